What follows belongs to an exercise in optimizing a design on an open flow for small area, a short achievable clock period and few clock cycles; a production flow would make more cautious choices. Where RTL was checked, it was by simulation tests only, not by an equivalence proof against the original. Runs are listed by start time; runs that overlapped did not see each other's results, and the first one shown may already differ from the original design. The series may have gaps, and a smaller design here may also do less where the tests do not look. For runs 1, 2, 4, 10 to 13, 16, 19 to 21, 24 and 25, only the layout was checked, not whether the RTL still works. No activity file was given, so power comes from the tool's default toggle rates.

<file path="design/flow/constraint.sdc">
create_clock -name core_clock -period 13.0 [get_ports {clk}]
set_input_delay 2.6000 -clock core_clock [delete_from_list [all_inputs] [get_ports {clk}]]
set_output_delay 2.6000 -clock core_clock [all_outputs]
set_load 0.01 [all_outputs]
</file>
<file path="design/flow/run.sh">
#!/bin/bash
# synth_recipe.tcl (not shown) runs the flow's synth.tcl, then flattens the netlist and writes it again
# the make line also repeats each setting of config.mk as NAME=value (left out here)
make -C /OpenROAD-flow-scripts/flow DESIGN_CONFIG=/design/flow/config.mk WORK_HOME=/design/flow/orfs CLKGATE_MAP_FILE= SYNTH_SCRIPT=/design/flow/synth_recipe.tcl finish
</file>
<file path="design/flow/design.v">
module sixel_encoder (
    input  wire        clk,
    input  wire        rst,           
    input  wire        start,         
    input  wire [15:0] width,
    input  wire [15:0] height,
    input  wire [15:0] dbuf_base,
    input  wire [7:0]  ncols,
    output reg         busy,
    output reg         done,
    output reg  [2:0]  err_code,
    output reg         mem_req,
    output reg  [15:0] mem_addr,
    input  wire [7:0]  mem_rdata,
    output reg         out_valid,
    output reg  [7:0]  out_data,
    input  wire        out_ready
);
    localparam E_NONE    = 3'd0;
    localparam E_PRECOND = 3'd3;
    localparam E_BUS     = 3'd6;
    localparam E_CONFIG  = 3'd7;
    localparam S_IDLE      = 5'd0;
    localparam S_CHECK     = 5'd1;
    localparam S_FINISH    = 5'd2;
    localparam S_SEG_START = 5'd3;
    localparam S_SEG_PC    = 5'd4;
    localparam S_COL_START = 5'd5;
    localparam S_ROW_REQ   = 5'd6;
    localparam S_ROW_WAIT  = 5'd7;
    localparam S_ROW_CAP   = 5'd8;
    localparam S_COL_DONE  = 5'd9;
    localparam S_COL_NEWRUN= 5'd10;
    localparam S_COL_ADV   = 5'd11;
    localparam S_RUN       = 5'd12;
    localparam S_LIT       = 5'd13;
    localparam S_RUN_NUM   = 5'd14;
    localparam S_RUN_CH    = 5'd15;
    localparam S_TERM      = 5'd16;
    localparam S_SEG_NEXT  = 5'd17;
    localparam S_NUM_START = 5'd18;
    localparam S_NUM_DIG   = 5'd19;
    localparam S_EMIT_WAIT = 5'd20;
    reg [4:0]  state;
    reg [4:0]  emit_ret;      
    reg [4:0]  num_ret;       
    reg [4:0]  run_ret;       
    reg [15:0] c_w, c_h, c_base;
    reg [7:0]  c_n;
    reg [15:0] band_base;     
    reg [15:0] rows_left;     
    reg [7:0]  pc;
    reg [15:0] col;
    reg [2:0]  k;             
    reg [15:0] row_addr;      
    reg [5:0]  mask;
    reg [7:0]  cur_ch;
    reg [7:0]  new_ch;
    reg [15:0] run_len;
    reg [1:0]  rep;
    reg [15:0] num;
    reg [2:0]  dig;
    wire [32:0] wh      = c_w * c_h;
    wire [32:0] dbr_end = {17'd0, c_base} + wh;
    reg  [2:0]  chk_err;
    always @(*) begin
        if (c_n == 8'd0)                               chk_err = E_PRECOND;
        else if (c_w == 16'd0 || c_h == 16'd0)         chk_err = E_CONFIG;
        else if (dbr_end > 33'h10000)                  chk_err = E_BUS;
        else                                           chk_err = E_NONE;
    end
    function [19:0] to_bcd;
        input [15:0] bin;
        integer i;
        reg [35:0] s;
        begin
            s = {20'd0, bin};
            for (i = 0; i < 16; i = i + 1) begin
                if (s[19:16] >= 4'd5) s[19:16] = s[19:16] + 4'd3;
                if (s[23:20] >= 4'd5) s[23:20] = s[23:20] + 4'd3;
                if (s[27:24] >= 4'd5) s[27:24] = s[27:24] + 4'd3;
                if (s[31:28] >= 4'd5) s[31:28] = s[31:28] + 4'd3;
                if (s[35:32] >= 4'd5) s[35:32] = s[35:32] + 4'd3;
                s = s << 1;
            end
            to_bcd = s[35:16];
        end
    endfunction
    wire [19:0] bcd = to_bcd(num);
    wire [2:0]  ndig = (bcd[19:16] != 4'd0) ? 3'd5 :
                       (bcd[15:12] != 4'd0) ? 3'd4 :
                       (bcd[11:8]  != 4'd0) ? 3'd3 :
                       (bcd[7:4]   != 4'd0) ? 3'd2 : 3'd1;
    reg  [3:0]  dig_val;
    always @(*) begin
        case (dig)
            3'd4:    dig_val = bcd[19:16];
            3'd3:    dig_val = bcd[15:12];
            3'd2:    dig_val = bcd[11:8];
            3'd1:    dig_val = bcd[7:4];
            default: dig_val = bcd[3:0];
        endcase
    end
    wire [7:0] sixchar  = 8'h3F + {2'b00, mask};
    wire       last_col = (col + 16'd1 == c_w);
    wire       last_pc  = (pc == c_n);
    wire       row_here = ({13'd0, k} < rows_left);
    always @(posedge clk) begin
        if (rst) begin
            state     <= S_IDLE;
            emit_ret  <= S_IDLE;
            num_ret   <= S_IDLE;
            run_ret   <= S_IDLE;
            busy      <= 1'b0;
            done      <= 1'b0;
            err_code  <= E_NONE;
            mem_req   <= 1'b0;
            mem_addr  <= 16'd0;
            out_valid <= 1'b0;
            out_data  <= 8'd0;
            c_w       <= 16'd0;
            c_h       <= 16'd0;
            c_base    <= 16'd0;
            c_n       <= 8'd0;
            band_base <= 16'd0;
            rows_left <= 16'd0;
            pc        <= 8'd0;
            col       <= 16'd0;
            k         <= 3'd0;
            row_addr  <= 16'd0;
            mask      <= 6'd0;
            cur_ch    <= 8'd0;
            new_ch    <= 8'd0;
            run_len   <= 16'd0;
            rep       <= 2'd0;
            num       <= 16'd0;
            dig       <= 3'd0;
        end else begin
            done    <= 1'b0;
            mem_req <= 1'b0;
            case (state)
                S_IDLE: begin
                    if (start) begin
                        c_w    <= width;
                        c_h    <= height;
                        c_base <= dbuf_base;
                        c_n    <= ncols;
                        busy   <= 1'b1;
                        state  <= S_CHECK;
                    end
                end
                S_CHECK: begin
                    band_base <= c_base;
                    rows_left <= c_h;
                    pc        <= 8'd0;
                    col       <= 16'd0;
                    err_code  <= chk_err;
                    state     <= (chk_err != E_NONE) ? S_FINISH : S_SEG_START;
                end
                S_SEG_START: begin
                    out_valid <= 1'b1;
                    out_data  <= 8'h23;
                    emit_ret  <= S_SEG_PC;
                    state     <= S_EMIT_WAIT;
                end
                S_SEG_PC: begin
                    num     <= {8'd0, pc};
                    num_ret <= S_COL_START;
                    state   <= S_NUM_START;
                end
                S_COL_START: begin
                    k        <= 3'd0;
                    mask     <= 6'd0;
                    row_addr <= band_base + col;
                    state    <= S_ROW_REQ;
                end
                S_ROW_REQ: begin
                    if (row_here) begin
                        mem_req  <= 1'b1;
                        mem_addr <= row_addr;
                        state    <= S_ROW_WAIT;
                    end else begin
                        state    <= S_COL_DONE;
                    end
                end
                S_ROW_WAIT: state <= S_ROW_CAP;
                S_ROW_CAP: begin
                    if (mem_rdata == pc) mask[k] <= 1'b1;
                    k        <= k + 3'd1;
                    row_addr <= row_addr + c_w;
                    state    <= (k == 3'd5) ? S_COL_DONE : S_ROW_REQ;
                end
                S_COL_DONE: begin
                    if (col == 16'd0) begin
                        cur_ch  <= sixchar;
                        run_len <= 16'd1;
                        state   <= S_COL_ADV;
                    end else if (sixchar == cur_ch) begin
                        run_len <= run_len + 16'd1;
                        state   <= S_COL_ADV;
                    end else begin
                        new_ch  <= sixchar;
                        run_ret <= S_COL_NEWRUN;
                        state   <= S_RUN;
                    end
                end
                S_COL_NEWRUN: begin
                    cur_ch  <= new_ch;
                    run_len <= 16'd1;
                    state   <= S_COL_ADV;
                end
                S_COL_ADV: begin
                    if (last_col) begin
                        run_ret <= S_TERM;
                        state   <= S_RUN;
                    end else begin
                        col   <= col + 16'd1;
                        state <= S_COL_START;
                    end
                end
                S_RUN: begin
                    if (run_len <= 16'd3) begin
                        rep   <= run_len[1:0];
                        state <= S_LIT;
                    end else begin
                        out_valid <= 1'b1;
                        out_data  <= 8'h21;
                        emit_ret  <= S_RUN_NUM;
                        state     <= S_EMIT_WAIT;
                    end
                end
                S_LIT: begin
                    if (rep == 2'd0) begin
                        state <= run_ret;
                    end else begin
                        rep       <= rep - 2'd1;
                        out_valid <= 1'b1;
                        out_data  <= cur_ch;
                        emit_ret  <= S_LIT;
                        state     <= S_EMIT_WAIT;
                    end
                end
                S_RUN_NUM: begin
                    num     <= run_len;
                    num_ret <= S_RUN_CH;
                    state   <= S_NUM_START;
                end
                S_RUN_CH: begin
                    out_valid <= 1'b1;
                    out_data  <= cur_ch;
                    emit_ret  <= run_ret;
                    state     <= S_EMIT_WAIT;
                end
                S_TERM: begin
                    out_valid <= 1'b1;
                    out_data  <= last_pc ? 8'h2D : 8'h24;
                    emit_ret  <= S_SEG_NEXT;
                    state     <= S_EMIT_WAIT;
                end
                S_SEG_NEXT: begin
                    col <= 16'd0;
                    if (last_pc) begin
                        pc <= 8'd0;
                        if (rows_left <= 16'd6) begin
                            state <= S_FINISH;
                        end else begin
                            band_base <= band_base + {c_w[13:0], 2'b00} + {c_w[14:0], 1'b0};
                            rows_left <= rows_left - 16'd6;
                            state     <= S_SEG_START;
                        end
                    end else begin
                        pc    <= pc + 8'd1;
                        state <= S_SEG_START;
                    end
                end
                S_NUM_START: begin
                    dig   <= ndig - 3'd1;
                    state <= S_NUM_DIG;
                end
                S_NUM_DIG: begin
                    out_valid <= 1'b1;
                    out_data  <= 8'h30 + {4'd0, dig_val};
                    emit_ret  <= (dig == 3'd0) ? num_ret : S_NUM_DIG;
                    dig       <= dig - 3'd1;
                    state     <= S_EMIT_WAIT;
                end
                S_EMIT_WAIT: begin
                    if (out_ready) begin
                        out_valid <= 1'b0;
                        state     <= emit_ret;
                    end
                end
                S_FINISH: begin
                    busy  <= 1'b0;
                    done  <= 1'b1;
                    state <= S_IDLE;
                end
                default: state <= S_IDLE;
            endcase
        end
    end
endmodule
</file>
<file path="design/flow/config.mk">
export PLATFORM = sky130hd
export DESIGN_NAME = sixel_encoder
export DESIGN_NICKNAME = sixel_encoder
export VERILOG_FILES = /design/flow/design.v
export SDC_FILE = /design/flow/constraint.sdc
export NUM_CORES = 4
export LEC_CHECK = 0
export CAP_MARGIN = 20
export CORE_MARGIN = 2
export CORE_UTILIZATION = 40
export SLEW_MARGIN = 20
</file>
==> results of run 1 <==
==> power by group through the flow <==
stage	sequential [mW]	combinational (mW)	clock [mW]
2_1_floorplan	0.772	0.385	0
3_3_place_gp	0.809	0.528	0
3_5_place_dp	0.809	0.534	0
4_1_cts	0.793	0.538	0.828
5_1_grt	0.796	0.605	0.848
6_report	0.794	0.533	0.810
==> synthesized netlist by cell type, types with 13 or more instances <==
library cell and n:
dfxtp_1 232, and3_1 32, nor2b_1 28, nor4_1 33
a21o_1 43, nor3_1 94, and2_1 99, nand2_1 504
o2111ai_1 17, fa_1 227, or3_1 19, mux2i_1 43
clkbuf_1 180, o21a_1 27, a21oi_1 232, buf_2 14
a311oi_1 13, a22oi_1 38, nand2b_1 39, buf_1 18
xnor2_1 68, o22ai_1 20, xor2_1 71, o221ai_1 14
nand3_1 80, nand4_1 30, o211ai_1 30, inv_1 353
o21ai_0 143, a211oi_1 54, a31oi_1 31, o31ai_1 16
ha_1 211, nor2_1 315
==> stage by stage <==
step | cells | setup WS (ps)
5_1_grt | 4564 | -120.7
4_1_cts | 4547 | 7.908
2_1_floorplan | 3624 | 554.8
3_3_place_gp | 4494 | 95.67
6_report | 4565 | 829.8
3_5_place_dp | 4494 | -212.1
==> per-layer routing <==
layer,share of wire,vias to the layer above
met5,0,-
met2,0.47,717
met1,0.45,12220
met4,0.025,0
met3,0.049,121
li1,-,12410
==> placed cells by master (no fill, tap or decap), types with 37 or more instances in the layout <==
master           count
nor3_1              93
nand2_1            501
buf_4               77
o21ai_0            142
and2_1              97
fa_1               227
clkdlybuf4s50_1     96
ha_1               208
a21oi_1            227
nor2_1             313
xnor2_1             65
xor2_1              71
a211oi_1            52
a21o_1              43
nand2b_1            39
dfxtp_1            231
a22oi_1             37
mux2i_1             42
inv_1              351
nand3_1             78
==> layout make-up <==
type	instances	share of cell area
Timing Repair Buffer	174	0.05019
Clock buffer	37	0.02540
Clock inverter	15	0.005185
Tap cell	931	0.03771
Sequential cell	232	0.1504
Inverter	358	0.04350
Multi-Input combinational cell	2817	0.6875
Antenna cell	1	0.00008101
==> cells by family (layout without fill, tap and decap cells) <==
group / count (synthesis) / after routing / share of synthesized area
adder cells (fa/ha/maj): 439 / 439 / 0.2588
AND/OR/NAND/NOR: 1329 / 1329 / 0.2214
flip-flops: 232 / 232 / 0.1671
AO/OA/AOI/OAI: 848 / 848 / 0.2053
buffers and inverters: 575 / 584 / 0.07935
multiplexers: 59 / 59 / 0.02273
other: 1 / 2 / 0.0001349
XOR/XNOR: 141 / 141 / 0.04519
==> worst reg2reg max path: cells and delay by family (launching register included) <==
| family | cells | cell delay [ps] |
|---|---|---|
| AOI/OAI and AO/OA | 18 | 3510 |
| xor gates and xnor gates | 5 | 980 |
| adders and majority gates | 12 | 2690 |
| buffers and inverters | 6 | 550 |
| DFF | 1 | 400 |
| muxes | 2 | 800 |
| and+or+nand+nor | 17 | 3190 |
==> path summary, 6_finish.rpt <==
path         endpoint  cells past startpoint
max            dig[1]                     60
min           c_w[13]                      2
max reg2reg    dig[1]                     60
min reg2reg   c_w[13]                      2
==> what timing repair did <==
item / in CTS / in global routing
endpoints found under the setup margin: 2 / 7
endpoints found under the hold margin: 0 / 0
cloned: 0 / 0
gates resized for setup: 7 / 48
setup buffers: 1 / 16
pin swaps: 2 / 14
==> summary.txt, run 1 <==
outcome no timing/DRC/antenna violations; worst-path maximum fanout 9; Synth Instances around 3600; IO Port Bufs 97; Synth area leader dfxtp_1; Clock Latency Late Sink approximately 600 ps; ys async rst share 0; VDD IR max approximately 0.082 mV; busiest grt layer met2; Int Pwr between 1 and 1.5 mW; Placer Congestion roughly 0.94; startpoint type of the worst setup path flop; I/O pin count a little under 100; Die W ~270 um; Sequential Power Share 0.371; area of the multi-input gates ~21000 um2; initial antenna violation count 0; routing usage on met2 0.3813; Max-cap violations 0; clk slew on worst S/H paths roughly 60 ps; Clock Skew roughly 41 ps; Routed Antenna Nets 0; Comb power frac 0.250; vias in the first global route 24470; drt pass-1 iters 6; area grow syn2layout 11.12%; Die Area around 72000 um2; CTS tree built; Cell variety after synth between 100 and 150; Post-Syn Area per Cell approximately 7.7 um2; crit end category flop; Crit-path slowest cell or4b_1; nets@finish about 4000; warnings from Yosys 1; wire per inst between 15 and 20 um; DRC Markers 0; CP Buf/Inv Count 6; Post-Route WL ~80000 um; DP Area just under 30000 um2; Switching Share 0.3386; CP max stage delay approximately 580 ps; Hold WC Path Type flop to flop; CP arrival 12700 ps; total core area between 60000 and 70000 um2; Slew Limit Fails 0; post-route clock period utilization 0.9362; total CTS buffers 28; cts-stage hold buffer count 0; Final Hold Fails 0; Lkg Pwr approximately 14 nW; Fin Hold WS 454.1 ps; CP Class flop to flop; min-delay src c_w[13]; met3 GRT Util 0.01903; #FFs+latches synth 232; Worst R2R Start num[14]; # rows 96; met1 Use GR 0.3015; Initial DRC Count 1960; setup violators final 0; setup TNS 0 ps; htree depth 1; Worst setup startpoint num[14]; Clock Tree Root clkbuf_16; cell area after synthesis around 28000 um2; register area between 4000 and 5000 um2; Worst Path Required around 14000 ps; fillcell total 6944; worst-margin pin slew between 1000 and 1500 ps; FMAX 82.17 MHz; syn_nets just over 4000; initial cell density of the core 0.4046; Area contributors post-synth dfxtp_1, fa_1, ha_1, nand2_1, inv_1; via/cell ratio between 5 and 6; CP top delay family compound AO/OA/AOI/OAI gates; Slew headroom 0.2939; Net Switching between 0.7 and 0.8 mW; post-DP HPWL 59930 um; area fraction of the dominant cell type after synthesis 0.1671; layout cell share with drive strength beyond 1 0.06716; Most common cell on crit path ha_1; Total GRT Usage 0.2221; Final Critical Period 12170 ps; pwr dens between 60 and 70 nW/um2; Die Y ~270 um; clk sinks around 230; clock power share 0.379; Vias 25470; Post-synth EDFFs 0; wire length of the first global-routing pass approximately 130000 um; final instance area 30890 um2; total grt overflow 0; Longest Clk Path Bufs 3; largest net degree at the start of global routing between 90 and 100; r2r setup slk about 830 ps; Most used DFF post-synth dfxtp_1; total chip power between 2 and 2.5 mW; sequential-to-total area share from yosys stat 0.1671; final core utilization 0.4496
==> run 2: changes to the inputs <==
==> design/flow/design.v (replaced) <==
module sixel_encoder (
    input  wire        clk,
    input  wire        rst,           
    input  wire        start,         
    input  wire [15:0] width,
    input  wire [15:0] height,
    input  wire [15:0] dbuf_base,
    input  wire [7:0]  ncols,
    output reg         busy,
    output reg         done,
    output reg  [2:0]  err_code,
    output reg         mem_req,
    output reg  [15:0] mem_addr,
    input  wire [7:0]  mem_rdata,
    output reg         out_valid,
    output reg  [7:0]  out_data,
    input  wire        out_ready
);
    localparam E_NONE    = 3'd0;
    localparam E_PRECOND = 3'd3;
    localparam E_BUS     = 3'd6;
    localparam E_CONFIG  = 3'd7;
    localparam RS_IDLE = 3'd0;
    localparam RS_CHK  = 3'd1;    
    localparam RS_RD   = 3'd2;    
    localparam RS_CAP  = 3'd3;    
    localparam RS_ADV  = 3'd4;    
    localparam RS_END  = 3'd5;    
    localparam E_IDLE  = 4'd0;
    localparam E_HASH  = 4'd1;    
    localparam E_PCD   = 4'd2;    
    localparam E_FIRST = 4'd3;    
    localparam E_ACC   = 4'd4;    
    localparam E_RUN   = 4'd5;    
    localparam E_RDIG  = 4'd6;    
    localparam E_RCH   = 4'd7;    
    localparam E_TERM  = 4'd8;    
    localparam E_FIN   = 4'd9;    
    reg [15:0] w_r;
    reg [7:0]  n_r;
    reg        w1;            
    reg [2:0]  rs;
    reg [15:0] band_base;     
    reg [15:0] rows_left;     
    reg [15:0] col_rem;       
    reg [2:0]  k;             
    reg        dir;           
    reg        col0;          
    reg [7:0]  pc;            
    reg        cq_res;        
    reg        v_d;
    reg [2:0]  k_d;
    reg        cend_d;
    reg        slast_d;
    reg [5:0]  mask;
    reg [5:0]  colq;
    reg        colq_v;
    reg        colq_l;        
    reg [3:0]  es;
    reg [5:0]  cur;
    reg [2:0]  d4;
    reg [3:0]  d3, d2, d1, d0;
    reg [2:0]  di;
    reg        fin;
    wire       more_bands = (rows_left > 16'd6);
    wire [2:0] rlast      = more_bands ? 3'd5 : (rows_left[2:0] - 3'd1);
    wire       cend       = dir ? (k == 3'd0) : (k == rlast);
    wire       slast      = (col_rem == 16'd1);
    wire       lastpc     = (pc == n_r);
    wire       capnow     = lastpc && col0 && !dir && (k == 3'd5) && more_bands && !w_r[0];
    reg  [15:0] opnd;
    reg         cin;
    always @(*) begin
        opnd = w_r;
        cin  = 1'b0;
        if (rs == RS_RD || rs == RS_ADV) begin
            if (cend) begin
                opnd = 16'd0;
                cin  = 1'b1;
            end else if (dir) begin
                opnd = ~w_r;
                cin  = 1'b1;
            end
        end
    end
    wire [16:0] sum = {1'b0, mem_addr} + {1'b0, opnd} + {16'd0, cin};
    wire [2:0] k_next   = dir ? (k - 3'd1) : (k + 3'd1);
    wire       nxt_cend = dir ? (k_next == 3'd0) : (k_next == rlast);
    wire       can_res  = !cq_res && !(w1 && es != E_FIRST);
    wire       seg_cend = lastpc ? (rows_left == 16'd7) : (rlast == 3'd0);
    wire       out_free = !out_valid || out_ready;
    wire       len_le3  = (d4 == 3'd0) && (d3 == 4'd0) && (d2 == 4'd0) &&
                          (d1 == 4'd0) && (d0[3:2] == 2'b00);
    wire [2:0] len_top  = (d4 != 3'd0) ? 3'd4 :
                          (d3 != 4'd0) ? 3'd3 :
                          (d2 != 4'd0) ? 3'd2 :
                          (d1 != 4'd0) ? 3'd1 : 3'd0;
    wire       c0 = (d0 == 4'd9);
    wire       c1 = c0 && (d1 == 4'd9);
    wire       c2 = c1 && (d2 == 4'd9);
    wire       c3 = c2 && (d3 == 4'd9);
    wire [3:0] i0 = c0 ? 4'd0 : d0 + 4'd1;
    wire [3:0] i1 = c0 ? (c1 ? 4'd0 : d1 + 4'd1) : d1;
    wire [3:0] i2 = c1 ? (c2 ? 4'd0 : d2 + 4'd1) : d2;
    wire [3:0] i3 = c2 ? (c3 ? 4'd0 : d3 + 4'd1) : d3;
    wire [2:0] i4 = c3 ? d4 + 3'd1 : d4;
    function [9:0] pc_bcd;
        input [7:0] bin;
        integer i;
        reg [17:0] s;
        begin
            s = {10'd0, bin};
            for (i = 0; i < 8; i = i + 1) begin
                if (s[11:8]  >= 4'd5) s[11:8]  = s[11:8]  + 4'd3;
                if (s[15:12] >= 4'd5) s[15:12] = s[15:12] + 4'd3;
                s = s << 1;
            end
            pc_bcd = s[17:8];
        end
    endfunction
    wire [9:0] pcb    = pc_bcd(pc);
    wire [2:0] pc_top = (pcb[9:8] != 2'd0) ? 3'd2 : (pcb[7:4] != 4'd0) ? 3'd1 : 3'd0;
    reg [3:0] digit;
    always @(*) begin
        if (es == E_PCD) begin
            case (di[1:0])
                2'd2:    digit = {2'b00, pcb[9:8]};
                2'd1:    digit = pcb[7:4];
                default: digit = pcb[3:0];
            endcase
        end else begin
            case (di)
                3'd4:    digit = {1'b0, d4};
                3'd3:    digit = d3;
                3'd2:    digit = d2;
                3'd1:    digit = d1;
                default: digit = d0;
            endcase
        end
    end
    wire [7:0] sixchar = 8'h3F + {2'b00, cur};
    reg consume;
    always @(posedge clk) begin
        if (rst) begin
            rs        <= RS_IDLE;
            es        <= E_IDLE;
            busy      <= 1'b0;
            done      <= 1'b0;
            mem_req   <= 1'b0;
            out_valid <= 1'b0;
            cq_res    <= 1'b0;
            colq_v    <= 1'b0;
            v_d       <= 1'b0;
            cend_d    <= 1'b0;
        end else begin
            done <= 1'b0;
            v_d     <= mem_req;
            k_d     <= k;
            cend_d  <= mem_req && cend;
            slast_d <= slast;
            if (v_d) begin
                if (cend_d) begin
                    colq   <= mask | ({5'd0, mem_rdata == pc} << k_d);
                    colq_v <= 1'b1;
                    colq_l <= slast_d;
                    mask   <= 6'd0;
                    if (slast_d) pc <= lastpc ? 8'd0 : pc + 8'd1;
                end else begin
                    mask   <= mask | ({5'd0, mem_rdata == pc} << k_d);
                end
            end
            case (rs)
                RS_IDLE: begin
                    if (start) begin
                        w_r       <= width;
                        n_r       <= ncols;
                        w1        <= (width == 16'd1);
                        rows_left <= height;
                        band_base <= dbuf_base;
                        mem_addr  <= dbuf_base;
                        col_rem   <= height;
                        busy      <= 1'b1;
                        rs        <= RS_CHK;
                    end
                end
                RS_CHK: begin
                    if (n_r == 8'd0) begin
                        err_code <= E_PRECOND;
                        done     <= 1'b1;
                        busy     <= 1'b0;
                        rs       <= RS_IDLE;
                    end else if (w_r == 16'd0 || rows_left == 16'd0) begin
                        err_code <= E_CONFIG;
                        done     <= 1'b1;
                        busy     <= 1'b0;
                        rs       <= RS_IDLE;
                    end else if (sum[16] && (sum[15:0] != 16'd0 || !slast)) begin
                        err_code <= E_BUS;
                        done     <= 1'b1;
                        busy     <= 1'b0;
                        rs       <= RS_IDLE;
                    end else if (slast) begin
                        err_code <= E_NONE;
                        mem_addr <= band_base;
                        col_rem  <= w_r;
                        k        <= 3'd0;
                        dir      <= 1'b0;
                        col0     <= 1'b1;
                        pc       <= 8'd0;
                        mem_req  <= !(w1 && rows_left == 16'd1);
                        mask     <= 6'd0;
                        rs       <= RS_RD;
                        es       <= E_HASH;
                    end else begin
                        mem_addr <= sum[15:0];
                        col_rem  <= col_rem - 16'd1;
                    end
                end
                RS_RD: begin
                    if (mem_req && capnow) begin
                        mem_req <= 1'b0;
                        rs      <= RS_CAP;
                        cq_res  <= 1'b1;       
                    end else if (mem_req) begin
                        if (cend) begin
                            cq_res <= 1'b1;
                            if (slast) begin
                                if (lastpc && !more_bands) begin
                                    mem_req <= 1'b0;
                                    rs      <= RS_END;
                                end else begin
                                    if (lastpc) rows_left <= rows_left - 16'd6;
                                    if (lastpc && w_r[0]) begin
                                        mem_addr  <= sum[15:0];
                                        band_base <= sum[15:0];
                                    end else begin
                                        mem_addr  <= band_base;
                                    end
                                    col_rem  <= w_r;
                                    k        <= 3'd0;
                                    dir      <= 1'b0;
                                    col0     <= 1'b1;
                                    mem_req  <= !seg_cend;
                                end
                            end else begin
                                mem_addr <= sum[15:0];
                                col_rem  <= col_rem - 16'd1;
                                dir      <= ~dir;
                                col0     <= 1'b0;
                                mem_req  <= (rlast != 3'd0);
                            end
                        end else begin
                            mem_addr <= sum[15:0];
                            k        <= k_next;
                            mem_req  <= !nxt_cend || can_res;
                        end
                    end else begin
                        mem_req <= !cend || can_res;
                    end
                end
                RS_CAP: begin
                    band_base <= sum[15:0];
                    rs        <= RS_ADV;
                end
                RS_ADV: begin
                    mem_addr <= sum[15:0];
                    col_rem  <= col_rem - 16'd1;
                    dir      <= 1'b1;
                    col0     <= 1'b0;
                    mem_req  <= 1'b1;
                    rs       <= RS_RD;
                end
                default: ;
            endcase
            consume = 1'b0;
            case (es)
                E_HASH: if (out_free) begin
                    out_valid <= 1'b1;
                    out_data  <= 8'h23;
                    di        <= pc_top;
                    es        <= E_PCD;
                end
                E_PCD: if (out_free) begin
                    out_valid <= 1'b1;
                    out_data  <= {4'h3, digit};
                    di        <= di - 3'd1;
                    if (di == 3'd0) es <= E_FIRST;
                end
                E_FIRST: begin
                    if (out_ready) out_valid <= 1'b0;
                    if (colq_v) begin
                        consume = 1'b1;
                        cur <= colq;
                        {d4, d3, d2, d1, d0} <= 19'd1;
                        if (colq_l) begin
                            fin <= 1'b1;
                            es  <= E_RUN;
                        end else begin
                            es  <= E_ACC;
                        end
                    end
                end
                E_ACC: begin
                    if (out_ready) out_valid <= 1'b0;
                    if (colq_v) begin
                        if (colq == cur) begin
                            consume = 1'b1;
                            {d4, d3, d2, d1, d0} <= {i4, i3, i2, i1, i0};
                            if (colq_l) begin
                                fin <= 1'b1;
                                es  <= E_RUN;
                            end
                        end else begin
                            fin <= 1'b0;
                            es  <= E_RUN;
                        end
                    end
                end
                E_RUN: if (out_free) begin
                    out_valid <= 1'b1;
                    if (len_le3) begin
                        out_data <= sixchar;
                        d0       <= d0 - 4'd1;
                        if (d0 == 4'd1) begin
                            if (fin) begin
                                es <= E_TERM;
                            end else begin
                                consume = 1'b1;
                                cur <= colq;
                                {d4, d3, d2, d1, d0} <= 19'd1;
                                fin <= colq_l;
                                es  <= colq_l ? E_RUN : E_ACC;
                            end
                        end
                    end else begin
                        out_data <= 8'h21;
                        di       <= len_top;
                        es       <= E_RDIG;
                    end
                end
                E_RDIG: if (out_free) begin
                    out_valid <= 1'b1;
                    out_data  <= {4'h3, digit};
                    di        <= di - 3'd1;
                    if (di == 3'd0) es <= E_RCH;
                end
                E_RCH: if (out_free) begin
                    out_valid <= 1'b1;
                    out_data  <= sixchar;
                    if (fin) begin
                        es <= E_TERM;
                    end else begin
                        consume = 1'b1;
                        cur <= colq;
                        {d4, d3, d2, d1, d0} <= 19'd1;
                        fin <= colq_l;
                        es  <= colq_l ? E_RUN : E_ACC;
                    end
                end
                E_TERM: if (out_free) begin
                    out_valid <= 1'b1;
                    out_data  <= (pc == 8'd0) ? 8'h2D : 8'h24;
                    es        <= (rs == RS_END) ? E_FIN : E_HASH;
                end
                E_FIN: if (out_free) begin
                    out_valid <= 1'b0;
                    done      <= 1'b1;
                    busy      <= 1'b0;
                    rs        <= RS_IDLE;
                    es        <= E_IDLE;
                end
                default: ;
            endcase
            if (consume) begin
                colq_v <= 1'b0;
                cq_res <= 1'b0;
            end
        end
    end
endmodule
==> run 2 against run 1 <==
Clock skew shrank 25 ps. Critical path depth shrank 30. Largest cell class unchanged. Routed wire length shrank 56%. Setup slack gained 4500 ps. Highest routed layer unchanged. Still clean. Largest power group is now sequential cells. Sequential cell count shrank 59. Sequential share of layout area grew 20 points. Core utilization grew 1.9 points. Synthesized cell count shrank 63%. Combinational power shrank 25%. Cell count shrank 60%. Area after synthesis shrank 56%.
==> summary.txt, run 2 <==
Cell variety after synth 82 (-25%); Lkg Pwr 5.266 nW (-61%); most frequent cells in the layout edfxtp_1, nor2_1, o21ai_0; Sequential Power Share 0.427 (+0.056); Routed Antenna Nets 0 (unchanged); Longest Clk Path Bufs 2 (-1); total CTS buffers 17 (-39%); VDD IR max 0.08291 mV (+1.1%); area grow syn2layout 15.69%; setup violators final 0 (unchanged); fillcell total 2955 (-57%); CTS tree built; wire per inst 19.09 um (+9.0%); Worst Path Required 13200 ps (-330 ps); vias in the first global route 10200 (-58%); Synth area leader edfxtp_1; htree depth 4 (+3); Synth Instances 1347 (-63%); RSZ-0062 raised after global routing no; Placer Congestion 0.9477 (+0.68%); Total GRT Usage 0.2121 (-0.009973); area fraction of the dominant cell type after synthesis 0.3836 (+0.2165); Post-Syn Area per Cell 9.182 um2 (+20%); cell area after synthesis 12370 um2 (-56%); pwr dens 109.1 nW/um2 (+58%); Post-Route WL 34820 um (-56%); total core area 30510 um2 (-56%); Clock Tree Root clkbuf_16; wire length of the first global-routing pass 55220 um (-58%); worst-path maximum fanout 11 (+2); DRC Markers 0 (unchanged); largest net degree at the start of global routing 36 (-61%); drt pass-1 iters 6 (unchanged); Vias 10660 (-58%); Most used DFF post-synth edfxtp_1; Net Switching 0.5019 mW (-31%); Post-synth EDFFs 158 (+158); Final Hold Fails 0 (unchanged); ys async rst share 0 (unchanged); layout cell share with drive strength beyond 1 0.05742 (-0.009739); CP Class flop to flop; Switching Share 0.3216 (-0.01695); Final Critical Period 7679 ps (-4492 ps); top-count cell post-synth edfxtp_1; clk sinks 173 (-25%); worst-margin pin slew 1038 ps (-21.56 ps); Die Y 179.8 um (-33%); IO Port Bufs 97 (unchanged); startpoint type of the worst setup path flop; initial cell density of the core 0.4054 (+0.0007778); CP arrival 7880 ps (-4820 ps); Crit-path slowest cell a2111oi_1; post_cts resized 0 (-7); n_diodes 0 (-1); warnings from Yosys 1 (unchanged); Hold WC Path Type flop to flop; Area contributors post-synth edfxtp_1, ha_1, xnor2_1, o21ai_0, nor2_1; Comb power frac 0.255 (+0.005); post-route clock period utilization 0.5907 (-0.3455); setup TNS 0 ps (unchanged); crit end category flop; initial antenna violation count 0 (unchanged); total grt overflow 0 (unchanged); nets@finish 1552 (-62%); Setup Buffers After CTS 0 (-1); via/cell ratio 5.846 (+4.8%); clock power share 0.318 (-0.061); FMAX 130.2 MHz (+58%); Max-cap violations 0 (unchanged); Die Area 32340 um2 (-55%); outcome no timing/DRC/antenna violations; Most common cell on crit path ha_1; commonest non-fill, non-tap cell in the layout edfxtp_1; Slew headroom 0.3030 (+0.009051); Fin Hold WS 471.9 ps (+17.78 ps); Die W 179.8 um (-33%); clk slew on worst S/H paths 80 ps (+20 ps); Int Pwr 1.059 mW (-25%); post-DP HPWL 26610 um (-56%); sequential-to-total area share from yosys stat 0.4079 (+0.2408); CP max stage delay 670 ps (+90 ps); Initial DRC Count 935 (-52%); Clock Skew 15.71 ps (-25.45 ps); cts-stage hold buffer count 0 (unchanged); Clock Latency Late Sink 440 ps (-150 ps); syn_nets 1484 (-64%); Slew Limit Fails 0 (unchanged); # rows 64 (-33%); top cells by count, synth edfxtp_1, nor2_1, o21ai_0; #FFs+latches synth 173 (-25%); I/O pin count 99 (unchanged)
==> run 2: cell type report <==
class / count / area (um2) / area share
Clock buffer: 18 / 429.2 / 0.02999
Clock inverter: 14 / 123.9 / 0.008657
Inverter: 78 / 292.8 / 0.02046
Multi-Input combinational cell: 1034 / 6847 / 0.4785
Sequential cell: 173 / 5045 / 0.3526
Tap cell: 396 / 495.5 / 0.03463
Timing Repair Buffer: 111 / 1076 / 0.07520
==> run 2: path summary, 6_finish.rpt <==
path                 from     endpoint  slack [ps]  cells past startpoint
hold reg to reg   colq[2]       cur[2]         470                      0
setup / recovery    pc[5]  out_data[2]        5320                     30
setup reg to reg    pc[5]  out_data[2]        5320                     30
hold / removal    colq[2]       cur[2]         470                      0
==> run 2: logic make-up after synthesis <==
family	after synthesis	share of synthesized area
other	1	0.0003032
buffers and inverters	140	0.04350
muxes	30	0.02509
xor gates and xnor gates	95	0.06727
AOI/OAI and AO/OA	381	0.2008
DFF	173	0.4079
and+or+nand+nor	458	0.1835
adders and majority gates	69	0.07162
==> run 2: power by group through the flow <==
| stage | combinational [mW] | clock, mW | sequential [mW] |
|---|---|---|---|
| floorplan | 0.275 | 0 | 0.670 |
| global placement | 0.388 | 0 | 0.679 |
| detailed placement | 0.392 | 0 | 0.679 |
| CTS | 0.395 | 0.507 | 0.667 |
| global route | 0.441 | 0.531 | 0.670 |
| finish | 0.398 | 0.496 | 0.667 |
==> run 2: routing by layer <==
layer / track usage / routed length, um / vias up / part of all wire
met1: 0.2844 / 15370 / 5094 / 0.44
met4: 0.06049 / 762 / 0 / 0.022
met3: 0.02755 / 1814 / 43 / 0.052
met2: 0.3591 / 16870 / 368 / 0.48
li1: - / - / 5159 / -
met5: 0 / 0 / - / 0
==> run 2: stage by stage <==
step | setup WS [ps] | instances | instance area [um2] | power, mW | util
2_1_floorplan | 5565 | 1347 | 12370 | 0.9447 | -
3_3_place_gp | 5533 | 1792 | 13740 | 1.067 | 0.4502
3_5_place_dp | 5360 | 1792 | 13750 | 1.071 | 0.4505
4_1_cts | 5367 | 1824 | 14300 | 1.569 | 0.4687
5_1_grt | 4551 | 1824 | 14310 | 1.642 | 0.4690
6_report | 5321 | 1824 | 14310 | 1.561 | 0.4690
==> run 2: critical path, delay by kind of cell, from the launching register on <==
| kind | cells | cell delay [ps] |
|---|---|---|
| DFF | 1 | 620 |
| muxes | 2 | 360 |
| xor gates and xnor gates | 2 | 690 |
| AOI/OAI and AO/OA | 7 | 2330 |
| buffers and inverters | 3 | 320 |
| and+or+nand+nor | 10 | 1730 |
| adders and majority gates | 6 | 1420 |
==> run 3: changes to the inputs <==
--- a/design/flow/design.v
+++ b/design/flow/design.v
@@ -62,6 +62,7 @@
     reg [3:0]  d3, d2, d1, d0;
     reg [2:0]  di;
     reg        fin;
+    wire       consume;       
     wire       more_bands = (rows_left > 16'd6);
     wire [2:0] rlast      = more_bands ? 3'd5 : (rows_left[2:0] - 3'd1);
     wire       cend       = dir ? (k == 3'd0) : (k == rlast);
@@ -86,7 +87,7 @@
     wire [16:0] sum = {1'b0, mem_addr} + {1'b0, opnd} + {16'd0, cin};
     wire [2:0] k_next   = dir ? (k - 3'd1) : (k + 3'd1);
     wire       nxt_cend = dir ? (k_next == 3'd0) : (k_next == rlast);
-    wire       can_res  = !cq_res && !(w1 && es != E_FIRST);
+    wire       can_res  = w1 ? (!cq_res && es == E_FIRST) : (!cq_res || consume);
     wire       seg_cend = lastpc ? (rows_left == 16'd7) : (rlast == 3'd0);
     wire       out_free = !out_valid || out_ready;
     wire       len_le3  = (d4 == 3'd0) && (d3 == 4'd0) && (d2 == 4'd0) &&
@@ -139,7 +140,8 @@
         end
     end
     wire [7:0] sixchar = 8'h3F + {2'b00, cur};
-    reg consume;
+    assign consume = colq_v && (es == E_FIRST || (es == E_ACC && colq == cur)) ||
+                   out_free && !fin && ((es == E_RUN && len_le3 && d0 == 4'd1) || es == E_RCH);
     always @(posedge clk) begin
         if (rst) begin
             rs        <= RS_IDLE;
@@ -272,7 +274,6 @@
                 end
                 default: ;
             endcase
-            consume = 1'b0;
             case (es)
                 E_HASH: if (out_free) begin
                     out_valid <= 1'b1;
@@ -289,7 +290,6 @@
                 E_FIRST: begin
                     if (out_ready) out_valid <= 1'b0;
                     if (colq_v) begin
-                        consume = 1'b1;
                         cur <= colq;
                         {d4, d3, d2, d1, d0} <= 19'd1;
                         if (colq_l) begin
@@ -304,8 +304,7 @@
                     if (out_ready) out_valid <= 1'b0;
                     if (colq_v) begin
                         if (colq == cur) begin
-                            consume = 1'b1;
-                            {d4, d3, d2, d1, d0} <= {i4, i3, i2, i1, i0};
+                                {d4, d3, d2, d1, d0} <= {i4, i3, i2, i1, i0};
                             if (colq_l) begin
                                 fin <= 1'b1;
                                 es  <= E_RUN;
@@ -325,8 +324,7 @@
                             if (fin) begin
                                 es <= E_TERM;
                             end else begin
-                                consume = 1'b1;
-                                cur <= colq;
+                                        cur <= colq;
                                 {d4, d3, d2, d1, d0} <= 19'd1;
                                 fin <= colq_l;
                                 es  <= colq_l ? E_RUN : E_ACC;
@@ -350,7 +348,6 @@
                     if (fin) begin
                         es <= E_TERM;
                     end else begin
-                        consume = 1'b1;
                         cur <= colq;
                         {d4, d3, d2, d1, d0} <= 19'd1;
                         fin <= colq_l;
==> run 3 against run 2 <==
Fmax increased by 6.0%. Routed wire length is 3.9% lower. Largest power group unchanged. Register-to-register slack improved by 430 ps. Hold slack worse by 3.4 ps. First-iteration DRC count is 22% lower. Cell count is 0.44% higher. Sequential power hardly changed.
==> summary.txt, run 3 <==
largest net degree at the start of global routing 38 (+5.6%); post-DP HPWL 25060 um (-5.8%); commonest non-fill, non-tap cell in the layout edfxtp_1; wire per inst 18.25 um (-4.4%); drt pass-1 iters 5 (-1); initial cell density of the core 0.4055 (about the same); layout cell share with drive strength beyond 1 0.05084 (-0.006587); I/O pin count 99 (unchanged); Post-Route WL 33440 um (-3.9%); Vias 10490 (-1.7%); DRC Markers 0 (unchanged); Die Y 180.1 um (+0.14%); CP Class flop to flop; pwr dens 107.8 nW/um2 (-1.2%); nets@finish 1558 (+0.39%); Longest Clk Path Bufs 2 (unchanged); Worst Path Required 13140 ps (-60 ps); Setup Buffers After CTS 0 (unchanged); Area contributors post-synth edfxtp_1, ha_1, xnor2_1, nor2_1, o21ai_0; Hold WC Path Type flop to flop; warnings from Yosys 1 (unchanged); Clock Tree Root clkbuf_16; Synth area leader edfxtp_1; Max-cap violations 0 (unchanged); Post-synth EDFFs 158 (unchanged); Clock Skew 15.73 ps (+0.01390 ps); CTS tree built; htree depth 4 (unchanged); IO Port Bufs 97 (unchanged); total chip power 1.543 mW (-1.1%); Initial DRC Count 728 (-22%); CP arrival 7380 ps (-500 ps); clk slew on worst S/H paths 80 ps (about the same); Die Area 32440 um2 (+0.29%); syn_nets 1497 (+0.88%); Lkg Pwr 5.281 nW (+0.28%); post-route clock period utilization 0.5573 (-0.03341); Most used DFF post-synth edfxtp_1; vias in the first global route 10150 (-0.45%); via/cell ratio 5.723 (-2.1%); crit end category flop; VDD IR max 0.09646 mV (+16%); ys async rst share 0 (unchanged); wire length of the first global-routing pass 53700 um (-2.8%); initial antenna violation count 0 (unchanged); clk sinks 173 (unchanged); Die W 180.1 um (+0.14%); setup violators final 0 (unchanged); n_diodes 0 (unchanged); worst-path maximum fanout 19 (+8); #FFs+latches synth 173 (unchanged); Final Critical Period 7244 ps (-434.4 ps); Final Hold Fails 0 (unchanged); Clock Latency Late Sink 460 ps (+20 ps); area grow syn2layout 15.42%; Slew Limit Fails 0 (unchanged); setup TNS 0 ps (unchanged); most frequent cells in the layout edfxtp_1, nor2_1, nand2_1; total grt overflow 0 (unchanged); total CTS buffers 17 (unchanged); Post-Syn Area per Cell 9.107 um2 (-0.81%); startpoint type of the worst setup path flop; # rows 64 (unchanged); Synth Instances 1362 (+1.1%); area fraction of the dominant cell type after synthesis 0.3825 (-0.001122); cts-stage hold buffer count 0 (unchanged); cell area after synthesis 12400 um2 (+0.29%); top cells by count, synth edfxtp_1, nor2_1, nand2_1; outcome no timing/DRC/antenna violations; RSZ-0062 raised after global routing no; Total GRT Usage 0.2055 (-0.006548); post_cts resized 0 (unchanged); Placer Congestion 0.8785 (-7.3%); Cell variety after synth 85 (+3.7%); FMAX 138.0 MHz (+6.0%); Slew headroom 0.3225 (+0.01958); Routed Antenna Nets 0 (unchanged); worst-margin pin slew 1008 ps (-29.15 ps); sequential-to-total area share from yosys stat 0.4067 (-0.001193); total core area 30590 um2 (+0.26%)
[run 3: changes by cell type after synthesis, moves of 7 or more]
| cell | previous run | this run |
|---|---|---|
| a211oi_1 | 16 | 8 |
| nor4_1 | 31 | 19 |
| nor2_1 | 149 | 158 |
| a31oi_1 | 16 | 5 |
| a21boi_0 | 3 | 11 |
| inv_1 | 78 | 48 |
| a22oi_1 | 17 | 24 |
| o21ai_0 | 114 | 105 |
| xnor2_1 | 68 | 76 |
| clkbuf_1 | 54 | 63 |
| nand2_1 | 95 | 132 |
[run 3: metrics by stage]
stage	cells	setup slack [ps]	util	hold slack [ps]	cell area (um2)
after floorplan	1362	6749	-	424.4	12400
after global placement	1800	6042	0.4489	460.5	13730
after detailed placement	1800	5846	0.4489	461.8	13730
after CTS	1832	5815	0.4677	467.9	14310
after global routing	1832	5286	0.4681	477.7	14320
final	1832	5756	0.4681	468.5	14320
[run 3: routing by layer]
| metal | GRT usage | share of wire | up-vias |
|---|---|---|---|
| met5 | 0 | 0 | - |
| met4 | 0.06194 | 0.022 | 0 |
| met3 | 0.03981 | 0.055 | 52 |
| met2 | 0.3405 | 0.48 | 314 |
| met1 | 0.2726 | 0.45 | 4988 |
| li1 | - | - | 5131 |
[run 3: layout make-up]
class	count	area (um2)
clock inverters	15	150.1
multi-input cells	1070	6938
clock buffers	17	425.4
fillers	2911	16270
repair buffers	111	1076
flip-flops and latches	173	5045
inverters	50	187.7
well taps	396	495.5
[run 3: logic make-up after synthesis]
kind of cell,synth area share
xor gates and xnor gates,0.07172
adders and majority gates,0.06940
DFF,0.4067
buffers and inverters,0.03641
muxes,0.02038
and+or+nand+nor,0.2058
other,0.0003023
AOI/OAI and AO/OA,0.1893
[run 3: path summary, 6_finish.rpt]
check	start	endpoint	slack, ps	depth (start not counted)
max reg2reg	rs[0]	mem_addr[10]	5760	19
max	rs[0]	mem_addr[10]	5760	19
min reg2reg	colq[1]	cur[1]	470	0
min	colq[1]	cur[1]	470	0
[run 3: critical path: stages, from the launching register on]
cell and delay (ps):
dfxtp_1 730, nor2b_1 580, nor2_1 140, or2_2 330, nand2_1 300, and3_1 780
xor2_1 190, o21ai_0 130, fa_1 420, inv_1 100, fa_1 480, nand3b_1 190
or4_1 510, or4b_4 510, nor4_4 180, a22oi_2 250, o21ba_1 240, o32a_1 220
a2111oi_4 320, buf_4 320
[run 3: power by group]
group / internal (mW) / total [mW] / switching (mW)
logic: 0.160 / 0.370 / 0.210
clock network: 0.255 / 0.507 / 0.251
registers: 0.639 / 0.667 / 0.0274
Testbench counts for the RTL of run 3, summed over its fixed seeds: cycles 135,089.
==> run 4: changes to the inputs <==
==> design/flow/design.v (replaced) <==
module sixel_encoder (
    input  wire        clk,
    input  wire        rst,           
    input  wire        start,         
    input  wire [15:0] width,
    input  wire [15:0] height,
    input  wire [15:0] dbuf_base,
    input  wire [7:0]  ncols,
    output reg         busy,
    output reg         done,
    output reg  [2:0]  err_code,
    output reg         mem_req,
    output reg  [15:0] mem_addr,
    input  wire [7:0]  mem_rdata,
    output reg         out_valid,
    output reg  [7:0]  out_data,
    input  wire        out_ready
);
    localparam E_NONE    = 3'd0;
    localparam E_PRECOND = 3'd3;
    localparam E_BUS     = 3'd6;
    localparam E_CONFIG  = 3'd7;
    localparam RS_IDLE = 3'd0;
    localparam RS_CHK  = 3'd1;    
    localparam RS_RD   = 3'd2;    
    localparam RS_CAP  = 3'd3;    
    localparam RS_ADV  = 3'd4;    
    localparam RS_END  = 3'd5;    
    localparam E_IDLE  = 4'd0;
    localparam E_HASH  = 4'd1;    
    localparam E_PCD   = 4'd2;    
    localparam E_FIRST = 4'd3;    
    localparam E_ACC   = 4'd4;    
    localparam E_RUN   = 4'd5;    
    localparam E_RDIG  = 4'd6;    
    localparam E_RCH   = 4'd7;    
    localparam E_TERM  = 4'd8;    
    localparam E_FIN   = 4'd9;    
    reg [15:0] w_r;
    reg [7:0]  n_r;
    reg        w1;            
    reg [2:0]  rs;
    reg [15:0] band_base;     
    reg [15:0] rows_left;     
    reg        mb_r;          
    reg [2:0]  rl_r;          
    reg [15:0] col_rem;       
    reg        sl_r;          
    reg [2:0]  k;             
    reg        dir;           
    reg        col0;          
    reg        cend_r;        
    reg        cy;            
    reg [7:0]  pc;            
    reg        lp_r;          
    reg [1:0]  pch;           
    reg [3:0]  pct, pcu;
    reg        cq_res;        
    reg        v_d;
    reg [2:0]  k_d;
    reg        cend_d;
    reg        slast_d;
    reg [5:0]  mask;
    reg [5:0]  colq;
    reg        colq_v;
    reg        colq_l;        
    reg [3:0]  es;
    reg [5:0]  cur;
    reg [2:0]  d4;            
    reg [3:0]  d3, d2, d1, d0;
    reg [2:0]  di;
    reg        fin;
    wire       len_le3  = (d4 == 3'd0) && (d3 == 4'd0) && (d2 == 4'd0) &&
                          (d1 == 4'd0) && (d0[3:2] == 2'b00);
    wire [2:0] len_top  = (d4 != 3'd0) ? 3'd4 :
                          (d3 != 4'd0) ? 3'd3 :
                          (d2 != 4'd0) ? 3'd2 :
                          (d1 != 4'd0) ? 3'd1 : 3'd0;
    wire [2:0] pc_top   = (pch != 2'd0) ? 3'd2 : (pct != 4'd0) ? 3'd1 : 3'd0;
    wire       c0 = (d0 == 4'd9);
    wire       c1 = c0 && (d1 == 4'd9);
    wire       c2 = c1 && (d2 == 4'd9);
    wire       c3 = c2 && (d3 == 4'd9);
    wire [3:0] i0 = c0 ? 4'd0 : d0 + 4'd1;
    wire [3:0] i1 = c0 ? (c1 ? 4'd0 : d1 + 4'd1) : d1;
    wire [3:0] i2 = c1 ? (c2 ? 4'd0 : d2 + 4'd1) : d2;
    wire [3:0] i3 = c2 ? (c3 ? 4'd0 : d3 + 4'd1) : d3;
    wire [2:0] i4 = c3 ? d4 + 3'd1 : d4;
    reg [3:0] digit;
    always @(*) begin
        case (di)
            3'd4:    digit = {1'b0, d4};
            3'd3:    digit = d3;
            3'd2:    digit = d2;
            3'd1:    digit = d1;
            default: digit = d0;
        endcase
    end
    wire [7:0] sixchar = 8'h3F + {2'b00, cur};
    reg        s_valid;
    reg  [7:0] s_data;
    wire       o_free = !out_valid || out_ready;
    wire       room   = !s_valid;
    reg        emit;
    reg  [7:0] ebyte;
    always @(*) begin
        emit  = room;
        ebyte = sixchar;
        case (es)
            E_HASH:  ebyte = 8'h23;
            E_PCD:   ebyte = {4'h3, digit};
            E_RUN:   ebyte = len_le3 ? sixchar : 8'h21;
            E_RDIG:  ebyte = {4'h3, digit};
            E_RCH:   ebyte = sixchar;
            E_TERM:  ebyte = (pc == 8'd0) ? 8'h2D : 8'h24;
            default: emit  = 1'b0;
        endcase
    end
    wire consume = colq_v && (es == E_FIRST || (es == E_ACC && colq == cur)) ||
                   room && !fin && ((es == E_RUN && len_le3 && d0 == 4'd1) || es == E_RCH);
    wire       rd_any = (rs == RS_RD) || (rs == RS_ADV);
    wire       add_one = rd_any && cend_r;
    wire       add_neg = (rs == RS_RD) && !cend_r && dir;
    wire [15:0] opnd  = add_one ? 16'd0 : (add_neg ? ~w_r : w_r);
    wire [16:0] sum   = {1'b0, mem_addr} + {1'b0, opnd} + {16'd0, add_one | add_neg};
    wire       capnow  = lp_r && col0 && !dir && (k == 3'd5) && mb_r && !w_r[0];
    wire       can_res = w1 ? (!cq_res && es == E_FIRST) : (!cq_res || consume);
    wire [2:0] k_next  = dir ? (k - 3'd1) : (k + 3'd1);
    wire       kn_end  = dir ? (k_next == 3'd0) : (k_next == rl_r);
    wire       col_rem0 = (col_rem == 16'd0);
    wire       nb_more = (rows_left > 16'd12);
    wire [2:0] nb_rl   = nb_more ? 3'd5 : (rows_left[2:0] - 3'd7);
    wire       seg_odd = lp_r && w_r[0];
    always @(posedge clk) begin
        begin
            done <= 1'b0;
            v_d     <= mem_req;
            k_d     <= k;
            cend_d  <= mem_req && cend_r;
            slast_d <= sl_r;
            if (v_d) begin
                if (cend_d) begin
                    colq   <= mask | ({5'd0, mem_rdata == pc} << k_d);
                    colq_v <= 1'b1;
                    colq_l <= slast_d;
                    mask   <= 6'd0;
                    if (slast_d) begin
                        if (lp_r) begin
                            pc   <= 8'd0;
                            lp_r <= 1'b0;
                            pch  <= 2'd0;
                            pct  <= 4'd0;
                            pcu  <= 4'd0;
                        end else begin
                            pc   <= pc + 8'd1;
                            lp_r <= (pc + 8'd1 == n_r);
                            if (pcu == 4'd9) begin
                                pcu <= 4'd0;
                                if (pct == 4'd9) begin
                                    pct <= 4'd0;
                                    pch <= pch + 2'd1;
                                end else begin
                                    pct <= pct + 4'd1;
                                end
                            end else begin
                                pcu <= pcu + 4'd1;
                            end
                        end
                    end
                end else begin
                    mask   <= mask | ({5'd0, mem_rdata == pc} << k_d);
                end
            end
            case (rs)
                RS_IDLE: begin
                    w_r       <= width;
                    n_r       <= ncols;
                    rows_left <= height;
                    band_base <= dbuf_base;
                    mem_addr  <= dbuf_base;
                    col_rem   <= height;
                    cy        <= 1'b0;
                    if (start) begin
                        busy <= 1'b1;
                        rs   <= RS_CHK;
                    end
                end
                RS_CHK: begin
                    w1   <= (w_r == 16'd1);
                    mb_r <= (rows_left > 16'd6);
                    rl_r <= (rows_left > 16'd5) ? 3'd5 : (rows_left[2:0] - 3'd1);
                    if (n_r == 8'd0) begin
                        err_code <= E_PRECOND;
                        done     <= 1'b1;
                        busy     <= 1'b0;
                        rs       <= RS_IDLE;
                    end else if (w_r == 16'd0 || rows_left == 16'd0) begin
                        err_code <= E_CONFIG;
                        done     <= 1'b1;
                        busy     <= 1'b0;
                        rs       <= RS_IDLE;
                    end else if (cy && (!col_rem0 || mem_addr != 16'd0)) begin
                        err_code <= E_BUS;
                        done     <= 1'b1;
                        busy     <= 1'b0;
                        rs       <= RS_IDLE;
                    end else if (col_rem0) begin
                        err_code <= E_NONE;
                        mem_addr <= band_base;
                        col_rem  <= w_r;
                        sl_r     <= w1;
                        k        <= 3'd0;
                        dir      <= 1'b0;
                        col0     <= 1'b1;
                        cend_r   <= (rl_r == 3'd0);
                        pc       <= 8'd0;
                        lp_r     <= 1'b0;
                        pch      <= 2'd0;
                        pct      <= 4'd0;
                        pcu      <= 4'd0;
                        mem_req  <= !(w1 && rl_r == 3'd0);
                        mask     <= 6'd0;
                        rs       <= RS_RD;
                        es       <= E_HASH;
                    end else begin
                        mem_addr <= sum[15:0];
                        cy       <= sum[16];
                        col_rem  <= col_rem - 16'd1;
                    end
                end
                RS_RD: begin
                    if (mem_req && capnow) begin
                        mem_req <= 1'b0;
                        cq_res  <= 1'b1;
                        rs      <= RS_CAP;
                    end else if (mem_req) begin
                        if (!cend_r) begin
                            mem_addr <= sum[15:0];
                            k        <= k_next;
                            cend_r   <= kn_end;
                            mem_req  <= !kn_end || can_res;
                        end else begin
                            cq_res <= 1'b1;
                            if (!sl_r) begin
                                mem_addr <= sum[15:0];
                                col_rem  <= col_rem - 16'd1;
                                sl_r     <= (col_rem == 16'd2);
                                dir      <= ~dir;
                                col0     <= 1'b0;
                                cend_r   <= (rl_r == 3'd0);
                                mem_req  <= (rl_r != 3'd0);
                            end else if (lp_r && !mb_r) begin
                                mem_req <= 1'b0;
                                rs      <= RS_END;
                            end else begin
                                mem_addr <= seg_odd ? sum[15:0] : band_base;
                                if (seg_odd) band_base <= sum[15:0];
                                col_rem  <= w_r;
                                sl_r     <= w1;
                                k        <= 3'd0;
                                dir      <= 1'b0;
                                col0     <= 1'b1;
                                if (lp_r) begin
                                    rows_left <= rows_left - 16'd6;
                                    mb_r      <= nb_more;
                                    rl_r      <= nb_rl;
                                    cend_r    <= (nb_rl == 3'd0);
                                    mem_req   <= (nb_rl != 3'd0);
                                end else begin
                                    cend_r    <= (rl_r == 3'd0);
                                    mem_req   <= (rl_r != 3'd0);
                                end
                            end
                        end
                    end else begin
                        mem_req <= !cend_r || can_res;
                    end
                end
                RS_CAP: begin
                    band_base <= sum[15:0];
                    rs        <= RS_ADV;
                end
                RS_ADV: begin
                    mem_addr <= sum[15:0];
                    col_rem  <= col_rem - 16'd1;
                    sl_r     <= (col_rem == 16'd2);
                    dir      <= 1'b1;
                    col0     <= 1'b0;
                    cend_r   <= 1'b0;
                    mem_req  <= 1'b1;
                    rs       <= RS_RD;
                end
                default: ;
            endcase
            if (room) begin
                case (es)
                    E_HASH: begin
                        {d4, d3, d2, d1, d0} <= {3'd0, 4'd0, 2'd0, pch, pct, pcu};
                        di <= pc_top;
                        es <= E_PCD;
                    end
                    E_PCD: begin
                        di <= di - 3'd1;
                        if (di == 3'd0) es <= E_FIRST;
                    end
                    E_RUN: begin
                        if (len_le3) begin
                            d0 <= d0 - 4'd1;
                            if (d0 == 4'd1) begin
                                if (fin) begin
                                    es <= E_TERM;
                                end else begin
                                    cur <= colq;
                                    {d4, d3, d2, d1, d0} <= 19'd1;
                                    fin <= colq_l;
                                    es  <= colq_l ? E_RUN : E_ACC;
                                end
                            end
                        end else begin
                            di <= len_top;
                            es <= E_RDIG;
                        end
                    end
                    E_RDIG: begin
                        di <= di - 3'd1;
                        if (di == 3'd0) es <= E_RCH;
                    end
                    E_RCH: begin
                        if (fin) begin
                            es <= E_TERM;
                        end else begin
                            cur <= colq;
                            {d4, d3, d2, d1, d0} <= 19'd1;
                            fin <= colq_l;
                            es  <= colq_l ? E_RUN : E_ACC;
                        end
                    end
                    E_TERM: es <= (rs == RS_END) ? E_FIN : E_HASH;
                    default: ;
                endcase
            end
            case (es)
                E_FIRST: begin
                    if (colq_v) begin
                        cur <= colq;
                        {d4, d3, d2, d1, d0} <= 19'd1;
                        fin <= colq_l;
                        es  <= colq_l ? E_RUN : E_ACC;
                    end
                end
                E_ACC: begin
                    if (colq_v) begin
                        if (colq == cur) begin
                            {d4, d3, d2, d1, d0} <= {i4, i3, i2, i1, i0};
                            if (colq_l) begin
                                fin <= 1'b1;
                                es  <= E_RUN;
                            end
                        end else begin
                            fin <= 1'b0;
                            es  <= E_RUN;
                        end
                    end
                end
                E_FIN: begin
                    if (o_free && !s_valid) begin
                        done <= 1'b1;
                        busy <= 1'b0;
                        rs   <= RS_IDLE;
                        es   <= E_IDLE;
                    end
                end
                default: ;
            endcase
            if (o_free) begin
                out_valid <= s_valid || emit;
                out_data  <= s_valid ? s_data : ebyte;
                s_valid   <= 1'b0;
            end else if (emit) begin
                s_valid <= 1'b1;
                s_data  <= ebyte;
            end
            if (consume) begin
                colq_v <= 1'b0;
                cq_res <= 1'b0;
            end
        end
        if (rst) begin
            rs        <= RS_IDLE;
            es        <= E_IDLE;
            busy      <= 1'b0;
            done      <= 1'b0;
            mem_req   <= 1'b0;
            out_valid <= 1'b0;
            s_valid   <= 1'b0;
            cq_res    <= 1'b0;
            colq_v    <= 1'b0;
            v_d       <= 1'b0;
            cend_d    <= 1'b0;
        end
    end
endmodule
==> run 4 against run 3 <==
Still clean on timing, DRC and antenna. Critical path depth decreased by 5. Area after synthesis decreased by 1.2%. Sequential power increased by 22%. Clock power increased by 6.5%. Clock-buffer cell count unchanged. Cell area decreased by 0.94%. Total power increased by 12%. Sequential share of layout area increased by 2.9 points. Critical path type unchanged. Critical endpoint unchanged.
==> summary.txt, run 4 <==
Hold WC Path Type flop to flop; Cell variety after synth 90 (+5.9%); Vias 10020 (-4.4%); Place WS 8313 ps (+2467 ps); ys async rst share 0 (unchanged); Placer Congestion 0.8964 (+2.0%); Most used DFF post-synth edfxtp_1; startpoint type of the worst setup path flop; drt pass-1 iters 8 (+3); n_diodes 0 (unchanged); Post-Syn Area per Cell 9.449 um2 (+3.8%); commonest non-fill, non-tap cell in the layout edfxtp_1; warnings from Yosys 1 (unchanged); I/O pin count 99 (unchanged); #FFs+latches synth 199 (+15%); Die Y 179.0 um (-0.59%); layout cell share with drive strength beyond 1 0.07091 (+0.02008); IO Port Bufs 97 (unchanged); Most common cell on crit path nor2_1; area grow syn2layout 15.73%; wire length of the first global-routing pass 51460 um (-4.2%); FMAX 210.7 MHz (+53%); VDD IR max 0.07114 mV (-26%); crit end category flop; CP max stage delay 740 ps (-40 ps); Post-Route WL 32270 um (-3.5%); sequential-to-total area share from yosys stat 0.4419 (+0.03516); final core utilization 0.4673 (-0.0007070); Area contributors post-synth edfxtp_1, dfxtp_1, ha_1, nor2_1, o21ai_0; Initial DRC Count 731 (+0.41%); Routed Antenna Nets 0 (unchanged); fillcell total 2832 (-2.7%); DRC Markers 0 (unchanged); largest net degree at the start of global routing 49 (+29%); CTS tree built; Final Critical Period 4747 ps (-2497 ps); Slew Limit Fails 0 (unchanged); post-synthesis mux area share 0.02277 (+0.002391); Post-synth EDFFs 143 (-9.5%); Slew headroom 0.3343 (+0.01175); Max-cap violations 0 (unchanged); Setup Buffers After CTS 0 (unchanged); CP arrival 4950 ps (-2430 ps); Worst R2R Start rs[2]; Worst Setup EP mem_addr[10]; initial antenna violation count 0 (unchanged); clk sinks 199 (+15%); CP Class flop to flop; Longest Clk Path Bufs 2 (unchanged); Die Area 32060 um2 (-1.2%); top-count cell post-synth edfxtp_1; syn_nets 1420 (-5.1%); cell area after synthesis 12260 um2 (-1.2%); via/cell ratio 5.635 (-1.5%); Synth Instances 1297 (-4.8%); total grt overflow 0 (unchanged); clk slew on worst S/H paths 80 ps (about the same); nets@finish 1492 (-4.2%); CP Cell Sequence nand2b_1 -> nor2_1 -> nor2_1 -> nor2b_1 -> nor2_1 -> fa_1 -> fa_1 -> a211oi_1 -> o21ai_0 -> a31oi_1 -> o21ai_0 -> xor2_1 -> a222oi_1 -> inv_1; register area 5415 um2 (+7.3%); area of the multi-input gates 6394 um2 (-7.8%); setup violators final 0 (unchanged); htree depth 4 (unchanged); cts-stage hold buffer count 0 (unchanged); r2r worst-path depth 14 (-5); Compound-Gate Fraction of Synth Area 0.1756 (-0.01373); RSZ-0062 raised after global routing no; post-synthesis adder-cell area fraction 0.05799 (-0.01141); post-DP HPWL 23610 um (-5.8%); Synth area leader edfxtp_1; Final Hold Fails 0 (unchanged); worst-path maximum fanout 17 (-2); Crit-path slowest cell nor2b_1; post-route clock period utilization 0.3652 (-0.1921); Crit. path cell count 14 (-5); CP top delay family simple AND/OR/NAND/NOR gates; total CTS buffers 17 (unchanged); simple-gate share of the synthesized area 0.1979 (-0.007914); Die W 179.0 um (-0.59%); reg2reg end mem_addr[10]; setup TNS 0 ps (unchanged); r2r setup slk 8250 ps (+2500 ps); worst-margin pin slew 991.9 ps (-16.53 ps); CP Buf/Inv Count 1 (-1); vias in the first global route 9716 (-4.3%); outcome no timing/DRC/antenna violations; main combinational cell family by area after synthesis simple AND/OR/NAND/NOR gates; post_cts resized 0 (unchanged); Lkg Pwr 5.296 nW (+0.28%); most frequent cells in the layout edfxtp_1, nor2_1, nand2_1; Clock Skew 15.56 ps (-0.1639 ps); top cells by count, synth edfxtp_1, nor2_1, nand2_1; Clock Tree Root clkbuf_16; initial cell density of the core 0.4038 (-0.001696); Clock Latency Late Sink 450 ps (about the same); area fraction of the dominant cell type after synthesis 0.3504 (-0.03211); Total GRT Usage 0.2044 (-0.001096); pwr dens 121.3 nW/um2 (+13%); XOR/XNOR share of the synthesized area 0.06575 (-0.005969); wire per inst 18.15 um (-0.57%); # rows 64 (unchanged); Worst Path Required 13200 ps (+60 ps); Final WS setup 8253 ps (+2497 ps); Worst setup startpoint rs[2]; total core area 30350 um2 (-0.79%)
[run 4: changes by cell type after synthesis, sizes merged, moves of 15 or more]
cell / before / now
dfxtp: 15 / 56
xor2: 23 / 45
edfxtp: 158 / 143
clkbuf: 63 / 39
nor2: 161 / 142
xnor2: 76 / 47
[run 4: layer usage]
| layer | global-route usage | wire, um | part of all wire | vias to the layer above |
|---|---|---|---|---|
| li1 | - | - | - | 4884 |
| met1 | 0.2697 | 14550 | 0.45 | 4811 |
| met2 | 0.3436 | 15690 | 0.49 | 278 |
| met3 | 0.02799 | 1297 | 0.040 | 46 |
| met4 | 0.07080 | 727 | 0.023 | 0 |
| met5 | 0 | 0 | 0 | - |
[run 4: final cells by class]
class                      count  area share
clock buffer                  17     0.02999
clock inverter                15     0.01209
inverter                      57     0.01508
multi-input combinational    984      0.4508
sequential                   199      0.3818
tap                          396     0.03493
timing repair buffer         110     0.07533
[run 4: logic make-up after synthesis]
group | count (synthesis)
AOI/OAI and AO/OA | 337
xor gates and xnor gates | 92
adders and majority gates | 55
other | 1
and+or+nand+nor | 474
buffers and inverters | 114
DFF | 199
muxes | 25
[run 4: worst reg2reg max path: cells and delay by family, from the launching register on]
kind	cells	cell delay, ps
AOI/OAI and AO/OA	5	1250
xor gates and xnor gates	1	170
adders and majority gates	2	920
buffers and inverters	1	60
DFF	1	660
and+or+nand+nor	5	1430
[run 4: metrics by stage]
stage	instances	total power, mW	instance area (um2)	hold slack, ps
final	1778	1.721	14180	475.3
after global routing	1778	1.805	14180	483.4
after CTS	1778	1.730	14180	473.8
after detailed placement	1746	1.191	13590	455.7
after global placement	1746	1.187	13590	441.2
after floorplan	1297	1.052	12260	346.2
[run 4: worst min path at each step]
stage              end  cells after the start    start
2_1_floorplan  slast_d                      0     sl_r
3_3_place_gp    colq_l                      0  slast_d
3_5_place_dp    colq_l                      0  slast_d
5_1_grt         colq_l                      0  slast_d
6_report        colq_l                      0  slast_d
4_1_cts         colq_l                      0  slast_d
[run 4: power by group]
group	internal [mW]	leakage [nW]	switching, mW
Clock	0.261	0.294	0.279
Combinational	0.171	3.07	0.195
Sequential	0.747	1.93	0.0675
==> run 5: changes to the inputs <==
--- a/design/flow/design.v
+++ b/design/flow/design.v
@@ -118,11 +118,9 @@
     end
     wire consume = colq_v && (es == E_FIRST || (es == E_ACC && colq == cur)) ||
                    room && !fin && ((es == E_RUN && len_le3 && d0 == 4'd1) || es == E_RCH);
-    wire       rd_any = (rs == RS_RD) || (rs == RS_ADV);
-    wire       add_one = rd_any && cend_r;
-    wire       add_neg = (rs == RS_RD) && !cend_r && dir;
-    wire [15:0] opnd  = add_one ? 16'd0 : (add_neg ? ~w_r : w_r);
-    wire [16:0] sum   = {1'b0, mem_addr} + {1'b0, opnd} + {16'd0, add_one | add_neg};
+    wire [15:0] opnd  = cend_r ? 16'd0 : (dir ? ~w_r : w_r);
+    wire [17:0] sum2  = {1'b0, mem_addr, 1'b1} + {1'b0, opnd, cend_r | dir};
+    wire [16:0] sum   = sum2[17:1];
     wire       capnow  = lp_r && col0 && !dir && (k == 3'd5) && mb_r && !w_r[0];
     wire       can_res = w1 ? (!cq_res && es == E_FIRST) : (!cq_res || consume);
     wire [2:0] k_next  = dir ? (k - 3'd1) : (k + 3'd1);
@@ -180,6 +178,8 @@
                     mem_addr  <= dbuf_base;
                     col_rem   <= height;
                     cy        <= 1'b0;
+                    cend_r    <= 1'b0;
+                    dir       <= 1'b0;
                     if (start) begin
                         busy <= 1'b1;
                         rs   <= RS_CHK;
@@ -232,6 +232,7 @@
                     if (mem_req && capnow) begin
                         mem_req <= 1'b0;
                         cq_res  <= 1'b1;
+                        cend_r  <= 1'b0;       
                         rs      <= RS_CAP;
                     end else if (mem_req) begin
                         if (!cend_r) begin
@@ -278,6 +279,7 @@
                 end
                 RS_CAP: begin
                     band_base <= sum[15:0];
+                    cend_r    <= 1'b1;         
                     rs        <= RS_ADV;
                 end
                 RS_ADV: begin
==> run 5 against run 4 <==
Still clean. Cell count is 0.73% higher. Sequential share of layout area is essentially flat. Via count up 2.0%. Sequential cell count stayed put. Combinational power grew 37%. Clock skew is 0.92 ps higher. Setup slack improved by 470 ps. Global-route usage rose by 0.96 points. Core utilization fell by 0.18 points. Critical endpoint is now mem_req. Largest cell class unchanged. Largest power group unchanged.
==> summary.txt, run 5 <==
crit end category output pin; CP Buf/Inv Count 1 (unchanged); # rows 64 (unchanged); total CTS buffers 17 (unchanged); Lkg Pwr 5.179 nW (-2.2%); warnings from Yosys 1 (unchanged); via/cell ratio 5.708 (+1.3%); largest net degree at the start of global routing 43 (-12%); wire per inst 18.63 um (+2.6%); CP Class flop to output pin; Clock Skew 16.48 ps (+0.9205 ps); CP top delay family buffers and inverters; syn_nets 1435 (+1.1%); IO Port Bufs 97 (unchanged); Clock Tree Root clkbuf_16; area grow syn2layout 15.44%; CP arrival 1680 ps (-3270 ps); worst-path maximum fanout 12 (-5); Post-Route WL 33370 um (+3.4%); setup TNS 0 ps (unchanged); sequential-to-total area share from yosys stat 0.4413 (-0.0005857); ys async rst share 0 (unchanged); fillcell total 2940 (+3.8%); startpoint type of the worst setup path flop; cts-stage hold buffer count 0 (unchanged); Vias 10220 (+2.0%); Worst Path Required 10400 ps (-2800 ps); outcome no timing/DRC/antenna violations; Routed Antenna Nets 0 (unchanged); Post-synth EDFFs 143 (unchanged); CP Cell Sequence clkdlybuf4s50_1; n_diodes 0 (unchanged); Most used DFF post-synth edfxtp_1; drt pass-1 iters 5 (-3); Slew headroom 0.3236 (-0.01069); Initial DRC Count 832 (+14%); htree depth 4 (unchanged); post-DP HPWL 24660 um (+4.5%); DRC Markers 0 (unchanged); Die W 179.2 um (about the same); vias in the first global route 9675 (-0.42%); Die Y 179.2 um (about the same); I/O pin count 99 (unchanged); Post-Syn Area per Cell 9.353 um2 (-1.0%); Max-cap violations 0 (unchanged); Area contributors post-synth edfxtp_1, dfxtp_1, ha_1, xnor2_1, nor2_1; #FFs+latches synth 199 (unchanged); cell area after synthesis 12270 um2 (+0.13%); Final Hold Fails 0 (unchanged); CP max stage delay 670 ps (-70 ps); area fraction of the dominant cell type after synthesis 0.3499 (-0.0004644); Longest Clk Path Bufs 2 (unchanged); VDD IR max 0.09307 mV (+31%); clk sinks 199 (unchanged); top cells by count, synth edfxtp_1, nor2_1, nand2_1; Cell variety after synth 91 (+1.1%); Synth Instances 1312 (+1.2%); worst-margin pin slew 1007 ps (+14.94 ps); wire length of the first global-routing pass 53550 um (+4.1%); Clock Latency Late Sink 460 ps (about the same); Total GRT Usage 0.2140 (+0.009598); setup violators final 0 (unchanged); initial antenna violation count 0 (unchanged); Hold WC Path Type flop to flop; final core utilization 0.4655 (-0.001805); Final Critical Period 4282 ps (-465.4 ps); pwr dens 129.5 nW/um2 (+6.8%); FMAX 233.6 MHz (+11%); Setup Buffers After CTS 0 (unchanged); post_cts resized 0 (unchanged); layout cell share with drive strength beyond 1 0.06810 (-0.002811); most frequent cells in the layout edfxtp_1, nor2_1, nand2_1; clk slew on worst S/H paths 80 ps (about the same); Synth area leader edfxtp_1; Die Area 32100 um2 (+0.13%); post-route clock period utilization 0.3294 (-0.03580); Placer Congestion 0.8766 (-2.2%); RSZ-0062 raised after global routing no; total core area 30430 um2 (+0.26%); Slew Limit Fails 0 (unchanged); commonest non-fill, non-tap cell in the layout edfxtp_1; CTS tree built; initial cell density of the core 0.4033 (-0.0005281); nets@finish 1505 (+0.87%); total grt overflow 0 (unchanged); Crit-path slowest cell clkdlybuf4s50_1
[run 5: logic make-up (layout without fill, tap and decap cells)]
group | count (synthesis) | after routing | share of synthesized area
xor gates and xnor gates | 87 | 87 | 0.06209
buffers and inverters | 113 | 196 | 0.03752
AOI/OAI and AO/OA | 354 | 354 | 0.1844
and+or+nand+nor | 481 | 481 | 0.1980
other | 1 | 1 | 0.0003056
DFF | 199 | 199 | 0.4413
adders and majority gates | 55 | 55 | 0.05730
muxes | 22 | 22 | 0.01907
[run 5: through the flow]
stage	hold slack (ps)	setup WS (ps)	area (um2)	cells	power (mW)
floorplan	346.2	9349	12270	1312	1.151
global placement	453.2	8646	13620	1759	1.323
detailed placement	435.3	8589	13620	1759	1.328
CTS	444.7	8710	14170	1791	1.842
global route	458.1	8625	14170	1791	1.930
finish	447.0	8718	14170	1791	1.835
[run 5: where the power goes]
group,switching [mW],total [mW],internal [mW]
logic,0.277,0.502,0.224
registers,0.0724,0.821,0.748
clock network,0.263,0.513,0.250
total,0.613,1.83,1.22
[run 5: final cells by class]
class	count	area [um2]	area share
Multi-Input combinational cell	1000	6430	0.4539
Sequential cell	199	5415	0.3823
Timing Repair Buffer	113	1091	0.07702
Tap cell	396	495.5	0.03498
Clock buffer	17	425.4	0.03003
Inverter	51	191.4	0.01351
Clock inverter	15	117.6	0.008302
[run 5: per-layer routing]
layer | vias to the layer above | share of wire | global-route usage
li1 | 4961 | - | -
met1 | 4930 | 0.46 | 0.2967
met2 | 294 | 0.47 | 0.3450
met3 | 38 | 0.050 | 0.03944
met4 | 0 | 0.016 | 0.05309
met5 | - | 0 | 0
[run 5: worst paths after layout]
check,from,endpoint,slack (ps),cells past startpoint
worst max-delay path,mem_req,mem_req,8720,1
worst min-delay path,k[2],k_d[2],450,0
worst max register to register,dir,band_base[15],9590,11
worst min register to register,k[2],k_d[2],450,0
Testbench counts for the RTL of run 5, summed over its fixed seeds: cycles 158,972.
==> run 6: changes to the inputs <==
==> design/flow/flow/run.sh (new file) <==
#!/bin/bash
# The standard layout (standard.sh, unchanged synthesis and steps),
# with one change: the input and output port buffers that global placement
# inserts are sky130_fd_sc_hd__buf_2 instead of the cell buffer_ports picks
# by default (a slow, larger delay buffer). Every port is still buffered.
set -euo pipefail
export BUFFER_PORTS_ARGS="-buffer_cell sky130_fd_sc_hd__buf_2"
bash standard.sh > standard_flow.log 2>&1
==> design/flow/standard.sh (new file) <==
#!/bin/bash
# synth_recipe.tcl (not shown) runs the flow's synth.tcl, then flattens the netlist and writes it again
# the make line also repeats each setting of config.mk as NAME=value (left out here)
make -C /OpenROAD-flow-scripts/flow DESIGN_CONFIG=/design/flow/config.mk WORK_HOME=/design/flow/orfs CLKGATE_MAP_FILE= SYNTH_SCRIPT=/design/flow/synth_recipe.tcl "${@:-finish}"
removed: design/flow/run.sh
==> run 6 against run 5 <==
Largest cell class unchanged. Combinational power fell by 5.6%. Die area stayed put. Clock skew shrank 0.89 ps. Fmax up 11%. Clock-buffer cell count is 3 higher. Via count hardly changed. Clock power up 9.9%.
==> summary.txt, run 6 <==
Placer Congestion 0.8879 (+1.3%); area of the multi-input gates 6439 um2 (+0.14%); fillcell total 2988 (+1.6%); Post-synth EDFFs 143 (unchanged); Routed Antenna Nets 0 (unchanged); Longest Clk Path Bufs 2 (unchanged); post-DP HPWL 24310 um (-1.5%); Hold WC Path Type flop to flop; Die Area 32100 um2 (unchanged); I/O pin count 99 (unchanged); Crit-path slowest cell dfxtp_1; initial cell density of the core 0.4033 (unchanged); Clock Tree Root clkbuf_16; area fraction of the dominant cell type after synthesis 0.3499 (unchanged); CP max stage delay 560 ps (-110 ps); Clock Latency Late Sink 460 ps (about the same); Synth Instances 1312 (unchanged); startpoint type of the worst setup path flop; Final Critical Period 3847 ps (-434.2 ps); layout cell share with drive strength beyond 1 0.1379 (+0.06983); Cell variety after synth 91 (unchanged); CP Cell Sequence buf_2; post-synthesis adder-cell area fraction 0.05730 (unchanged); drt pass-1 iters 6 (+1); worst-margin pin slew 964.2 ps (-42.63 ps); commonest non-fill, non-tap cell in the layout edfxtp_1; total core area 30430 um2 (unchanged); clk slew on worst S/H paths 80 ps (about the same); DRC Markers 0 (unchanged); Die Y 179.2 um (unchanged); Final Hold Fails 0 (unchanged); Slew Limit Fails 0 (unchanged); cts-stage hold buffer count 0 (unchanged); setup violators final 0 (unchanged); Post-Route WL 33030 um (-1.0%); Most used DFF post-synth edfxtp_1; clk sinks 199 (unchanged); CP arrival 1250 ps (-430 ps); CP Class flop to output pin; Area contributors post-synth edfxtp_1, dfxtp_1, ha_1, xnor2_1, nor2_1; Post-Syn Area per Cell 9.353 um2 (unchanged); crit end category output pin; ys async rst share 0 (unchanged); CP top delay family flip-flops; FMAX 259.9 MHz (+11%); largest net degree at the start of global routing 43 (unchanged); setup TNS 0 ps (unchanged); pwr dens 135.3 nW/um2 (+4.5%); CTS tree built; wire per inst 18.47 um (-0.84%); Synth area leader edfxtp_1; post-route clock period utilization 0.2960 (-0.03340); sequential-to-total area share from yosys stat 0.4413 (unchanged); wire length of the first global-routing pass 52870 um (-1.3%); worst-path maximum fanout 12 (unchanged); Lkg Pwr 5.219 nW (+0.78%); Worst Path Required 10400 ps (about the same); initial antenna violation count 0 (unchanged); Final WS setup 9153 ps (+434.2 ps); # rows 64 (unchanged); Total GRT Usage 0.2115 (-0.002505); most frequent cells in the layout edfxtp_1, nor2_1, nand2_1; nets@finish 1502 (-0.20%); register area 5415 um2 (unchanged); r2r setup slk 9700 ps (+110 ps); total grt overflow 0 (unchanged); total CTS buffers 17 (unchanged); warnings from Yosys 1 (unchanged); CP Buf/Inv Count 1 (unchanged); via/cell ratio 5.713 (about the same); Slew headroom 0.3517 (+0.02809); vias in the first global route 9684 (+0.093%); post-synthesis mux area share 0.01907 (unchanged); area grow syn2layout 11.99%; Clock Skew 15.60 ps (-0.8877 ps); Die W 179.2 um (unchanged); IO Port Bufs 97 (unchanged); syn_nets 1435 (unchanged); Initial DRC Count 970 (+17%); simple-gate share of the synthesized area 0.1980 (unchanged); Setup Buffers After CTS 0 (unchanged); post_cts resized 0 (unchanged); n_diodes 0 (unchanged); top cells by count, synth edfxtp_1, nor2_1, nand2_1; XOR/XNOR share of the synthesized area 0.06209 (unchanged); #FFs+latches synth 199 (unchanged); Place WS 8954 ps (+365.1 ps); Compound-Gate Fraction of Synth Area 0.1844 (unchanged); outcome no timing/DRC/antenna violations; Max-cap violations 0 (unchanged); RSZ-0062 raised after global routing no; Vias 10210 (-0.088%); cell area after synthesis 12270 um2 (unchanged); htree depth 4 (unchanged); main combinational cell family by area after synthesis simple AND/OR/NAND/NOR gates; VDD IR max 0.1003 mV (+7.8%)
run 6: cell families (layout without fill, tap and decap cells):
kind of cell	Yosys count	after routing
other	1	1
DFF	199	199
AOI/OAI and AO/OA	354	354
xor gates and xnor gates	87	87
muxes	22	22
and+or+nand+nor	481	481
adders and majority gates	55	55
buffers and inverters	113	193
run 6: final cells by class:
type	instances	share of cell area
clock buffer	20	0.03560
multi-input combinational	1000	0.4685
inverter	51	0.01393
sequential	199	0.3940
clock inverter	12	0.009468
tap	396	0.03605
timing repair buffer	110	0.04243
run 6: worst register-to-register path: cells and delay by family (launching register included):
family | cells | cell delay [ps]
and+or+nand+nor | 2 | 220
DFF | 1 | 330
buffers and inverters | 1 | 350
adders and majority gates | 1 | 330
xor gates and xnor gates | 1 | 180
muxes | 1 | 360
AOI/OAI and AO/OA | 5 | 1390
run 6: worst paths after layout:
check,cells after the start,end,startpoint
max,1,mem_req,mem_req
min,0,k_d[2],k[2]
max reg2reg,11,band_base[15],dir
min reg2reg,0,k_d[2],k[2]
run 6: stage by stage:
stage | cells | hold slack (ps) | power, mW | area, um2 | util
3_5_place_dp | 1756 | 436.9 | 1.301 | 13120 | 0.4312
6_report | 1788 | 449.0 | 1.860 | 13740 | 0.4516
2_1_floorplan | 1312 | 346.2 | 1.151 | 12270 | -
3_3_place_gp | 1756 | 438.1 | 1.295 | 13120 | 0.4311
4_1_cts | 1788 | 443.9 | 1.865 | 13740 | 0.4516
5_1_grt | 1788 | 454.3 | 1.952 | 13740 | 0.4516
run 6: layer usage:
layer | up-vias | routed length, um | GRT usage
met5 | - | 0 | 0
met4 | 0 | 746 | 0.07594
met3 | 52 | 2009 | 0.03796
met2 | 332 | 15190 | 0.3399
met1 | 4865 | 15080 | 0.2854
li1 | 4965 | - | -
run 6: where the power goes:
part	switching (mW)	total [mW]	internal, mW
clock	0.265	0.564	0.299
sequential	0.0735	0.822	0.748
combinational	0.278	0.474	0.197
total	0.616	1.86	1.24
==> run 7: changes to the inputs <==
--- a/design/flow/config.mk
+++ b/design/flow/config.mk
@@ -7,5 +7,7 @@
 export LEC_CHECK = 0
 export CAP_MARGIN = 20
 export CORE_MARGIN = 2
-export CORE_UTILIZATION = 40
+export CORE_UTILIZATION = 60
+export CTS_BUF_LIST = sky130_fd_sc_hd__clkbuf_4 sky130_fd_sc_hd__clkbuf_8
+export PLACE_DENSITY = 0.72
 export SLEW_MARGIN = 20
==> run 7 against run 6 <==
Area after synthesis unchanged. Register-to-register slack worse by 260 ps. Synthesized cell count unchanged. Clock power down 24%. Routed wire length down 5.1%. Sequential share of layout area up 1.0 points.
==> summary.txt, run 7 <==
Vias 10350 (+1.4%); Worst Path Required 10400 ps (about the same); Post-synth EDFFs 143 (unchanged); startpoint type of the worst setup path flop; CP Buf/Inv Count 1 (unchanged); RSZ-0062 raised after global routing no; initial antenna violation count 1 (+1); Sequential Power Share 0.478 (+0.036); Hold WC Path Type flop to flop; CP arrival 1250 ps (about the same); Die W 147.0 um (-18%); VDD IR max 0.1160 mV (+16%); Cell variety after synth 91 (unchanged); Routed Antenna Nets 0 (unchanged); htree depth 4 (unchanged); Synth area leader edfxtp_1; area fraction of the dominant cell type after synthesis 0.3499 (unchanged); Comb power frac 0.271 (+0.016); Post-Place Cells 1631 (-7.1%); layout cell share with drive strength beyond 1 0.1378 (about the same); drt pass-1 iters 5 (-1); fillcell total 1669 (-44%); top cells by count, synth edfxtp_1, nor2_1, nand2_1; ys async rst share 0 (unchanged); IO Port Bufs 97 (unchanged); CTS tree built; sequential-to-total area share from yosys stat 0.4413 (unchanged); total grt overflow 0 (unchanged); Net Switching 0.5952 mW (-3.4%); Die Area 21610 um2 (-33%); crit end category output pin; Slew headroom 0.2993 (-0.05239); Final WS setup 9148 ps (-4.950 ps); via/cell ratio 6.222 (+8.9%); CP max stage delay 560 ps (about the same); Clock Latency Late Sink 500 ps (+40 ps); syn_nets 1435 (unchanged); wire length of the first global-routing pass 51090 um (-3.4%); cts-stage hold buffer count 0 (unchanged); Longest Clk Path Bufs 2 (unchanged); initial cell density of the core 0.6084 (+0.2051); final instance area 13390 um2 (-2.6%); warnings from Yosys 1 (unchanged); pwr dens 128.5 nW/um2 (-5.1%); worst-path maximum fanout 12 (unchanged); post_cts resized 0 (unchanged); Die Y 147.0 um (-18%); CP Cell Sequence buf_2; post-DP HPWL 23310 um (-4.1%); Post-Syn Area per Cell 9.353 um2 (unchanged); I/O pin count 99 (unchanged); nets@finish 1503 (+0.067%); DRC Markers 0 (unchanged); largest net degree at the start of global routing 43 (unchanged); Placer Congestion 0.9023 (+1.6%); total chip power 1.720 mW (-7.5%); #FFs+latches synth 199 (unchanged); Final Critical Period 3852 ps (+4.950 ps); total CTS buffers 17 (unchanged); outcome no timing/DRC/antenna violations; vias in the first global route 10030 (+3.6%); Synth Instances 1312 (unchanged); Clock Tree Root clkbuf_8; Max-cap violations 0 (unchanged); Clock Skew 24.86 ps (+9.263 ps); non-filler cells, final 1664 (-6.9%); area of the multi-input gates 6434 um2 (about the same); # rows 52 (-19%); cell area after synthesis 12270 um2 (unchanged); final core utilization 0.6638 (+0.2122); setup violators final 0 (unchanged); Most used DFF post-synth edfxtp_1; Place WS 8981 ps (+26.01 ps); clk sinks 199 (unchanged); DP Area 12960 um2 (-1.2%); most frequent cells in the layout edfxtp_1, nor2_1, nand2_1; Lkg Pwr 5.127 nW (-1.8%); total core area 20170 um2 (-34%); Area contributors post-synth edfxtp_1, dfxtp_1, ha_1, xnor2_1, nor2_1; post-route clock period utilization 0.2963 (+0.0003808); commonest non-fill, non-tap cell in the layout edfxtp_1; Initial DRC Count 772 (-20%); Crit-path slowest cell dfxtp_1; clock power share 0.251 (-0.052); setup TNS 0 ps (unchanged); Switching Share 0.3460 (+0.01480); worst-margin pin slew 1051 ps (+86.82 ps); FMAX 259.6 MHz (-0.13%); CP top delay family flip-flops; wire per inst 18.85 um (+2.0%); clk slew on worst S/H paths 100 ps (+20 ps); CP Class flop to output pin; Setup Buffers After CTS 0 (unchanged); register area 5415 um2 (unchanged); Total GRT Usage 0.2963 (+0.08475); Int Pwr 1.125 mW (-9.5%); Post-Route WL 31360 um (-5.1%); Slew Limit Fails 0 (unchanged); Final Hold Fails 0 (unchanged); Fin Hold WS 442.7 ps (-6.362 ps); area grow syn2layout 9.105%
==> run 7: power groups by stage <==
stage	Combinational (mW)	Clock, mW	Sequential [mW]
3_5_place_dp	0.461	0	0.834
2_1_floorplan	0.340	0	0.811
3_3_place_gp	0.453	0	0.834
5_1_grt	0.518	0.461	0.830
6_report	0.467	0.431	0.823
4_1_cts	0.465	0.435	0.820
==> run 7: layer usage <==
metal / up-vias / wire (um) / share of wire / global-route usage
met5: - / 0 / 0 / 0
met2: 391 / 15600 / 0.50 / 0.5160
li1: 4966 / - / - / -
met4: 0 / 1257 / 0.040 / 0.1380
met3: 90 / 1850 / 0.059 / 0.04534
met1: 4907 / 12660 / 0.40 / 0.3639
==> run 7: layout make-up <==
cell class                 instances  area share
antenna                            1   0.0001869
clock buffer                      17     0.01747
clock inverter                    15     0.01374
inverter                          51     0.01430
multi-input combinational       1000      0.4805
sequential                       199      0.4044
tap                              270     0.02523
timing repair buffer             111     0.04411
==> run 7: cell families after synthesis <==
group,Yosys count,synth area share
AO/OA/AOI/OAI,354,0.1844
AND/OR/NAND/NOR,481,0.1980
buffers and inverters,113,0.03752
multiplexers,22,0.01907
flip-flops,199,0.4413
XOR/XNOR,87,0.06209
adder cells (fa/ha/maj),55,0.05730
other,1,0.0003056
==> run 7: path summary, 6_finish.rpt <==
kind | end | slack (ps) | from | cells past startpoint
worst min-delay path | k_d[2] | 440 | k[2] | 0
worst max register to register | band_base[15] | 9440 | dir | 11
worst min register to register | k_d[2] | 440 | k[2] | 0
worst max-delay path | mem_req | 9150 | mem_req | 1
==> run 8: changes to the inputs <==
--- a/design/flow/flow/run.sh
+++ b/design/flow/flow/run.sh
@@ -5,4 +5,5 @@
 # by default (a slow, larger delay buffer). Every port is still buffered.
 set -euo pipefail
 export BUFFER_PORTS_ARGS="-buffer_cell sky130_fd_sc_hd__buf_2"
+export SETUP_SLACK_MARGIN=9.3
 bash standard.sh > standard_flow.log 2>&1
--- a/design/flow/config.mk
+++ b/design/flow/config.mk
@@ -8,6 +8,6 @@
 export CAP_MARGIN = 20
 export CORE_MARGIN = 2
 export CORE_UTILIZATION = 60
-export CTS_BUF_LIST = sky130_fd_sc_hd__clkbuf_4 sky130_fd_sc_hd__clkbuf_8
+export CTS_BUF_LIST = sky130_fd_sc_hd__clkbuf_8 sky130_fd_sc_hd__clkbuf_16
 export PLACE_DENSITY = 0.72
 export SLEW_MARGIN = 20
==> run 8 against run 7 <==
Critical path type unchanged. Critical endpoint is now mem_addr[0]. Clock skew shrank 10 ps. Largest power group unchanged. Total power grew 8.8%. Core utilization grew 1.5 points.
==> summary.txt, run 8 <==
CP Cell Sequence buf_2; Hold EP k_d[2]; wire per inst 19.09 um (+1.3%); syn_nets 1435 (unchanged); DRC Markers 0 (unchanged); Die Area 21610 um2 (unchanged); Vias 10410 (+0.57%); total chip power 1.871 mW (+8.8%); WHS Path Cells 0 (unchanged); CP Buf/Inv Count 1 (unchanged); Post-synth EDFFs 143 (unchanged); Crit-path slowest cell edfxtp_1; final core utilization 0.6793 (+0.01545); Synth Instances 1312 (unchanged); Placer Congestion 0.9023 (unchanged); Post-Route WL 32010 um (+2.1%); Worst Path Required 10400 ps (about the same); reg2reg end band_base[15]; Cell variety after synth 91 (unchanged); Clock Tree Root clkbuf_16; nets@finish 1517 (+0.93%); sequential-to-total area share from yosys stat 0.4413 (unchanged); crit end category output pin; total core area 20170 um2 (unchanged); Post-Syn Area per Cell 9.353 um2 (unchanged); Clock Skew 14.58 ps (-10.28 ps); Max-cap violations 0 (unchanged); Place WS 8981 ps (unchanged); IO Port Bufs 97 (unchanged); warnings from Yosys 1 (unchanged); Post-Place Cells 1631 (unchanged); clk sinks 199 (unchanged); DP Area 12960 um2 (unchanged); FMAX 267.5 MHz (+3.1%); I/O pin count 99 (unchanged); r2r worst-path depth 11 (unchanged); Longest Clk Path Bufs 2 (unchanged); initial cell density of the core 0.6084 (unchanged); Clock Latency Late Sink 440 ps (-60 ps); area grow syn2layout 11.64%; Routed Antenna Nets 0 (unchanged); initial antenna violation count 0 (-1); min-delay src k[2]; cts-stage hold buffer count 0 (unchanged); Most used DFF post-synth edfxtp_1; n_diodes 0 (-1); cell area after synthesis 12270 um2 (unchanged); fillcell total 1636 (-2.0%); Final WS setup 9262 ps (+114.3 ps); outcome no timing/DRC/antenna violations; wire length of the first global-routing pass 51850 um (+1.5%); Slew Limit Fails 0 (unchanged); area fraction of the dominant cell type after synthesis 0.3499 (unchanged); Die W 147.0 um (unchanged); r2r setup slk 9540 ps (+100 ps); Die Y 147.0 um (unchanged); Worst R2R Start dir; most frequent cells in the layout edfxtp_1, nor2_1, nand2_1; Lkg Pwr 5.288 nW (+3.2%); CP Class flop to output pin; worst-path maximum fanout 4 (-8); post-route clock period utilization 0.2875 (-0.008791); ys async rst share 0 (unchanged); non-filler cells, final 1677 (+0.78%); worst-margin pin slew 1040 ps (-10.88 ps); CTS tree built; RSZ-0062 raised after global routing yes; CP top delay family flip-flops; clk slew on worst S/H paths 80 ps (-20 ps); CP max stage delay 500 ps (-60 ps); Initial DRC Count 724 (-6.2%); largest net degree at the start of global routing 43 (unchanged); Final Critical Period 3738 ps (-114.3 ps); layout cell share with drive strength beyond 1 0.1471 (+0.009290); commonest non-fill, non-tap cell in the layout edfxtp_1; Final Hold Fails 0 (unchanged); pwr dens 136.6 nW/um2 (+6.3%); Hold WC Path Type flop to flop; total CTS buffers 17 (unchanged); CP arrival 1140 ps (-110 ps); post-DP HPWL 23310 um (unchanged); htree depth 4 (unchanged); #FFs+latches synth 199 (unchanged); Total GRT Usage 0.3010 (+0.004695); Synth area leader edfxtp_1; via/cell ratio 6.209 (-0.21%); setup violators final 0 (unchanged); top cells by count, synth edfxtp_1, nor2_1, nand2_1; vias in the first global route 10150 (+1.2%); # rows 52 (unchanged); Slew headroom 0.3028 (+0.003473); final instance area 13700 um2 (+2.3%); Area contributors post-synth edfxtp_1, dfxtp_1, ha_1, xnor2_1, nor2_1; drt pass-1 iters 5 (unchanged); startpoint type of the worst setup path flop; total grt overflow 0 (unchanged); Fin Hold WS 439.3 ps (-3.371 ps); VDD IR max 0.1229 mV (+6.0%); setup TNS 0 ps (unchanged)
==> run 8: cell counts after synthesis <==
No cell type changed its count.
==> run 8: worst max-delay path by stage <==
stage	slack, ps	depth (start not counted)	end	startpoint
finish	9260	1	mem_addr[0]	mem_addr[0]
global route	9230	1	mem_addr[0]	mem_addr[0]
CTS	9250	1	mem_addr[0]	mem_addr[0]
detailed placement	8980	7	mask[5]	mem_rdata[0]
global placement	9060	7	mask[4]	mem_rdata[6]
floorplan	9350	2	s_data[0]	out_ready
==> run 8: timing repair <==
action,in CTS,in global routing
resized for setup,1,4
setup buffers,3,10
pin swaps,0,0
setup endpoints to repair,6,13
==> run 8: logic make-up (layout without fill, tap and decap cells) <==
| kind of cell | Yosys count | in the layout | share of synthesized area |
|---|---|---|---|
| compound gates | 354 | 354 | 0.1844 |
| xor+xnor | 87 | 87 | 0.06209 |
| fa+ha+maj | 55 | 55 | 0.05730 |
| buf+inv | 113 | 208 | 0.03752 |
| flops | 199 | 199 | 0.4413 |
| mux | 22 | 22 | 0.01907 |
| other cells | 1 | 1 | 0.0003056 |
| simple gates | 481 | 481 | 0.1980 |
==> run 8: cell type report <==
class,instances,area [um2],share of cell area
repair buffers,125,709.4,0.05178
multi-input cells,1000,6434,0.4696
flip-flops and latches,199,5419,0.3955
clock inverters,15,183.9,0.01342
well taps,270,337.8,0.02466
clock buffers,17,425.4,0.03105
inverters,51,191.4,0.01397
==> run 8: report_power, final <==
part | total [mW] | internal, mW | switching [mW]
registers | 0.819 | 0.748 | 0.0713
clock network | 0.561 | 0.294 | 0.267
logic | 0.491 | 0.210 | 0.281
==> run 8: metal layers <==
metal,up-vias,part of all wire,global-route usage
met4,0,0.044,0.1433
met5,-,0,0
li1,5004,-,-
met1,4920,0.40,0.3698
met3,97,0.057,0.04255
met2,392,0.50,0.5251
==> run 9: changes to the inputs <==
--- a/design/flow/flow/run.sh
+++ b/design/flow/flow/run.sh
@@ -5,5 +5,4 @@
 # by default (a slow, larger delay buffer). Every port is still buffered.
 set -euo pipefail
 export BUFFER_PORTS_ARGS="-buffer_cell sky130_fd_sc_hd__buf_2"
-export SETUP_SLACK_MARGIN=9.3
 bash standard.sh > standard_flow.log 2>&1
==> run 9 against run 8 <==
Still clean. Clock-buffer cell count is the same. Clock power about the same. Cell area down 0.88%. Total power down 0.83%. Clock skew rose by 3.6 ps. Global-route usage shrank 0.080 points. Fmax down 1.5%. Largest power group unchanged.
==> summary.txt, run 9 <==
Clock Tree Root clkbuf_16; Switching Share 0.3324 (+0.001578); Hold WC Path Type flop to flop; sequential-to-total area share from yosys stat 0.4413 (unchanged); outcome no timing/DRC/antenna violations; clock power share 0.303 (+0.003); final core utilization 0.6733 (-0.005955); Lkg Pwr 5.214 nW (-1.4%); Synth Instances 1312 (unchanged); crit end category output pin; Sequential Power Share 0.444 (+0.006); post-DP HPWL 23310 um (unchanged); initial cell density of the core 0.6084 (unchanged); Max-cap violations 0 (unchanged); via/cell ratio 6.220 (+0.17%); Clock Skew 18.19 ps (+3.617 ps); post-route clock period utilization 0.2920 (+0.004492); Post-synth EDFFs 143 (unchanged); warnings from Yosys 1 (unchanged); Comb power frac 0.253 (-0.009); Net Switching 0.6168 mW (-0.36%); CP arrival 1200 ps (+60 ps); top cells by count, synth edfxtp_1, nor2_1, nand2_1; final instance area 13580 um2 (-0.88%); Crit-path slowest cell dfxtp_1; Initial DRC Count 747 (+3.2%); Setup Buffers After CTS 0 (-3); Most used DFF post-synth edfxtp_1; Synth area leader edfxtp_1; RSZ-0062 raised after global routing no; Fin Hold WS 438.3 ps (-0.9620 ps); # rows 52 (unchanged); largest net degree at the start of global routing 43 (unchanged); Vias 10340 (-0.66%); pwr dens 136.6 nW/um2 (about the same); clk slew on worst S/H paths 70 ps (about the same); startpoint type of the worst setup path flop; Die Area 21610 um2 (unchanged); CP top delay family flip-flops; commonest non-fill, non-tap cell in the layout edfxtp_1; cts-stage hold buffer count 0 (unchanged); VDD IR max 0.1206 mV (-1.9%); n_diodes 0 (unchanged); Slew headroom 0.2931 (-0.009727); total core area 20170 um2 (unchanged); Placer Congestion 0.9023 (unchanged); post_cts resized 0 (-1); worst-margin pin slew 1055 ps (+14.51 ps); I/O pin count 99 (unchanged); Worst Path Required 10400 ps (about the same); htree depth 4 (unchanged); total grt overflow 0 (unchanged); Final Hold Fails 0 (unchanged); Post-Syn Area per Cell 9.353 um2 (unchanged); CP Buf/Inv Count 1 (unchanged); wire length of the first global-routing pass 51760 um (-0.17%); Die Y 147.0 um (unchanged); setup TNS 0 ps (unchanged); CTS tree built; #FFs+latches synth 199 (unchanged); DP Area 12960 um2 (unchanged); Area contributors post-synth edfxtp_1, dfxtp_1, ha_1, xnor2_1, nor2_1; wire per inst 19.20 um (+0.59%); CP max stage delay 540 ps (+40 ps); Post-Route WL 31930 um (-0.25%); Longest Clk Path Bufs 2 (unchanged); syn_nets 1435 (unchanged); layout cell share with drive strength beyond 1 0.1385 (-0.008572); vias in the first global route 10110 (-0.41%); Slew Limit Fails 0 (unchanged); Total GRT Usage 0.3002 (-0.0008049); initial antenna violation count 0 (unchanged); Final Critical Period 3796 ps (+58.40 ps); drt pass-1 iters 8 (+3); clk sinks 199 (unchanged); CP Class flop to output pin; CP Cell Sequence buf_2; most frequent cells in the layout edfxtp_1, nor2_1, nand2_1; IO Port Bufs 97 (unchanged); Die W 147.0 um (unchanged); area fraction of the dominant cell type after synthesis 0.3499 (unchanged); ys async rst share 0 (unchanged); nets@finish 1503 (-0.92%); setup violators final 0 (unchanged); area grow syn2layout 10.66%; Cell variety after synth 91 (unchanged); Int Pwr 1.239 mW (-1.1%); FMAX 263.4 MHz (-1.5%); cell area after synthesis 12270 um2 (unchanged); total CTS buffers 17 (unchanged); DRC Markers 0 (unchanged); Routed Antenna Nets 0 (unchanged); Clock Latency Late Sink 450 ps (about the same); worst-path maximum fanout 12 (+8)
## run 9: cell counts after synthesis
No cell type changed its count.
## run 9: worst register-to-register path: cells and delay by family (launching register included)
kind | cells | cell delay (ps)
AO/OA/AOI/OAI | 5 | 1450
adder cells (fa/ha/maj) | 1 | 330
multiplexers | 1 | 370
flip-flops | 1 | 540
buffers and inverters | 1 | 360
AND/OR/NAND/NOR | 2 | 220
XOR/XNOR | 1 | 160
## run 9: final timing paths
path | startpoint | endpoint | slack (ps) | cells past startpoint
worst max-delay path | mem_req | mem_req | 9200 | 1
worst min-delay path | k[2] | k_d[2] | 440 | 0
worst max register to register | dir | band_base[15] | 9380 | 11
worst min register to register | k[2] | k_d[2] | 440 | 0
## run 9: layer usage
layer,up-vias,global-route usage,share of wire
met4,0,0.1361,0.040
met1,4898,0.3706,0.40
met3,96,0.04317,0.055
li1,4970,-,-
met2,380,0.5244,0.50
met5,-,0,0
## run 9: through the flow
| step | cells | worst slack, ps | power (mW) |
|---|---|---|---|
| 6_report | 1663 | 9204 | 1.855 |
| 5_1_grt | 1663 | 9104 | 1.940 |
| 4_1_cts | 1663 | 9201 | 1.853 |
| 3_5_place_dp | 1631 | 8981 | 1.295 |
| 3_3_place_gp | 1631 | 9059 | 1.287 |
| 2_1_floorplan | 1312 | 9349 | 1.151 |
## run 9: cell type report
type | instances | area [um2]
clock buffer | 17 | 425.4
clock inverter | 15 | 183.9
fill | 1649 | 6589
inverter | 51 | 191.4
multi-input combinational | 1000 | 6436
sequential | 199 | 5415
tap | 270 | 337.8
timing repair buffer | 111 | 590.6
## run 9: cell families (layout without fill, tap and decap cells)
group | Yosys count | in the layout | share of synthesized area
other cells | 1 | 1 | 0.0003056
simple gates | 481 | 481 | 0.1980
buf+inv | 113 | 194 | 0.03752
fa+ha+maj | 55 | 55 | 0.05730
compound gates | 354 | 354 | 0.1844
xor+xnor | 87 | 87 | 0.06209
flops | 199 | 199 | 0.4413
mux | 22 | 22 | 0.01907
## run 9: power by group through the flow
| stage | combinational, mW | clock [mW] | sequential, mW |
|---|---|---|---|
| 2_1_floorplan | 0.340 | 0 | 0.811 |
| 3_3_place_gp | 0.453 | 0 | 0.834 |
| 3_5_place_dp | 0.461 | 0 | 0.834 |
| 4_1_cts | 0.467 | 0.565 | 0.821 |
| 5_1_grt | 0.519 | 0.591 | 0.830 |
| 6_report | 0.469 | 0.563 | 0.824 |
==> run 10: changes to the inputs <==
--- a/design/flow/design.v
+++ b/design/flow/design.v
@@ -21,10 +21,9 @@
     localparam E_BUS     = 3'd6;
     localparam E_CONFIG  = 3'd7;
     localparam RS_IDLE = 3'd0;
-    localparam RS_CHK  = 3'd1;    
-    localparam RS_RD   = 3'd2;    
-    localparam RS_CAP  = 3'd3;    
-    localparam RS_ADV  = 3'd4;    
+    localparam RS_PRE  = 3'd1;    
+    localparam RS_CHK  = 3'd2;    
+    localparam RS_RD   = 3'd3;    
     localparam RS_END  = 3'd5;    
     localparam E_IDLE  = 4'd0;
     localparam E_HASH  = 4'd1;    
@@ -36,11 +35,10 @@
     localparam E_RCH   = 4'd7;    
     localparam E_TERM  = 4'd8;    
     localparam E_FIN   = 4'd9;    
-    reg [15:0] w_r;
+    reg [15:0] w_r;           
     reg [7:0]  n_r;
     reg        w1;            
     reg [2:0]  rs;
-    reg [15:0] band_base;     
     reg [15:0] rows_left;     
     reg        mb_r;          
     reg [2:0]  rl_r;          
@@ -48,7 +46,7 @@
     reg        sl_r;          
     reg [2:0]  k;             
     reg        dir;           
-    reg        col0;          
+    reg        walk;          
     reg        cend_r;        
     reg        cy;            
     reg [7:0]  pc;            
@@ -118,17 +116,19 @@
     end
     wire consume = colq_v && (es == E_FIRST || (es == E_ACC && colq == cur)) ||
                    room && !fin && ((es == E_RUN && len_le3 && d0 == 4'd1) || es == E_RCH);
-    wire [15:0] opnd  = cend_r ? 16'd0 : (dir ? ~w_r : w_r);
-    wire [17:0] sum2  = {1'b0, mem_addr, 1'b1} + {1'b0, opnd, cend_r | dir};
+    wire       walk_end = walk && (k == rl_r);
+    wire       op_one   = (cend_r && (!sl_r || (lp_r && !dir))) || walk_end;
+    wire       op_back  = cend_r && sl_r && !lp_r;
+    wire       op_up    = !cend_r && dir && !walk;
+    wire [15:0] opnd  = op_one ? 16'd0 : ((op_back || op_up) ? ~w_r : w_r);
+    wire [17:0] sum2  = {1'b0, mem_addr, 1'b1} + {1'b0, opnd, !op_up};
     wire [16:0] sum   = sum2[17:1];
-    wire       capnow  = lp_r && col0 && !dir && (k == 3'd5) && mb_r && !w_r[0];
     wire       can_res = w1 ? (!cq_res && es == E_FIRST) : (!cq_res || consume);
     wire [2:0] k_next  = dir ? (k - 3'd1) : (k + 3'd1);
     wire       kn_end  = dir ? (k_next == 3'd0) : (k_next == rl_r);
     wire       col_rem0 = (col_rem == 16'd0);
     wire       nb_more = (rows_left > 16'd12);
     wire [2:0] nb_rl   = nb_more ? 3'd5 : (rows_left[2:0] - 3'd7);
-    wire       seg_odd = lp_r && w_r[0];
     always @(posedge clk) begin
         begin
             done <= 1'b0;
@@ -174,44 +174,51 @@
                     w_r       <= width;
                     n_r       <= ncols;
                     rows_left <= height;
-                    band_base <= dbuf_base;
                     mem_addr  <= dbuf_base;
-                    col_rem   <= height;
+                    col_rem   <= width;
                     cy        <= 1'b0;
                     cend_r    <= 1'b0;
                     dir       <= 1'b0;
+                    walk      <= 1'b0;
+                    {d3, d2, d1, d0} <= dbuf_base;
                     if (start) begin
                         busy <= 1'b1;
-                        rs   <= RS_CHK;
+                        rs   <= RS_PRE;
                     end
                 end
-                RS_CHK: begin
-                    w1   <= (w_r == 16'd1);
-                    mb_r <= (rows_left > 16'd6);
-                    rl_r <= (rows_left > 16'd5) ? 3'd5 : (rows_left[2:0] - 3'd1);
+                RS_PRE: begin
+                    w_r     <= col_rem - 16'd1;
+                    col_rem <= rows_left;
+                    w1      <= (col_rem == 16'd1);
+                    mb_r    <= (rows_left > 16'd6);
+                    rl_r    <= (rows_left > 16'd5) ? 3'd5 : (rows_left[2:0] - 3'd1);
                     if (n_r == 8'd0) begin
                         err_code <= E_PRECOND;
                         done     <= 1'b1;
                         busy     <= 1'b0;
                         rs       <= RS_IDLE;
-                    end else if (w_r == 16'd0 || rows_left == 16'd0) begin
+                    end else if (col_rem0 || rows_left == 16'd0) begin
                         err_code <= E_CONFIG;
                         done     <= 1'b1;
                         busy     <= 1'b0;
                         rs       <= RS_IDLE;
-                    end else if (cy && (!col_rem0 || mem_addr != 16'd0)) begin
+                    end else begin
+                        rs       <= RS_CHK;
+                    end
+                end
+                RS_CHK: begin
+                    if (cy && (!col_rem0 || mem_addr != 16'd0)) begin
                         err_code <= E_BUS;
                         done     <= 1'b1;
                         busy     <= 1'b0;
                         rs       <= RS_IDLE;
                     end else if (col_rem0) begin
                         err_code <= E_NONE;
-                        mem_addr <= band_base;
+                        mem_addr <= {d3, d2, d1, d0};
                         col_rem  <= w_r;
                         sl_r     <= w1;
                         k        <= 3'd0;
                         dir      <= 1'b0;
-                        col0     <= 1'b1;
                         cend_r   <= (rl_r == 3'd0);
                         pc       <= 8'd0;
                         lp_r     <= 1'b0;
@@ -229,11 +236,22 @@
                     end
                 end
                 RS_RD: begin
-                    if (mem_req && capnow) begin
-                        mem_req <= 1'b0;
-                        cq_res  <= 1'b1;
-                        cend_r  <= 1'b0;       
-                        rs      <= RS_CAP;
+                    if (walk) begin
+                        mem_addr <= sum[15:0];
+                        if (walk_end) begin
+                            walk      <= 1'b0;
+                            k         <= 3'd0;
+                            dir       <= 1'b0;
+                            col_rem   <= w_r;
+                            sl_r      <= w1;
+                            rows_left <= rows_left - 16'd6;
+                            mb_r      <= nb_more;
+                            rl_r      <= nb_rl;
+                            cend_r    <= (nb_rl == 3'd0);
+                            mem_req   <= (nb_rl != 3'd0);
+                        end else begin
+                            k         <= k + 3'd1;
+                        end
                     end else if (mem_req) begin
                         if (!cend_r) begin
                             mem_addr <= sum[15:0];
@@ -245,53 +263,42 @@
                             if (!sl_r) begin
                                 mem_addr <= sum[15:0];
                                 col_rem  <= col_rem - 16'd1;
-                                sl_r     <= (col_rem == 16'd2);
+                                sl_r     <= (col_rem == 16'd1);
                                 dir      <= ~dir;
-                                col0     <= 1'b0;
                                 cend_r   <= (rl_r == 3'd0);
                                 mem_req  <= (rl_r != 3'd0);
-                            end else if (lp_r && !mb_r) begin
+                            end else if (!lp_r) begin
+                                mem_addr <= sum[15:0];
+                                col_rem  <= w_r;
+                                sl_r     <= w1;
+                                dir      <= ~dir;
+                                cend_r   <= (rl_r == 3'd0);
+                                mem_req  <= (rl_r != 3'd0);
+                            end else if (!mb_r) begin
                                 mem_req <= 1'b0;
                                 rs      <= RS_END;
+                            end else if (!dir) begin
+                                mem_addr  <= sum[15:0];
+                                k         <= 3'd0;
+                                col_rem   <= w_r;
+                                sl_r      <= w1;
+                                rows_left <= rows_left - 16'd6;
+                                mb_r      <= nb_more;
+                                rl_r      <= nb_rl;
+                                cend_r    <= (nb_rl == 3'd0);
+                                mem_req   <= (nb_rl != 3'd0);
                             end else begin
-                                mem_addr <= seg_odd ? sum[15:0] : band_base;
-                                if (seg_odd) band_base <= sum[15:0];
-                                col_rem  <= w_r;
-                                sl_r     <= w1;
-                                k        <= 3'd0;
-                                dir      <= 1'b0;
-                                col0     <= 1'b1;
-                                if (lp_r) begin
-                                    rows_left <= rows_left - 16'd6;
-                                    mb_r      <= nb_more;
-                                    rl_r      <= nb_rl;
-                                    cend_r    <= (nb_rl == 3'd0);
-                                    mem_req   <= (nb_rl != 3'd0);
-                                end else begin
-                                    cend_r    <= (rl_r == 3'd0);
-                                    mem_req   <= (rl_r != 3'd0);
-                                end
+                                mem_addr <= sum[15:0];
+                                k        <= 3'd1;
+                                walk     <= 1'b1;
+                                cend_r   <= 1'b0;
+                                mem_req  <= 1'b0;
                             end
                         end
                     end else begin
                         mem_req <= !cend_r || can_res;
                     end
                 end
-                RS_CAP: begin
-                    band_base <= sum[15:0];
-                    cend_r    <= 1'b1;         
-                    rs        <= RS_ADV;
-                end
-                RS_ADV: begin
-                    mem_addr <= sum[15:0];
-                    col_rem  <= col_rem - 16'd1;
-                    sl_r     <= (col_rem == 16'd2);
-                    dir      <= 1'b1;
-                    col0     <= 1'b0;
-                    cend_r   <= 1'b0;
-                    mem_req  <= 1'b1;
-                    rs       <= RS_RD;
-                end
                 default: ;
             endcase
             if (room) begin
==> run 10 against run 9 <==
First-iteration DRC count increased by 46%. Register-to-register slack worse by 600 ps. Total power shrank 7.0%. Critical path depth up 12. Largest power group unchanged.
==> summary.txt, run 10 <==
outcome no timing/DRC/antenna violations; Hold WC Path Type flop to flop; Worst R2R Start walk; Post-Route WL 31990 um (+0.18%); Clock Tree Root clkbuf_16; crit end category flop; total core area 19460 um2 (-3.5%); RSZ-0062 raised after global routing no; Die Area 20970 um2 (-3.0%); top-count cell post-synth nand2_1; met1 Use GR 0.4393 (+0.06865); Synth area leader edfxtp_1; post-route clock period utilization 0.3246 (+0.03251); area fraction of the dominant cell type after synthesis 0.3206 (-0.02928); warnings from Yosys 1 (unchanged); I/O pin count 99 (unchanged); Clock Skew 15.98 ps (-2.217 ps); reg2reg end mem_addr[15]; syn_nets 1430 (-0.35%); CP arrival 4490 ps (+3290 ps); Post-Syn Area per Cell 9.093 um2 (-2.8%); total chip power 1.726 mW (-7.0%); Slew headroom 0.2818 (-0.01126); CP Class flop to flop; register area 4935 um2 (-8.9%); Most used DFF post-synth edfxtp_1; initial cell density of the core 0.6111 (+0.002685); Die Y 144.8 um (-1.5%); via/cell ratio 6.312 (+1.5%); busiest grt layer met2; pwr dens 131.9 nW/um2 (-3.5%); Placer Congestion 0.9111 (+0.98%); Clock Latency Late Sink 440 ps (about the same); n_diodes 0 (unchanged); Lkg Pwr 5.018 nW (-3.8%); VDD IR max 0.09835 mV (-18%); Hold EP k_d[1]; # rows 51 (-1.9%); top cells by count, synth nand2_1, edfxtp_1, nor2_1; commonest non-fill, non-tap cell in the layout nand2_1; DRC Markers 0 (unchanged); Worst Path Required 13270 ps (+2870 ps); Crit-path slowest cell edfxtp_1; Fin Hold WS 447.6 ps (+9.313 ps); Initial DRC Count 1087 (+46%); Most common cell on crit path nor2b_1; Final Critical Period 4219 ps (+422.7 ps); nets@finish 1487 (-1.1%); r2r setup slk 8780 ps (-600 ps); cell area after synthesis 11890 um2 (-3.1%); fillcell total 1609 (-2.4%); Longest Clk Path Bufs 2 (unchanged); routing usage on met2 0.4868 (-0.03757); Max-cap violations 0 (unchanged); IO Port Bufs 97 (unchanged); htree depth 4 (unchanged); startpoint type of the worst setup path flop; #FFs+latches synth 183 (-8.0%); FMAX 237.0 MHz (-10%); drt pass-1 iters 10 (+2); clk slew on worst S/H paths 80 ps (about the same); ys async rst share 0 (unchanged); Vias 10370 (+0.25%); total CTS buffers 17 (unchanged); layout cell share with drive strength beyond 1 0.1263 (-0.01228); Slew Limit Fails 0 (unchanged); r2r worst-path depth 13 (+2); area grow syn2layout 10.04%; post-DP HPWL 23530 um (+0.94%); Total GRT Usage 0.3072 (+0.007056); Synth Instances 1308 (-0.30%); Die W 144.8 um (-1.5%); Cell variety after synth 86 (-5.5%); worst-margin pin slew 1069 ps (+14.41 ps); initial antenna violation count 0 (unchanged); Final Hold Fails 0 (unchanged); met3 GRT Util 0.04738 (+0.004216); area of the multi-input gates 6449 um2 (+0.19%); total grt overflow 0 (unchanged); WHS Path Cells 0 (unchanged); wire length of the first global-routing pass 49780 um (-3.8%); clk sinks 183 (-8.0%); Post-synth EDFFs 127 (-11%); vias in the first global route 9455 (-6.5%); min-delay src k[1]; CP max stage delay 620 ps (+80 ps); most frequent cells in the layout nand2_1, edfxtp_1, nor2_1; setup TNS 0 ps (unchanged); setup violators final 0 (unchanged); sequential-to-total area share from yosys stat 0.4149 (-0.02638); Setup Buffers After CTS 0 (unchanged); wire per inst 19.47 um (+1.4%); post_cts resized 0 (unchanged); worst-path maximum fanout 16 (+4); Routed Antenna Nets 0 (unchanged); cts-stage hold buffer count 0 (unchanged); largest net degree at the start of global routing 45 (+4.7%); CTS tree built; Area contributors post-synth edfxtp_1, dfxtp_1, ha_1, xnor2_1, nand2_1; CP Cell Sequence or3b_2 -> o21ai_2 -> xor2_1 -> nor2b_1 -> inv_1 -> fa_1 -> nor2b_1 -> o21ai_0 -> a2111o_1 -> a31oi_1 -> o41a_1 -> nor3_1 -> o31ai_1
[run 10: changes by cell type after synthesis, moves of 7 or more]
cell       change
o221ai_1       +8
xnor2_1        +7
inv_1         +13
nor2_1        -22
o21ai_1       +10
a2bb2oi_1      -7
nand2_1       +21
nor3_1        -14
a21oi_1       -16
o21ai_0        -8
edfxtp_1      -16
clkbuf_1      +10
[run 10: per-stage QoR]
| step | area (um2) | instances | worst slack (ps) | utilization |
|---|---|---|---|---|
| 3_5_place_dp | 12500 | 1611 | 8593 | 0.6421 |
| 3_3_place_gp | 12490 | 1611 | 8662 | 0.6419 |
| 5_1_grt | 13090 | 1643 | 8535 | 0.6725 |
| 4_1_cts | 13080 | 1643 | 8576 | 0.6723 |
| 6_report | 13090 | 1643 | 8781 | 0.6725 |
| 2_1_floorplan | 11890 | 1308 | 9259 | - |
[run 10: kinds of logic (layout without fill, tap and decap cells)]
kind of cell / count (synthesis) / in the layout / share of synthesized area
fa+ha+maj: 54 / 54 / 0.05744
other cells: 1 / 1 / 0.0003153
mux: 27 / 27 / 0.02388
simple gates: 465 / 465 / 0.1917
buf+inv: 132 / 202 / 0.04418
compound gates: 348 / 348 / 0.1955
xor+xnor: 98 / 98 / 0.07216
flops: 183 / 183 / 0.4149
[run 10: worst max-delay path by stage]
stage	end	slack [ps]	start
2_1_floorplan	mem_addr[15]	9260	cend_r
3_3_place_gp	mem_addr[15]	8660	rl_r[1]
3_5_place_dp	mem_addr[15]	8590	rl_r[1]
4_1_cts	mem_addr[15]	8580	rl_r[1]
5_1_grt	mem_addr[13]	8540	cend_r
6_report	mem_addr[15]	8780	walk
[run 10: final cells by class]
class                   instances  area share
clock buffers                  19     0.03633
clock inverters                13    0.008509
inverters                      66     0.01893
multi-input cells             993      0.4927
flip-flops and latches        183      0.3771
well taps                     265     0.02533
repair buffers                104     0.04111
[run 10: power by group]
part | switching [mW] | total [mW] | internal, mW
clock | 0.255 | 0.530 | 0.275
combinational | 0.248 | 0.433 | 0.185
sequential | 0.0757 | 0.763 | 0.688
total | 0.578 | 1.73 | 1.15
[run 10: worst max-delay path, delay by kind of cell, from the launching register on]
kind / cells / cell delay [ps]
buf+inv: 1 / 70
fa+ha+maj: 1 / 400
xor+xnor: 1 / 180
simple gates: 4 / 960
flops: 1 / 620
compound gates: 6 / 1830
[run 10: layer usage]
layer | vias to the layer above | routed length [um] | part of all wire
li1 | 4930 | - | -
met1 | 4928 | 14300 | 0.45
met4 | 0 | 481 | 0.015
met5 | - | 0 | 0
met2 | 465 | 14760 | 0.46
met3 | 47 | 2441 | 0.076
==> run 11: changes to the inputs <==
--- a/design/flow/flow/run.sh
+++ b/design/flow/flow/run.sh
@@ -5,4 +5,5 @@
 # by default (a slow, larger delay buffer). Every port is still buffered.
 set -euo pipefail
 export BUFFER_PORTS_ARGS="-buffer_cell sky130_fd_sc_hd__buf_2"
+export SETUP_SLACK_MARGIN=9.3
 bash standard.sh > standard_flow.log 2>&1
==> run 11 against run 10 <==
Still clean. Routed wire length increased by 0.76%. Sequential share of layout area down 0.55 points. Non-clock buffer count increased by 13. Register-to-register slack better by 620 ps. Fmax grew 14%. Clock skew shrank 1.7 ps. Die area unchanged. Critical path type is now flop to output pin. Critical endpoint is now mem_addr[15].
==> summary.txt, run 11 <==
startpoint type of the worst setup path flop; Net Switching 0.5952 mW (+3.0%); DRC Markers 0 (unchanged); Hold EP k_d[1]; post-DP HPWL 23620 um (+0.39%); area of the multi-input gates 6516 um2 (+1.0%); CP arrival 1090 ps (-3400 ps); clock power share 0.306 (about the same); top cells by count, synth nand2_1, edfxtp_1, nor2_1; Sequential Power Share 0.431 (-0.011); setup TNS 0 ps (unchanged); Area contributors post-synth edfxtp_1, dfxtp_1, ha_1, xnor2_1, nand2_1; via/cell ratio 6.270 (-0.66%); Max-cap violations 0 (unchanged); Hold WC Path Type flop to flop; r2r worst-path depth 12 (-1); CP max stage delay 470 ps (-150 ps); Final Critical Period 3688 ps (-531.4 ps); most frequent cells in the layout nand2_1, edfxtp_1, nor2_1; reg2reg end mem_addr[15]; I/O pin count 99 (unchanged); Die Y 144.8 um (unchanged); outcome no timing/DRC/antenna violations; Post-Place Cells 1612 (+0.062%); Total GRT Usage 0.3083 (+0.001082); pwr dens 132.3 nW/um2 (+0.36%); Clock Latency Late Sink 450 ps (about the same); initial antenna violation count 0 (unchanged); setup violators final 0 (unchanged); total CTS buffers 17 (unchanged); r2r setup slk 9400 ps (+620 ps); FMAX 271.2 MHz (+14%); n_diodes 0 (unchanged); Fin Hold WS 454.3 ps (+6.649 ps); initial cell density of the core 0.6111 (unchanged); worst-path maximum fanout 3 (-13); largest net degree at the start of global routing 45 (unchanged); htree depth 4 (unchanged); Synth Instances 1308 (unchanged); Worst R2R Start rl_r[1]; Slew headroom 0.2499 (-0.03189); WHS Path Cells 0 (unchanged); IO Port Bufs 97 (unchanged); total chip power 1.759 mW (+1.9%); drt pass-1 iters 6 (-4); wire per inst 19.46 um (about the same); CP Class flop to output pin; layout cell share with drive strength beyond 1 0.1416 (+0.01535); cell area after synthesis 11890 um2 (unchanged); sequential-to-total area share from yosys stat 0.4149 (unchanged); vias in the first global route 9418 (-0.39%); worst-margin pin slew 1117 ps (+47.47 ps); min-delay src k[1]; Placer Congestion 0.9292 (+2.0%); Longest Clk Path Bufs 2 (unchanged); Post-Route WL 32230 um (+0.76%); ys async rst share 0 (unchanged); syn_nets 1430 (unchanged); CP Buf/Inv Count 1 (unchanged); crit end category output pin; Worst setup startpoint mem_addr[15]; Die Area 20970 um2 (unchanged); Post-synth EDFFs 127 (unchanged); Synth area leader edfxtp_1; Slew Limit Fails 0 (unchanged); Final Hold Fails 0 (unchanged); Die W 144.8 um (unchanged); commonest non-fill, non-tap cell in the layout nand2_1; #FFs+latches synth 183 (unchanged); post-route clock period utilization 0.2837 (-0.04088); # rows 51 (unchanged); warnings from Yosys 1 (unchanged); area grow syn2layout 11.77%; RSZ-0062 raised after global routing yes; Crit-path slowest cell edfxtp_1; clk slew on worst S/H paths 70 ps (about the same); top-count cell post-synth nand2_1; Lkg Pwr 5.100 nW (+1.6%); total grt overflow 0 (unchanged); area fraction of the dominant cell type after synthesis 0.3206 (unchanged); VDD IR max 0.09653 mV (-1.9%); CP Cell Sequence buf_2; wire length of the first global-routing pass 50010 um (+0.47%); Comb power frac 0.263 (+0.012); Clock Skew 14.27 ps (-1.712 ps); Most used DFF post-synth edfxtp_1; Cell variety after synth 86 (unchanged); Int Pwr 1.164 mW (+1.4%); CTS tree built; fillcell total 1585 (-1.5%); Vias 10380 (+0.13%); CP top delay family flip-flops; clk sinks 183 (unchanged); non-filler cells, final 1656 (+0.79%); Routed Antenna Nets 0 (unchanged); Initial DRC Count 1211 (+11%); register area 4940 um2 (+0.10%); Post-Syn Area per Cell 9.093 um2 (unchanged); Clock Tree Root clkbuf_16; total core area 19460 um2 (unchanged); Switching Share 0.3383 (+0.003453); nets@finish 1500 (+0.87%); Worst Path Required 10400 ps (-2870 ps)
## run 11: cell counts after synthesis
No cell type changed its count.
## run 11: logic make-up after synthesis
family | Yosys count | synth area share
compound gates | 348 | 0.1955
simple gates | 465 | 0.1917
mux | 27 | 0.02388
buf+inv | 132 | 0.04418
other cells | 1 | 0.0003153
fa+ha+maj | 54 | 0.05744
xor+xnor | 98 | 0.07216
flops | 183 | 0.4149
## run 11: power groups by stage
stage | sequential (mW) | combinational (mW) | clock (mW)
finish | 0.758 | 0.463 | 0.538
global placement | 0.772 | 0.421 | 0
floorplan | 0.743 | 0.329 | 0
global route | 0.764 | 0.511 | 0.566
CTS | 0.756 | 0.445 | 0.541
detailed placement | 0.773 | 0.426 | 0
## run 11: final cells by class
class,count,share of cell area
Clock inverter,15,0.01393
Sequential cell,183,0.3716
Multi-Input combinational cell,993,0.4902
Clock buffer,17,0.03200
Inverter,66,0.01864
Timing Repair Buffer,117,0.04875
Tap cell,265,0.02494
## run 11: worst reg2reg max path: cells and delay by family, from the launching register on
kind	cells	cell delay [ps]
AO/OA/AOI/OAI	7	1700
XOR/XNOR	1	190
buffers and inverters	1	200
AND/OR/NAND/NOR	2	510
flip-flops	1	470
adder cells (fa/ha/maj)	1	350
## run 11: layer usage
layer  wire length (um)  up-vias  GRT usage
met5                  0        -          0
met4                583        0    0.07869
met3               2401       55    0.05364
met2              15160      457     0.4911
met1              14080     4917     0.4375
li1                   -     4954          -
## run 11: timing repair
action	4_1_cts	5_1_grt
cloned	0	0
resized for setup	9	6
endpoints found under the setup margin	8	7
setup buffers	9	3
pin swaps	1	1
hold buffers	0	0
## run 11: how the worst max path moves through the flow
stage,slack [ps],to,cells after the start
6_report,9310,mem_addr[15],1
5_1_grt,9260,mem_addr[15],12
4_1_cts,9300,mem_addr[3],1
3_5_place_dp,8800,mem_addr[13],13
3_3_place_gp,8650,mem_addr[15],11
2_1_floorplan,9310,mem_addr[15],12
## run 11: per-stage QoR
step,util,worst slack (ps),instance area [um2]
floorplan,-,9313,11900
global placement,0.6420,8647,12490
detailed placement,0.6424,8805,12500
CTS,0.6802,9305,13240
global route,0.6831,9256,13290
finish,0.6831,9312,13290
==> run 12: changes to the inputs <==
--- a/design/flow/design.v
+++ b/design/flow/design.v
@@ -116,10 +116,9 @@
     end
     wire consume = colq_v && (es == E_FIRST || (es == E_ACC && colq == cur)) ||
                    room && !fin && ((es == E_RUN && len_le3 && d0 == 4'd1) || es == E_RCH);
-    wire       walk_end = walk && (k == rl_r);
-    wire       op_one   = (cend_r && (!sl_r || (lp_r && !dir))) || walk_end;
+    wire       op_one   = cend_r && (!sl_r || (lp_r && !dir));
     wire       op_back  = cend_r && sl_r && !lp_r;
-    wire       op_up    = !cend_r && dir && !walk;
+    wire       op_up    = !cend_r && dir;
     wire [15:0] opnd  = op_one ? 16'd0 : ((op_back || op_up) ? ~w_r : w_r);
     wire [17:0] sum2  = {1'b0, mem_addr, 1'b1} + {1'b0, opnd, !op_up};
     wire [16:0] sum   = sum2[17:1];
@@ -236,31 +235,26 @@
                     end
                 end
                 RS_RD: begin
-                    if (walk) begin
-                        mem_addr <= sum[15:0];
-                        if (walk_end) begin
-                            walk      <= 1'b0;
-                            k         <= 3'd0;
-                            dir       <= 1'b0;
-                            col_rem   <= w_r;
-                            sl_r      <= w1;
-                            rows_left <= rows_left - 16'd6;
-                            mb_r      <= nb_more;
-                            rl_r      <= nb_rl;
-                            cend_r    <= (nb_rl == 3'd0);
-                            mem_req   <= (nb_rl != 3'd0);
-                        end else begin
-                            k         <= k + 3'd1;
-                        end
-                    end else if (mem_req) begin
+                    if (mem_req || walk) begin
                         if (!cend_r) begin
                             mem_addr <= sum[15:0];
                             k        <= k_next;
                             cend_r   <= kn_end;
-                            mem_req  <= !kn_end || can_res;
+                            mem_req  <= !walk && (!kn_end || can_res);
                         end else begin
-                            cq_res <= 1'b1;
-                            if (!sl_r) begin
+                            if (mem_req) cq_res <= 1'b1;
+                            if (walk || (sl_r && lp_r && mb_r && !dir)) begin
+                                mem_addr  <= sum[15:0];
+                                k         <= 3'd0;
+                                walk      <= 1'b0;
+                                col_rem   <= w_r;
+                                sl_r      <= w1;
+                                rows_left <= rows_left - 16'd6;
+                                mb_r      <= nb_more;
+                                rl_r      <= nb_rl;
+                                cend_r    <= (nb_rl == 3'd0);
+                                mem_req   <= (nb_rl != 3'd0);
+                            end else if (!sl_r) begin
                                 mem_addr <= sum[15:0];
                                 col_rem  <= col_rem - 16'd1;
                                 sl_r     <= (col_rem == 16'd1);
@@ -277,21 +271,13 @@
                             end else if (!mb_r) begin
                                 mem_req <= 1'b0;
                                 rs      <= RS_END;
-                            end else if (!dir) begin
-                                mem_addr  <= sum[15:0];
-                                k         <= 3'd0;
-                                col_rem   <= w_r;
-                                sl_r      <= w1;
-                                rows_left <= rows_left - 16'd6;
-                                mb_r      <= nb_more;
-                                rl_r      <= nb_rl;
-                                cend_r    <= (nb_rl == 3'd0);
-                                mem_req   <= (nb_rl != 3'd0);
                             end else begin
                                 mem_addr <= sum[15:0];
                                 k        <= 3'd1;
+                                dir      <= 1'b0;
+                                sl_r     <= 1'b0;
                                 walk     <= 1'b1;
-                                cend_r   <= 1'b0;
+                                cend_r   <= 1'b0;      
                                 mem_req  <= 1'b0;
                             end
                         end
--- a/design/flow/flow/run.sh
+++ b/design/flow/flow/run.sh
@@ -5,5 +5,4 @@
 # by default (a slow, larger delay buffer). Every port is still buffered.
 set -euo pipefail
 export BUFFER_PORTS_ARGS="-buffer_cell sky130_fd_sc_hd__buf_2"
-export SETUP_SLACK_MARGIN=9.3
 bash standard.sh > standard_flow.log 2>&1
==> run 12 against run 11 <==
Largest cell class unchanged. Critical path type is now flop to flop. Still clean on timing, DRC and antenna. Routed wire length down 4.7%. Sequential cell count unchanged. Hold slack better by 10 ps. First-iteration DRC count down 27%. Cell count down 1.1%. Via count down 2.3%.
==> summary.txt, run 12 <==
ys async rst share 0 (unchanged); DP Area 12390 um2 (-0.92%); Place WS 8419 ps (-385.6 ps); r2r setup slk 8580 ps (-820 ps); XOR/XNOR share of the synthesized area 0.06778 (-0.004385); Post-Syn Area per Cell 9.073 um2 (-0.22%); Worst Path Required 13310 ps (+2910 ps); fillcell total 1648 (+4.0%); initial antenna violation count 0 (unchanged); Cell variety after synth 83 (-3.5%); commonest non-fill, non-tap cell in the layout nand2_1; final core utilization 0.6720 (-0.01102); post_cts resized 0 (-9); final instance area 12990 um2 (-2.3%); Final WS setup 8579 ps (-733.1 ps); startpoint type of the worst setup path flop; most frequent cells in the layout nand2_1, edfxtp_1, nor2_1; htree depth 4 (unchanged); nets@finish 1482 (-1.2%); Slew headroom 0.3741 (+0.1242); Post-Place Cells 1605 (-0.43%); CP max stage delay 890 ps (+420 ps); Clock Latency Late Sink 440 ps (about the same); clk slew on worst S/H paths 70 ps (about the same); Area contributors post-synth edfxtp_1, dfxtp_1, ha_1, o21ai_0, xnor2_1; Final Critical Period 4421 ps (+733.1 ps); post-route clock period utilization 0.3401 (+0.05639); Total GRT Usage 0.3009 (-0.007406); #FFs+latches synth 183 (unchanged); Die Y 144.0 um (-0.56%); total core area 19330 um2 (-0.66%); cell area after synthesis 11760 um2 (-1.1%); # rows 51 (unchanged); main combinational cell family by area after synthesis simple AND/OR/NAND/NOR gates; Slew Limit Fails 0 (unchanged); top-count cell post-synth nand2_1; Placer Congestion 0.8904 (-4.2%); Vias 10140 (-2.3%); simple-gate share of the synthesized area 0.2048 (+0.01316); Clock Tree Root clkbuf_16; cts-stage hold buffer count 0 (unchanged); worst-margin pin slew 937.8 ps (-178.8 ps); setup TNS 0 ps (unchanged); area grow syn2layout 10.50%; RSZ-0062 raised after global routing no; post-synthesis adder-cell area fraction 0.05980 (+0.002363); Final Hold Fails 0 (unchanged); vias in the first global route 9169 (-2.6%); Die W 144.0 um (-0.56%); setup violators final 0 (unchanged); outcome no timing/DRC/antenna violations; Synth Instances 1296 (-0.92%); layout cell share with drive strength beyond 1 0.1327 (-0.008972); pwr dens 176.0 nW/um2 (+33%); n_diodes 0 (unchanged); total grt overflow 0 (unchanged); DRC Markers 0 (unchanged); total CTS buffers 17 (unchanged); CTS tree built; Post-synth EDFFs 127 (unchanged); Compound-Gate Fraction of Synth Area 0.1857 (-0.009778); warnings from Yosys 1 (unchanged); clk sinks 183 (unchanged); syn_nets 1419 (-0.77%); sequential-to-total area share from yosys stat 0.4197 (+0.004768); wire length of the first global-routing pass 48400 um (-3.2%); Most used DFF post-synth edfxtp_1; Die Area 20730 um2 (-1.1%); Crit-path slowest cell dfxtp_1; CP Class flop to flop; Setup Buffers After CTS 0 (-9); crit end category flop; Initial DRC Count 888 (-27%); post-synthesis mux area share 0.02618 (+0.002296); Post-Route WL 30710 um (-4.7%); post-DP HPWL 22600 um (-4.3%); Clock Skew 10.69 ps (-3.574 ps); worst-path maximum fanout 25 (+22); VDD IR max 0.1019 mV (+5.5%); top cells by count, synth nand2_1, edfxtp_1, nor2_1; CP Cell Sequence nand3b_1 -> nand2_1 -> xnor2_1 -> nor2_1 -> fa_1 -> a211oi_1 -> o211ai_1 -> a41oi_1 -> or2_2 -> a21oi_1 -> o311ai_0 -> o21a_1; via/cell ratio 6.195 (-1.2%); FMAX 226.2 MHz (-17%); wire per inst 18.76 um (-3.6%); I/O pin count 99 (unchanged); largest net degree at the start of global routing 48 (+6.7%); area fraction of the dominant cell type after synthesis 0.3243 (+0.003685); Max-cap violations 0 (unchanged); drt pass-1 iters 5 (-1); Longest Clk Path Bufs 2 (unchanged); non-filler cells, final 1637 (-1.1%); CP arrival 4730 ps (+3640 ps); Hold WC Path Type flop to flop; IO Port Bufs 97 (unchanged); Synth area leader edfxtp_1; Lkg Pwr 4.973 nW (-2.5%); Routed Antenna Nets 0 (unchanged); initial cell density of the core 0.6082 (-0.002955)
==> run 12: per-layer routing <==
layer,track usage,part of all wire
met4,0.09133,0.021
met1,0.4460,0.46
met5,0,0
met2,0.4559,0.44
met3,0.04636,0.076
==> run 12: cells by family after synthesis <==
family,after synthesis
adder cells (fa/ha/maj),55
AND/OR/NAND/NOR,488
other,1
buffers and inverters,105
multiplexers,29
XOR/XNOR,91
AO/OA/AOI/OAI,344
flip-flops,183
==> run 12: through the flow <==
step | hold slack, ps | power (mW)
global placement | 449.9 | 1.730
finish | 464.3 | 2.286
floorplan | 346.2 | 1.517
CTS | 462.3 | 2.278
global route | 479.6 | 2.428
detailed placement | 458.2 | 1.745
==> run 12: power by group <==
part	internal, mW	leakage, nW	switching, mW	total, mW
sequential	0.760	1.71	0.149	0.908
clock	0.285	0.298	0.250	0.535
combinational	0.365	2.97	0.479	0.843
==> run 12: path summary, 6_finish.rpt <==
kind | start | to | depth (start not counted)
worst max-delay path | lp_r | mem_addr[13] | 12
worst min-delay path | k[2] | k_d[2] | 0
worst max register to register | lp_r | mem_addr[13] | 12
worst min register to register | k[2] | k_d[2] | 0
==> run 12: worst max-delay path: cells and delay by family (launching register included) <==
| kind | cells | cell delay (ps) |
|---|---|---|
| compound gates | 6 | 1540 |
| xor+xnor | 1 | 380 |
| fa+ha+maj | 1 | 500 |
| flops | 1 | 890 |
| simple gates | 4 | 1000 |
==> run 12: layout make-up <==
class	count	area, um2	area share
Timing Repair Buffer	104	538.0	0.04141
Multi-Input combinational cell	1008	6417	0.4939
Clock buffer	18	450.4	0.03467
Sequential cell	183	4935	0.3798
Clock inverter	14	152.6	0.01175
Inverter	45	168.9	0.01300
Tap cell	265	331.6	0.02552
==> run 13: changes to the inputs <==
--- a/design/flow/flow/run.sh
+++ b/design/flow/flow/run.sh
@@ -5,4 +5,5 @@
 # by default (a slow, larger delay buffer). Every port is still buffered.
 set -euo pipefail
 export BUFFER_PORTS_ARGS="-buffer_cell sky130_fd_sc_hd__buf_2"
+export SETUP_SLACK_MARGIN=9.3
 bash standard.sh > standard_flow.log 2>&1
==> run 13 against run 12 <==
Still clean. Setup slack better by 740 ps. Die area unchanged. Total power grew 0.88%. Global-route usage increased by 0.13 points. Cell area increased by 1.1%. Cell count grew 0.73%. Clock skew about the same. Synthesized cell count is the same. Combinational power up 3.1%.
==> summary.txt, run 13 <==
outcome no timing/DRC/antenna violations; total core area 19330 um2 (unchanged); cell area after synthesis 11760 um2 (unchanged); Lkg Pwr 5.041 nW (+1.4%); clock power share 0.231 (-0.003); htree depth 4 (unchanged); Clock Skew 10.35 ps (-0.3384 ps); VDD IR max 0.1014 mV (-0.50%); Die Y 144.0 um (unchanged); area fraction of the dominant cell type after synthesis 0.3243 (unchanged); drt pass-1 iters 5 (unchanged); Cell variety after synth 83 (unchanged); DRC Markers 0 (unchanged); worst-path maximum fanout 3 (-88%); wire length of the first global-routing pass 48600 um (+0.40%); Slew Limit Fails 0 (unchanged); warnings from Yosys 1 (unchanged); Int Pwr 1.421 mW (+0.89%); Worst Path Required 10400 ps (-2910 ps); Die Area 20730 um2 (unchanged); WHS Path Cells 0 (unchanged); n_diodes 0 (unchanged); syn_nets 1419 (unchanged); CP arrival 1080 ps (-3650 ps); Sequential Power Share 0.392 (-0.005); Max-cap violations 0 (unchanged); IO Port Bufs 97 (unchanged); fillcell total 1629 (-1.2%); Synth Instances 1296 (unchanged); Placer Congestion 0.8904 (unchanged); min-delay src k[2]; register area 4940 um2 (+0.10%); Routed Antenna Nets 0 (unchanged); post-DP HPWL 22600 um (unchanged); initial antenna violation count 0 (unchanged); Final Hold Fails 0 (unchanged); DP Area 12390 um2 (unchanged); I/O pin count 99 (unchanged); Switching Share 0.3837 (about the same); clk sinks 183 (unchanged); startpoint type of the worst setup path flop; Final Critical Period 3679 ps (-742.2 ps); final core utilization 0.6792 (+0.007118); # rows 51 (unchanged); wire per inst 18.73 um (-0.15%); post-route clock period utilization 0.2830 (-0.05709); final instance area 13130 um2 (+1.1%); r2r setup slk 9560 ps (+980 ps); Post-Route WL 30890 um (+0.59%); commonest non-fill, non-tap cell in the layout nand2_1; CP Cell Sequence buf_2; area grow syn2layout 11.67%; Die W 144.0 um (unchanged); top-count cell post-synth nand2_1; Comb power frac 0.377 (+0.008); nets@finish 1494 (+0.81%); area of the multi-input gates 6447 um2 (+0.47%); via/cell ratio 6.160 (-0.56%); Post-Syn Area per Cell 9.073 um2 (unchanged); Synth area leader edfxtp_1; Initial DRC Count 925 (+4.2%); CP top delay family flip-flops; total CTS buffers 17 (unchanged); ys async rst share 0 (unchanged); Longest Clk Path Bufs 2 (unchanged); setup TNS 0 ps (unchanged); Hold EP k_d[2]; clk slew on worst S/H paths 70 ps (about the same); Crit. path cell count 1 (-11); CP Class flop to output pin; Slew headroom 0.3782 (+0.004058); Clock Latency Late Sink 440 ps (about the same); vias in the first global route 9207 (+0.41%); #FFs+latches synth 183 (unchanged); reg2reg end mem_addr[15]; Most used DFF post-synth edfxtp_1; initial cell density of the core 0.6082 (unchanged); FMAX 271.8 MHz (+20%); r2r worst-path depth 13 (+1); Crit-path slowest cell edfxtp_1; total grt overflow 0 (unchanged); most frequent cells in the layout nand2_1, edfxtp_1, nor2_1; CP Buf/Inv Count 1 (+1); RSZ-0062 raised after global routing no; sequential-to-total area share from yosys stat 0.4197 (unchanged); top cells by count, synth nand2_1, edfxtp_1, nor2_1; Vias 10160 (+0.17%); setup violators final 0 (unchanged); crit end category output pin; CP max stage delay 470 ps (-420 ps); Hold WC Path Type flop to flop; Worst R2R Start dir; pwr dens 175.6 nW/um2 (-0.18%); Net Switching 0.8849 mW (+0.84%); worst-margin pin slew 931.7 ps (-6.080 ps); Area contributors post-synth edfxtp_1, dfxtp_1, ha_1, o21ai_0, xnor2_1; Total GRT Usage 0.3022 (+0.001285); CTS tree built; largest net degree at the start of global routing 48 (unchanged); Post-synth EDFFs 127 (unchanged); layout cell share with drive strength beyond 1 0.1445 (+0.01186); Clock Tree Root clkbuf_16
-- run 13: cell types whose count changed in the layout (fill, tap and decap cells not counted), sizes merged --
cell	delta
buf	+12
-- run 13: how the worst max path moves through the flow --
stage                start            to  slack, ps
3_3_place_gp          lp_r  mem_addr[13]       8570
4_1_cts        mem_addr[3]   mem_addr[3]       9310
2_1_floorplan    out_ready     s_data[0]       9320
6_report       mem_addr[4]   mem_addr[4]       9320
5_1_grt        mem_addr[7]   mem_addr[7]       9300
3_5_place_dp          lp_r  mem_addr[13]       8420
-- run 13: power groups by stage --
stage | Combinational, mW | Clock, mW | Sequential [mW]
6_report | 0.869 | 0.534 | 0.904
5_1_grt | 0.973 | 0.560 | 0.917
4_1_cts | 0.848 | 0.540 | 0.900
3_5_place_dp | 0.829 | 0 | 0.916
3_3_place_gp | 0.816 | 0 | 0.914
2_1_floorplan | 0.657 | 0 | 0.859
-- run 13: cell type report --
class                   count  share of cell area
clock buffers              18             0.03430
clock inverters            14             0.01162
inverters                  45             0.01286
multi-input cells        1008              0.4910
flip-flops and latches    183              0.3762
well taps                 265             0.02525
repair buffers            116             0.04879
-- run 13: cell families after synthesis --
| kind of cell | Yosys count | synth area share |
|---|---|---|
| XOR/XNOR | 91 | 0.06778 |
| multiplexers | 29 | 0.02618 |
| other | 1 | 0.0003189 |
| AO/OA/AOI/OAI | 344 | 0.1857 |
| flip-flops | 183 | 0.4197 |
| AND/OR/NAND/NOR | 488 | 0.2048 |
| buffers and inverters | 105 | 0.03575 |
| adder cells (fa/ha/maj) | 55 | 0.05980 |
-- run 13: timing repair --
item,4_1_cts,5_1_grt
pin swaps,0,1
setup buffers,6,6
hold buffers,0,0
endpoints found under the setup margin,18,6
gates resized for setup,7,3
-- run 13: per-stage QoR --
step                hold WS, ps  setup slack, ps  power, mW  instances
floorplan                 346.2             9323      1.517       1296
global placement          449.9             8567      1.730       1605
detailed placement        458.2             8419      1.745       1605
CTS                       462.3             9308      2.287       1643
global route              479.6             9302      2.449       1649
finish                    463.9             9321      2.306       1649
-- run 13: per-layer routing --
layer | GRT usage | routed length, um
met1 | 0.4475 | 13990
met2 | 0.4574 | 13670
met3 | 0.04801 | 2582
met4 | 0.09133 | 646
met5 | 0 | 0
==> run 14: changes to the inputs <==
--- a/design/flow/design.v
+++ b/design/flow/design.v
@@ -130,7 +130,8 @@
     wire [2:0] nb_rl   = nb_more ? 3'd5 : (rows_left[2:0] - 3'd7);
     always @(posedge clk) begin
         begin
-            done <= 1'b0;
+            done     <= 1'b0;
+            err_code <= E_NONE;    
             v_d     <= mem_req;
             k_d     <= k;
             cend_d  <= mem_req && cend_r;
@@ -212,7 +213,6 @@
                         busy     <= 1'b0;
                         rs       <= RS_IDLE;
                     end else if (col_rem0) begin
-                        err_code <= E_NONE;
                         mem_addr <= {d3, d2, d1, d0};
                         col_rem  <= w_r;
                         sl_r     <= w1;
==> run 14 against run 13 <==
Still clean on timing, DRC and antenna. Clock skew rose by 0.98 ps. Setup slack got worse by 7.6 ps. Combinational power decreased by 44%. Die area fell by 0.43%. Largest cell class unchanged. Highest routed layer unchanged.
==> summary.txt, run 14 <==
outcome no timing/DRC/antenna violations; Sequential Power Share 0.430 (+0.038); clock power share 0.295 (+0.064); reg2reg end mem_addr[13]; cell area after synthesis 11710 um2 (-0.45%); Routed Antenna Nets 0 (unchanged); Initial DRC Count 804 (-13%); ys async rst share 0 (unchanged); cts-stage hold buffer count 0 (unchanged); commonest non-fill, non-tap cell in the layout nand2_1; DRC Markers 0 (unchanged); warnings from Yosys 1 (unchanged); VDD IR max 0.09215 mV (-9.1%); top-count cell post-synth nand2_1; met1 Use GR 0.4161 (-0.03132); wire length of the first global-routing pass 48600 um (about the same); #FFs+latches synth 183 (unchanged); Vias 10080 (-0.80%); CP Class flop to output pin; r2r worst-path depth 13 (unchanged); setup violators final 0 (unchanged); Worst Setup EP mem_addr[10]; Die Area 20640 um2 (-0.43%); Place WS 8462 ps (+42.50 ps); drt pass-1 iters 8 (+3); Fin Hold WS 408.0 ps (-55.85 ps); FMAX 271.3 MHz (-0.21%); most frequent cells in the layout nand2_1, nor2_1, edfxtp_1; Crit-path slowest cell edfxtp_1; worst-path maximum fanout 3 (unchanged); Worst R2R Start lp_r; Post-synth EDFFs 124 (-2.4%); n_diodes 0 (unchanged); area fraction of the dominant cell type after synthesis 0.3181 (-0.006240); Comb power frac 0.276 (-0.101); post-DP HPWL 23090 um (+2.1%); final instance area 13070 um2 (-0.50%); total chip power 1.778 mW (-23%); setup TNS 0 ps (unchanged); Placer Congestion 0.9453 (+6.2%); CP Buf/Inv Count 1 (unchanged); Post-Syn Area per Cell 8.950 um2 (-1.4%); Net Switching 0.5944 mW (-33%); crit end category output pin; IO Port Bufs 97 (unchanged); clk sinks 183 (unchanged); clk slew on worst S/H paths 70 ps (about the same); RSZ-0062 raised after global routing yes; htree depth 4 (unchanged); Crit. path cell count 1 (unchanged); CP max stage delay 470 ps (about the same); via/cell ratio 6.067 (-1.5%); total CTS buffers 17 (unchanged); CP top delay family flip-flops; DP Area 12320 um2 (-0.54%); Synth Instances 1308 (+0.93%); Worst Path Required 10400 ps (about the same); CP arrival 1090 ps (about the same); Cell variety after synth 79 (-4.8%); initial cell density of the core 0.6054 (-0.002718); layout cell share with drive strength beyond 1 0.1383 (-0.006257); nets@finish 1506 (+0.80%); r2r setup slk 9550 ps (about the same); syn_nets 1431 (+0.85%); Lkg Pwr 5.155 nW (+2.3%); sequential-to-total area share from yosys stat 0.4190 (-0.0006813); Total GRT Usage 0.3043 (+0.002063); busiest grt layer met2; largest net degree at the start of global routing 45 (-6.3%); Clock Tree Root clkbuf_16; startpoint type of the worst setup path flop; Slew Limit Fails 0 (unchanged); Post-Place Cells 1613 (+0.50%); Slew headroom 0.3165 (-0.06173); pwr dens 136.1 nW/um2 (-23%); routing usage on met2 0.4922 (+0.03484); CP Cell Sequence buf_2; met3 GRT Util 0.04432 (-0.003695); Final Hold Fails 0 (unchanged); Most used DFF post-synth edfxtp_1; total core area 19330 um2 (unchanged); Post-Route WL 31130 um (+0.77%); Area contributors post-synth edfxtp_1, dfxtp_1, ha_1, xnor2_1, o21ai_0; area grow syn2layout 11.61% (about the same); Clock Latency Late Sink 440 ps (about the same); I/O pin count 99 (unchanged); top cells by count, synth nand2_1, nor2_1, edfxtp_1; post-route clock period utilization 0.2836 (+0.0005838); Longest Clk Path Bufs 2 (unchanged); Clock Skew 11.33 ps (+0.9771 ps); Int Pwr 1.184 mW (-17%); Final Critical Period 3686 ps (+7.590 ps); non-filler cells, final 1661 (+0.73%); Max-cap violations 0 (unchanged); # rows 51 (unchanged); final core utilization 0.6757 (-0.003430); Die Y 143.7 um (-0.22%); total grt overflow 0 (unchanged); initial antenna violation count 0 (unchanged); worst-margin pin slew 1017 ps (+85.77 ps); Synth area leader edfxtp_1; CTS tree built; Switching Share 0.3343 (-0.04942); Die W 143.7 um (-0.22%); Worst setup startpoint mem_addr[10]; wire per inst 18.74 um (about the same); Hold WC Path Type flop to flop; Final WS setup 9314 ps (-7.590 ps); vias in the first global route 9169 (-0.41%)
[run 14: final cells by class]
| type | count | area [um2] |
|---|---|---|
| inverter | 52 | 195.2 |
| multi-input combinational | 1008 | 6380 |
| fill | 1615 | 6270 |
| timing repair buffer | 121 | 665.6 |
| clock inverter | 15 | 157.7 |
| tap | 265 | 331.6 |
| clock buffer | 17 | 425.4 |
| sequential | 183 | 4910 |
[run 14: kinds of logic after synthesis]
kind of cell | Yosys count | synth area share
AOI/OAI and AO/OA | 340 | 0.1818
xor gates and xnor gates | 98 | 0.07332
adders and majority gates | 55 | 0.06007
buffers and inverters | 117 | 0.04083
DFF | 183 | 0.4190
muxes | 28 | 0.02490
other | 1 | 0.0003203
and+or+nand+nor | 486 | 0.1998
[run 14: how the worst min path moves through the flow]
stage / start / endpoint / slack (ps) / cells after the start
floorplan: k[2] / k_d[2] / 370 / 0
global placement: k[2] / k_d[2] / 410 / 0
detailed placement: k[2] / k_d[2] / 400 / 0
CTS: k[2] / k_d[2] / 410 / 0
global route: k[2] / k_d[2] / 430 / 0
finish: k[2] / k_d[2] / 410 / 0
[run 14: worst reg2reg max path, cell delays in order (launching register included)]
cell and delay (ps):
dfxtp_4 460, inv_1 140, o21ai_0 170, and2_4 260, nor2_1 100, fa_1 440
a21o_1 170, a21o_1 230, a2111oi_4 400, or3_1 210, nand2_1 90, a21o_1 190
a211oi_1 240, o31ai_1 90
[run 14: timing repair]
action                                  CTS  global route
resized for setup                         6             5
pin swaps                                 0             1
cloned                                    0             0
endpoints found under the setup margin   18            12
setup buffers                             7             9
[run 14: power by group through the flow]
stage               Sequential (mW)  Combinational [mW]  Clock (mW)
finish                        0.764               0.490       0.524
global route                  0.770               0.547       0.548
CTS                           0.764               0.471       0.525
detailed placement            0.780               0.453           0
global placement              0.780               0.445           0
floorplan                     0.753               0.352           0
[run 14: layer usage]
metal | up-vias | wire length, um
li1 | 4888 | -
met1 | 4736 | 13470
met2 | 392 | 14650
met3 | 61 | 1976
met4 | 0 | 1026
met5 | - | 0
Testbench counts for the RTL of run 14, summed over its fixed seeds: cycles 153,244.
==> run 15: changes to the inputs <==
==> design/flow/flow/run.sh (replaced) <==
#!/bin/bash
# The standard layout (standard.sh: the standard synthesis and the
# standard ORFS steps, at the design's clock period and SDC), with two
# changes in how the layout is made:
#  - the port buffers that global placement inserts are
#    sky130_fd_sc_hd__buf_2 instead of the delay cell buffer_ports picks by
#    default; every port is still buffered;
#  - repair_timing works to a setup slack margin of MARGIN ns, so it sizes and
#    buffers the paths that set the achieved period. The clock period and the
#    constraints are the design's.
# ORFS writes each tool's log under orfs/logs; make's own output goes to
# standard_flow.log.
set -euo pipefail
export BUFFER_PORTS_ARGS="-buffer_cell sky130_fd_sc_hd__buf_2"
export SETUP_SLACK_MARGIN=9.6
bash standard.sh > standard_flow.log 2>&1
==> run 15 against run 14 <==
Still clean on timing, DRC and antenna. Die area is the same. Cell count grew 1.1%. Critical path depth is the same. Sequential power is essentially flat. First-iteration DRC count grew 19%. Setup slack gained 40 ps. Critical path type unchanged. Largest cell class unchanged. Highest routed layer unchanged.
==> summary.txt, run 15 <==
via/cell ratio 6.076 (+0.14%); Lkg Pwr 5.271 nW (+2.2%); Net Switching 0.6090 mW (+2.5%); FMAX 274.3 MHz (+1.1%); Sequential Power Share 0.427 (-0.003); top cells by count, synth nand2_1, nor2_1, edfxtp_1; vias in the first global route 9139 (-0.33%); sequential-to-total area share from yosys stat 0.4190 (unchanged); #FFs+latches synth 183 (unchanged); wire length of the first global-routing pass 48420 um (-0.37%); cts-stage hold buffer count 0 (unchanged); Fin Hold WS 414.5 ps (+6.516 ps); Die Area 20640 um2 (unchanged); commonest non-fill, non-tap cell in the layout nand2_1; clk slew on worst S/H paths 70 ps (about the same); Routed Antenna Nets 0 (unchanged); layout cell share with drive strength beyond 1 0.1597 (+0.02147); Hold WC Path Type flop to flop; outcome no timing/DRC/antenna violations; CP Buf/Inv Count 1 (unchanged); Most used DFF post-synth edfxtp_1; Die Y 143.7 um (unchanged); Final Critical Period 3646 ps (-40.45 ps); total core area 19330 um2 (unchanged); Die W 143.7 um (unchanged); fillcell total 1580 (-2.2%); area fraction of the dominant cell type after synthesis 0.3181 (unchanged); VDD IR max 0.1081 mV (+17%); I/O pin count 99 (unchanged); clk sinks 183 (unchanged); CP arrival 1050 ps (-40 ps); top-count cell post-synth nand2_1; Slew Limit Fails 0 (unchanged); initial antenna violation count 0 (unchanged); CP Class flop to output pin; post-route clock period utilization 0.2804 (-0.003112); Clock Skew 13.23 ps (+1.901 ps); drt pass-1 iters 5 (-3); DRC Markers 0 (unchanged); worst-path maximum fanout 2 (-1); Clock Tree Root clkbuf_16; Post-Syn Area per Cell 8.950 um2 (unchanged); CP max stage delay 440 ps (-30 ps); # rows 51 (unchanged); initial cell density of the core 0.6054 (unchanged); Post-synth EDFFs 124 (unchanged); CTS tree built; warnings from Yosys 1 (unchanged); Synth area leader edfxtp_1; pwr dens 134.4 nW/um2 (-1.3%); startpoint type of the worst setup path flop; cell area after synthesis 11710 um2 (unchanged); Area contributors post-synth edfxtp_1, dfxtp_1, ha_1, xnor2_1, o21ai_0; worst-margin pin slew 933.7 ps (-83.76 ps); IO Port Bufs 97 (unchanged); Worst Path Required 10400 ps (about the same); Vias 10210 (+1.3%); largest net degree at the start of global routing 45 (unchanged); Synth Instances 1308 (unchanged); Longest Clk Path Bufs 2 (unchanged); post-DP HPWL 23270 um (+0.78%); n_diodes 0 (unchanged); Int Pwr 1.178 mW (-0.53%); Cell variety after synth 79 (unchanged); Placer Congestion 0.9426 (-0.29%); Final Hold Fails 0 (unchanged); total CTS buffers 17 (unchanged); Total GRT Usage 0.3038 (-0.0004915); setup violators final 0 (unchanged); most frequent cells in the layout nand2_1, nor2_1, edfxtp_1; Switching Share 0.3409 (+0.006607); Comb power frac 0.286 (+0.010); ys async rst share 0 (unchanged); wire per inst 18.75 um (about the same); crit end category output pin; nets@finish 1525 (+1.3%); CP Cell Sequence buf_2; Initial DRC Count 957 (+19%); Max-cap violations 0 (unchanged); Slew headroom 0.3768 (+0.06039); syn_nets 1431 (unchanged); htree depth 4 (unchanged); area grow syn2layout 13.57%; Crit-path slowest cell edfxtp_1; Post-Route WL 31510 um (+1.2%); RSZ-0062 raised after global routing yes; CP top delay family flip-flops; total grt overflow 0 (unchanged); setup TNS 0 ps (unchanged); Clock Latency Late Sink 440 ps (about the same); clock power share 0.287 (-0.008)
[run 15: cell counts after synthesis]
No cell type changed its count.
[run 15: stage by stage]
step           power [mW]  cells  utilization  worst slack, ps  area, um2
3_5_place_dp        1.239   1612       0.6377             8773      12330
5_1_grt             1.873   1680       0.6876             9331      13300
4_1_cts             1.769   1666       0.6801             9340      13150
6_report            1.787   1680       0.6876             9354      13300
2_1_floorplan       1.105   1308            -             9344      11740
3_3_place_gp        1.227   1612       0.6377             8881      12330
[run 15: path summary, 6_finish.rpt]
path              slack, ps  depth (start not counted)           end         from
setup / recovery       9350                          1   mem_addr[4]  mem_addr[4]
hold / removal          410                          0        k_d[2]         k[2]
setup reg to reg       9630                         13  mem_addr[13]         lp_r
hold reg to reg         410                          0        k_d[2]         k[2]
[run 15: power groups by stage]
stage / Clock, mW / Sequential [mW] / Combinational [mW]
final: 0.513 / 0.762 / 0.511
after global routing: 0.539 / 0.768 / 0.565
after CTS: 0.516 / 0.760 / 0.493
after detailed placement: 0 / 0.783 / 0.456
after global placement: 0 / 0.782 / 0.445
after floorplan: 0 / 0.752 / 0.353
[run 15: cells by family (layout without fill, tap and decap cells)]
family,after synthesis,after routing,synth area share
and+or+nand+nor,486,486,0.1998
AOI/OAI and AO/OA,340,340,0.1818
DFF,183,183,0.4190
buffers and inverters,117,224,0.04083
xor gates and xnor gates,98,98,0.07332
adders and majority gates,55,55,0.06007
muxes,28,28,0.02490
other,1,1,0.0003203
[run 15: final cells by class]
class                           count  area [um2]  share of cell area
Sequential cell                   183        4917              0.3698
Multi-Input combinational cell   1008        6401              0.4815
Clock inverter                     15       153.9             0.01158
Clock buffer                       17       425.4             0.03200
Tap cell                          265       331.6             0.02494
Timing Repair Buffer              140       870.8             0.06550
Inverter                           52       195.2             0.01468
[run 15: timing repair]
action                                  4_1_cts  5_1_grt
endpoints found under the setup margin       46       71
setup buffers                                22       14
pin swaps                                     7        8
hold endpoints to repair                      0        0
resized for setup                            21       11
[run 15: metal layers]
layer | up-vias | GRT usage | share of wire
met3 | 71 | 0.03665 | 0.062
met2 | 420 | 0.4847 | 0.47
met5 | - | 0 | 0
met1 | 4771 | 0.4232 | 0.44
met4 | 0 | 0.1207 | 0.033
li1 | 4945 | - | -
[run 15: worst reg2reg max path: stages, from the launching register on]
cell	delay [ps]
dfxtp_4	390
inv_1	110
o21ai_0	190
and2_4	260
nor2_1	110
fa_1	430
a21o_1	180
a21o_1	220
a2111oi_2	420
or3_1	210
nand2_1	90
a21o_1	190
a211oi_1	220
o31ai_1	80
==> run 16: changes to the inputs <==
--- a/design/flow/design.v
+++ b/design/flow/design.v
@@ -47,6 +47,7 @@
     reg [2:0]  k;             
     reg        dir;           
     reg        walk;          
+    reg        stl;           
     reg        cend_r;        
     reg        cy;            
     reg [7:0]  pc;            
@@ -119,8 +120,8 @@
     wire       op_one   = cend_r && (!sl_r || (lp_r && !dir));
     wire       op_back  = cend_r && sl_r && !lp_r;
     wire       op_up    = !cend_r && dir;
-    wire [15:0] opnd  = op_one ? 16'd0 : ((op_back || op_up) ? ~w_r : w_r);
-    wire [17:0] sum2  = {1'b0, mem_addr, 1'b1} + {1'b0, opnd, !op_up};
+    wire [15:0] opnd  = (op_one || stl) ? 16'd0 : ((op_back || op_up) ? ~w_r : w_r);
+    wire [17:0] sum2  = {1'b0, mem_addr, 1'b1} + {1'b0, opnd, !op_up && !stl};
     wire [16:0] sum   = sum2[17:1];
     wire       can_res = w1 ? (!cq_res && es == E_FIRST) : (!cq_res || consume);
     wire [2:0] k_next  = dir ? (k - 3'd1) : (k + 3'd1);
@@ -129,6 +130,14 @@
     wire       nb_more = (rows_left > 16'd12);
     wire [2:0] nb_rl   = nb_more ? 3'd5 : (rows_left[2:0] - 3'd7);
     always @(posedge clk) begin
+        if (rs == RS_IDLE)
+            mem_addr <= dbuf_base;
+        else if (rs == RS_PRE || (rs == RS_CHK && col_rem0))
+            mem_addr <= {d3, d2, d1, d0};
+        else
+            mem_addr <= sum[15:0];
+    end
+    always @(posedge clk) begin
         begin
             done     <= 1'b0;
             err_code <= E_NONE;    
@@ -174,12 +183,12 @@
                     w_r       <= width;
                     n_r       <= ncols;
                     rows_left <= height;
-                    mem_addr  <= dbuf_base;
                     col_rem   <= width;
                     cy        <= 1'b0;
                     cend_r    <= 1'b0;
                     dir       <= 1'b0;
                     walk      <= 1'b0;
+                    stl       <= 1'b0;
                     {d3, d2, d1, d0} <= dbuf_base;
                     if (start) begin
                         busy <= 1'b1;
@@ -213,7 +222,6 @@
                         busy     <= 1'b0;
                         rs       <= RS_IDLE;
                     end else if (col_rem0) begin
-                        mem_addr <= {d3, d2, d1, d0};
                         col_rem  <= w_r;
                         sl_r     <= w1;
                         k        <= 3'd0;
@@ -225,26 +233,25 @@
                         pct      <= 4'd0;
                         pcu      <= 4'd0;
                         mem_req  <= !(w1 && rl_r == 3'd0);
+                        stl      <= (w1 && rl_r == 3'd0);
                         mask     <= 6'd0;
                         rs       <= RS_RD;
                         es       <= E_HASH;
                     end else begin
-                        mem_addr <= sum[15:0];
                         cy       <= sum[16];
                         col_rem  <= col_rem - 16'd1;
                     end
                 end
                 RS_RD: begin
-                    if (mem_req || walk) begin
+                    if (!stl) begin
                         if (!cend_r) begin
-                            mem_addr <= sum[15:0];
                             k        <= k_next;
                             cend_r   <= kn_end;
                             mem_req  <= !walk && (!kn_end || can_res);
+                            stl      <= !walk && kn_end && !can_res;
                         end else begin
-                            if (mem_req) cq_res <= 1'b1;
+                            if (!walk) cq_res <= 1'b1;
                             if (walk || (sl_r && lp_r && mb_r && !dir)) begin
-                                mem_addr  <= sum[15:0];
                                 k         <= 3'd0;
                                 walk      <= 1'b0;
                                 col_rem   <= w_r;
@@ -254,25 +261,26 @@
                                 rl_r      <= nb_rl;
                                 cend_r    <= (nb_rl == 3'd0);
                                 mem_req   <= (nb_rl != 3'd0);
+                                stl       <= (nb_rl == 3'd0);
                             end else if (!sl_r) begin
-                                mem_addr <= sum[15:0];
                                 col_rem  <= col_rem - 16'd1;
                                 sl_r     <= (col_rem == 16'd1);
                                 dir      <= ~dir;
                                 cend_r   <= (rl_r == 3'd0);
                                 mem_req  <= (rl_r != 3'd0);
+                                stl      <= (rl_r == 3'd0);
                             end else if (!lp_r) begin
-                                mem_addr <= sum[15:0];
                                 col_rem  <= w_r;
                                 sl_r     <= w1;
                                 dir      <= ~dir;
                                 cend_r   <= (rl_r == 3'd0);
                                 mem_req  <= (rl_r != 3'd0);
+                                stl      <= (rl_r == 3'd0);
                             end else if (!mb_r) begin
                                 mem_req <= 1'b0;
+                                stl     <= 1'b0;
                                 rs      <= RS_END;
                             end else begin
-                                mem_addr <= sum[15:0];
                                 k        <= 3'd1;
                                 dir      <= 1'b0;
                                 sl_r     <= 1'b0;
@@ -283,6 +291,7 @@
                         end
                     end else begin
                         mem_req <= !cend_r || can_res;
+                        stl     <= cend_r && !can_res;
                     end
                 end
                 default: ;
@@ -358,7 +367,7 @@
                     end
                 end
                 E_FIN: begin
-                    if (o_free && !s_valid) begin
+                    if (!out_valid && !s_valid) begin
                         done <= 1'b1;
                         busy <= 1'b0;
                         rs   <= RS_IDLE;
@@ -373,8 +382,8 @@
                 s_valid   <= 1'b0;
             end else if (emit) begin
                 s_valid <= 1'b1;
-                s_data  <= ebyte;
             end
+            if (!s_valid) s_data <= ebyte;
             if (consume) begin
                 colq_v <= 1'b0;
                 cq_res <= 1'b0;
==> design/flow/flow/run.sh (replaced) <==
#!/bin/bash
# The standard layout (standard.sh: the standard synthesis and the
# standard ORFS steps, at the design's clock period and SDC), with two
# changes in how the layout is made:
#  - the port buffers that global placement inserts are
#    sky130_fd_sc_hd__buf_2 instead of the delay cell buffer_ports picks by
#    default; every port is still buffered;
#  - repair_timing works to a setup slack margin of 9.3 ns, so it sizes and
#    buffers the paths that set the achieved period. The clock period and the
#    constraints are the design's.
# ORFS writes each tool's log under orfs/logs; make's own output goes to
# standard_flow.log.
set -euo pipefail
export BUFFER_PORTS_ARGS="-buffer_cell sky130_fd_sc_hd__buf_2"
export SETUP_SLACK_MARGIN=9.3
bash standard.sh > standard_flow.log 2>&1
==> run 16 against run 15 <==
Synthesized cell count rose by 2.1%. Still clean. Cell count is 0.42% lower. Hold slack improved by 3.4 ps. Combinational power down 2%. Global-route usage up 1.0 points. Die area decreased by 0.61%. Sequential share of layout area about the same. Fmax is 0.72% lower. Critical path type unchanged.
==> summary.txt, run 16 <==
most frequent cells in the layout nor2_1, nand2_1, edfxtp_1; pwr dens 139.7 nW/um2 (+3.9%); RSZ-0062 raised after global routing yes; Comb power frac 0.279 (-0.007); I/O pin count 99 (unchanged); FMAX 272.3 MHz (-0.72%); CTS tree built; commonest non-fill, non-tap cell in the layout nor2_1; Int Pwr 1.180 mW (+0.21%); setup violators final 0 (unchanged); crit end category output pin; final instance area 12860 um2 (-3.3%); worst-path maximum fanout 4 (+2); startpoint type of the worst setup path flop; largest net degree at the start of global routing 42 (-6.7%); min-delay src k[2]; area fraction of the dominant cell type after synthesis 0.2659 (-0.05219); Post-Place Cells 1639 (+1.7%); Crit-path slowest cell dfxtp_1; Slew headroom 0.3252 (-0.05167); clk sinks 186 (+1.6%); cell area after synthesis 11630 um2 (-0.63%); total core area 18890 um2 (-2.3%); outcome no timing/DRC/antenna violations; Routed Antenna Nets 0 (unchanged); ys async rst share 0 (unchanged); post-DP HPWL 23520 um (+1.1%); drt pass-1 iters 7 (+2); total CTS buffers 17 (unchanged); # rows 50 (-2.0%); Clock Skew 16.03 ps (+2.804 ps); Worst Path Required 10400 ps (about the same); nets@finish 1521 (-0.26%); VDD IR max 0.09665 mV (-11%); r2r worst-path depth 12 (-1); Placer Congestion 0.9449 (+0.24%); Slew Limit Fails 0 (unchanged); Max-cap violations 0 (unchanged); DP Area 12240 um2 (-0.74%); Hold WC Path Type flop to flop; Met1 Wirelength 13280 um (-3.2%); Most used DFF post-synth edfxtp_1; #FFs+latches synth 186 (+1.6%); r2r setup slk 9460 ps (-170 ps); warnings from Yosys 1 (unchanged); Net Switching 0.6159 mW (+1.1%); CP Class flop to output pin; Worst R2R Start dir; top cells by count, synth nand2_1, nor2_1, a21oi_1, edfxtp_1, o21ai_0; setup TNS 0 ps (unchanged); CP Buf/Inv Count 1 (unchanged); wire length of the first global-routing pass 50250 um (+3.8%); post-route clock period utilization 0.2825 (+0.002037); CP arrival 1070 ps (+20 ps); Final WS setup 9328 ps (-26.48 ps); Area contributors post-synth edfxtp_1, dfxtp_1, ha_1, xnor2_1, nand2_1; Initial DRC Count 1112 (+16%); area grow syn2layout 10.53%; WHS Path Cells 0 (unchanged); top layer reached by signal wires met4; Worst setup startpoint mem_addr[0]; Place WS 8722 ps (-51.05 ps); Die Area 20520 um2 (-0.61%); Post-synth EDFFs 103 (-17%); Synth area leader edfxtp_1; DRC Markers 0 (unchanged); Total GRT Usage 0.3139 (+0.01009); WL met3 2345 um (+21%); metal2 WL 15490 um (+4.6%); Hold EP k_d[2]; Post-Route WL 32100 um (+1.9%); IO Port Bufs 98 (+1.0%); clk slew on worst S/H paths 70 ps (about the same); reg2reg end cy; Cell variety after synth 78 (-1.3%); CP Cell Sequence buf_2; wire per inst 19.19 um (+2.3%); initial antenna violation count 0 (unchanged); Die Y 143.2 um (-0.31%); Clock Latency Late Sink 450 ps (about the same); worst-margin pin slew 1010 ps (+76.06 ps); Die W 143.2 um (-0.31%); Lkg Pwr 5.209 nW (-1.2%); Post-Syn Area per Cell 8.707 um2 (-2.7%); vias in the first global route 9655 (+5.6%); Clock Tree Root clkbuf_16; via/cell ratio 6.252 (+2.9%); CP max stage delay 460 ps (+20 ps); htree depth 4 (unchanged); cts-stage hold buffer count 0 (unchanged); Switching Share 0.3429 (+0.002061); clock power share 0.285 (-0.002); Longest Clk Path Bufs 2 (unchanged); layout cell share with drive strength beyond 1 0.1246 (-0.03516); Final Hold Fails 0 (unchanged); Sequential Power Share 0.436 (+0.009); non-filler cells, final 1673 (-0.42%); syn_nets 1457 (+1.8%); Synth Instances 1336 (+2.1%); initial cell density of the core 0.6157 (+0.01025); n_diodes 0 (unchanged); total grt overflow 0 (unchanged); sequential-to-total area share from yosys stat 0.4087 (-0.01025); Final Critical Period 3672 ps (+26.48 ps); CP top delay family flip-flops; Vias 10460 (+2.5%)
==> run 16: changes by cell type in the layout (fill, tap and decap cells not counted), moves of 10 or more <==
cell      previous run  this run
buf_4               43        12
dfxtp_1             53        82
a21oi_1             74       102
o21ai_0            113        90
edfxtp_1           124       103
buf_2               87        98
buf_6               10         0
==> run 16: kinds of logic after synthesis <==
logic type / Yosys count / synth area share
compound gates: 354 / 0.1910
xor+xnor: 93 / 0.07002
fa+ha+maj: 53 / 0.05830
buf+inv: 118 / 0.04195
flops: 186 / 0.4087
mux: 18 / 0.01624
simple gates: 514 / 0.2137
==> run 16: stage by stage <==
| stage | total power [mW] | utilization | hold WS (ps) |
|---|---|---|---|
| 2_1_floorplan | 1.135 | - | 367.4 |
| 3_3_place_gp | 1.270 | 0.6478 | 384.8 |
| 3_5_place_dp | 1.279 | 0.6478 | 398.7 |
| 4_1_cts | 1.789 | 0.6789 | 415.7 |
| 5_1_grt | 1.877 | 0.6805 | 427.6 |
| 6_report | 1.796 | 0.6805 | 417.9 |
==> run 16: worst register-to-register path: stages, from the launching register on <==
cell and delay, ps:
edfxtp_1 580, nand2b_1 220, nand2_4 270, xnor2_1 150, nor2_1 60, ha_1 250
or3_1 380, a31oi_1 210, o211ai_1 220, a41oi_1 340, o21ai_0 230, a211oi_1 310
nor2_1 70
==> run 16: power groups by stage <==
stage	combinational [mW]	sequential [mW]	clock, mW
finish	0.501	0.783	0.513
global route	0.556	0.788	0.533
CTS	0.492	0.780	0.517
detailed placement	0.488	0.791	0
global placement	0.478	0.792	0
floorplan	0.379	0.756	0
==> run 16: metal layers <==
layer | GRT usage | up-vias
met5 | 0 | -
met4 | 0.1109 | 0
met3 | 0.05231 | 78
met2 | 0.5336 | 496
met1 | 0.4053 | 4907
li1 | - | 4979
==> run 16: how the worst max path moves through the flow <==
stage	slack, ps	endpoint	depth (start not counted)
2_1_floorplan	9440	colq[5]	4
3_3_place_gp	8910	cy	13
3_5_place_dp	8720	cy	13
4_1_cts	9340	mem_addr[0]	1
5_1_grt	9270	mask[2]	6
6_report	9330	mem_addr[0]	1
==> run 16: repair_timing <==
item | 4_1_cts | 5_1_grt
resized for setup | 4 | 4
setup buffers | 0 | 2
setup endpoints to repair | 10 | 21
==> run 16: cell type report <==
| type | count | area (um2) |
|---|---|---|
| Clock buffer | 21 | 491.7 |
| Inverter | 53 | 202.7 |
| Fill cell | 1559 | 6036 |
| Clock inverter | 11 | 83.83 |
| Timing Repair Buffer | 110 | 580.6 |
| Tap cell | 260 | 325.3 |
| Sequential cell | 186 | 4758 |
| Multi-Input combinational cell | 1032 | 6415 |
==> run 17: changes to the inputs <==
--- a/design/flow/design.v
+++ b/design/flow/design.v
@@ -367,7 +367,7 @@
                     end
                 end
                 E_FIN: begin
-                    if (!out_valid && !s_valid) begin
+                    if (o_free && !s_valid) begin
                         done <= 1'b1;
                         busy <= 1'b0;
                         rs   <= RS_IDLE;
@@ -382,8 +382,8 @@
                 s_valid   <= 1'b0;
             end else if (emit) begin
                 s_valid <= 1'b1;
+                s_data  <= ebyte;
             end
-            if (!s_valid) s_data <= ebyte;
             if (consume) begin
                 colq_v <= 1'b0;
                 cq_res <= 1'b0;
==> design/flow/flow/run.sh (replaced) <==
#!/bin/bash
# The standard layout (standard.sh: the standard synthesis and the
# standard ORFS steps, at the design's clock period and SDC), with two
# changes in how the layout is made:
#  - the port buffers that global placement inserts are
#    sky130_fd_sc_hd__buf_2 instead of the delay cell buffer_ports picks by
#    default; every port is still buffered;
#  - repair_timing works to a setup slack margin of 9.6 ns, so it sizes and
#    buffers the paths that set the achieved period. The clock period and the
#    constraints are the design's.
# ORFS writes each tool's log under orfs/logs; make's own output goes to
# standard_flow.log.
set -euo pipefail
export BUFFER_PORTS_ARGS="-buffer_cell sky130_fd_sc_hd__buf_2"
export SETUP_SLACK_MARGIN=9.6
bash standard.sh > standard_flow.log 2>&1
==> run 17 against run 16 <==
Still clean. Area after synthesis up 0.52%. Via count down 2.9%. Clock-buffer cell count shrank 4. Hold slack lost 21 ps. Critical path depth did not move. Routed wire length fell by 5.3%. Sequential power decreased by 1%. Largest power group unchanged.
==> summary.txt, run 17 <==
WHS Path Cells 0 (unchanged); cell area after synthesis 11690 um2 (+0.52%); CP max stage delay 360 ps (-100 ps); post-route clock period utilization 0.2725 (-0.009944); Hold EP k_d[2]; CP top delay family flip-flops; Final Critical Period 3543 ps (-129.3 ps); pwr dens 139.4 nW/um2 (-0.20%); syn_nets 1419 (-2.6%); Crit-path slowest cell edfxtp_1; Clock Tree Root clkbuf_16; Initial DRC Count 1031 (-7.3%); Die W 143.6 um (+0.25%); Synth Instances 1298 (-2.8%); Lkg Pwr 5.320 nW (+2.1%); nets@finish 1506 (-0.99%); Slew Limit Fails 0 (unchanged); Longest Clk Path Bufs 2 (unchanged); Synth area leader edfxtp_1; CP arrival 940 ps (-130 ps); final core utilization 0.6977 (+0.01717); Fin Hold WS 396.5 ps (-21.40 ps); worst-margin pin slew 1037 ps (+26.82 ps); wire per inst 18.28 um (-4.7%); n_diodes 0 (unchanged); Worst Path Required 10400 ps (about the same); Routed Antenna Nets 0 (unchanged); CP Class flop to output pin; Final WS setup 9457 ps (+129.3 ps); Post-Route WL 30400 um (-5.3%); Die Y 143.6 um (+0.25%); sequential-to-total area share from yosys stat 0.4083 (about the same); warnings from Yosys 1 (unchanged); Max-cap violations 0 (unchanged); startpoint type of the worst setup path flop; DRC Markers 0 (unchanged); layout cell share with drive strength beyond 1 0.1881 (+0.06357); Total GRT Usage 0.2959 (-0.01795); clk slew on worst S/H paths 70 ps (about the same); Vias 10160 (-2.9%); CP Buf/Inv Count 1 (unchanged); r2r setup slk 9650 ps (+190 ps); initial antenna violation count 0 (unchanged); outcome no timing/DRC/antenna violations; via/cell ratio 6.108 (-2.3%); FMAX 282.3 MHz (+3.6%); wire length of the first global-routing pass 48020 um (-4.4%); Area contributors post-synth edfxtp_1, dfxtp_1, ha_1, nor2_1, xnor2_1; area fraction of the dominant cell type after synthesis 0.2799 (+0.01404); initial cell density of the core 0.6067 (-0.008956); Clock Latency Late Sink 450 ps (about the same); Clock Skew 19.26 ps (+3.225 ps); Post-Syn Area per Cell 9.008 um2 (+3.5%); ys async rst share 0 (unchanged); drt pass-1 iters 6 (-1); fillcell total 1580 (+1.3%); vias in the first global route 9424 (-2.4%); Die Area 20620 um2 (+0.50%); top-count cell post-synth nor2_1; total grt overflow 0 (unchanged); total chip power 1.874 mW (+4.4%); Worst R2R Start cend_r; largest net degree at the start of global routing 36 (-14%); I/O pin count 99 (unchanged); crit end category output pin; r2r worst-path depth 13 (+1); CP Cell Sequence buf_2; most frequent cells in the layout nor2_1, nand2_1, edfxtp_1; # rows 51 (+2.0%); post-DP HPWL 21830 um (-7.2%); commonest non-fill, non-tap cell in the layout nor2_1; clk sinks 184 (-1.1%); Place WS 9006 ps (+284.5 ps); Hold WC Path Type flop to flop; total CTS buffers 17 (unchanged); #FFs+latches synth 184 (-1.1%); htree depth 4 (unchanged); Slew headroom 0.2911 (-0.03412); reg2reg end mem_addr[14]; RSZ-0062 raised after global routing yes; VDD IR max 0.1084 mV (+12%); worst-path maximum fanout 1 (-3); top cells by count, synth nor2_1, nand2_1, edfxtp_1; Cell variety after synth 96 (+23%); Most used DFF post-synth edfxtp_1; setup violators final 0 (unchanged); min-delay src k[2]; CTS tree built; area grow syn2layout 14.99%; Final Hold Fails 0 (unchanged); setup TNS 0 ps (unchanged); total core area 19270 um2 (+2.0%); Post-synth EDFFs 109 (+5.8%); IO Port Bufs 97 (-1.0%); Placer Congestion 0.9461 (+0.13%)
run 17: power breakdown:
group / switching (mW) / internal [mW]
clock: 0.239 / 0.268
combinational: 0.314 / 0.280
sequential: 0.0814 / 0.692
run 17: through the flow:
step | cells | area [um2]
floorplan | 1298 | 11750
global placement | 1596 | 12300
detailed placement | 1596 | 12300
CTS | 1652 | 13260
global route | 1663 | 13450
finish | 1663 | 13450
run 17: what timing repair did:
item | CTS | global route
hold buffers | 0 | 0
cloned | 0 | 1
gates resized for setup | 56 | 22
pin swaps | 8 | 16
setup buffers | 24 | 10
endpoints found under the setup margin | 62 | 63
run 17: worst reg2reg max path: stages, from the launching register on:
cell       delay (ps)
edfxtp_1          490
buf_6             170
a31o_4            270
xnor2_2           140
nor2_2            160
ha_4              240
o21a_1            180
o211a_1           230
o2111a_2          190
a2111oi_4         340
buf_4             170
o31ai_2            90
or4b_1            480
a31oi_1           130
run 17: layer usage:
metal | GRT usage | wire length, um
met2 | 0.4880 | 14500
met1 | 0.4019 | 13220
met3 | 0.04099 | 2008
met5 | 0 | 0
met4 | 0.1006 | 665
run 17: worst max-delay path by stage:
stage                         endpoint          from  cells past startpoint  slack (ps)
after floorplan                mask[2]  mem_rdata[5]                      6        9350
after global placement         mask[2]  mem_rdata[5]                      7        9130
after detailed placement  mem_addr[15]         rs[2]                      8        9010
after CTS                  out_data[0]   out_data[0]                      1        9430
after global routing           colq[2]  mem_rdata[3]                      7        9390
final                      out_data[0]   out_data[0]                      1        9460
run 17: kinds of logic after synthesis:
| family | after synthesis | share of synthesized area |
|---|---|---|
| simple gates | 476 | 0.2074 |
| fa+ha+maj | 53 | 0.05800 |
| other cells | 1 | 0.0003207 |
| flops | 184 | 0.4083 |
| xor+xnor | 92 | 0.06891 |
| compound gates | 352 | 0.1968 |
| buf+inv | 120 | 0.04173 |
| mux | 20 | 0.01851 |
run 17: layout make-up:
cell class | count | area [um2] | area share
Timing Repair inverter | 1 | 5.005 | 0.0003722
Tap cell | 265 | 331.6 | 0.02466
Timing Repair Buffer | 137 | 945.9 | 0.07035
Sequential cell | 184 | 4825 | 0.3588
Clock inverter | 15 | 137.6 | 0.01024
Clock buffer | 17 | 425.4 | 0.03164
Inverter | 50 | 195.2 | 0.01452
Multi-Input combinational cell | 994 | 6580 | 0.4894
Testbench counts for the RTL of run 17, summed over its fixed seeds: cycles 153,244.
==> run 18: changes to the inputs <==
==> design/flow/flow/run.sh (replaced) <==
#!/bin/bash
# The standard layout (standard.sh: the standard synthesis and the
# standard ORFS steps, at the design's clock period and SDC), with two
# changes in how the layout is made:
#  - the port buffers that global placement inserts are
#    sky130_fd_sc_hd__buf_2 instead of the delay cell buffer_ports picks by
#    default; every port is still buffered;
#  - repair_timing works to a setup slack margin of MARGIN ns, so it sizes and
#    buffers the paths that set the achieved period. The clock period and the
#    constraints are the design's.
# ORFS writes each tool's log under orfs/logs; make's own output goes to
# standard_flow.log.
set -euo pipefail
export BUFFER_PORTS_ARGS="-buffer_cell sky130_fd_sc_hd__buf_2"
export SETUP_SLACK_MARGIN=9.3
bash standard.sh > standard_flow.log 2>&1
==> run 18 against run 17 <==
Core utilization is 2.6 points lower. Highest routed layer unchanged. Still clean. Critical path type unchanged. Via count down 1.7%. Critical endpoint is now mem_addr[0]. Register-to-register slack lost 140 ps. First-iteration DRC count fell by 18%. Setup slack got worse by 110 ps. Clock-buffer cell count unchanged.
==> summary.txt, run 18 <==
fillcell total 1656 (+4.8%); htree depth 4 (unchanged); initial cell density of the core 0.6067 (unchanged); Lkg Pwr 5.108 nW (-4.0%); Final Hold Fails 0 (unchanged); outcome no timing/DRC/antenna violations; most frequent cells in the layout nor2_1, nand2_1, edfxtp_1; total chip power 1.795 mW (-4.2%); wire per inst 18.24 um (-0.18%); crit end category output pin; ys async rst share 0 (unchanged); Die Area 20620 um2 (unchanged); Crit-path slowest cell dfxtp_1; total core area 19270 um2 (unchanged); Final Critical Period 3649 ps (+106.5 ps); post-route clock period utilization 0.2807 (+0.008189); Most used DFF post-synth edfxtp_1; Vias 9984 (-1.7%); pwr dens 138.8 nW/um2 (-0.45%); layout cell share with drive strength beyond 1 0.1438 (-0.04433); top cells by count, synth nor2_1, nand2_1, edfxtp_1; Place WS 9008 ps (+1.090 ps); cell area after synthesis 11690 um2 (unchanged); Synth area leader edfxtp_1; RSZ-0062 raised after global routing no; setup violators final 0 (unchanged); CP Buf/Inv Count 1 (unchanged); largest net degree at the start of global routing 36 (unchanged); Routed Antenna Nets 0 (unchanged); n_diodes 0 (unchanged); Die W 143.6 um (unchanged); Slew headroom 0.3533 (+0.06221); Final WS setup 9351 ps (-106.5 ps); total grt overflow 0 (unchanged); Fin Hold WS 405.1 ps (+8.564 ps); Die Y 143.6 um (unchanged); sequential-to-total area share from yosys stat 0.4083 (unchanged); Total GRT Usage 0.2945 (-0.001429); setup TNS 0 ps (unchanged); clk sinks 184 (unchanged); total CTS buffers 17 (unchanged); post-DP HPWL 22260 um (+2.0%); I/O pin count 99 (unchanged); CP Class flop to output pin; Slew Limit Fails 0 (unchanged); Worst Path Required 10400 ps (about the same); clk slew on worst S/H paths 70 ps (about the same); Longest Clk Path Bufs 2 (unchanged); FMAX 274.0 MHz (-2.9%); top-count cell post-synth nor2_1; Synth Instances 1298 (unchanged); worst-path maximum fanout 4 (+3); Max-cap violations 0 (unchanged); vias in the first global route 9206 (-2.3%); Clock Latency Late Sink 440 ps (about the same); Cell variety after synth 96 (unchanged); VDD IR max 0.1006 mV (-7.2%); #FFs+latches synth 184 (unchanged); wire length of the first global-routing pass 47890 um (-0.29%); Initial DRC Count 843 (-18%); initial antenna violation count 0 (unchanged); via/cell ratio 6.106 (about the same); nets@finish 1478 (-1.9%); Clock Skew 12.50 ps (-6.757 ps); IO Port Bufs 97 (unchanged); Post-synth EDFFs 109 (unchanged); worst-margin pin slew 959.9 ps (-76.66 ps); final core utilization 0.6713 (-0.02643); Post-Route WL 29830 um (-1.9%); Post-Syn Area per Cell 9.008 um2 (unchanged); CTS tree built; area fraction of the dominant cell type after synthesis 0.2799 (unchanged); Placer Congestion 0.9411 (-0.53%); CP max stage delay 440 ps (+80 ps); drt pass-1 iters 5 (-1); warnings from Yosys 1 (unchanged); area grow syn2layout 10.64%; DRC Markers 0 (unchanged); # rows 51 (unchanged); CP top delay family flip-flops; syn_nets 1419 (unchanged); CP arrival 1050 ps (+110 ps); startpoint type of the worst setup path flop; Area contributors post-synth edfxtp_1, dfxtp_1, ha_1, nor2_1, xnor2_1; Hold WC Path Type flop to flop; r2r setup slk 9510 ps (-140 ps); commonest non-fill, non-tap cell in the layout nor2_1; Clock Tree Root clkbuf_16; CP Cell Sequence buf_2
run 18: cell counts after synthesis:
No cell type changed its count.
run 18: worst paths after layout:
check	end	from	cells past startpoint
worst max-delay path	mem_addr[0]	mem_addr[0]	1
worst min-delay path	k_d[2]	k[2]	0
worst max register to register	mem_addr[10]	cend_r	12
worst min register to register	k_d[2]	k[2]	0
run 18: where the power goes:
part	internal, mW	total, mW	switching [mW]
Combinational	0.223	0.510	0.287
Sequential	0.686	0.772	0.0858
Clock	0.270	0.514	0.244
run 18: final cells by class:
type,count,area (um2),share of cell area
clock buffers,17,425.4,0.03289
clock inverters,15,146.4,0.01132
inverters,50,191.4,0.01480
multi-input cells,994,6480,0.5009
flip-flops and latches,184,4775,0.3691
well taps,265,331.6,0.02563
repair buffers,110,586.8,0.04536
run 18: metrics by stage:
step / instances / instance area, um2
floorplan: 1298 / 11700
global placement: 1597 / 12270
detailed placement: 1597 / 12280
CTS: 1629 / 12860
global route: 1635 / 12940
finish: 1635 / 12940
run 18: metal layers:
metal,part of all wire,vias to the layer above,track usage,wire (um)
met2,0.46,400,0.4732,13810
met5,0,-,0,0
met1,0.45,4683,0.4120,13330
met4,0.022,0,0.09030,657
li1,-,4852,-,-
met3,0.068,49,0.04499,2031
run 18: what timing repair did:
item / 4_1_cts / 5_1_grt
setup buffers: 0 / 4
endpoints found under the setup margin: 4 / 29
gates resized for setup: 2 / 7
hold buffers: 0 / 0
run 18: logic make-up (layout without fill, tap and decap cells):
family / count (synthesis) / count (layout) / synth area share
XOR/XNOR: 92 / 92 / 0.06891
adder cells (fa/ha/maj): 53 / 53 / 0.05800
AND/OR/NAND/NOR: 476 / 476 / 0.2074
multiplexers: 20 / 20 / 0.01851
buffers and inverters: 120 / 192 / 0.04173
other: 1 / 1 / 0.0003207
flip-flops: 184 / 184 / 0.4083
AO/OA/AOI/OAI: 352 / 352 / 0.1968
==> run 19: changes to the inputs <==
--- a/design/flow/design.v
+++ b/design/flow/design.v
@@ -96,10 +96,8 @@
         endcase
     end
     wire [7:0] sixchar = 8'h3F + {2'b00, cur};
-    reg        s_valid;
-    reg  [7:0] s_data;
     wire       o_free = !out_valid || out_ready;
-    wire       room   = !s_valid;
+    wire       room   = o_free;
     reg        emit;
     reg  [7:0] ebyte;
     always @(*) begin
@@ -367,7 +365,7 @@
                     end
                 end
                 E_FIN: begin
-                    if (o_free && !s_valid) begin
+                    if (o_free) begin
                         done <= 1'b1;
                         busy <= 1'b0;
                         rs   <= RS_IDLE;
@@ -377,12 +375,8 @@
                 default: ;
             endcase
             if (o_free) begin
-                out_valid <= s_valid || emit;
-                out_data  <= s_valid ? s_data : ebyte;
-                s_valid   <= 1'b0;
-            end else if (emit) begin
-                s_valid <= 1'b1;
-                s_data  <= ebyte;
+                out_valid <= emit;
+                out_data  <= ebyte;
             end
             if (consume) begin
                 colq_v <= 1'b0;
@@ -396,7 +390,6 @@
             done      <= 1'b0;
             mem_req   <= 1'b0;
             out_valid <= 1'b0;
-            s_valid   <= 1'b0;
             cq_res    <= 1'b0;
             colq_v    <= 1'b0;
             v_d       <= 1'b0;
--- a/design/flow/flow/run.sh
+++ b/design/flow/flow/run.sh
@@ -5,7 +5,7 @@
 #  - the port buffers that global placement inserts are
 #    sky130_fd_sc_hd__buf_2 instead of the delay cell buffer_ports picks by
 #    default; every port is still buffered;
-#  - repair_timing works to a setup slack margin of MARGIN ns, so it sizes and
+#  - repair_timing works to a setup slack margin of 9.3 ns, so it sizes and
 #    buffers the paths that set the achieved period. The clock period and the
 #    constraints are the design's.
 # ORFS writes each tool's log under orfs/logs; make's own output goes to
==> run 19 against run 18 <==
Largest cell class unchanged. Critical path type unchanged. Still clean. Clock skew shrank 1.1 ps. Area after synthesis shrank 2.7%. Clock-buffer cell count is the same. Sequential power grew 0.6%. Die area shrank 2.6%. Hold slack gained 23 ps. Total power grew 4.2%. Clock power shrank 2%.
==> summary.txt, run 19 <==
Worst Path Required 10400 ps (about the same); IO Port Bufs 97 (unchanged); crit end category output pin; Slew Limit Fails 0 (unchanged); wire length of the first global-routing pass 48920 um (+2.2%); ys async rst share 0 (unchanged); total chip power 1.870 mW (+4.2%); Placer Congestion 0.9543 (+1.4%); vias in the first global route 9492 (+3.1%); cts-stage hold buffer count 0 (unchanged); VDD IR max 0.1025 mV (+2.0%); startpoint type of the worst setup path flop; nets@finish 1469 (-0.61%); Cell variety after synth 86 (-10%); worst-margin pin slew 1032 ps (+72.51 ps); CP Buf/Inv Count 1 (unchanged); Met1 Wirelength 13100 um (-1.7%); post-route clock period utilization 0.2818 (+0.001068); initial antenna violation count 0 (unchanged); Final Critical Period 3663 ps (+13.89 ps); WL met3 1999 um (-1.6%); drt pass-1 iters 6 (+1); worst-path maximum fanout 4 (unchanged); area grow syn2layout 11.14%; Clock Latency Late Sink 440 ps (about the same); top layer reached by signal wires met4; initial cell density of the core 0.6102 (+0.003462); htree depth 4 (unchanged); CP Cell Sequence buf_2; Crit-path slowest cell dfxtp_1; FMAX 273.0 MHz (-0.38%); Routed Antenna Nets 0 (unchanged); largest net degree at the start of global routing 47 (+31%); n_diodes 0 (unchanged); syn_nets 1404 (-1.1%); total grt overflow 0 (unchanged); metal2 WL 14360 um (+4.0%); CTS tree built; layout cell share with drive strength beyond 1 0.1432 (-0.0006238); clock power share 0.270 (-0.016); I/O pin count 99 (unchanged); DRC Markers 0 (unchanged); CP Class flop to output pin; most frequent cells in the layout nor2_1, nand2_1, o21ai_0; Comb power frac 0.315 (+0.031); wire per inst 19.12 um (+4.8%); Post-Route WL 30520 um (+2.3%); Int Pwr 1.180 mW (+0.13%); Synth Instances 1284 (-1.1%); cell area after synthesis 11380 um2 (-2.7%); clk slew on worst S/H paths 70 ps (about the same); RSZ-0062 raised after global routing no; Die Area 20080 um2 (-2.6%); Vias 10110 (+1.3%); CP top delay family flip-flops; Final Hold Fails 0 (unchanged); Die W 141.7 um (-1.3%); # rows 50 (-2.0%); Slew headroom 0.3117 (-0.04158); Post-Syn Area per Cell 8.860 um2 (-1.6%); Post-synth EDFFs 102 (-6.4%); Sequential Power Share 0.415 (-0.015); Clock Tree Root clkbuf_16; warnings from Yosys 1 (unchanged); Lkg Pwr 4.999 nW (-2.1%); #FFs+latches synth 176 (-4.3%); Total GRT Usage 0.3065 (+0.01205); final core utilization 0.6782 (+0.006912); Die Y 141.7 um (-1.3%); CP max stage delay 450 ps (about the same); Area contributors post-synth edfxtp_1, dfxtp_1, ha_1, o21ai_0, xnor2_1; Switching Share 0.3689 (+0.02544); Initial DRC Count 927 (+10%); setup TNS 0 ps (unchanged); fillcell total 1531 (-7.5%); top cells by count, synth nand2_1, nor2_1, o21ai_0; Synth area leader edfxtp_1; outcome no timing/DRC/antenna violations; Net Switching 0.6899 mW (+12%); Hold WC Path Type flop to flop; CP arrival 1060 ps (about the same); Longest Clk Path Bufs 2 (unchanged); total CTS buffers 17 (unchanged); clk sinks 176 (-4.3%); Max-cap violations 0 (unchanged); setup violators final 0 (unchanged); pwr dens 147.9 nW/um2 (+6.6%); Clock Skew 11.41 ps (-1.098 ps); total core area 18640 um2 (-3.3%); via/cell ratio 6.336 (+3.8%); area fraction of the dominant cell type after synthesis 0.2692 (-0.01069); post-DP HPWL 22620 um (+1.6%); sequential-to-total area share from yosys stat 0.3995 (-0.008875); Most used DFF post-synth edfxtp_1
-- run 19: cell count changes in the layout (fill, tap and decap cells not counted), sizes merged, moves of 7 or more --
cell / delta
o221ai: -7
a221oi: +10
inv: +7
a2bb2oi: +7
nand2: +7
mux2: -7
edfxtp: -7
nor2: -11
a21oi: -18
o21ai: +24
-- run 19: worst paths after layout --
check | slack [ps] | cells after the start | endpoint | from
worst max-delay path | 9340 | 1 | mem_addr[0] | mem_addr[0]
worst max register to register | 9560 | 11 | mem_addr[9] | dir
worst min register to register | 430 | 0 | k_d[2] | k[2]
worst min-delay path | 430 | 0 | k_d[2] | k[2]
-- run 19: metal layers --
metal | global-route usage | up-vias
met3 | 0.04826 | 72
met2 | 0.4995 | 421
met5 | 0 | -
li1 | - | 4831
met1 | 0.4091 | 4788
met4 | 0.1279 | 0
-- run 19: timing repair --
item / CTS / global route
hold endpoints to repair: 0 / 0
pin swaps: 0 / 3
setup endpoints to repair: 35 / 16
resized for setup: 5 / 6
cloned: 0 / 1
setup buffers: 0 / 7
-- run 19: cell type report --
class / count / area (um2) / share of cell area
well taps: 234 / 292.8 / 0.02316
flip-flops and latches: 176 / 4544 / 0.3594
clock inverters: 15 / 142.6 / 0.01128
repair buffers: 109 / 581.8 / 0.04602
inverters: 53 / 198.9 / 0.01573
clock buffers: 17 / 425.4 / 0.03365
multi-input cells: 992 / 6457 / 0.5107
-- run 19: metrics by stage --
| step | worst slack [ps] | std cells | area, um2 | hold WS [ps] |
|---|---|---|---|---|
| finish | 9337 | 1596 | 12640 | 427.8 |
| global route | 9293 | 1596 | 12640 | 446.9 |
| CTS | 9311 | 1588 | 12550 | 434.3 |
| detailed placement | 8474 | 1556 | 11950 | 418.5 |
| global placement | 8489 | 1556 | 11950 | 421.2 |
| floorplan | 8951 | 1284 | 11410 | 368.7 |
-- run 19: logic make-up after synthesis --
kind of cell,count (synthesis),synth area share
simple gates,477,0.2152
compound gates,354,0.1995
flops,176,0.3995
buf+inv,117,0.04125
xor+xnor,94,0.07358
fa+ha+maj,52,0.05851
mux,13,0.01210
other cells,1,0.0003296
-- run 19: power by group through the flow --
stage               Clock, mW  Combinational [mW]  Sequential, mW
global placement            0               0.561           0.784
CTS                     0.509               0.578           0.773
global route            0.530               0.661           0.783
detailed placement          0               0.571           0.785
finish                  0.505               0.589           0.777
floorplan                   0               0.444           0.748
-- run 19: worst reg2reg max path: stages, from the launching register on --
cell       delay [ps]
edfxtp_1          500
nor2b_1           330
a31o_4            320
xnor2_1           160
nor2_1             80
ha_1              340
a21o_1            210
a2111oi_0         640
a211oi_1          180
a211oi_1          290
xor2_1            190
o21ai_0           100
==> run 20: changes to the inputs <==
==> design/flow/flow/run.sh (replaced) <==
#!/bin/bash
# The standard layout (standard.sh: the standard synthesis and the
# standard ORFS steps, at the design's clock period and SDC), with two
# changes in how the layout is made:
#  - the port buffers that global placement inserts are
#    sky130_fd_sc_hd__buf_2 instead of the delay cell buffer_ports picks by
#    default; every port is still buffered;
#  - repair_timing works to a setup slack margin of 9.5 ns, so it sizes and
#    buffers the paths that set the achieved period. The clock period and the
#    constraints are the design's.
# ORFS writes each tool's log under orfs/logs; make's own output goes to
# standard_flow.log.
set -euo pipefail
export BUFFER_PORTS_ARGS="-buffer_cell sky130_fd_sc_hd__buf_2"
export SETUP_SLACK_MARGIN=9.5
bash standard.sh > standard_flow.log 2>&1
==> design/flow/config.mk (replaced) <==
export PLATFORM = sky130hd
export DESIGN_NAME = sixel_encoder
export DESIGN_NICKNAME = sixel_encoder
export VERILOG_FILES = /design/flow/design.v
export SDC_FILE = /design/flow/constraint.sdc
export NUM_CORES = 4
export LEC_CHECK = 0
export CAP_MARGIN = 20
export CORE_MARGIN = 2
export CORE_UTILIZATION = 70
export CTS_BUF_LIST = sky130_fd_sc_hd__clkbuf_8
export CTS_CLUSTER_SIZE = 10
export PLACE_DENSITY = 0.8
export SLEW_MARGIN = 20
==> run 20 against run 19 <==
Non-clock buffer count rose by 32. Routed wire length rose by 2.6%. Global-route usage rose by 4.9 points. Sequential cell count did not move. Combinational power rose by 13%. Largest cell class unchanged.
==> summary.txt, run 20 <==
initial antenna violation count 0 (unchanged); Synth Instances 1284 (unchanged); Slew headroom 0.4534 (+0.1417); Total GRT Usage 0.3555 (+0.04896); Synth area leader edfxtp_1; XOR/XNOR share of the synthesized area 0.07358 (unchanged); Fin Hold WS 423.0 ps (-4.870 ps); CP max stage delay 370 ps (-80 ps); n_diodes 0 (unchanged); sequential-to-total area share from yosys stat 0.3995 (unchanged); Clock Skew 15.45 ps (+4.044 ps); most frequent cells in the layout nor2_1, nand2_1, o21ai_0; worst-margin pin slew 819.9 ps (-212.6 ps); total core area 15890 um2 (-15%); area fraction of the dominant cell type after synthesis 0.2692 (unchanged); CP top delay family flip-flops; largest net degree at the start of global routing 47 (unchanged); Slew Limit Fails 0 (unchanged); top cells by count, synth nand2_1, nor2_1, o21ai_0; cell area after synthesis 11380 um2 (unchanged); Die Area 17290 um2 (-14%); Die Y 131.5 um (-7.2%); clk slew on worst S/H paths 110 ps (+40 ps); setup violators final 0 (unchanged); clk sinks 176 (unchanged); Crit-path slowest cell edfxtp_1; via/cell ratio 6.480 (+2.3%); area grow syn2layout 14.45%; I/O pin count 99 (unchanged); nets@finish 1501 (+2.2%); Vias 10430 (+3.2%); main combinational cell family by area after synthesis simple AND/OR/NAND/NOR gates; pwr dens 140.8 nW/um2 (-4.8%); DRC Markers 0 (unchanged); Post-Syn Area per Cell 8.860 um2 (unchanged); vias in the first global route 9808 (+3.3%); post-synthesis mux area share 0.01210 (unchanged); Max-cap violations 0 (unchanged); DP Area 12000 um2 (+0.38%); CP Class flop to output pin; Area contributors post-synth edfxtp_1, dfxtp_1, ha_1, o21ai_0, xnor2_1; Hold WC Path Type flop to flop; drt pass-1 iters 5 (-1); Most used DFF post-synth edfxtp_1; post-route clock period utilization 0.2776 (-0.004218); wire per inst 19.45 um (+1.7%); htree depth 4 (unchanged); CP Cell Sequence buf_2; final instance area 13020 um2 (+3.0%); outcome no timing/DRC/antenna violations; total grt overflow 0 (unchanged); setup TNS 0 ps (unchanged); Post-synth EDFFs 102 (unchanged); Final Hold Fails 0 (unchanged); worst-path maximum fanout 1 (-3); RSZ-0062 raised after global routing yes; warnings from Yosys 1 (unchanged); wire length of the first global-routing pass 49470 um (+1.1%); total CTS buffers 17 (unchanged); Placer Congestion 0.9961 (+4.4%); Die W 131.5 um (-7.2%); ys async rst share 0 (unchanged); startpoint type of the worst setup path flop; post-DP HPWL 22090 um (-2.3%); #FFs+latches synth 176 (unchanged); Post-Route WL 31320 um (+2.6%); simple-gate share of the synthesized area 0.2152 (unchanged); Longest Clk Path Bufs 2 (unchanged); Compound-Gate Fraction of Synth Area 0.1995 (unchanged); Final Critical Period 3608 ps (-54.83 ps); CP Buf/Inv Count 1 (unchanged); Routed Antenna Nets 0 (unchanged); Lkg Pwr 5.140 nW (+2.8%); IO Port Bufs 97 (unchanged); final core utilization 0.8196 (+0.1414); # rows 46 (-8.0%); CP arrival 1010 ps (-50 ps); CTS tree built; Worst Path Required 10400 ps (about the same); VDD IR max 0.08160 mV (-20%); Cell variety after synth 86 (unchanged); initial cell density of the core 0.7161 (+0.1059); layout cell share with drive strength beyond 1 0.1944 (+0.05123); crit end category output pin; Initial DRC Count 1270 (+37%); post-synthesis adder-cell area fraction 0.05851 (unchanged); Clock Latency Late Sink 490 ps (+50 ps); FMAX 277.1 MHz (+1.5%); syn_nets 1404 (unchanged); Clock Tree Root clkbuf_8
run 20: what timing repair did:
action,CTS,global route
pin swaps,3,9
endpoints found under the setup margin,46,68
endpoints found under the hold margin,0,0
setup buffers,23,14
gates cloned,1,0
resized for setup,59,29
hold buffers,0,0
run 20: path summary, 6_finish.rpt:
kind / from / endpoint / slack (ps) / depth (start not counted)
min reg2reg: k[2] / k_d[2] / 420 / 0
min: k[2] / k_d[2] / 420 / 0
max reg2reg: dir / cy / 9640 / 11
max: out_data[1] / out_data[1] / 9390 / 1
run 20: layout make-up:
class / count / area [um2]
timing repair buffer: 141 / 974.7
tap: 216 / 270.3
fill: 1068 / 2865
sequential: 176 / 4593
clock buffer: 17 / 234.0
clock inverter: 15 / 160.2
inverter: 53 / 202.7
multi-input combinational: 992 / 6585
run 20: metal layers:
metal | vias to the layer above | global-route usage | share of wire
li1 | 4901 | - | -
met1 | 4828 | 0.4689 | 0.41
met2 | 603 | 0.5829 | 0.47
met3 | 101 | 0.04861 | 0.083
met4 | 0 | 0.1655 | 0.035
met5 | - | 0 | 0
run 20: power breakdown:
part / internal, mW / switching, mW / total, mW / leakage (nW)
Sequential: 0.678 / 0.100 / 0.778 / 1.62
Combinational: 0.306 / 0.361 / 0.668 / 3.32
Clock: 0.147 / 0.240 / 0.387 / 0.205
run 20: kinds of logic (layout without fill, tap and decap cells):
family | Yosys count | after routing
other cells | 1 | 1
xor+xnor | 94 | 94
buf+inv | 117 | 226
flops | 176 | 176
fa+ha+maj | 52 | 52
simple gates | 477 | 478
mux | 13 | 13
compound gates | 354 | 354
run 20: metrics by stage:
stage          std cells  power, mW  setup slack, ps
6_report            1610      1.833             9392
5_1_grt             1610      1.926             9331
4_1_cts             1596      1.797             9367
3_5_place_dp        1540      1.352             8773
3_3_place_gp        1540      1.338             8838
2_1_floorplan       1284      1.192             8973
==> run 21: changes to the inputs <==
==> design/flow/flow/run.sh (replaced) <==
#!/bin/bash
# The standard layout (standard.sh: the standard synthesis and the
# standard ORFS steps, at the design's clock period and SDC), with two
# changes in how the layout is made:
#  - the port buffers that global placement inserts are
#    sky130_fd_sc_hd__buf_2 instead of the delay cell buffer_ports picks by
#    default; every port is still buffered;
#  - repair_timing works to a setup slack margin of 9.3 ns, so it sizes and
#    buffers the paths that set the achieved period. The clock period and the
#    constraints are the design's.
# ORFS writes each tool's log under orfs/logs; make's own output goes to
# standard_flow.log.
set -euo pipefail
export BUFFER_PORTS_ARGS="-buffer_cell sky130_fd_sc_hd__buf_2"
export SETUP_SLACK_MARGIN=9.3
bash standard.sh > standard_flow.log 2>&1
==> run 21 against run 20 <==
Non-clock buffer count down 36. Fmax down 2.0%. Total power down 4.3%.
==> summary.txt, run 21 <==
initial cell density of the core 0.7161 (unchanged); Clock Skew 13.16 ps (-2.293 ps); area fraction of the dominant cell type after synthesis 0.2692 (unchanged); ys async rst share 0 (unchanged); Final WS setup 9318 ps (-73.54 ps); met1 Use GR 0.4741 (+0.005200); post-route clock period utilization 0.2832 (+0.005657); Die W 131.5 um (unchanged); Worst Path Required 10400 ps (about the same); Synth Instances 1284 (unchanged); total CTS buffers 17 (unchanged); sequential-to-total area share from yosys stat 0.3995 (unchanged); CP top delay family flip-flops; DRC Markers 0 (unchanged); total grt overflow 0 (unchanged); Worst Setup EP mem_addr[6]; Slew headroom 0.2764 (-0.1770); r2r setup slk 9470 ps (-170 ps); reg2reg end cy; Post-Route WL 30530 um (-2.5%); initial antenna violation count 0 (unchanged); Most used DFF post-synth edfxtp_1; final core utilization 0.7810 (-0.03860); busiest grt layer met2; total core area 15890 um2 (unchanged); Die Area 17290 um2 (unchanged); setup violators final 0 (unchanged); top cells by count, synth nand2_1, nor2_1, o21ai_0; Placer Congestion 0.9852 (-1.1%); largest net degree at the start of global routing 47 (unchanged); RSZ-0062 raised after global routing yes; cell area after synthesis 11380 um2 (unchanged); clk sinks 176 (unchanged); met3 GRT Util 0.05633 (+0.007716); Area contributors post-synth edfxtp_1, dfxtp_1, ha_1, o21ai_0, xnor2_1; #FFs+latches synth 176 (unchanged); Worst setup startpoint mem_addr[6]; Worst R2R Start lp_r; I/O pin count 99 (unchanged); Hold WC Path Type flop to flop; CP arrival 1080 ps (+70 ps); Slew Limit Fails 0 (unchanged); Post-synth EDFFs 102 (unchanged); Initial DRC Count 1266 (-0.31%); Clock Tree Root clkbuf_8; final instance area 12410 um2 (-4.7%); min-delay src k[2]; IO Port Bufs 97 (unchanged); commonest non-fill, non-tap cell in the layout nor2_1; fillcell total 1126 (+5.4%); CP Class flop to output pin; VDD IR max 0.08352 mV (+2.4%); CP Cell Sequence buf_2; via/cell ratio 6.565 (+1.3%); vias in the first global route 9660 (-1.5%); Total GRT Usage 0.3541 (-0.001398); Max-cap violations 0 (unchanged); crit end category output pin; Vias 10330 (-1.0%); worst-path maximum fanout 3 (+2); Final Hold Fails 0 (unchanged); # rows 46 (unchanged); Clock Latency Late Sink 480 ps (about the same); startpoint type of the worst setup path flop; area grow syn2layout 9.063%; layout cell share with drive strength beyond 1 0.1452 (-0.04923); r2r worst-path depth 11 (unchanged); n_diodes 0 (unchanged); Longest Clk Path Bufs 2 (unchanged); Die Y 131.5 um (unchanged); CP Buf/Inv Count 1 (unchanged); Crit. path cell count 1 (unchanged); pwr dens 141.3 nW/um2 (+0.42%); routing usage on met2 0.5820 (-0.0008726); Synth area leader edfxtp_1; htree depth 4 (unchanged); outcome no timing/DRC/antenna violations; syn_nets 1404 (unchanged); CTS tree built; FMAX 271.6 MHz (-2.0%); post-DP HPWL 22470 um (+1.7%); most frequent cells in the layout nor2_1, nand2_1, o21ai_0; clk slew on worst S/H paths 110 ps (about the same); setup TNS 0 ps (unchanged); wire per inst 19.41 um (-0.24%); Final Critical Period 3682 ps (+73.54 ps); nets@finish 1464 (-2.5%); Routed Antenna Nets 0 (unchanged); cts-stage hold buffer count 0 (unchanged); drt pass-1 iters 6 (+1); CP max stage delay 440 ps (+70 ps); Cell variety after synth 86 (unchanged); total chip power 1.754 mW (-4.3%); DP Area 11940 um2 (-0.50%); worst-margin pin slew 1081 ps (+261.6 ps); Place WS 8480 ps (-292.5 ps); Crit-path slowest cell dfxtp_1; Post-Syn Area per Cell 8.860 um2 (unchanged); wire length of the first global-routing pass 49680 um (+0.42%); warnings from Yosys 1 (unchanged); Lkg Pwr 4.881 nW (-5.0%)
[run 21: cell counts after synthesis]
Identical to the previous run, type by type.
[run 21: power breakdown]
group | internal (mW) | total, mW | switching (mW)
logic | 0.253 | 0.591 | 0.338
registers | 0.673 | 0.778 | 0.105
clock network | 0.146 | 0.385 | 0.238
total | 1.07 | 1.75 | 0.682
[run 21: through the flow]
step	hold slack, ps	cells
final	414.5	1573
after global routing	420.5	1573
after detailed placement	396.8	1539
after CTS	414.9	1571
after floorplan	368.7	1284
after global placement	399.3	1539
[run 21: final cells by class]
| class | instances | area, um2 | area share |
|---|---|---|---|
| Inverter | 53 | 198.9 | 0.01603 |
| Tap cell | 216 | 270.3 | 0.02178 |
| Sequential cell | 176 | 4553 | 0.3670 |
| Timing Repair Buffer | 105 | 545.5 | 0.04397 |
| Clock inverter | 15 | 163.9 | 0.01321 |
| Clock buffer | 17 | 234.0 | 0.01886 |
| Multi-Input combinational cell | 991 | 6441 | 0.5192 |
[run 21: worst min-delay path by stage]
stage | endpoint | depth (start not counted)
after global routing | k_d[2] | 0
final | k_d[2] | 0
after global placement | k_d[2] | 0
after detailed placement | k_d[2] | 0
after CTS | k_d[2] | 0
after floorplan | k_d[2] | 0
[run 21: logic make-up (layout without fill, tap and decap cells)]
logic type,after synthesis,after routing,share of synthesized area
AO/OA/AOI/OAI,354,354,0.1995
XOR/XNOR,94,94,0.07358
adder cells (fa/ha/maj),52,52,0.05851
buffers and inverters,117,190,0.04125
flip-flops,176,176,0.3995
multiplexers,13,13,0.01210
other,1,1,0.0003296
AND/OR/NAND/NOR,477,477,0.2152
[run 21: repair_timing]
action,in CTS,in global routing
pin swaps,0,1
setup buffers,0,2
gates resized for setup,8,9
endpoints found under the setup margin,29,21
[run 21: layer usage]
layer / share of wire / vias to the layer above / wire [um]
li1: - / 4817 / -
met1: 0.40 / 4852 / 12310
met2: 0.48 / 577 / 14550
met3: 0.089 / 81 / 2702
met4: 0.032 / 0 / 964
met5: 0 / - / 0
==> run 22: changes to the inputs <==
--- a/design/flow/design.v
+++ b/design/flow/design.v
@@ -96,8 +96,10 @@
         endcase
     end
     wire [7:0] sixchar = 8'h3F + {2'b00, cur};
+    reg        s_valid;
+    reg  [7:0] s_data;
     wire       o_free = !out_valid || out_ready;
-    wire       room   = o_free;
+    wire       room   = !s_valid;
     reg        emit;
     reg  [7:0] ebyte;
     always @(*) begin
@@ -365,7 +367,7 @@
                     end
                 end
                 E_FIN: begin
-                    if (o_free) begin
+                    if (o_free && !s_valid) begin
                         done <= 1'b1;
                         busy <= 1'b0;
                         rs   <= RS_IDLE;
@@ -375,8 +377,12 @@
                 default: ;
             endcase
             if (o_free) begin
-                out_valid <= emit;
-                out_data  <= ebyte;
+                out_valid <= s_valid || emit;
+                out_data  <= s_valid ? s_data : ebyte;
+                s_valid   <= 1'b0;
+            end else if (emit) begin
+                s_valid <= 1'b1;
+                s_data  <= ebyte;
             end
             if (consume) begin
                 colq_v <= 1'b0;
@@ -390,6 +396,7 @@
             done      <= 1'b0;
             mem_req   <= 1'b0;
             out_valid <= 1'b0;
+            s_valid   <= 1'b0;
             cq_res    <= 1'b0;
             colq_v    <= 1'b0;
             v_d       <= 1'b0;
==> run 22 against run 21 <==
Still clean on timing, DRC and antenna. Clock-buffer cell count up 1. Cell area is 2.1% higher. Sequential share of layout area is 1.0 points higher. Global-route usage decreased by 3.2 points. Non-clock buffer count increased by 4. Clock power is 4% lower. Area after synthesis rose by 2.8%. Core utilization down 1.2 points. Combinational power down 13%. Largest power group unchanged.
==> summary.txt, run 22 <==
clk slew on worst S/H paths 100 ps (about the same); cell area after synthesis 11690 um2 (+2.8%); fillcell total 1250 (+11%); syn_nets 1419 (+1.1%); top cells by count, synth nor2_1, nand2_1, edfxtp_1; drt pass-1 iters 5 (-1); Cell variety after synth 96 (+12%); Synth area leader edfxtp_1; total CTS buffers 17 (unchanged); VDD IR max 0.07887 mV (-5.6%); Lkg Pwr 5.020 nW (+2.9%); CP arrival 1070 ps (about the same); Die W 133.2 um (+1.3%); Post-Syn Area per Cell 9.008 um2 (+1.7%); Clock Latency Late Sink 470 ps (about the same); DRC Markers 0 (unchanged); I/O pin count 99 (unchanged); Post-synth EDFFs 109 (+6.9%); worst-margin pin slew 968.5 ps (-113.0 ps); Placer Congestion 0.9410 (-4.5%); top-count cell post-synth nor2_1; wire length of the first global-routing pass 45770 um (-7.9%); Longest Clk Path Bufs 2 (unchanged); IO Port Bufs 97 (unchanged); area fraction of the dominant cell type after synthesis 0.2799 (+0.01069); startpoint type of the worst setup path flop; Most used DFF post-synth edfxtp_1; RSZ-0062 raised after global routing no; FMAX 272.3 MHz (+0.26%); CP Cell Sequence buf_2; Routed Antenna Nets 0 (unchanged); htree depth 4 (unchanged); Worst Path Required 10400 ps (about the same); n_diodes 0 (unchanged); Die Area 17750 um2 (+2.7%); sequential-to-total area share from yosys stat 0.4083 (+0.008875); setup violators final 0 (unchanged); Clock Tree Root clkbuf_8; area of the multi-input gates 6476 um2 (+0.54%); clk sinks 184 (+4.5%); # rows 47 (+2.2%); pwr dens 130.5 nW/um2 (-7.7%); Slew headroom 0.3528 (+0.07641); layout cell share with drive strength beyond 1 0.1432 (-0.002003); vias in the first global route 9150 (-5.3%); worst-path maximum fanout 3 (unchanged); total grt overflow 0 (unchanged); Post-Route WL 28850 um (-5.5%); wire per inst 18.15 um (-6.4%); Crit-path slowest cell dfxtp_1; cts-stage hold buffer count 0 (unchanged); Final Hold Fails 0 (unchanged); largest net degree at the start of global routing 36 (-23%); total core area 16470 um2 (+3.7%); warnings from Yosys 1 (unchanged); initial antenna violation count 0 (unchanged); post-route clock period utilization 0.2825 (-0.0007392); area grow syn2layout 8.325%; CP max stage delay 440 ps (about the same); #FFs+latches synth 184 (+4.5%); Synth Instances 1298 (+1.1%); Total GRT Usage 0.3224 (-0.03168); Vias 10170 (-1.6%); commonest non-fill, non-tap cell in the layout nor2_1; Die Y 133.2 um (+1.3%); final core utilization 0.7692 (-0.01181); setup TNS 0 ps (unchanged); via/cell ratio 6.397 (-2.6%); CP Class flop to output pin; CTS tree built; post-DP HPWL 21380 um (-4.8%); Hold WC Path Type flop to flop; Area contributors post-synth edfxtp_1, dfxtp_1, ha_1, nor2_1, xnor2_1; outcome no timing/DRC/antenna violations; Clock Skew 14.49 ps (+1.331 ps); ys async rst share 0 (unchanged); register area 4778 um2 (+4.9%); CP Buf/Inv Count 1 (unchanged); nets@finish 1477 (+0.89%); Max-cap violations 0 (unchanged); r2r setup slk 9500 ps (+30 ps); CP top delay family flip-flops; most frequent cells in the layout nor2_1, nand2_1, edfxtp_1; Initial DRC Count 1092 (-14%); initial cell density of the core 0.7101 (-0.006025); crit end category output pin; Final Critical Period 3672 ps (-9.610 ps); Slew Limit Fails 0 (unchanged)
run 22: changes by cell type after synthesis, sizes merged, moves of 10 or more:
cell    before  now
a221oi      13    3
o21ai      117   93
a21oi       76   94
nor2       130  141
run 22: cell families after synthesis:
kind of cell | count (synthesis) | share of synthesized area
AOI/OAI and AO/OA | 352 | 0.1968
xor gates and xnor gates | 92 | 0.06891
buffers and inverters | 120 | 0.04173
and+or+nand+nor | 476 | 0.2074
DFF | 184 | 0.4083
muxes | 20 | 0.01851
other | 1 | 0.0003207
adders and majority gates | 53 | 0.05800
run 22: worst paths after layout:
path,start,to,cells after the start
worst max-delay path,mem_addr[7],mem_addr[7],1
worst min-delay path,k[2],k_d[2],0
worst max register to register,cend_r,mem_addr[10],12
worst min register to register,k[2],k_d[2],0
run 22: stage by stage:
step | hold WS (ps) | power [mW] | cells | area (um2) | setup WS, ps
6_report | 417.1 | 1.652 | 1589 | 12670 | 9328
2_1_floorplan | 346.2 | 1.139 | 1298 | 11700 | 9347
3_3_place_gp | 388.3 | 1.255 | 1550 | 12200 | 8992
4_1_cts | 423.2 | 1.638 | 1582 | 12600 | 9304
3_5_place_dp | 380.8 | 1.269 | 1550 | 12200 | 8864
5_1_grt | 447.9 | 1.734 | 1589 | 12670 | 9302
run 22: per-layer routing:
metal  wire length, um  global-route usage  up-vias  part of all wire
li1                  -                   -     4860                 -
met1             12290              0.4488     4763              0.43
met2             13540              0.5123      484              0.47
met3              2364             0.05746       58             0.082
met4               655              0.1123        0             0.023
met5                 0                   0        -                 0
run 22: cell type report:
cell class                      count  share of cell area
Clock buffer                       18             0.01956
Clock inverter                     14            0.009582
Inverter                           50             0.01511
Multi-Input combinational cell    994              0.5113
Sequential cell                   184              0.3773
Tap cell                          220             0.02173
Timing Repair Buffer              109             0.04544
run 22: power breakdown:
part	switching (mW)	internal, mW	leakage (nW)
clock network	0.213	0.158	0.194
logic	0.288	0.223	3.16
registers	0.0836	0.686	1.67
run 22: repair_timing:
| action | in CTS | in global routing |
|---|---|---|
| pin swaps | 0 | 0 |
| cloned | 0 | 0 |
| resized for setup | 7 | 4 |
| setup buffers | 0 | 7 |
| setup endpoints to repair | 29 | 7 |
Testbench counts for the RTL of run 22, summed over its fixed seeds: cycles 153,244.
==> run 23: changes to the inputs <==
==> design/flow/flow/run.sh (replaced) <==
#!/bin/bash
# The standard layout (standard.sh: the standard synthesis and the
# standard ORFS steps, at the design's clock period and SDC), with two
# changes in how the layout is made:
#  - the port buffers that global placement inserts are
#    sky130_fd_sc_hd__buf_2 instead of the delay cell buffer_ports picks by
#    default; every port is still buffered;
#  - repair_timing works to a setup slack margin of 9.0 ns, so it sizes and
#    buffers the paths that set the achieved period. The clock period and the
#    constraints are the design's.
# ORFS writes each tool's log under orfs/logs; make's own output goes to
# standard_flow.log.
set -euo pipefail
export BUFFER_PORTS_ARGS="-buffer_cell sky130_fd_sc_hd__buf_2"
export SETUP_SLACK_MARGIN=9.0
bash standard.sh > standard_flow.log 2>&1
==> run 23 against run 22 <==
Sequential share of layout area up 0.22 points. Register-to-register slack worse by 90 ps. Critical path depth unchanged. Clock skew is 0.70 ps higher. Clock-buffer cell count is 1 lower. Synthesized cell count did not move. Fmax is 0.37% lower. Critical endpoint is now mem_addr[0]. Combinational power is 2% lower.
==> summary.txt, run 23 <==
outcome no timing/DRC/antenna violations; initial cell density of the core 0.7101 (unchanged); Net Switching 0.5890 mW (+0.66%); Final WS setup 9314 ps (-13.66 ps); clock power share 0.218 (-0.007); layout cell share with drive strength beyond 1 0.1357 (-0.007440); startpoint type of the worst setup path flop; Place WS 8878 ps (+14.44 ps); Initial DRC Count 918 (-16%); worst-path maximum fanout 4 (+1); CP Class flop to output pin; Post-Syn Area per Cell 9.008 um2 (unchanged); Lkg Pwr 4.975 nW (-0.90%); Area contributors post-synth edfxtp_1, dfxtp_1, ha_1, nor2_1, xnor2_1; total grt overflow 0 (unchanged); # rows 47 (unchanged); drt pass-1 iters 5 (unchanged); ys async rst share 0 (unchanged); commonest non-fill, non-tap cell in the layout nor2_1; Max-cap violations 0 (unchanged); Hold WC Path Type flop to flop; fillcell total 1248 (-0.16%); Final Hold Fails 0 (unchanged); CTS tree built; cts-stage hold buffer count 0 (unchanged); area fraction of the dominant cell type after synthesis 0.2799 (unchanged); Comb power frac 0.308 (-0.002); non-filler cells, final 1583 (-0.38%); total core area 16470 um2 (unchanged); RSZ-0062 raised after global routing no; CP max stage delay 450 ps (about the same); pwr dens 129.7 nW/um2 (-0.61%); Post-Route WL 29230 um (+1.3%); cell area after synthesis 11690 um2 (unchanged); wire per inst 18.46 um (+1.7%); clk slew on worst S/H paths 100 ps (about the same); Worst R2R Start lp_r; htree depth 4 (unchanged); nets@finish 1471 (-0.41%); top cells by count, synth nor2_1, nand2_1, edfxtp_1; wire length of the first global-routing pass 47090 um (+2.9%); I/O pin count 99 (unchanged); DRC Markers 0 (unchanged); post-DP HPWL 22060 um (+3.2%); vias in the first global route 9463 (+3.4%); top-count cell post-synth nor2_1; Final Critical Period 3686 ps (+13.66 ps); VDD IR max 0.08388 mV (+6.4%); CP Cell Sequence buf_2; post-route clock period utilization 0.2835 (+0.001051); Die Y 133.2 um (unchanged); Fin Hold WS 416.4 ps (-0.7570 ps); clk sinks 184 (unchanged); sequential-to-total area share from yosys stat 0.4083 (unchanged); Slew headroom 0.3085 (-0.04431); Switching Share 0.3610 (+0.006900); Post-synth EDFFs 109 (unchanged); initial antenna violation count 0 (unchanged); Synth area leader edfxtp_1; Die Area 17750 um2 (unchanged); Vias 10050 (-1.1%); n_diodes 0 (unchanged); #FFs+latches synth 184 (unchanged); Setup Buffers After CTS 0 (unchanged); Clock Skew 15.19 ps (+0.7003 ps); min-delay src k[2]; Int Pwr 1.042 mW (-2.3%); Slew Limit Fails 0 (unchanged); Routed Antenna Nets 0 (unchanged); CP top delay family flip-flops; Clock Tree Root clkbuf_8; Die W 133.2 um (unchanged); DP Area 12200 um2 (unchanged); via/cell ratio 6.349 (-0.76%); Worst Path Required 10400 ps (about the same); CP Buf/Inv Count 1 (unchanged); Synth Instances 1298 (unchanged); most frequent cells in the layout nor2_1, nand2_1, edfxtp_1; Sequential Power Share 0.473 (+0.007); Post-Place Cells 1551 (+0.065%); final instance area 12580 um2 (-0.66%); Clock Latency Late Sink 470 ps (about the same); Most used DFF post-synth edfxtp_1; crit end category output pin; IO Port Bufs 97 (unchanged); Cell variety after synth 96 (unchanged); Longest Clk Path Bufs 2 (unchanged); r2r setup slk 9410 ps (-90 ps); Crit-path slowest cell dfxtp_1; Placer Congestion 0.9493 (+0.88%); warnings from Yosys 1 (unchanged); setup violators final 0 (unchanged); worst-margin pin slew 1035 ps (+66.30 ps); area grow syn2layout 7.609%; largest net degree at the start of global routing 36 (unchanged); total CTS buffers 17 (unchanged); setup TNS 0 ps (unchanged); FMAX 271.3 MHz (-0.37%); Total GRT Usage 0.3320 (+0.009645); syn_nets 1419 (unchanged); Worst setup startpoint mem_addr[0]; CP arrival 1090 ps (+20 ps)
run 23: cell counts after synthesis:
No cell type changed its count.
run 23: what timing repair did:
action                     CTS  global route
setup endpoints to repair    1             5
gates resized for setup      1             4
hold endpoints to repair     0             0
run 23: kinds of logic (layout without fill, tap and decap cells):
| group | after synthesis | count (layout) | share of synthesized area |
|---|---|---|---|
| AOI/OAI and AO/OA | 352 | 352 | 0.1968 |
| other | 1 | 1 | 0.0003207 |
| and+or+nand+nor | 476 | 476 | 0.2074 |
| adders and majority gates | 53 | 53 | 0.05800 |
| DFF | 184 | 184 | 0.4083 |
| xor gates and xnor gates | 92 | 92 | 0.06891 |
| muxes | 20 | 20 | 0.01851 |
| buffers and inverters | 120 | 185 | 0.04173 |
run 23: power groups by stage:
stage | clock, mW | combinational, mW | sequential [mW]
after global placement | 0 | 0.481 | 0.781
final | 0.356 | 0.503 | 0.772
after CTS | 0.359 | 0.495 | 0.768
after floorplan | 0 | 0.389 | 0.750
after global routing | 0.382 | 0.560 | 0.779
after detailed placement | 0 | 0.491 | 0.780
run 23: layout make-up:
cell class	instances	area, um2	area share
Timing Repair Buffer	103	530.5	0.04216
Tap cell	220	275.3	0.02188
Inverter	50	187.7	0.01492
Clock inverter	15	121.4	0.009646
Sequential cell	184	4775	0.3795
Clock buffer	17	234.0	0.01860
Multi-Input combinational cell	994	6459	0.5133
run 23: worst paths after layout:
kind / endpoint / cells past startpoint
worst min-delay path: k_d[2] / 0
worst min register to register: k_d[2] / 0
worst max-delay path: mem_addr[0] / 1
worst max register to register: mem_addr[10] / 14
run 23: metrics by stage:
step / util / power (mW)
after floorplan: - / 1.139
final: 0.7641 / 1.631
after global placement: 0.7411 / 1.262
after detailed placement: 0.7411 / 1.271
after global routing: 0.7641 / 1.721
after CTS: 0.7629 / 1.623
run 23: metal layers:
layer  vias up  share of wire  track usage
li1       4836              -            -
met1      4674           0.43       0.4543
met2       471           0.47       0.5258
met3        69          0.074      0.05898
met4         0          0.032       0.1383
met5         -              0            0
==> run 24: changes to the inputs <==
--- a/design/flow/design.v
+++ b/design/flow/design.v
@@ -54,7 +54,7 @@
     reg        lp_r;          
     reg [1:0]  pch;           
     reg [3:0]  pct, pcu;
-    reg        cq_res;        
+    reg [1:0]  cq_n;          
     reg        v_d;
     reg [2:0]  k_d;
     reg        cend_d;
@@ -63,6 +63,8 @@
     reg [5:0]  colq;
     reg        colq_v;
     reg        colq_l;        
+    reg        mfull;         
+    reg        ml;            
     reg [3:0]  es;
     reg [5:0]  cur;
     reg [2:0]  d4;            
@@ -109,21 +111,33 @@
             E_HASH:  ebyte = 8'h23;
             E_PCD:   ebyte = {4'h3, digit};
             E_RUN:   ebyte = len_le3 ? sixchar : 8'h21;
+            E_ACC: begin
+                emit  = room && colq_v && (colq != cur);
+                ebyte = len_le3 ? sixchar : 8'h21;
+            end
             E_RDIG:  ebyte = {4'h3, digit};
             E_RCH:   ebyte = sixchar;
             E_TERM:  ebyte = (pc == 8'd0) ? 8'h2D : 8'h24;
             default: emit  = 1'b0;
         endcase
     end
+    wire [5:0] dval = (mfull ? 6'd0 : mask) | ({5'd0, mem_rdata == pc} << k_d);
     wire consume = colq_v && (es == E_FIRST || (es == E_ACC && colq == cur)) ||
-                   room && !fin && ((es == E_RUN && len_le3 && d0 == 4'd1) || es == E_RCH);
+                   room && !fin && ((es == E_RUN && len_le3 && d0 == 4'd1) || es == E_RCH) ||
+                   room && colq_v && es == E_ACC && colq != cur && len_le3 && d0 == 4'd1;
     wire       op_one   = cend_r && (!sl_r || (lp_r && !dir));
     wire       op_back  = cend_r && sl_r && !lp_r;
     wire       op_up    = !cend_r && dir;
     wire [15:0] opnd  = (op_one || stl) ? 16'd0 : ((op_back || op_up) ? ~w_r : w_r);
     wire [17:0] sum2  = {1'b0, mem_addr, 1'b1} + {1'b0, opnd, !op_up && !stl};
     wire [16:0] sum   = sum2[17:1];
-    wire       can_res = w1 ? (!cq_res && es == E_FIRST) : (!cq_res || consume);
+    wire       two_ok  = (rl_r == 3'd0);
+    wire       q_free1 = (cq_n == 2'd0) || (cq_n == 2'd1 && consume);   
+    wire       q_free2 = (cq_n != 2'd2) || consume;                     
+    wire       can_res = w1 ? (cq_n == 2'd0 && es == E_FIRST) :
+                         ((sl_r || !two_ok) ? q_free1 : q_free2);
+    wire       can_res2 = !w1 && two_ok && q_free1;
+    wire       iss_cend = mem_req && cend_r;
     wire [2:0] k_next  = dir ? (k - 3'd1) : (k + 3'd1);
     wire       kn_end  = dir ? (k_next == 3'd0) : (k_next == rl_r);
     wire       col_rem0 = (col_rem == 16'd0);
@@ -145,12 +159,39 @@
             k_d     <= k;
             cend_d  <= mem_req && cend_r;
             slast_d <= sl_r;
-            if (v_d) begin
-                if (cend_d) begin
-                    colq   <= mask | ({5'd0, mem_rdata == pc} << k_d);
+            if (v_d && !cend_d) mask <= dval;
+            if (consume) begin
+                if (mfull) begin
+                    colq   <= mask;
+                    colq_l <= ml;
+                    if (v_d && cend_d) begin
+                        mask <= dval;
+                        ml   <= slast_d;
+                    end else begin
+                        mask  <= 6'd0;
+                        mfull <= 1'b0;
+                    end
+                end else if (v_d && cend_d) begin
+                    colq   <= dval;
+                    colq_l <= slast_d;
+                    mask   <= 6'd0;
+                end else begin
+                    colq_v <= 1'b0;
+                end
+            end else if (v_d && cend_d) begin
+                if (!colq_v) begin
+                    colq   <= dval;
                     colq_v <= 1'b1;
                     colq_l <= slast_d;
                     mask   <= 6'd0;
+                end else begin
+                    mask  <= dval;
+                    ml    <= slast_d;
+                    mfull <= 1'b1;
+                end
+            end
+            if (v_d) begin
+                if (cend_d) begin
                     if (slast_d) begin
                         if (lp_r) begin
                             pc   <= 8'd0;
@@ -174,8 +215,6 @@
                             end
                         end
                     end
-                end else begin
-                    mask   <= mask | ({5'd0, mem_rdata == pc} << k_d);
                 end
             end
             case (rs)
@@ -250,7 +289,6 @@
                             mem_req  <= !walk && (!kn_end || can_res);
                             stl      <= !walk && kn_end && !can_res;
                         end else begin
-                            if (!walk) cq_res <= 1'b1;
                             if (walk || (sl_r && lp_r && mb_r && !dir)) begin
                                 k         <= 3'd0;
                                 walk      <= 1'b0;
@@ -267,15 +305,15 @@
                                 sl_r     <= (col_rem == 16'd1);
                                 dir      <= ~dir;
                                 cend_r   <= (rl_r == 3'd0);
-                                mem_req  <= (rl_r != 3'd0);
-                                stl      <= (rl_r == 3'd0);
+                                mem_req  <= (rl_r != 3'd0) || (can_res2 && col_rem != 16'd1);
+                                stl      <= (rl_r == 3'd0) && !(can_res2 && col_rem != 16'd1);
                             end else if (!lp_r) begin
                                 col_rem  <= w_r;
                                 sl_r     <= w1;
                                 dir      <= ~dir;
                                 cend_r   <= (rl_r == 3'd0);
-                                mem_req  <= (rl_r != 3'd0);
-                                stl      <= (rl_r == 3'd0);
+                                mem_req  <= (rl_r != 3'd0) || can_res2;
+                                stl      <= (rl_r == 3'd0) && !can_res2;
                             end else if (!mb_r) begin
                                 mem_req <= 1'b0;
                                 stl     <= 1'b0;
@@ -360,9 +398,22 @@
                                 fin <= 1'b1;
                                 es  <= E_RUN;
                             end
-                        end else begin
+                        end else if (room) begin
                             fin <= 1'b0;
-                            es  <= E_RUN;
+                            if (len_le3) begin
+                                d0 <= d0 - 4'd1;
+                                if (d0 == 4'd1) begin
+                                    cur <= colq;
+                                    {d4, d3, d2, d1, d0} <= 19'd1;
+                                    fin <= colq_l;
+                                    es  <= colq_l ? E_RUN : E_ACC;
+                                end else begin
+                                    es  <= E_RUN;
+                                end
+                            end else begin
+                                di <= len_top;
+                                es <= E_RDIG;
+                            end
                         end
                     end
                 end
@@ -384,10 +435,7 @@
                 s_valid <= 1'b1;
                 s_data  <= ebyte;
             end
-            if (consume) begin
-                colq_v <= 1'b0;
-                cq_res <= 1'b0;
-            end
+            cq_n <= cq_n + {1'b0, iss_cend} - {1'b0, consume};
         end
         if (rst) begin
             rs        <= RS_IDLE;
@@ -397,8 +445,9 @@
             mem_req   <= 1'b0;
             out_valid <= 1'b0;
             s_valid   <= 1'b0;
-            cq_res    <= 1'b0;
+            cq_n      <= 2'd0;
             colq_v    <= 1'b0;
+            mfull     <= 1'b0;
             v_d       <= 1'b0;
             cend_d    <= 1'b0;
         end
==> design/flow/flow/run.sh (replaced) <==
#!/bin/bash
# The standard layout (standard.sh: the standard synthesis and the
# standard ORFS steps, at the design's clock period and SDC), with two
# changes in how the layout is made:
#  - the port buffers that global placement inserts are
#    sky130_fd_sc_hd__buf_2 instead of the delay cell buffer_ports picks by
#    default; every port is still buffered;
#  - repair_timing works to a setup slack margin of 9.3 ns, so it sizes and
#    buffers the paths that set the achieved period. The clock period and the
#    constraints are the design's.
# ORFS writes each tool's log under orfs/logs; make's own output goes to
# standard_flow.log.
set -euo pipefail
export BUFFER_PORTS_ARGS="-buffer_cell sky130_fd_sc_hd__buf_2"
export SETUP_SLACK_MARGIN=9.3
bash standard.sh > standard_flow.log 2>&1
==> run 24 against run 23 <==
Area after synthesis grew 6.4%. Cell count grew 11%. Clock-buffer cell count stayed put. Critical endpoint is now mem_addr[6]. Largest cell class unchanged.
==> summary.txt, run 24 <==
Crit-path slowest cell dfxtp_1; wire length of the first global-routing pass 52990 um (+13%); CTS tree built; Post-Route WL 33350 um (+14%); initial cell density of the core 0.7166 (+0.006445); r2r setup slk 9530 ps (+120 ps); wire per inst 18.89 um (+2.3%); clk slew on worst S/H paths 100 ps (about the same); initial antenna violation count 0 (unchanged); Post-Syn Area per Cell 8.438 um2 (-6.3%); Area contributors post-synth edfxtp_1, dfxtp_1, ha_1, nand2_1, nor2_1; setup violators final 0 (unchanged); Final Hold Fails 0 (unchanged); Most used DFF post-synth edfxtp_1; Placer Congestion 0.9929 (+4.6%); CP Buf/Inv Count 1 (unchanged); total CTS buffers 17 (unchanged); Longest Clk Path Bufs 2 (unchanged); post-route clock period utilization 0.2841 (+0.0005554); Slew headroom 0.3017 (-0.006720); VDD IR max 0.08758 mV (+4.4%); ys async rst share 0 (unchanged); Cell variety after synth 92 (-4.2%); CP Class flop to output pin; setup TNS 0 ps (unchanged); Worst Path Required 10400 ps (about the same); cts-stage hold buffer count 0 (unchanged); crit end category output pin; Vias 11500 (+14%); clk sinks 187 (+1.6%); Switching Share 0.3828 (+0.02177); worst-path maximum fanout 3 (-1); Die W 137.3 um (+3.0%); vias in the first global route 10560 (+12%); layout cell share with drive strength beyond 1 0.1351 (-0.0006651); most frequent cells in the layout nand2_1, nor2_1, a21oi_1; Die Y 137.3 um (+3.0%); n_diodes 0 (unchanged); CP max stage delay 430 ps (-20 ps); commonest non-fill, non-tap cell in the layout nand2_1; Clock Skew 15.99 ps (+0.8060 ps); # rows 48 (+2.1%); startpoint type of the worst setup path flop; post-DP HPWL 24790 um (+12%); fillcell total 1264 (+1.3%); drt pass-1 iters 9 (+4); area fraction of the dominant cell type after synthesis 0.2584 (-0.02159); DRC Markers 0 (unchanged); top-count cell post-synth nand2_1; outcome no timing/DRC/antenna violations; FMAX 270.8 MHz (-0.20%); Synth area leader edfxtp_1; sequential-to-total area share from yosys stat 0.3871 (-0.02122); syn_nets 1600 (+13%); #FFs+latches synth 187 (+1.6%); Slew Limit Fails 0 (unchanged); total core area 17360 um2 (+5.4%); via/cell ratio 6.513 (+2.6%); IO Port Bufs 97 (unchanged); htree depth 4 (unchanged); Net Switching 0.7111 mW (+21%); area grow syn2layout 8.360%; total chip power 1.858 mW (+14%); CP Cell Sequence buf_2; Lkg Pwr 5.184 nW (+4.2%); Hold WC Path Type flop to flop; Initial DRC Count 1344 (+46%); Final Critical Period 3693 ps (+7.220 ps); cell area after synthesis 12440 um2 (+6.4%); largest net degree at the start of global routing 47 (+31%); Sequential Power Share 0.443 (-0.030); CP arrival 1090 ps (about the same); Synth Instances 1474 (+14%); clock power share 0.213 (-0.005); Comb power frac 0.344 (+0.036); Int Pwr 1.147 mW (+10%); worst-margin pin slew 1044 ps (+8.730 ps); I/O pin count 99 (unchanged); CP top delay family flip-flops; nets@finish 1653 (+12%); warnings from Yosys 1 (unchanged); Routed Antenna Nets 0 (unchanged); pwr dens 137.8 nW/um2 (+6.3%); Total GRT Usage 0.3581 (+0.02610); Max-cap violations 0 (unchanged); Clock Tree Root clkbuf_8; Die Area 18850 um2 (+6.2%); total grt overflow 0 (unchanged); Clock Latency Late Sink 500 ps (+30 ps); Post-synth EDFFs 107 (-1.8%); top cells by count, synth nand2_1, nor2_1, a21oi_1; RSZ-0062 raised after global routing no
==> run 24: cell type report <==
type / count / area [um2] / area share
Inverter: 56 / 217.7 / 0.01615
Tap cell: 225 / 281.5 / 0.02089
Multi-Input combinational cell: 1152 / 7152 / 0.5307
Clock buffer: 17 / 234.0 / 0.01736
Sequential cell: 187 / 4828 / 0.3583
Clock inverter: 15 / 157.7 / 0.01170
Timing Repair Buffer: 113 / 605.6 / 0.04494
==> run 24: path summary, 6_finish.rpt <==
| kind | startpoint | end | cells past startpoint |
|---|---|---|---|
| setup / recovery | mem_addr[6] | mem_addr[6] | 1 |
| hold / removal | k[2] | k_d[2] | 0 |
| setup reg to reg | d3[0] | cq_n[1] | 14 |
| hold reg to reg | k[2] | k_d[2] | 0 |
==> run 24: routing by layer <==
metal | up-vias | global-route usage | share of wire
met1 | 5343 | 0.4820 | 0.42
met5 | - | 0 | 0
met4 | 0 | 0.1535 | 0.035
met3 | 109 | 0.06659 | 0.084
li1 | 5429 | - | -
met2 | 614 | 0.5669 | 0.46
==> run 24: power by group through the flow <==
stage / registers, mW / logic [mW] / clock network, mW
2_1_floorplan: 0.794 / 0.474 / 0
3_3_place_gp: 0.827 / 0.598 / 0
3_5_place_dp: 0.831 / 0.613 / 0
4_1_cts: 0.819 / 0.617 / 0.392
5_1_grt: 0.832 / 0.709 / 0.412
6_report: 0.822 / 0.640 / 0.396
==> run 24: logic make-up (layout without fill, tap and decap cells) <==
logic type | count (synthesis) | after routing | share of synthesized area
fa+ha+maj | 58 | 58 | 0.05956
flops | 187 | 187 | 0.3871
xor+xnor | 100 | 100 | 0.07042
other cells | 1 | 1 | 0.0003015
simple gates | 563 | 563 | 0.2148
buf+inv | 135 | 201 | 0.04346
mux | 20 | 20 | 0.01730
compound gates | 410 | 410 | 0.2070
==> run 24: timing repair <==
action | 4_1_cts | 5_1_grt
setup endpoints to repair | 9 | 36
resized for setup | 5 | 18
setup buffers | 0 | 7
hold endpoints to repair | 0 | 0
==> run 24: through the flow <==
step | cell area, um2 | instances | utilization | hold slack [ps] | setup slack, ps
6_report | 13480 | 1765 | 0.7765 | 473.2 | 9307
5_1_grt | 13480 | 1765 | 0.7765 | 494.2 | 9301
4_1_cts | 13360 | 1758 | 0.7697 | 476.4 | 9296
3_5_place_dp | 12960 | 1726 | 0.7466 | 445.9 | 8912
3_3_place_gp | 12960 | 1726 | 0.7466 | 445.8 | 8923
2_1_floorplan | 12450 | 1474 | - | 367.7 | 9305
==> run 25: changes to the inputs <==
--- a/design/flow/design.v
+++ b/design/flow/design.v
@@ -54,7 +54,7 @@
     reg        lp_r;          
     reg [1:0]  pch;           
     reg [3:0]  pct, pcu;
-    reg [1:0]  cq_n;          
+    reg        cq_res;        
     reg        v_d;
     reg [2:0]  k_d;
     reg        cend_d;
@@ -63,8 +63,6 @@
     reg [5:0]  colq;
     reg        colq_v;
     reg        colq_l;        
-    reg        mfull;         
-    reg        ml;            
     reg [3:0]  es;
     reg [5:0]  cur;
     reg [2:0]  d4;            
@@ -98,10 +96,8 @@
         endcase
     end
     wire [7:0] sixchar = 8'h3F + {2'b00, cur};
-    reg        s_valid;
-    reg  [7:0] s_data;
     wire       o_free = !out_valid || out_ready;
-    wire       room   = !s_valid;
+    wire       room   = o_free;
     reg        emit;
     reg  [7:0] ebyte;
     always @(*) begin
@@ -121,7 +117,6 @@
             default: emit  = 1'b0;
         endcase
     end
-    wire [5:0] dval = (mfull ? 6'd0 : mask) | ({5'd0, mem_rdata == pc} << k_d);
     wire consume = colq_v && (es == E_FIRST || (es == E_ACC && colq == cur)) ||
                    room && !fin && ((es == E_RUN && len_le3 && d0 == 4'd1) || es == E_RCH) ||
                    room && colq_v && es == E_ACC && colq != cur && len_le3 && d0 == 4'd1;
@@ -131,13 +126,7 @@
     wire [15:0] opnd  = (op_one || stl) ? 16'd0 : ((op_back || op_up) ? ~w_r : w_r);
     wire [17:0] sum2  = {1'b0, mem_addr, 1'b1} + {1'b0, opnd, !op_up && !stl};
     wire [16:0] sum   = sum2[17:1];
-    wire       two_ok  = (rl_r == 3'd0);
-    wire       q_free1 = (cq_n == 2'd0) || (cq_n == 2'd1 && consume);   
-    wire       q_free2 = (cq_n != 2'd2) || consume;                     
-    wire       can_res = w1 ? (cq_n == 2'd0 && es == E_FIRST) :
-                         ((sl_r || !two_ok) ? q_free1 : q_free2);
-    wire       can_res2 = !w1 && two_ok && q_free1;
-    wire       iss_cend = mem_req && cend_r;
+    wire       can_res = w1 ? (!cq_res && es == E_FIRST) : (!cq_res || consume);
     wire [2:0] k_next  = dir ? (k - 3'd1) : (k + 3'd1);
     wire       kn_end  = dir ? (k_next == 3'd0) : (k_next == rl_r);
     wire       col_rem0 = (col_rem == 16'd0);
@@ -159,39 +148,12 @@
             k_d     <= k;
             cend_d  <= mem_req && cend_r;
             slast_d <= sl_r;
-            if (v_d && !cend_d) mask <= dval;
-            if (consume) begin
-                if (mfull) begin
-                    colq   <= mask;
-                    colq_l <= ml;
-                    if (v_d && cend_d) begin
-                        mask <= dval;
-                        ml   <= slast_d;
-                    end else begin
-                        mask  <= 6'd0;
-                        mfull <= 1'b0;
-                    end
-                end else if (v_d && cend_d) begin
-                    colq   <= dval;
-                    colq_l <= slast_d;
-                    mask   <= 6'd0;
-                end else begin
-                    colq_v <= 1'b0;
-                end
-            end else if (v_d && cend_d) begin
-                if (!colq_v) begin
-                    colq   <= dval;
+            if (v_d) begin
+                if (cend_d) begin
+                    colq   <= mask | ({5'd0, mem_rdata == pc} << k_d);
                     colq_v <= 1'b1;
                     colq_l <= slast_d;
                     mask   <= 6'd0;
-                end else begin
-                    mask  <= dval;
-                    ml    <= slast_d;
-                    mfull <= 1'b1;
-                end
-            end
-            if (v_d) begin
-                if (cend_d) begin
                     if (slast_d) begin
                         if (lp_r) begin
                             pc   <= 8'd0;
@@ -215,6 +177,8 @@
                             end
                         end
                     end
+                end else begin
+                    mask   <= mask | ({5'd0, mem_rdata == pc} << k_d);
                 end
             end
             case (rs)
@@ -289,6 +253,7 @@
                             mem_req  <= !walk && (!kn_end || can_res);
                             stl      <= !walk && kn_end && !can_res;
                         end else begin
+                            if (!walk) cq_res <= 1'b1;
                             if (walk || (sl_r && lp_r && mb_r && !dir)) begin
                                 k         <= 3'd0;
                                 walk      <= 1'b0;
@@ -305,15 +270,15 @@
                                 sl_r     <= (col_rem == 16'd1);
                                 dir      <= ~dir;
                                 cend_r   <= (rl_r == 3'd0);
-                                mem_req  <= (rl_r != 3'd0) || (can_res2 && col_rem != 16'd1);
-                                stl      <= (rl_r == 3'd0) && !(can_res2 && col_rem != 16'd1);
+                                mem_req  <= (rl_r != 3'd0);
+                                stl      <= (rl_r == 3'd0);
                             end else if (!lp_r) begin
                                 col_rem  <= w_r;
                                 sl_r     <= w1;
                                 dir      <= ~dir;
                                 cend_r   <= (rl_r == 3'd0);
-                                mem_req  <= (rl_r != 3'd0) || can_res2;
-                                stl      <= (rl_r == 3'd0) && !can_res2;
+                                mem_req  <= (rl_r != 3'd0);
+                                stl      <= (rl_r == 3'd0);
                             end else if (!mb_r) begin
                                 mem_req <= 1'b0;
                                 stl     <= 1'b0;
@@ -418,7 +383,7 @@
                     end
                 end
                 E_FIN: begin
-                    if (o_free && !s_valid) begin
+                    if (!out_valid) begin
                         done <= 1'b1;
                         busy <= 1'b0;
                         rs   <= RS_IDLE;
@@ -428,14 +393,13 @@
                 default: ;
             endcase
             if (o_free) begin
-                out_valid <= s_valid || emit;
-                out_data  <= s_valid ? s_data : ebyte;
-                s_valid   <= 1'b0;
-            end else if (emit) begin
-                s_valid <= 1'b1;
-                s_data  <= ebyte;
+                out_valid <= emit;
+                out_data  <= ebyte;
+            end
+            if (consume) begin
+                colq_v <= 1'b0;
+                cq_res <= 1'b0;
             end
-            cq_n <= cq_n + {1'b0, iss_cend} - {1'b0, consume};
         end
         if (rst) begin
             rs        <= RS_IDLE;
@@ -444,10 +408,8 @@
             done      <= 1'b0;
             mem_req   <= 1'b0;
             out_valid <= 1'b0;
-            s_valid   <= 1'b0;
-            cq_n      <= 2'd0;
+            cq_res    <= 1'b0;
             colq_v    <= 1'b0;
-            mfull     <= 1'b0;
             v_d       <= 1'b0;
             cend_d    <= 1'b0;
         end
==> run 25 against run 24 <==
Still clean. Critical path depth did not move. Cell count fell by 5.0%. Core utilization rose by 0.38 points. First-iteration DRC count rose by 8.3%. Clock-buffer cell count rose by 1. Sequential power rose by 2%. Setup slack got worse by 6.3 ps. Clock power fell by 5.3%. Cell area fell by 5.0%. Non-clock buffer count rose by 5. Sequential cell count fell by 11. Highest routed layer unchanged.
==> summary.txt, run 25 <==
outcome no timing/DRC/antenna violations; top cells by count, synth nand2_1, nor2_1, a21oi_1; Post-Syn Area per Cell 8.465 um2 (+0.33%); Synth Instances 1378 (-6.5%); simple-gate share of the synthesized area 0.2201 (+0.005312); cell area after synthesis 11660 um2 (-6.2%); fillcell total 1151 (-8.9%); FMAX 270.3 MHz (-0.17%); n_diodes 0 (unchanged); clk slew on worst S/H paths 110 ps (about the same); post-DP HPWL 23930 um (-3.4%); Slew Limit Fails 0 (unchanged); setup TNS 0 ps (unchanged); Cell variety after synth 75 (-18%); warnings from Yosys 1 (unchanged); setup violators final 0 (unchanged); post-synthesis adder-cell area fraction 0.06135 (+0.001796); post-synthesis mux area share 0.01019 (-0.007114); Die Y 133.1 um (-3.1%); commonest non-fill, non-tap cell in the layout nand2_1; Clock Skew 19.05 ps (+3.056 ps); Die Area 17710 um2 (-6.0%); Most used DFF post-synth edfxtp_1; Hold WC Path Type flop to flop; area of the multi-input gates 6758 um2 (-5.5%); Compound-Gate Fraction of Synth Area 0.2085 (+0.001474); total grt overflow 0 (unchanged); ys async rst share 0 (unchanged); XOR/XNOR share of the synthesized area 0.06983 (-0.0005952); CP max stage delay 440 ps (about the same); largest net degree at the start of global routing 42 (-11%); Max-cap violations 0 (unchanged); clk sinks 176 (-5.9%); RSZ-0062 raised after global routing yes; htree depth 4 (unchanged); syn_nets 1502 (-6.1%); Slew headroom 0.3647 (+0.06295); CP top delay family flip-flops; Synth area leader edfxtp_1; Final Critical Period 3700 ps (+6.280 ps); worst-margin pin slew 950.9 ps (-92.62 ps); top-count cell post-synth nand2_1; Post-synth EDFFs 99 (-7.5%); CP Buf/Inv Count 1 (unchanged); most frequent cells in the layout nand2_1, nor2_1, a21oi_1; Lkg Pwr 5.093 nW (-1.8%); vias in the first global route 10200 (-3.4%); Vias 11110 (-3.4%); via/cell ratio 6.628 (+1.8%); Clock Latency Late Sink 490 ps (about the same); area fraction of the dominant cell type after synthesis 0.2549 (-0.003497); Routed Antenna Nets 0 (unchanged); pwr dens 158.5 nW/um2 (+15%); Placer Congestion 0.9827 (-1.0%); total core area 16410 um2 (-5.5%); Total GRT Usage 0.3718 (+0.01367); wire length of the first global-routing pass 52550 um (-0.83%); Initial DRC Count 1455 (+8.3%); area grow syn2layout 9.739%; VDD IR max 0.1020 mV (+17%); CP Cell Sequence buf_2; register area 4526 um2 (-6.3%); layout cell share with drive strength beyond 1 0.1422 (+0.007105); main combinational cell family by area after synthesis simple AND/OR/NAND/NOR gates; Longest Clk Path Bufs 2 (unchanged); Die W 133.1 um (-3.1%); post-route clock period utilization 0.2846 (+0.0004831); Fin Hold WS 414.5 ps (-58.65 ps); worst-path maximum fanout 3 (unchanged); IO Port Bufs 97 (unchanged); Post-Route WL 32730 um (-1.9%); total chip power 2.028 mW (+9.2%); startpoint type of the worst setup path flop; CP arrival 1100 ps (about the same); Final Hold Fails 0 (unchanged); nets@finish 1567 (-5.2%); CP Class flop to output pin; CTS tree built; sequential-to-total area share from yosys stat 0.3870 (about the same); total CTS buffers 17 (unchanged); I/O pin count 99 (unchanged); initial antenna violation count 0 (unchanged); crit end category output pin; cts-stage hold buffer count 0 (unchanged); initial cell density of the core 0.7110 (-0.005577); final core utilization 0.7802 (+0.003762); Clock Tree Root clkbuf_8; DRC Markers 0 (unchanged); wire per inst 19.53 um (+3.4%); drt pass-1 iters 6 (-3); Area contributors post-synth edfxtp_1, dfxtp_1, ha_1, nand2_1, nor2_1; # rows 47 (-2.1%); #FFs+latches synth 176 (-5.9%); Worst Path Required 10400 ps (about the same); Crit-path slowest cell dfxtp_1
## run 25: cell count changes in the layout (fill, tap and decap cells not counted), moves of 7 or more
cell / previous run / this run
nand2_1: 177 / 155
a21oi_1: 123 / 103
nor2_1: 168 / 150
a21boi_0: 9 / 0
a22oi_1: 22 / 14
edfxtp_1: 107 / 99
nor2b_1: 14 / 21
nor4_1: 22 / 15
o22ai_1: 18 / 11
xnor2_1: 67 / 60
## run 25: logic make-up (layout without fill, tap and decap cells)
group | Yosys count | after routing
other | 1 | 1
adders and majority gates | 56 | 56
AOI/OAI and AO/OA | 383 | 383
muxes | 11 | 11
DFF | 176 | 176
xor gates and xnor gates | 93 | 93
buffers and inverters | 128 | 206
and+or+nand+nor | 530 | 530
## run 25: where the power goes
group	internal, mW	switching, mW
combinational	0.342	0.473
clock	0.145	0.230
sequential	0.700	0.139
## run 25: metrics by stage
stage                     setup WS, ps  instance area (um2)  cells
after detailed placement          8365                12280   1634
after global routing              9240                12800   1676
final                             9300                12800   1676
after global placement            8404                12280   1634
after floorplan                   9199                11740   1378
after CTS                         9250                12740   1672
## run 25: metal layers
layer  share of wire  global-route usage
met5               0                   0
met4           0.042              0.1608
met3           0.090             0.07344
met2            0.48              0.6160
met1            0.39              0.4779
## run 25: worst paths after layout
check / slack [ps] / cells after the start / end / startpoint
max: 9300 / 1 / mem_addr[4] / mem_addr[4]
min: 410 / 0 / k_d[2] / k[2]
max reg2reg: 9410 / 13 / cy / dir
min reg2reg: 410 / 0 / k_d[2] / k[2]
## run 25: final cells by class
cell class,instances,area share
Clock buffer,18,0.01935
Clock inverter,14,0.009481
Inverter,56,0.01701
Multi-Input combinational cell,1074,0.5279
Sequential cell,176,0.3535
Tap cell,220,0.02150
Timing Repair Buffer,118,0.05122
## run 25: what timing repair did
action                                  4_1_cts  5_1_grt
cloned                                        0        0
setup buffers                                 6        4
pin swaps                                     3        2
endpoints found under the setup margin       33       25
gates resized for setup                      10       10
hold endpoints to repair                      0        0
==> run 26: changes to the inputs <==
--- a/design/flow/design.v
+++ b/design/flow/design.v
@@ -40,8 +40,6 @@
     reg        w1;            
     reg [2:0]  rs;
     reg [15:0] rows_left;     
-    reg        mb_r;          
-    reg [2:0]  rl_r;          
     reg [15:0] col_rem;       
     reg        sl_r;          
     reg [2:0]  k;             
@@ -96,8 +94,10 @@
         endcase
     end
     wire [7:0] sixchar = 8'h3F + {2'b00, cur};
+    reg        s_valid;
+    reg  [7:0] s_data;
     wire       o_free = !out_valid || out_ready;
-    wire       room   = o_free;
+    wire       room   = !s_valid;
     reg        emit;
     reg  [7:0] ebyte;
     always @(*) begin
@@ -107,10 +107,6 @@
             E_HASH:  ebyte = 8'h23;
             E_PCD:   ebyte = {4'h3, digit};
             E_RUN:   ebyte = len_le3 ? sixchar : 8'h21;
-            E_ACC: begin
-                emit  = room && colq_v && (colq != cur);
-                ebyte = len_le3 ? sixchar : 8'h21;
-            end
             E_RDIG:  ebyte = {4'h3, digit};
             E_RCH:   ebyte = sixchar;
             E_TERM:  ebyte = (pc == 8'd0) ? 8'h2D : 8'h24;
@@ -118,8 +114,7 @@
         endcase
     end
     wire consume = colq_v && (es == E_FIRST || (es == E_ACC && colq == cur)) ||
-                   room && !fin && ((es == E_RUN && len_le3 && d0 == 4'd1) || es == E_RCH) ||
-                   room && colq_v && es == E_ACC && colq != cur && len_le3 && d0 == 4'd1;
+                   room && !fin && ((es == E_RUN && len_le3 && d0 == 4'd1) || es == E_RCH);
     wire       op_one   = cend_r && (!sl_r || (lp_r && !dir));
     wire       op_back  = cend_r && sl_r && !lp_r;
     wire       op_up    = !cend_r && dir;
@@ -128,6 +123,8 @@
     wire [16:0] sum   = sum2[17:1];
     wire       can_res = w1 ? (!cq_res && es == E_FIRST) : (!cq_res || consume);
     wire [2:0] k_next  = dir ? (k - 3'd1) : (k + 3'd1);
+    wire       mb_r    = (rows_left > 16'd6);                  
+    wire [2:0] rl_r    = mb_r ? 3'd5 : (rows_left[2:0] - 3'd1);   
     wire       kn_end  = dir ? (k_next == 3'd0) : (k_next == rl_r);
     wire       col_rem0 = (col_rem == 16'd0);
     wire       nb_more = (rows_left > 16'd12);
@@ -202,8 +199,6 @@
                     w_r     <= col_rem - 16'd1;
                     col_rem <= rows_left;
                     w1      <= (col_rem == 16'd1);
-                    mb_r    <= (rows_left > 16'd6);
-                    rl_r    <= (rows_left > 16'd5) ? 3'd5 : (rows_left[2:0] - 3'd1);
                     if (n_r == 8'd0) begin
                         err_code <= E_PRECOND;
                         done     <= 1'b1;
@@ -260,8 +255,6 @@
                                 col_rem   <= w_r;
                                 sl_r      <= w1;
                                 rows_left <= rows_left - 16'd6;
-                                mb_r      <= nb_more;
-                                rl_r      <= nb_rl;
                                 cend_r    <= (nb_rl == 3'd0);
                                 mem_req   <= (nb_rl != 3'd0);
                                 stl       <= (nb_rl == 3'd0);
@@ -363,27 +356,14 @@
                                 fin <= 1'b1;
                                 es  <= E_RUN;
                             end
-                        end else if (room) begin
+                        end else begin
                             fin <= 1'b0;
-                            if (len_le3) begin
-                                d0 <= d0 - 4'd1;
-                                if (d0 == 4'd1) begin
-                                    cur <= colq;
-                                    {d4, d3, d2, d1, d0} <= 19'd1;
-                                    fin <= colq_l;
-                                    es  <= colq_l ? E_RUN : E_ACC;
-                                end else begin
-                                    es  <= E_RUN;
-                                end
-                            end else begin
-                                di <= len_top;
-                                es <= E_RDIG;
-                            end
+                            es  <= E_RUN;
                         end
                     end
                 end
                 E_FIN: begin
-                    if (!out_valid) begin
+                    if (o_free && !s_valid) begin
                         done <= 1'b1;
                         busy <= 1'b0;
                         rs   <= RS_IDLE;
@@ -393,8 +373,12 @@
                 default: ;
             endcase
             if (o_free) begin
-                out_valid <= emit;
-                out_data  <= ebyte;
+                out_valid <= s_valid || emit;
+                out_data  <= s_valid ? s_data : ebyte;
+                s_valid   <= 1'b0;
+            end else if (emit) begin
+                s_valid <= 1'b1;
+                s_data  <= ebyte;
             end
             if (consume) begin
                 colq_v <= 1'b0;
@@ -408,6 +392,7 @@
             done      <= 1'b0;
             mem_req   <= 1'b0;
             out_valid <= 1'b0;
+            s_valid   <= 1'b0;
             cq_res    <= 1'b0;
             colq_v    <= 1'b0;
             v_d       <= 1'b0;
==> run 26 against run 25 <==
First-iteration DRC count decreased by 25%. Clock skew decreased by 4.4 ps. Setup slack improved by 22 ps. Still clean on timing, DRC and antenna. Largest cell class unchanged. Largest power group unchanged. Synthesized cell count decreased by 7.0%. Clock power increased by 8.0%. Cell count decreased by 5.8%. Die area decreased by 3.4%. Fmax increased by 0.60%. Sequential share of layout area increased by 2.4 points. Global-route usage decreased by 2.5 points.
==> summary.txt, run 26 <==
Slew headroom 0.3524 (-0.01225); CP max stage delay 430 ps (about the same); reg2reg end mem_addr[14]; Longest Clk Path Bufs 2 (unchanged); cts-stage hold buffer count 0 (unchanged); total grt overflow 0 (unchanged); WHS Path Cells 0 (unchanged); top-count cell post-synth nand2_1; Total GRT Usage 0.3469 (-0.02496); register area 4662 um2 (+3.0%); ys async rst share 0 (unchanged); sequential-to-total area share from yosys stat 0.4133 (+0.02629); top cells by count, synth nand2_1, nor2_1, edfxtp_1; Die Y 130.8 um (-1.7%); n_diodes 0 (unchanged); post-DP HPWL 21830 um (-8.8%); Final Hold Fails 0 (unchanged); IO Port Bufs 97 (unchanged); Final WS setup 9322 ps (+21.91 ps); min-delay src k[2]; setup TNS 0 ps (unchanged); cell area after synthesis 11260 um2 (-3.5%); vias in the first global route 9093 (-11%); worst-path maximum fanout 3 (unchanged); I/O pin count 99 (unchanged); CP Buf/Inv Count 1 (unchanged); pwr dens 134.6 nW/um2 (-15%); CP Cell Sequence buf_2; Worst R2R Start lp_r; post-route clock period utilization 0.2829 (-0.001685); setup violators final 0 (unchanged); clk sinks 180 (+2.3%); worst-margin pin slew 967.6 ps (+16.70 ps); Vias 10180 (-8.4%); #FFs+latches synth 180 (+2.3%); Cell variety after synth 81 (+8.0%); htree depth 4 (unchanged); r2r worst-path depth 13 (unchanged); Synth area leader edfxtp_1; crit end category output pin; Post-Place Cells 1542 (-5.6%); Hold EP k_d[2]; startpoint type of the worst setup path flop; Most used DFF post-synth edfxtp_1; Place WS 8957 ps (+592.2 ps); wire per inst 18.79 um (-3.8%); area of the multi-input gates 6210 um2 (-8.1%); Worst Path Required 10400 ps (about the same); r2r setup slk 9460 ps (+50 ps); initial antenna violation count 1 (+1); RSZ-0062 raised after global routing yes; Slew Limit Fails 0 (unchanged); initial cell density of the core 0.7115 (about the same); Crit. path cell count 1 (unchanged); Routed Antenna Nets 0 (unchanged); Lkg Pwr 4.868 nW (-4.4%); syn_nets 1401 (-6.7%); Initial DRC Count 1086 (-25%); VDD IR max 0.1185 mV (+16%); Synth Instances 1281 (-7.0%); wire length of the first global-routing pass 46090 um (-12%); total CTS buffers 17 (unchanged); Hold WC Path Type flop to flop; total core area 15830 um2 (-3.5%); fillcell total 1123 (-2.4%); Post-Syn Area per Cell 8.792 um2 (+3.9%); Crit-path slowest cell dfxtp_1; most frequent cells in the layout nand2_1, nor2_1, edfxtp_1; CTS tree built; Die Area 17120 um2 (-3.4%); Placer Congestion 0.9327 (-5.1%); Post-Route WL 29650 um (-9.4%); Clock Latency Late Sink 490 ps (about the same); clk slew on worst S/H paths 110 ps (about the same); # rows 46 (-2.1%); outcome no timing/DRC/antenna violations; Clock Tree Root clkbuf_8; CP top delay family flip-flops; Clock Skew 14.61 ps (-4.441 ps); nets@finish 1469 (-6.3%); DRC Markers 0 (unchanged); Max-cap violations 0 (unchanged); area fraction of the dominant cell type after synthesis 0.2800 (+0.02512); largest net degree at the start of global routing 41 (-2.4%); non-filler cells, final 1578 (-5.8%); via/cell ratio 6.452 (-2.7%); area grow syn2layout 9.766% (about the same); warnings from Yosys 1 (unchanged); drt pass-1 iters 7 (+1); CP Class flop to output pin; commonest non-fill, non-tap cell in the layout nand2_1; FMAX 271.9 MHz (+0.60%); Die W 130.8 um (-1.7%); layout cell share with drive strength beyond 1 0.1395 (-0.002670); Area contributors post-synth edfxtp_1, dfxtp_1, ha_1, xnor2_1, nand2_1; Post-synth EDFFs 105 (+6.1%); CP arrival 1080 ps (-20 ps); Final Critical Period 3678 ps (-21.91 ps)
==> run 26: cell families after synthesis <==
family          synth area share
simple gates              0.2116
xor+xnor                 0.06999
flops                     0.4133
mux                      0.01833
fa+ha+maj                0.05910
compound gates            0.1888
buf+inv                  0.03855
other cells            0.0003330
==> run 26: what timing repair did <==
item | 4_1_cts | 5_1_grt
setup endpoints to repair | 6 | 21
gates resized for setup | 4 | 7
hold endpoints to repair | 0 | 0
setup buffers | 0 | 3
pin swaps | 0 | 1
==> run 26: cell type report <==
type | instances | share of cell area
flip-flops and latches | 180 | 0.3771
clock inverters | 15 | 0.01508
well taps | 216 | 0.02186
clock buffers | 17 | 0.01893
repair buffers | 109 | 0.04889
multi-input cells | 989 | 0.5023
inverters | 52 | 0.01579
==> run 26: how the worst max path moves through the flow <==
stage	endpoint	startpoint
after floorplan	mem_addr[14]	cend_r
after detailed placement	colq[2]	mem_rdata[1]
after global placement	colq[2]	mem_rdata[0]
after CTS	mem_addr[14]	lp_r
final	mem_addr[2]	mem_addr[2]
after global routing	mem_addr[14]	lp_r
==> run 26: stage by stage <==
stage | instance area (um2) | utilization | total power [mW] | hold slack (ps)
2_1_floorplan | 11270 | - | 1.108 | 369.0
3_3_place_gp | 11860 | 0.7491 | 1.234 | 399.4
3_5_place_dp | 11860 | 0.7491 | 1.245 | 409.0
4_1_cts | 12290 | 0.7764 | 1.641 | 425.0
5_1_grt | 12360 | 0.7810 | 1.746 | 441.2
6_report | 12360 | 0.7810 | 1.664 | 428.9
==> run 26: metal layers <==
metal  track usage  vias up  share of wire
met1        0.4522     4812           0.42
met4        0.1402        0          0.033
li1              -     4806              -
met5             0        -              0
met3       0.07370       84          0.080
met2        0.5671      479           0.47
==> run 26: report_power, final <==
| part | internal [mW] | switching, mW | total, mW |
|---|---|---|---|
| registers | 0.672 | 0.0815 | 0.753 |
| logic | 0.221 | 0.284 | 0.506 |
| clock network | 0.164 | 0.240 | 0.405 |
Testbench counts for the RTL of run 26, summed over its fixed seeds: cycles 153,244.
==> run 27: changes to the inputs <==
--- a/design/flow/design.v
+++ b/design/flow/design.v
@@ -94,10 +94,8 @@
         endcase
     end
     wire [7:0] sixchar = 8'h3F + {2'b00, cur};
-    reg        s_valid;
-    reg  [7:0] s_data;
     wire       o_free = !out_valid || out_ready;
-    wire       room   = !s_valid;
+    wire       room   = o_free;
     reg        emit;
     reg  [7:0] ebyte;
     always @(*) begin
@@ -363,7 +361,7 @@
                     end
                 end
                 E_FIN: begin
-                    if (o_free && !s_valid) begin
+                    if (o_free) begin
                         done <= 1'b1;
                         busy <= 1'b0;
                         rs   <= RS_IDLE;
@@ -373,12 +371,8 @@
                 default: ;
             endcase
             if (o_free) begin
-                out_valid <= s_valid || emit;
-                out_data  <= s_valid ? s_data : ebyte;
-                s_valid   <= 1'b0;
-            end else if (emit) begin
-                s_valid <= 1'b1;
-                s_data  <= ebyte;
+                out_valid <= emit;
+                out_data  <= ebyte;
             end
             if (consume) begin
                 colq_v <= 1'b0;
@@ -392,7 +386,6 @@
             done      <= 1'b0;
             mem_req   <= 1'b0;
             out_valid <= 1'b0;
-            s_valid   <= 1'b0;
             cq_res    <= 1'b0;
             colq_v    <= 1'b0;
             v_d       <= 1'b0;
==> run 27 against run 26 <==
Largest power group unchanged. Hold slack got worse by 0.63 ps. Critical endpoint is now mem_addr[13]. Global-route usage increased by 0.37 points. Synthesized cell count decreased by 0.16%. Sequential power is essentially flat.
==> summary.txt, run 27 <==
outcome no timing/DRC/antenna violations; via/cell ratio 6.358 (-1.5%); Cell variety after synth 87 (+7.4%); CP top delay family flip-flops; most frequent cells in the layout nand2_1, nor2_1, edfxtp_1; syn_nets 1399 (-0.14%); Synth Instances 1279 (-0.16%); wire per inst 18.59 um (-1.1%); CP Cell Sequence buf_2; #FFs+latches synth 172 (-4.4%); pwr dens 138.5 nW/um2 (+2.9%); Post-Place Cells 1535 (-0.45%); FMAX 272.9 MHz (+0.36%); setup TNS 0 ps (unchanged); drt pass-1 iters 6 (-1); crit end category output pin; Clock Latency Late Sink 480 ps (about the same); Area contributors post-synth edfxtp_1, dfxtp_1, ha_1, nand2_1, xnor2_1; Worst Path Required 10400 ps (about the same); Die W 130.1 um (-0.59%); Routed Antenna Nets 0 (unchanged); Clock Tree Root clkbuf_8; vias in the first global route 9246 (+1.7%); layout cell share with drive strength beyond 1 0.1437 (+0.004194); largest net degree at the start of global routing 45 (+9.8%); Final Critical Period 3665 ps (-13.08 ps); non-filler cells, final 1580 (+0.13%); Hold WC Path Type flop to flop; wire length of the first global-routing pass 46290 um (+0.43%); Initial DRC Count 1033 (-4.9%); cts-stage hold buffer count 0 (unchanged); DRC Markers 0 (unchanged); CP Buf/Inv Count 1 (unchanged); Post-synth EDFFs 98 (-6.7%); initial antenna violation count 0 (-1); ys async rst share 0 (unchanged); area grow syn2layout 9.864% (about the same); worst-path maximum fanout 3 (unchanged); worst-margin pin slew 1045 ps (+77.26 ps); top-count cell post-synth nand2_1; r2r setup slk 9680 ps (+220 ps); Placer Congestion 0.9484 (+1.7%); warnings from Yosys 1 (unchanged); CP arrival 1060 ps (-20 ps); commonest non-fill, non-tap cell in the layout nand2_1; post-route clock period utilization 0.2819 (-0.001006); CP max stage delay 420 ps (about the same); Worst R2R Start dir; total chip power 1.693 mW (+1.8%); Synth area leader edfxtp_1; Lkg Pwr 4.886 nW (+0.37%); top cells by count, synth nand2_1, nor2_1, edfxtp_1; CP Class flop to output pin; clk slew on worst S/H paths 110 ps (about the same); Crit-path slowest cell dfxtp_1; Post-Syn Area per Cell 8.698 um2 (-1.1%); Clock Skew 14.15 ps (-0.4549 ps); Die Y 130.1 um (-0.59%); Post-Route WL 29380 um (-0.93%); total CTS buffers 17 (unchanged); Max-cap violations 0 (unchanged); cell area after synthesis 11120 um2 (-1.2%); # rows 46 (unchanged); IO Port Bufs 97 (unchanged); total grt overflow 0 (unchanged); min-delay src k[1]; Place WS 8600 ps (-356.9 ps); RSZ-0062 raised after global routing no; final core utilization 0.7778 (-0.003197); Total GRT Usage 0.3505 (+0.003679); setup violators final 0 (unchanged); htree depth 4 (unchanged); Vias 10050 (-1.3%); Worst setup startpoint mem_addr[13]; CTS tree built; Slew Limit Fails 0 (unchanged); area fraction of the dominant cell type after synthesis 0.2645 (-0.01543); VDD IR max 0.09954 mV (-16%); Final Hold Fails 0 (unchanged); initial cell density of the core 0.7080 (-0.003547); post-DP HPWL 21430 um (-1.8%); sequential-to-total area share from yosys stat 0.3977 (-0.01558); startpoint type of the worst setup path flop; total core area 15710 um2 (-0.73%); Slew headroom 0.2975 (-0.05497); nets@finish 1471 (+0.14%); n_diodes 0 (unchanged); Die Area 16920 um2 (-1.2%); Longest Clk Path Bufs 2 (unchanged); Most used DFF post-synth edfxtp_1; I/O pin count 99 (unchanged); clk sinks 172 (-4.4%); Final WS setup 9335 ps (+13.08 ps)
[run 27: cell types whose count changed in the layout (fill, tap and decap cells not counted), sizes merged, moves of 6 or more]
cell / previous run / this run
a221oi: 6 / 16
a21o: 6 / 19
xor2: 23 / 34
nand2: 143 / 161
nand2b: 20 / 14
mux2: 13 / 5
and3: 16 / 9
a31oi: 13 / 19
nor2: 137 / 129
inv: 58 / 65
a21oi: 96 / 83
nor3: 42 / 30
edfxtp: 105 / 98
xnor2: 67 / 59
[run 27: cells by family after synthesis]
logic type | count (synthesis) | synth area share
fa+ha+maj | 52 | 0.05984
flops | 172 | 0.3977
simple gates | 481 | 0.2082
buf+inv | 117 | 0.04060
mux | 15 | 0.01406
compound gates | 347 | 0.2040
other cells | 1 | 0.0003371
xor+xnor | 94 | 0.07525
[run 27: area by class of cell]
class                           instances  area, um2
Timing Repair Buffer                  114      613.1
Sequential cell                       172       4429
Fill cell                            1173       3491
Inverter                               55      211.5
Clock inverter                         15      143.9
Tap cell                              216      270.3
Clock buffer                           17      234.0
Multi-Input combinational cell        991       6320
[run 27: routing by layer]
metal / track usage / up-vias / share of wire / routed length (um)
li1: - / 4779 / - / -
met1: 0.4721 / 4704 / 0.42 / 12210
met2: 0.5593 / 497 / 0.47 / 13830
met3: 0.06929 / 65 / 0.082 / 2418
met4: 0.1417 / 0 / 0.031 / 917
met5: 0 / - / 0 / 0
[run 27: where the power goes]
part,switching [mW],internal [mW],leakage (nW)
Combinational,0.322,0.248,3.10
Sequential,0.0971,0.658,1.60
Clock,0.226,0.143,0.189
[run 27: path summary, 6_finish.rpt]
kind | end | cells after the start
max | mem_addr[13] | 1
min | k_d[1] | 0
max reg2reg | mem_addr[10] | 12
min reg2reg | k_d[1] | 0
[run 27: through the flow]
stage	hold slack [ps]	instance area, um2
global route	444.4	12220
global placement	398.2	11730
CTS	433.4	12170
floorplan	376.5	11180
detailed placement	411.1	11730
finish	428.3	12220
[run 27: timing repair]
action                                  in CTS  in global routing
gates cloned                                 1                  0
setup buffers                                6                  5
gates resized for setup                      4                  2
endpoints found under the setup margin      14                 16
pin swaps                                    2                  3
Testbench counts for the RTL of run 27, summed over its fixed seeds: cycles 158,102.

==> re-timing with driven ports <==
How much do the figures lean on ideal ports? The routed layouts below were timed once more, with nothing changed but the port constraints.
Step 1: set_driving_cell puts a clkbuf_16 on clk and a buf_2 on each other input, an assumption about the parent block.
Step 2 moves the port delays by t, midway between the first and last clock arrival at a register: inputs arrive t later, outputs are due t later. That takes back most of the time a late clock gives input paths.
a / b / c = no drivers / after step 1 / after step 2; a / b = the first two.
| run | shift t [ns] | slack for setup (ns) | worst hold slack (ns) |
|---|---|---|---|
| run 1 | 0.633 | 0.830 / 0.830 / 0.830 | 0.454 / 0.454 / 0.454 |
| run 2 | 0.485 | 5.321 / 5.321 / 5.321 | 0.472 / 0.472 / 0.472 |
| run 3 | 0.498 | 5.756 / 5.756 / 5.756 | 0.469 / 0.469 / 0.469 |
| run 4 | 0.491 | 8.253 / 8.253 / 8.253 | 0.475 / 0.475 / 0.475 |
| run 5 | 0.499 | 8.718 / 8.667 / 8.639 | 0.447 / 0.447 / 0.447 |
| run 6 | 0.503 | 9.153 / 9.100 / 8.954 | 0.449 / 0.449 / 0.449 |
| run 7 | 0.528 | 9.148 / 9.104 / 8.974 | 0.443 / 0.443 / 0.443 |
| run 8 | 0.485 | 9.262 / 9.215 / 8.982 | 0.439 / 0.439 / 0.439 |
| run 9 | 0.489 | 9.204 / 9.156 / 8.987 | 0.438 / 0.438 / 0.438 |
| run 10 | 0.481 | 8.781 / 8.781 / 8.781 | 0.448 / 0.448 / 0.448 |
| run 11 | 0.486 | 9.312 / 9.265 / 9.046 | 0.454 / 0.454 / 0.454 |
| run 12 | 0.481 | 8.579 / 8.579 / 8.579 | 0.464 / 0.464 / 0.464 |
| run 13 | 0.479 | 9.321 / 9.275 / 8.959 | 0.464 / 0.464 / 0.464 |
| run 14 | 0.481 | 9.314 / 9.266 / 8.970 | 0.408 / 0.408 / 0.408 |
| run 15 | 0.484 | 9.354 / 9.306 / 9.009 | 0.415 / 0.415 / 0.415 |
| run 16 | 0.482 | 9.328 / 9.282 / 8.937 | 0.418 / 0.418 / 0.418 |
| run 17 | 0.484 | 9.457 / 9.409 / 9.048 | 0.396 / 0.397 / 0.397 |
| run 18 | 0.476 | 9.351 / 9.306 / 8.983 | 0.405 / 0.405 / 0.405 |
| run 19 | 0.480 | 9.337 / 9.290 / 8.909 | 0.428 / 0.428 / 0.428 |
| run 20 | 0.520 | 9.392 / 9.350 / 8.869 | 0.423 / 0.423 / 0.423 |
| run 21 | 0.518 | 9.318 / 9.276 / 8.856 | 0.414 / 0.414 / 0.414 |
| run 22 | 0.506 | 9.328 / 9.285 / 8.995 | 0.417 / 0.417 / 0.417 |
| run 23 | 0.504 | 9.314 / 9.268 / 8.850 | 0.416 / 0.416 / 0.416 |
| run 24 | 0.532 | 9.307 / 9.264 / 8.996 | 0.473 / 0.473 / 0.473 |
| run 25 | 0.528 | 9.300 / 9.256 / 8.850 | 0.415 / 0.415 / 0.415 |
| run 26 | 0.521 | 9.322 / 9.280 / 8.996 | 0.429 / 0.429 / 0.429 |
| run 27 | 0.520 | 9.335 / 9.292 / 8.866 | 0.428 / 0.428 / 0.428 |
After both steps every run listed still meets setup and hold. The setup slack of run 20, which loses most, moves by -0.042 ns with the drivers and by -0.523 ns with both steps.
